From an optimization exercise on the open Yosys and OpenROAD flow, aimed at small area, a short achievable clock period and few clock cycles; shortcuts taken in it are not production practice. At most, simulation tests tie the RTL to the original design; equivalence was not proved. Runs are listed by start time; runs that overlapped did not see each other's results, and the first one shown may already differ from the original design. Not every run is shown, and edits may drop behaviour that the tests do not exercise. The RTL of runs 1 and 4 was laid out without a check of its function. Power and IR drop assume default switching activity.

$ cat flow/constraint.sdc
create_clock -name core_clock -period 10.0 [get_ports {clk}]
set_input_delay 2.0000 -clock core_clock [delete_from_list [all_inputs] [get_ports {clk}]]
set_output_delay 2.0000 -clock core_clock [all_outputs]
set_load 0.01 [all_outputs]
$ cat flow/config.mk
export PLATFORM = sky130hd
export DESIGN_NAME = fpmc_lutprog
export DESIGN_NICKNAME = fpmc_lutprog
export VERILOG_FILES = /design/flow/design.v
export SDC_FILE = /design/flow/constraint.sdc
export NUM_CORES = 4
export LEC_CHECK = 0
export CAP_MARGIN = 20
export CORE_MARGIN = 2
export CORE_UTILIZATION = 40
export PLACE_DENSITY = 0.6
export SLEW_MARGIN = 20
$ cat flow/run.sh
#!/bin/bash
# synth_recipe.tcl (not shown) runs the flow's synth.tcl, then flattens the netlist and writes it again
# the make line also repeats each setting of config.mk as NAME=value (left out here)
make -C /OpenROAD-flow-scripts/flow DESIGN_CONFIG=/design/flow/config.mk WORK_HOME=/design/flow/orfs CLKGATE_MAP_FILE= SYNTH_SCRIPT=/design/flow/synth_recipe.tcl finish
$ cat flow/design.v
module fpmc_lutprog (
    input  wire        clk,
    input  wire        rst,           
    input  wire        cmd_valid,
    output wire        cmd_ready,
    input  wire [1:0]  cmd_variant,   
    input  wire [1:0]  cmd_role,      
    input  wire        cmd_fr,        
    input  wire        cmd_active,    
    input  wire        cmd_present,   
    input  wire [31:0] cmd_base,      
    input  wire [31:0] cmd_len,       
    input  wire [15:0] cmd_n,         
    output wire        mem_req_valid,
    input  wire        mem_req_ready,
    output wire [31:0] mem_addr,
    input  wire        mem_rvalid,
    input  wire [47:0] mem_rdata,
    output wire        ev_valid,
    input  wire        ev_ready,
    output wire [1:0]  ev_kind,       
    output wire [16:0] ev_index,
    output wire [31:0] ev_data,
    output wire        res_valid,
    input  wire        res_ready,
    output wire [3:0]  res_code,
    output wire [17:0] res_wcount
);
    localparam [1:0] ROLE_DEGAMMA = 2'd0;
    localparam [1:0] ROLE_GAMMA   = 2'd1;
    localparam [1:0] ROLE_PALETTE = 2'd2;
    localparam [1:0] K_PAL   = 2'd0;
    localparam [1:0] K_DGWIN = 2'd1;
    localparam [1:0] K_GWIN  = 2'd2;
    localparam [1:0] K_GMAX  = 2'd3;
    localparam [3:0] RC_OK          = 4'd0;
    localparam [3:0] RC_ILLEGAL_CMD = 4'd2;
    localparam [3:0] RC_UNSUPPORTED = 4'd6;
    localparam [3:0] S_IDLE  = 4'd0;
    localparam [3:0] S_ENTRY = 4'd1;
    localparam [3:0] S_MREQ  = 4'd2;
    localparam [3:0] S_MWAIT = 4'd3;
    localparam [3:0] S_DIV   = 4'd4;
    localparam [3:0] S_EMIT0 = 4'd5;
    localparam [3:0] S_EMIT1 = 4'd6;
    localparam [3:0] S_MAX   = 4'd7;
    localparam [3:0] S_RESP  = 4'd8;
    reg [3:0]  state;
    reg [1:0]  variant;
    reg [1:0]  role;
    reg        use_lut;
    reg [31:0] base;
    reg [16:0] n;           
    reg [4:0]  depth;
    reg [16:0] idx;
    reg [1:0]  chan;        
    reg [15:0] ch_r, ch_g, ch_b;    
    reg [15:0] v_r, v_g, v_b;       
    reg [17:0] wcount;
    reg [3:0]  code;
    localparam DIV_W = 33;
    reg [DIV_W-1:0] div_num;
    reg [DIV_W-1:0] div_quo;
    reg [17:0]      div_rem;
    reg [17:0]      div_den;
    reg [5:0]       div_cnt;
    wire        c_pal   = (cmd_role == ROLE_PALETTE);
    wire [16:0] c_n     = c_pal ? 17'd256 : {1'b0, cmd_n};
    wire        c_uselut = cmd_present && !cmd_fr;
    wire [31:0] c_need  = {12'd0, c_n, 3'b000};         
    reg  [3:0]  c_code;
    reg  [4:0]  c_depth;
    always @(*) begin
        c_code = RC_OK;
        if (cmd_role == 2'd3)
            c_code = RC_ILLEGAL_CMD;
        else if (!c_pal && (cmd_variant == 2'd0 || cmd_variant == 2'd1))
            c_code = RC_UNSUPPORTED;
        else if (!c_pal && cmd_n < 16'd2)
            c_code = RC_UNSUPPORTED;
        else if (c_uselut && cmd_len != c_need)
            c_code = RC_UNSUPPORTED;
        if (c_pal)
            c_depth = 5'd8;
        else if (cmd_variant == 2'd3 && cmd_role == ROLE_DEGAMMA)
            c_depth = 5'd14;
        else
            c_depth = 5'd10;
    end
    function [15:0] extract;
        input [15:0] v;
        input [4:0]  d;
        begin
            extract = v >> (5'd16 - d);
        end
    endfunction
    wire [16:0] last_idx = n - 17'd1;
    wire        is_pal   = (role == ROLE_PALETTE);
    wire [1:0]  win_kind = (role == ROLE_GAMMA) ? K_GWIN : K_DGWIN;
    reg  [1:0]  e_kind;
    reg  [16:0] e_index;
    reg  [31:0] e_data;
    always @(*) begin
        e_kind  = K_PAL;
        e_index = idx;
        e_data  = 32'd0;
        case (state)
            S_EMIT0: begin
                if (is_pal) begin
                    e_kind = K_PAL;
                    e_data = {8'd0, v_r[7:0], v_g[7:0], v_b[7:0]};
                end else if (variant == 2'd2) begin
                    e_kind = win_kind;
                    e_data = {2'b00, v_r[9:0], v_g[9:0], v_b[9:0]};
                end else begin
                    e_kind  = win_kind;
                    e_index = {idx[15:0], 1'b0};
                    e_data  = {v_g, v_b};
                end
            end
            S_EMIT1: begin
                e_kind  = win_kind;
                e_index = {idx[15:0], 1'b1};
                e_data  = {16'd0, v_r};
            end
            S_MAX: begin
                e_kind  = K_GMAX;
                e_index = {15'd0, chan};
                if (!use_lut)
                    e_data = 32'h0000_FFFF;
                else if (chan == 2'd0)
                    e_data = {16'd0, ch_r};
                else if (chan == 2'd1)
                    e_data = {16'd0, ch_g};
                else
                    e_data = {16'd0, ch_b};
            end
            default: ;
        endcase
    end
    assign cmd_ready     = (state == S_IDLE);
    assign mem_req_valid = (state == S_MREQ);
    assign mem_addr      = base + {12'd0, idx, 3'b000};
    assign ev_valid      = (state == S_EMIT0) || (state == S_EMIT1) || (state == S_MAX);
    assign ev_kind       = e_kind;
    assign ev_index      = e_index;
    assign ev_data       = e_data;
    assign res_valid     = (state == S_RESP);
    assign res_code      = code;
    assign res_wcount    = wcount;
    wire [18:0] div_trial = {div_rem, div_num[DIV_W-1]};
    wire        div_fits  = (div_trial >= {1'b0, div_den});
    wire [18:0] div_next  = div_fits ? (div_trial - {1'b0, div_den}) : div_trial;
    wire [15:0] ramp_k    = (16'd1 << depth) - 16'd1;         
    wire [DIV_W-1:0] ramp_num = {16'd0, idx} * {17'd0, ramp_k, 1'b0} + {16'd0, last_idx};
    wire [DIV_W-1:0] div_quo_next = {div_quo[DIV_W-2:0], div_fits};
    always @(posedge clk) begin
        if (rst) begin
            state  <= S_IDLE;
            code   <= RC_OK;
            wcount <= 18'd0;
        end else begin
            case (state)
                S_IDLE: begin
                    if (cmd_valid) begin
                        variant <= cmd_variant;
                        role    <= cmd_role;
                        use_lut <= c_uselut;
                        base    <= cmd_base;
                        n       <= c_n;
                        depth   <= c_depth;
                        idx     <= 17'd0;
                        chan    <= 2'd0;
                        wcount  <= 18'd0;
                        code    <= c_code;
                        if (c_code != RC_OK || !cmd_active)
                            state <= S_RESP;
                        else
                            state <= S_ENTRY;
                    end
                end
                S_ENTRY: begin
                    if (use_lut) begin
                        state <= S_MREQ;
                    end else begin
                        div_num <= ramp_num;
                        div_den <= {last_idx, 1'b0};
                        div_rem <= 18'd0;
                        div_quo <= {DIV_W{1'b0}};
                        div_cnt <= 6'd0;
                        state   <= S_DIV;
                    end
                end
                S_MREQ: begin
                    if (mem_req_ready)
                        state <= S_MWAIT;
                end
                S_MWAIT: begin
                    if (mem_rvalid) begin
                        ch_r <= mem_rdata[15:0];
                        ch_g <= mem_rdata[31:16];
                        ch_b <= mem_rdata[47:32];
                        v_r  <= extract(mem_rdata[15:0],  depth);
                        v_g  <= extract(mem_rdata[31:16], depth);
                        v_b  <= extract(mem_rdata[47:32], depth);
                        state <= S_EMIT0;
                    end
                end
                S_DIV: begin
                    div_rem <= div_next[17:0];
                    div_quo <= div_quo_next;
                    div_num <= {div_num[DIV_W-2:0], 1'b0};
                    div_cnt <= div_cnt + 6'd1;
                    if (div_cnt == DIV_W - 1) begin
                        v_r   <= div_quo_next[15:0];
                        v_g   <= div_quo_next[15:0];
                        v_b   <= div_quo_next[15:0];
                        state <= S_EMIT0;
                    end
                end
                S_EMIT0: begin
                    if (ev_ready) begin
                        wcount <= wcount + 18'd1;
                        if (!is_pal && variant == 2'd3) begin
                            state <= S_EMIT1;
                        end else if (idx == last_idx) begin
                            if (!is_pal && role == ROLE_GAMMA && variant == 2'd2)
                                state <= S_MAX;
                            else
                                state <= S_RESP;
                        end else begin
                            idx   <= idx + 17'd1;
                            state <= S_ENTRY;
                        end
                    end
                end
                S_EMIT1: begin
                    if (ev_ready) begin
                        wcount <= wcount + 18'd1;
                        if (idx == last_idx) begin
                            state <= S_RESP;
                        end else begin
                            idx   <= idx + 17'd1;
                            state <= S_ENTRY;
                        end
                    end
                end
                S_MAX: begin
                    if (ev_ready) begin
                        wcount <= wcount + 18'd1;
                        chan   <= chan + 2'd1;
                        if (chan == 2'd2)
                            state <= S_RESP;
                    end
                end
                S_RESP: begin
                    if (res_ready)
                        state <= S_IDLE;
                end
                default: state <= S_IDLE;
            endcase
        end
    end
endmodule
==> impl_results.md, run 1 <==
* Share of the yosys chip area belonging to registers at 33.0%
* GR Overflow Total at 0
* Synth cell types at 79
* Ys async rst share at 0%
* CTS Hold Bufs at 0
* Cts bufs inserted at 35
* Htree depth at 2
* Synth cell count leaders: inv_1, edfxtp_1, nand2_1, nor2_1, fa_1
* Clock skew at 27.7 ps
* Core area at 0.0618 sq mm
* Ys Warns at 1
* Tot GR Track Use at 22.9%
* Rows at 91
* FF+latch count, synth at 283
* Vias/cell at 5.44
* Detailed Route WL at 74.3 mm
* DRC Markers at 0
* Relative slew margins at 27.6%
* CTS clk-pin slew, worst paths at 60 ps
* Nets at 3,235
* TritonRoute pass-1 iters at 5
* Max Buffers Root-to-Sink at 3
* Biggest area consumer among synthesized cells: edfxtp_1
* Post-CTS setup buffers at 0
* Synthesized area at 0.0250 sq mm
* GR Util met2 at 37.2%
* Synth Area per Inst at 10.1 sq um
* Met1 usage at 31.8%
* M3 GR Usage at 3.63%
* GPL Wtd Cong at 0.923
* Top-count cell post-synth: inv_1
* Number of synthesized flops with an enable pin at 259
* Area post-placement at 0.0285 sq mm
* Critical Path RT at 10,260 ps
* Post-route ant nets at 0
* Post-cts sizing count at 0
* Setup_tns at 0 ps
* Initial DRC count at 1,589
* Number of global-route vias before repair at 19,967
* Share of layout cells above drive strength 1 at 6.41%
* Clock Latency Late Sink at 560 ps
* Starting density of the core at 40.5%
* Routed vias at 19,500
* Avg WL per Cell at 20.7 um
* Max-slew violations at 0
* Leading register cell type out of synthesis: edfxtp_1
* I/O pin count at 251
* Num Clock Sinks at 283
* Final instance area at 0.0297 sq mm
* # setup viols final at 0
* Crit Path Max Fanout at 17
* Crit path DAT at 9020 ps
* Top post-synthesis cells by area: edfxtp_1, fa_1, ha_1
* Max Cap Viol at 0
* CTS tree: built
* GR peak layer: met2
* Share of the clock period used by the worst path at 87.6%
* Root Driver: clkbuf_16
* Max Freq at 114 MHz
* Crit path kind: reg2reg
* Worst Setup Start Kind: flop
* First-pass GRT wire length at 114 mm
* Yosys top cell area share at 31.1%
* Worst hold margin at 469 ps
* Crit. End Element: flop
* Initial antenna violation count at 2
* Cells after synthesis at 2,481
* Die Width at 254 um
* Largest net degree at the start of global routing at 73
* Min-delay worst type: reg2reg
* Die Area at 0.0646 sq mm
* Die Ht at 254 um
* Tmin final at 8760 ps
* Area Growth Syn to Fin at 18.7%
* Detailed Place HPWL at 58.1 mm
* Port Buffers at 248
* Endpoints failing hold at 0
* Outcome: finished clean
* RSZ-0062 raised after global routing: false
* Least-Margin Pin Slew at 1080 ps
area by class of cell:
cell class	instances	area (sq um)
Timing Repair Buffer	283	2750
Tap cell	837	1050
Antenna cell	2	5.00
Multi-Input combinational cell	1809	15300
Fill cell	5748	32100
Inverter	309	1160
Clock inverter	17	165
Sequential cell	283	8260
Clock buffer	44	983
final timing paths:
kind / from / endpoint / slack, ps / cells after the start
max: depth[1] / div_num[32] / 1240 / 27
min: code[2] / code[2] / 470 / 2
max reg2reg: depth[1] / div_num[32] / 1240 / 27
min reg2reg: code[2] / code[2] / 470 / 2
registers in the layout, indices dropped and copies added (netlist names), 17 cells and up:
| name | count |
|---|---|
| idx | 17 |
| div_num | 33 |
| div_den | 17 |
| base | 32 |
| wcount | 18 |
| div_rem | 18 |
cells by family (layout without fill, tap and decap cells):
group | after synthesis | after routing | synth area share [%]
xor+xnor | 158 | 158 | 6.01
other cells | 2 | 21 | 0.0300
fa+ha+maj | 372 | 372 | 24.5
mux | 96 | 96 | 5.23
simple gates | 714 | 714 | 13.7
compound gates | 450 | 450 | 11.4
flops | 283 | 283 | 33.0
buf+inv | 406 | 653 | 6.17
metal layers:
metal | routed length [um] | part of all wire [%]
met1 | 32700 | 44
met2 | 35100 | 47
met3 | 4830 | 6.5
met4 | 1670 | 2.3
met5 | 0 | 0
placed cells by master, fill, tap and decap left out, types with 22 or more instances in the layout:
cell,count
inv_1,309
nand2_1,215
xnor2_1,85
mux2_2,38
mux2i_1,34
ha_1,175
clkbuf_16,38
a21o_1,30
nor2_1,205
xor2_1,64
o21ai_0,104
mux4_2,24
nand2b_1,22
and3_1,38
and2_1,51
nor3_1,28
a21oi_1,147
nor2b_1,33
clkdlybuf4s50_1,248
buf_4,35
dfxtp_1,24
nand3_1,36
edfxtp_1,259
fa_1,196
worst max-delay path, cell delays in order, from the launching register on:
cell and delay (ps):
edfxtp_1 410, inv_1 110, ha_2 200, inv_1 70
ha_1 510, nor3b_2 280, buf_4 250, nand2_1 110
fa_1 520, fa_1 540, inv_1 50, fa_1 500
fa_1 540, inv_1 50, fa_1 520, inv_1 50
fa_1 470, ha_1 390, a21oi_1 370, o21ai_0 150
a21oi_1 270, a21boi_0 170, a2111oi_0 730, nand4_1 270
nor4_1 470, nand4_1 190, xnor2_1 170, o21ai_0 90
per-stage QoR:
| step | std cells | setup WS, ps | util, % |
|---|---|---|---|
| 6_report | 3584 | 1240 | 48.0 |
| 5_1_grt | 3583 | 632 | 48.0 |
| 3_3_place_gp | 3521 | 1620 | 46.2 |
| 3_5_place_dp | 3521 | 1300 | 46.2 |
| 4_1_cts | 3582 | 1270 | 48.0 |
| 2_1_floorplan | 2498 | 260 | - |
Power of run 1 is left out: the tool's default activity adds up to more than one toggle a clock period on the data nets, which glitch-free logic cannot reach.
==> run 2, diff against run 1 <==
==> flow/design.v (replaced) <==
module fpmc_lutprog (
    input  wire        clk,
    input  wire        rst,           
    input  wire        cmd_valid,
    output wire        cmd_ready,
    input  wire [1:0]  cmd_variant,   
    input  wire [1:0]  cmd_role,      
    input  wire        cmd_fr,        
    input  wire        cmd_active,    
    input  wire        cmd_present,   
    input  wire [31:0] cmd_base,      
    input  wire [31:0] cmd_len,       
    input  wire [15:0] cmd_n,         
    output wire        mem_req_valid,
    input  wire        mem_req_ready,
    output wire [31:0] mem_addr,
    input  wire        mem_rvalid,
    input  wire [47:0] mem_rdata,
    output wire        ev_valid,
    input  wire        ev_ready,
    output wire [1:0]  ev_kind,       
    output wire [16:0] ev_index,
    output wire [31:0] ev_data,
    output wire        res_valid,
    input  wire        res_ready,
    output wire [3:0]  res_code,
    output wire [17:0] res_wcount
);
    reg        busy;
    reg        k_pal, k_ill, k_gam, k_v2, k_v3, k_act, k_lut, k_nlt2, k_leneq;
    reg [15:0] nm1;         
    wire        c_pal  = (cmd_role == 2'd2);
    wire [15:0] c_nm1  = c_pal ? 16'd255 : (cmd_n - 16'd1);
    wire [16:0] c_n    = c_pal ? 17'd256 : {1'b0, cmd_n};
    wire        c_leneq = (cmd_len[2:0] == 3'd0) && (cmd_len[31:19] == 13'd0) &&
                          (cmd_len[18:3] == (c_pal ? 16'd256 : cmd_n));
    wire ok   = !k_ill && (k_pal || ((k_v2 || k_v3) && !k_nlt2)) && (!k_lut || k_leneq);
    wire go   = ok && k_act;
    wire f_v3 = !k_pal && k_v3;
    wire gmx  = !k_pal && k_v2 && k_gam;       
    wire lact = busy && go && k_lut;            
    wire ract = busy && go && !k_lut;           
    reg        ev_v;
    reg [29:0] ev_d;
    reg [16:0] ev_i;
    reg [1:0]  ev_k;
    reg        half;        
    reg        gph;         
    reg        wend;        
    reg        fin;         
    reg        stp;         
    reg        res_v;
    reg [1:0]  res_c;       
    reg [17:0] res_w;
    reg        mreq;
    reg [31:0] raddr;
    reg [16:0] rrem;        
    reg [2:0]  outs;        
    reg        flush;       
    reg [2:0]  ucnt;        
    reg [1:0]  rph;         
    reg [3:0]  cnt;
    reg [16:0] e;           
    reg [16:0] rs;          
    reg [17:0] rsm;         
    reg [13:0] qs;          
    wire        ofree = !ev_v || ev_ready;
    wire        arrv  = mem_rvalid;
    wire        fire  = mreq && mem_req_ready;
    wire        take_arr = lact && arrv && !flush && ofree && !half;
    wire        drop     = lact && arrv && !flush && !(ofree && !half);
    wire        wav = busy && go && !wend &&
                      (half || (k_lut ? (arrv && !flush) : (rph == 2'd2 || gph)));
    wire        ld  = ofree && wav;
    wire        gfirst = gph && (ev_k != 2'd3);
    wire [16:0] ev_i_inc = ev_i + 17'd1;
    wire [16:0] lastw = f_v3 ? {nm1, 1'b1} : {1'b0, nm1};
    wire        lastm = (ev_i_inc == lastw);
    wire [16:0] den  = {nm1, 1'b0};
    wire        div_ph  = (rph == 2'd0);
    wire        dbit = (cnt != 4'd0);
    wire [17:0] t_a  = div_ph ? {e, dbit} : {1'b0, e};
    wire [18:0] t_s  = {1'b0, t_a} + {1'b0, rsm} + {18'd0, (rph != 2'd2)};
    wire [17:0] t    = t_s[17:0];
    wire        t_co = t_s[18];
    wire [16:0] u    = e + rs;
    wire [13:0] q_cur = {ev_d[13:10] & {4{f_v3}}, ev_d[9:8] & {2{!k_pal}}, ev_d[7:0]};
    wire [13:0] q_nxt = stp ? (q_cur + qs + {13'd0, t_co}) : 14'd0;
    wire [15:0] mr = mem_rdata[15:0];
    wire [15:0] mg = mem_rdata[31:16];
    wire [15:0] mb = mem_rdata[47:32];
    wire        d14 = f_v3 && !k_gam;
    wire [13:0] xr = k_pal ? {6'd0, mr[15:8]} : d14 ? mr[15:2] : {4'd0, mr[15:6]};
    wire [13:0] xg = k_pal ? {6'd0, mg[15:8]} : d14 ? mg[15:2] : {4'd0, mg[15:6]};
    wire [13:0] xb = k_pal ? {6'd0, mb[15:8]} : d14 ? mb[15:2] : {4'd0, mb[15:6]};
    wire [13:0] cr = k_lut ? xr : q_nxt;
    wire [13:0] cg = k_lut ? xg : q_nxt;
    wire [13:0] cb = k_lut ? xb : q_nxt;
    reg  [29:0] d_nxt;
    always @(*) begin
        if (gph) begin
            if (!k_lut)
                d_nxt = {14'd0, 16'hFFFF};
            else if (gfirst)
                d_nxt = {14'd0, mr};
            else if (!ev_i[0])
                d_nxt = {14'd0, mg};
            else
                d_nxt = {14'd0, mb};
        end else if (half) begin
            d_nxt = {16'd0, k_lut ? rs[13:0] : ev_d[13:0]};
        end else if (k_pal) begin
            d_nxt = {6'd0, cr[7:0], cg[7:0], cb[7:0]};
        end else if (f_v3) begin
            d_nxt = {cg, 2'd0, cb};
        end else begin
            d_nxt = {cr[9:0], cg[9:0], cb[9:0]};
        end
    end
    wire        pos2 = !rrem[16] && (rrem[15:1] != 15'd0);    
    wire        pos1 = !rrem[16] && (rrem[15:0] != 16'd0);    
    wire        unreq = flush && (outs == 3'd0) && !mreq && (ucnt != 3'd0);
    wire [16:0] stop0 = gmx ? 17'h1FFFD : 17'd0;
    wire [16:0] stop1 = gmx ? 17'h1FFFE : 17'd1;
    wire        more_n = fire ? (rrem != stop1) : (rrem != stop0);
    wire [2:0]  outs_n = outs + {2'd0, fire} - {2'd0, arrv};
    wire        flush_n = (flush || drop) &&
                          !(flush && (outs == 3'd0) && !mreq && (ucnt == 3'd0));
    wire        wcomp = wend && ev_v && ev_ready;
    wire        res_free = !res_v || res_ready;
    wire        pst = busy && (!go || wcomp || fin) && res_free;
    wire [16:0] wc_inc = {1'b0, nm1} + (gmx ? 17'd4 : 17'd1);
    wire [17:0] wc = !go ? 18'd0 : f_v3 ? {wc_inc, 1'b0} : {1'b0, wc_inc};
    always @(posedge clk) begin
        if (rst) begin
            busy  <= 1'b0;
            fin   <= 1'b0;
            ev_v  <= 1'b0;
            res_v <= 1'b0;
            mreq  <= 1'b0;
            outs  <= 3'd0;
            flush <= 1'b0;
            ucnt  <= 3'd0;
        end else begin
            if (!busy)
                busy <= cmd_valid;
            else if (pst)
                busy <= 1'b0;
            if (pst) begin
                res_v <= 1'b1;
                fin   <= 1'b0;
            end else begin
                if (res_ready) res_v <= 1'b0;
                if (busy && (wcomp || !go)) fin <= 1'b1;
            end
            if (ld)
                ev_v <= 1'b1;
            else if (ev_ready)
                ev_v <= 1'b0;
            outs  <= outs_n;
            flush <= flush_n;
            if (unreq)
                ucnt <= ucnt - 3'd1;
            else if (drop || (flush && arrv))
                ucnt <= ucnt + 3'd1;
            if (mreq && !mem_req_ready)
                mreq <= 1'b1;
            else
                mreq <= lact && !flush_n && more_n && !outs_n[2] && !(f_v3 && fire);
        end
        if (!busy) begin
            k_pal   <= c_pal;
            k_ill   <= (cmd_role == 2'd3);
            k_gam   <= (cmd_role == 2'd1);
            k_v2    <= (cmd_variant == 2'd2);
            k_v3    <= (cmd_variant == 2'd3);
            k_act   <= cmd_active;
            k_lut   <= cmd_present && !cmd_fr;
            k_nlt2  <= (cmd_n[15:1] == 15'd0);
            k_leneq <= c_leneq;
            nm1     <= c_nm1;
            raddr   <= cmd_base;
            rrem    <= c_n;
            ev_i    <= 17'h1FFFF;
            ev_k    <= c_pal ? 2'd0 : (cmd_role == 2'd1) ? 2'd2 : 2'd1;
            half    <= 1'b0;
            gph     <= 1'b0;
            wend    <= 1'b0;
            stp     <= 1'b0;
            rph     <= 2'd0;
            cnt     <= c_pal ? 4'd8 : (cmd_variant == 2'd3 && cmd_role == 2'd0) ? 4'd14 : 4'd10;
            e       <= 17'd0;
            qs      <= 14'd0;
            rsm     <= ~{1'b0, c_nm1, 1'b0};
        end else begin
            if (fire) begin
                rrem <= rrem - 17'd1;
                if (pos2) raddr[31:3] <= raddr[31:3] + 29'd1;
            end else if (unreq) begin
                rrem <= rrem + 17'd1;
                if (pos1) raddr[31:3] <= raddr[31:3] - 29'd1;
            end
            if (ld) begin
                ev_i <= gfirst ? 17'd0 : ev_i_inc;
                if (gfirst) ev_k <= 2'd3;
                if (gph) begin
                    if (!gfirst && ev_i[0]) wend <= 1'b1;
                end else begin
                    half <= f_v3 && !half;
                    if (lastm) begin
                        if (gmx) gph <= 1'b1;
                        else     wend <= 1'b1;
                    end
                end
                if (!half && !gph && !k_lut) begin
                    stp <= 1'b1;
                    if (stp) e <= t_co ? t[16:0] : u;
                end
            end
            if (!k_lut) begin
                if (rph == 2'd0) begin
                    e   <= t_co ? t[16:0] : {e[15:0], dbit};
                    qs  <= {qs[12:0], t_co};
                    cnt <= cnt - 4'd1;
                    if (cnt == 4'd0) rph <= 2'd1;
                end else if (rph == 2'd1) begin
                    rs  <= e;
                    rsm <= t;
                    e   <= {1'b0, nm1};
                    rph <= 2'd2;
                end
            end
        end
        if (ofree)
            ev_d <= d_nxt;
        if (busy && k_lut && ofree && !half)
            rs <= {3'd0, d14 ? mr[15:2] : {4'd0, mr[15:6]}};
        if (pst) begin
            res_c <= {ok ? 1'b0 : !k_ill, !ok};
            res_w <= wc;
        end
    end
    assign cmd_ready     = !busy;
    assign mem_req_valid = mreq;
    assign mem_addr      = raddr;
    assign ev_valid      = ev_v;
    assign ev_kind       = ev_k;
    assign ev_index      = ev_i;
    assign ev_data       = {2'b00, ev_d};
    assign res_valid     = res_v;
    assign res_code      = {1'b0, res_c, 1'b0};
    assign res_wcount    = res_w;
endmodule
==> impl_results.md, run 2 <==
* Number of synthesized flops with an enable pin at 162 (was 259)
* Initial antenna violation count at 2 (unchanged)
* Area of the multi-input gates at 0.0106 sq mm (was 0.0153 sq mm)
* CTS tree: built (unchanged)
* Clock Latency Late Sink at 580 ps (was 560 ps)
* Htree depth at 1 (was 2)
* Avg WL per Cell at 21.1 um (was 20.7 um)
* Detailed Route WL at 60.0 mm (was 74.3 mm)
* Highest routed layer: met5 (was met4)
* Initial DRC count at 1,199 (was 1,589)
* Leak at 8.24 nW
* Tmin final at 6250 ps (was 8760 ps)
* Met2 routed WL at 27.0 mm (was 35.1 mm)
* Max Buffers Root-to-Sink at 3 (unchanged)
* Die Width at 214 um (was 254 um)
* Commonest non-fill, non-tap cell in the layout: clkdlybuf4s50_1 (was inv_1)
* Max-slew violations at 0 (unchanged)
* Setup_tns at 0 ps (unchanged)
* Core area at 0.0433 sq mm (was 0.0618 sq mm)
* Crit Path Max Fanout at 39 (was 17)
* Crit. End Element: flop (unchanged)
* FF+latch count, synth at 231 (was 283)
* Pwr/cell area at 152 mW/mm^2
* Share of layout cells above drive strength 1 at 5.95% (was 6.41%)
* Crit path kind: reg2reg (unchanged)
* Ys Warns at 1 (unchanged)
* Ant diodes at 0 (was 2)
* Largest net degree at the start of global routing at 58 (was 73)
* CTS Hold Bufs at 0 (unchanged)
* Routed vias at 16,497 (was 19,500)
* GR Overflow Total at 0 (unchanged)
* GPL Wtd Cong at 0.919 (was 0.923)
* I/O pin count at 251 (unchanged)
* Most frequent cells in the layout: clkdlybuf4s50_1, nand2_1, a21oi_1, nor2_1, edfxtp_1 (was inv_1, edfxtp_1, clkdlybuf4s50_1, nand2_1, nor2_1)
* Post-CTS setup buffers at 0 (unchanged)
* DRC Markers at 0 (unchanged)
* TritonRoute pass-1 iters at 5 (unchanged)
* RSZ-0062 raised after global routing: false (unchanged)
* Register area at 0.00625 sq mm (was 0.00826 sq mm)
* Synth cell types at 93 (was 79)
* Maximum VDD drop at 154 uV
* Least-Margin Pin Slew at 977 ps (was 1080 ps)
* Rows at 76 (was 91)
* Die Area at 0.0456 sq mm (was 0.0646 sq mm)
* Compound-Gate Fraction of Synth Area at 22.6% (was 11.4%)
* Share of the clock period used by the worst path at 62.5% (was 87.6%)
* Overall Power at 3.27 mW
* Post-route ant nets at 0 (unchanged)
* Nets at 2,482 (was 3,235)
* Worst hold margin at 464 ps (was 469 ps)
* Top-count cell post-synth: nand2_1 (was inv_1)
* Simple logic cell fraction of the synthesized area at 17.7% (was 13.7%)
* Ys async rst share at 0% (unchanged)
* Endpoints failing hold at 0 (unchanged)
* Biggest area consumer among synthesized cells: edfxtp_1 (unchanged)
* Detailed Place HPWL at 45.0 mm (was 58.1 mm)
* Max Freq at 160 MHz (was 114 MHz)
* Die Ht at 214 um (was 254 um)
* Main combinational cell family by area after synthesis: compound AO/OA/AOI/OAI gates (was adder cells)
* Largest registers: raddr (32), ev_d (30) (was div_num (33), base (32))
* Cts bufs inserted at 28 (was 35)
* Crit path DAT at 6550 ps (was 9020 ps)
* Port Buffers at 246 (was 248)
* Synth cell count leaders: nand2_1, a21oi_1, nor2_1, edfxtp_1, o21ai_0 (was inv_1, edfxtp_1, nand2_1, nor2_1, fa_1)
* CTS clk-pin slew, worst paths at 70 ps (was 60 ps)
* Largest register FFs at 32 (was 33)
* Critical Path RT at 10,310 ps (was 10,260 ps)
* Top post-synthesis cells by area: edfxtp_1, dfxtp_1, ha_1 (was edfxtp_1, fa_1, ha_1)
* Placed insts at 2,785 (was 3,521)
* Min-delay worst type: reg2reg (unchanged)
* Final Non-Filler Cells at 2,838 (was 3,584)
* Leading register cell type out of synthesis: edfxtp_1 (unchanged)
* Outcome: finished clean (unchanged)
* M1 WL at 26.4 mm (was 32.7 mm)
* Synth Area per Inst at 8.61 sq um (was 10.1 sq um)
* First-pass GRT wire length at 90.5 mm (was 114 mm)
* Adder-Cell Fraction of Synth Area at 8.14% (was 24.5%)
* Met3 WL post-DR at 4.38 mm (was 4.83 mm)
* Mux share of post-synthesis cell area at 4.95% (was 5.23%)
* Vias/cell at 5.81 (was 5.44)
* Cells after synthesis at 2,042 (was 2,481)
* Post-cts sizing count at 0 (unchanged)
* Biggest register: raddr (was div_num)
* Max Cap Viol at 0 (unchanged)
* Worst Setup Start Kind: flop (unchanged)
* Relative slew margins at 34.5% (was 27.6%)
* Area Growth Syn to Fin at 22.5% (was 18.7%)
* Root Driver: clkbuf_16 (unchanged)
* Yosys top cell area share at 27.7% (was 31.1%)
* Num Clock Sinks at 231 (was 283)
* Synthesized area at 0.0176 sq mm (was 0.0250 sq mm)
* Clock skew at 19.5 ps (was 27.7 ps)
* Xor/xnor cell area share of the yosys netlist at 6.83% (was 6.01%)
* Tot GR Track Use at 25.7% (was 22.9%)
* Share of the yosys chip area belonging to registers at 35.5% (was 33.0%)
* Number of global-route vias before repair at 15,930 (was 19,967)
* # setup viols final at 0 (unchanged)
* Layout fillers at 4,148 (was 5,748)
* Starting density of the core at 40.6% (was 40.5%)
run 2: cell count changes after synthesis, sizes merged, moves of 32 or more:
| cell | before | now |
|---|---|---|
| edfxtp | 259 | 162 |
| o21ai | 105 | 161 |
| fa | 196 | 9 |
| and2 | 52 | 20 |
| a211oi | 11 | 49 |
| a21oi | 147 | 184 |
| ha | 176 | 100 |
| inv | 309 | 72 |
| dfxtp | 24 | 69 |
run 2: critical path: stages, from the launching register on:
cell       delay (ps)
dfxtp_1           310
buf_4             280
nor2_1             70
buf_4             220
nand2_1            70
o21ai_0           100
fa_1              450
fa_1              410
nor2b_1           160
o31a_1            200
o22ai_1           170
a211o_1           300
o21a_1            180
buf_4             250
inv_2             330
fa_1              270
inv_1              60
fa_1              370
nor2b_1           170
o21ai_0           120
a21boi_0          320
o41a_1            240
a41oi_1           170
xnor2_1           180
a2111oi_0         440
nor3_1            110
run 2: area by class of cell:
cell class	count	area share, %
Sequential cell	231	29.0
Multi-Input combinational cell	1625	49.3
Inverter	74	1.30
Clock buffer	30	3.39
Timing Repair Buffer	271	12.3
Tap cell	585	3.40
Clock inverter	22	1.25
run 2: worst paths after layout:
check | to | cells after the start | slack, ps | start
worst max-delay path | ev_d[10] | 25 | 3750 | rph[0]
worst min-delay path | rs[15] | 2 | 460 | rs[15]
worst max register to register | ev_d[10] | 25 | 3750 | rph[0]
worst min register to register | rs[15] | 2 | 460 | rs[15]
run 2: cell families (layout without fill, tap and decap cells):
kind of cell               Yosys count  in the layout
xor gates and xnor gates           137            137
adders and majority gates          109            109
and+or+nand+nor                    668            668
muxes                               83             83
buffers and inverters              189            397
DFF                                231            231
AOI/OAI and AO/OA                  624            624
other                                1              4
run 2: power by group:
| part | switching, mW | internal, mW |
|---|---|---|
| clock network | 0.444 | 0.681 |
| logic | 0.494 | 0.405 |
| registers | 0.100 | 1.15 |
| total | 1.04 | 2.23 |
run 2: metal layers:
| layer | track usage, % | vias up |
|---|---|---|
| li1 | - | 7921 |
| met1 | 34.4 | 7828 |
| met2 | 41.9 | 642 |
| met3 | 4.77 | 102 |
| met4 | 8.79 | 4 |
| met5 | 0 | - |
run 2: per-stage QoR:
step           setup slack (ps)  utilization (%)  area [sq um]
3_5_place_dp               3830             47.5         20500
5_1_grt                    3130             49.8         21500
6_report                   3750             49.8         21500
2_1_floorplan              4310                -         17600
3_3_place_gp               3930             47.4         20500
4_1_cts                    3790             49.8         21500
Testbench counts for the RTL of run 2, summed over its fixed seeds: cycles 37,618.
==> run 3, diff against run 2 <==
--- a/flow/design.v
+++ b/flow/design.v
@@ -60,32 +60,33 @@
     reg [2:0]  ucnt;        
     reg [1:0]  rph;         
     reg [3:0]  cnt;
-    reg [16:0] e;           
+    reg [17:0] e;           
     reg [16:0] rs;          
     reg [17:0] rsm;         
     reg [13:0] qs;          
+    reg        cy;          
+    reg [1:0]  g2;          
     wire        ofree = !ev_v || ev_ready;
     wire        arrv  = mem_rvalid;
     wire        fire  = mreq && mem_req_ready;
     wire        take_arr = lact && arrv && !flush && ofree && !half;
     wire        drop     = lact && arrv && !flush && !(ofree && !half);
     wire        wav = busy && go && !wend &&
-                      (half || (k_lut ? (arrv && !flush) : (rph == 2'd2 || gph)));
+                      (half || (k_lut ? (arrv && !flush) : (rph == 2'd3 || gph)));
     wire        ld  = ofree && wav;
     wire        gfirst = gph && (ev_k != 2'd3);
     wire [16:0] ev_i_inc = ev_i + 17'd1;
     wire [16:0] lastw = f_v3 ? {nm1, 1'b1} : {1'b0, nm1};
     wire        lastm = (ev_i_inc == lastw);
-    wire [16:0] den  = {nm1, 1'b0};
-    wire        div_ph  = (rph == 2'd0);
-    wire        dbit = (cnt != 4'd0);
-    wire [17:0] t_a  = div_ph ? {e, dbit} : {1'b0, e};
-    wire [18:0] t_s  = {1'b0, t_a} + {1'b0, rsm} + {18'd0, (rph != 2'd2)};
+    wire        gmk   = (ev_k == 2'd3);
+    wire [18:0] t_s  = {1'b0, e} + {1'b0, rsm};
     wire [17:0] t    = t_s[17:0];
     wire        t_co = t_s[18];
-    wire [16:0] u    = e + rs;
+    wire [16:0] u    = e[16:0] + rs;
+    wire [16:0] nr   = t_co ? t[16:0] : e[16:0];
     wire [13:0] q_cur = {ev_d[13:10] & {4{f_v3}}, ev_d[9:8] & {2{!k_pal}}, ev_d[7:0]};
-    wire [13:0] q_nxt = stp ? (q_cur + qs + {13'd0, t_co}) : 14'd0;
+    wire [14:0] q_add = {q_cur, 1'b1} + {qs, cy};
+    wire [13:0] q_nxt = stp ? q_add[14:1] : 14'd0;
     wire [15:0] mr = mem_rdata[15:0];
     wire [15:0] mg = mem_rdata[31:16];
     wire [15:0] mb = mem_rdata[47:32];
@@ -103,7 +104,7 @@
                 d_nxt = {14'd0, 16'hFFFF};
             else if (gfirst)
                 d_nxt = {14'd0, mr};
-            else if (!ev_i[0])
+            else if (!g2[0])
                 d_nxt = {14'd0, mg};
             else
                 d_nxt = {14'd0, mb};
@@ -123,14 +124,15 @@
     wire [16:0] stop0 = gmx ? 17'h1FFFD : 17'd0;
     wire [16:0] stop1 = gmx ? 17'h1FFFE : 17'd1;
     wire        more_n = fire ? (rrem != stop1) : (rrem != stop0);
+    wire [16:0] rrem_s = rrem + {{16{!unreq}}, 1'b1};
+    wire [28:0] raddr_s = raddr[31:3] + {{28{unreq}}, 1'b1};
     wire [2:0]  outs_n = outs + {2'd0, fire} - {2'd0, arrv};
     wire        flush_n = (flush || drop) &&
                           !(flush && (outs == 3'd0) && !mreq && (ucnt == 3'd0));
     wire        wcomp = wend && ev_v && ev_ready;
     wire        res_free = !res_v || res_ready;
     wire        pst = busy && (!go || wcomp || fin) && res_free;
-    wire [16:0] wc_inc = {1'b0, nm1} + (gmx ? 17'd4 : 17'd1);
-    wire [17:0] wc = !go ? 18'd0 : f_v3 ? {wc_inc, 1'b0} : {1'b0, wc_inc};
+    wire [17:0] wc = go ? {1'b0, ev_i_inc} : 18'd0;
     always @(posedge clk) begin
         if (rst) begin
             busy  <= 1'b0;
@@ -189,22 +191,20 @@
             stp     <= 1'b0;
             rph     <= 2'd0;
             cnt     <= c_pal ? 4'd8 : (cmd_variant == 2'd3 && cmd_role == 2'd0) ? 4'd14 : 4'd10;
-            e       <= 17'd0;
+            e       <= 18'd1;
             qs      <= 14'd0;
             rsm     <= ~{1'b0, c_nm1, 1'b0};
         end else begin
-            if (fire) begin
-                rrem <= rrem - 17'd1;
-                if (pos2) raddr[31:3] <= raddr[31:3] + 29'd1;
-            end else if (unreq) begin
-                rrem <= rrem + 17'd1;
-                if (pos1) raddr[31:3] <= raddr[31:3] - 29'd1;
-            end
+            if (fire || unreq)
+                rrem <= rrem_s;
+            if ((fire && pos2) || (unreq && pos1))
+                raddr[31:3] <= raddr_s;
             if (ld) begin
-                ev_i <= gfirst ? 17'd0 : ev_i_inc;
+                ev_i <= ev_i_inc;
+                g2   <= gfirst ? 2'd0 : g2 + 2'd1;
                 if (gfirst) ev_k <= 2'd3;
                 if (gph) begin
-                    if (!gfirst && ev_i[0]) wend <= 1'b1;
+                    if (!gfirst && g2[0]) wend <= 1'b1;
                 end else begin
                     half <= f_v3 && !half;
                     if (lastm) begin
@@ -214,20 +214,24 @@
                 end
                 if (!half && !gph && !k_lut) begin
                     stp <= 1'b1;
-                    if (stp) e <= t_co ? t[16:0] : u;
+                    e   <= t_co ? t : {1'b0, u};
+                    cy  <= t_co;
                 end
             end
             if (!k_lut) begin
                 if (rph == 2'd0) begin
-                    e   <= t_co ? t[16:0] : {e[15:0], dbit};
+                    rsm <= t;                    
+                    rph <= 2'd1;
+                end else if (rph == 2'd1) begin
+                    e   <= (cnt == 4'd0) ? {1'b0, nr} : {nr, (cnt >= 4'd2)};
                     qs  <= {qs[12:0], t_co};
                     cnt <= cnt - 4'd1;
-                    if (cnt == 4'd0) rph <= 2'd1;
-                end else if (rph == 2'd1) begin
-                    rs  <= e;
+                    if (cnt == 4'd0) rph <= 2'd2;
+                end else if (rph == 2'd2) begin
+                    rs  <= e[16:0];
                     rsm <= t;
-                    e   <= {1'b0, nm1};
-                    rph <= 2'd2;
+                    e   <= {2'b0, nm1};
+                    rph <= 2'd3;
                 end
             end
         end
@@ -245,7 +249,7 @@
     assign mem_addr      = raddr;
     assign ev_valid      = ev_v;
     assign ev_kind       = ev_k;
-    assign ev_index      = ev_i;
+    assign ev_index      = gmk ? {15'd0, g2} : ev_i;
     assign ev_data       = {2'b00, ev_d};
     assign res_valid     = res_v;
     assign res_code      = {1'b0, res_c, 1'b0};
==> impl_results.md, run 3 <==
* GPL Wtd Cong at 0.950 (was 0.919)
* Synth cell count leaders: nand2_1, nor2_1, edfxtp_1, a21oi_1, o21ai_0 (was nand2_1, a21oi_1, nor2_1, edfxtp_1, o21ai_0)
* Setup_tns at 0 ps (unchanged)
* FF+latch count, synth at 234 (was 231)
* Detailed Route WL at 58.2 mm (was 60.0 mm)
* DRC Markers at 0 (unchanged)
* Ant diodes at 0 (unchanged)
* RSZ-0062 raised after global routing: false (unchanged)
* Leak at 8.39 nW (was 8.24 nW)
* Vias/cell at 5.82 (was 5.81)
* I/O pin count at 251 (unchanged)
* Yosys top cell area share at 28.1% (was 27.7%)
* Overall Power at 3.14 mW (was 3.27 mW)
* Largest net degree at the start of global routing at 68 (was 58)
* Worst hold margin at 475 ps (was 464 ps)
* CTS clk-pin slew, worst paths at 60 ps (was 70 ps)
* Area of the multi-input gates at 0.0105 sq mm (was 0.0106 sq mm)
* Outcome: finished clean (unchanged)
* Post-route ant nets at 0 (unchanged)
* Core area at 0.0432 sq mm (was 0.0433 sq mm)
* Biggest area consumer among synthesized cells: edfxtp_1 (unchanged)
* Commonest non-fill, non-tap cell in the layout: clkdlybuf4s50_1 (unchanged)
* Post-cts sizing count at 0 (unchanged)
* Share of the clock period used by the worst path at 48.6% (was 62.5%)
* Port Buffers at 245 (was 246)
* Worst reg-to-reg setup slack at 5140 ps (was 3750 ps)
* Biggest register: raddr (unchanged)
* Synth Area per Inst at 8.87 sq um (was 8.61 sq um)
* Cells after synthesis at 1,974 (was 2,042)
* Rows at 76 (unchanged)
* Worst r2r path cells at 14 (was 25)
* Area Growth Syn to Fin at 22.4% (was 22.5%)
* Crit path kind: reg2reg (unchanged)
* Crit. End Element: flop (unchanged)
* Number of synthesized flops with an enable pin at 164 (was 162)
* Top post-synthesis cells by area: edfxtp_1, dfxtp_1, ha_1 (unchanged)
* GR Overflow Total at 0 (unchanged)
* Layout fillers at 4,122 (was 4,148)
* Synth cell types at 96 (was 93)
* Relative slew margins at 26.5% (was 34.5%)
* Initial DRC count at 1,462 (was 1,199)
* Worst Setup Start Kind: flop (unchanged)
* Num Clock Sinks at 234 (was 231)
* Ys Warns at 1 (unchanged)
* Max Cap Viol at 0 (unchanged)
* Maximum VDD drop at 127 uV (was 154 uV)
* Critical Path RT at 10,320 ps (was 10,310 ps)
* Leading register cell type out of synthesis: edfxtp_1 (unchanged)
* Largest register FFs at 32 (unchanged)
* Synthesized area at 0.0175 sq mm (was 0.0176 sq mm)
* Crit path DAT at 5190 ps (was 6550 ps)
* Detailed Place HPWL at 44.1 mm (was 45.0 mm)
* Top-count cell post-synth: nand2_1 (unchanged)
* Cts bufs inserted at 29 (was 28)
* Starting density of the core at 40.6% (about the same)
* Initial antenna violation count at 3 (was 2)
* CTS Hold Bufs at 0 (unchanged)
* Ys async rst share at 0% (unchanged)
* Share of the yosys chip area belonging to registers at 36.1% (was 35.5%)
* Max Buffers Root-to-Sink at 3 (unchanged)
* Tot GR Track Use at 25.0% (was 25.7%)
* Number of global-route vias before repair at 15,558 (was 15,930)
* Clock Latency Late Sink at 570 ps (was 580 ps)
* Endpoints failing hold at 0 (unchanged)
* CP Capture Point: raddr[24] (was ev_d[10])
* Max-slew violations at 0 (unchanged)
* Routed vias at 16,201 (was 16,497)
* Crit Path Max Fanout at 32 (was 39)
* Share of layout cells above drive strength 1 at 6.05% (was 5.95%)
* Avg WL per Cell at 20.9 um (was 21.1 um)
* R2r endpoint: raddr[24] (was ev_d[10])
* Pwr/cell area at 146 mW/mm^2 (was 152 mW/mm^2)
* Largest registers: raddr (32), ev_d (30) (unchanged)
* R2r startpoint: mreq (was rph[0])
* Tmin final at 4860 ps (was 6250 ps)
* Least-Margin Pin Slew at 1100 ps (was 977 ps)
* Worst Setup SP: mreq (was rph[0])
* Die Area at 0.0455 sq mm (was 0.0456 sq mm)
* Nets at 2,423 (was 2,482)
* First-pass GRT wire length at 88.9 mm (was 90.5 mm)
* Htree depth at 1 (unchanged)
* Root Driver: clkbuf_16 (unchanged)
* Min-delay worst type: reg2reg (unchanged)
* TritonRoute pass-1 iters at 6 (was 5)
* Die Width at 213 um (was 214 um)
* Place WS at 5000 ps (was 3830 ps)
* # setup viols final at 0 (unchanged)
* CTS tree: built (unchanged)
* Max Freq at 206 MHz (was 160 MHz)
* Most frequent cells in the layout: clkdlybuf4s50_1, nand2_1, nor2_1, edfxtp_1, a21oi_1 (was clkdlybuf4s50_1, nand2_1, a21oi_1, nor2_1, edfxtp_1)
* Die Ht at 213 um (was 214 um)
* Register area at 0.00633 sq mm (was 0.00625 sq mm)
* Setup WS post-layout at 5140 ps (was 3750 ps)
* Clock skew at 13.3 ps (was 19.5 ps)
* Post-CTS setup buffers at 0 (unchanged)
[run 3: per-stage QoR]
stage	std cells	instance area, sq um	util, %
after floorplan	1978	17500	-
after global placement	2727	20400	47.4
after detailed placement	2727	20400	47.4
after CTS	2781	21400	49.6
after global routing	2782	21400	49.7
final	2782	21400	49.7
[run 3: worst min-delay path by stage]
stage               startpoint  endpoint  slack, ps  cells after the start
floorplan                  stp       stp        430                      2
detailed placement         stp       stp        470                      2
global placement           stp       stp        450                      2
finish                     stp       stp        470                      2
global route               stp       stp        530                      2
CTS                        stp       stp        480                      2
[run 3: critical path, cell delays in order (launching register included)]
cell      delay, ps
dfxtp_1         340
or3_1           360
nor3_1          200
nand2b_1        650
inv_1           190
buf_4           400
ha_1            370
a211oi_1        340
nor2_1          140
o21a_1          200
a311o_1         360
o41ai_2         430
o21ai_0         180
xor2_1          170
mux2_2          270
[run 3: final cells by class]
type | instances | area share (%)
tap | 585 | 3.41
sequential | 234 | 29.5
inverter | 61 | 1.07
timing repair buffer | 268 | 12.2
multi-input combinational | 1580 | 49.2
clock inverter | 17 | 1.02
clock buffer | 37 | 3.57
[run 3: cells by family after synthesis]
group | synth area share (%)
xor+xnor | 6.83
flops | 36.1
fa+ha+maj | 7.95
simple gates | 18.0
compound gates | 21.9
other cells | 0.0214
mux | 5.19
buf+inv | 3.92
[run 3: where the power goes]
group	switching (mW)	internal [mW]
clock network	0.437	0.669
registers	0.0853	1.15
logic	0.430	0.366
[run 3: metal layers]
metal | vias up | wire (um) | global-route usage (%)
met5 | - | 35 | 0
li1 | 7759 | - | -
met2 | 620 | 26500 | 40.8
met1 | 7694 | 25300 | 33.2
met4 | 6 | 2620 | 10.4
met3 | 122 | 3760 | 3.79
Testbench counts for the RTL of run 3, summed over its fixed seeds: cycles 37,671.
==> run 4, diff against run 3 <==
==> flow/design.v (replaced) <==
module fpmc_lutprog (
    input  wire        clk,
    input  wire        rst,           
    input  wire        cmd_valid,
    output wire        cmd_ready,
    input  wire [1:0]  cmd_variant,   
    input  wire [1:0]  cmd_role,      
    input  wire        cmd_fr,        
    input  wire        cmd_active,    
    input  wire        cmd_present,   
    input  wire [31:0] cmd_base,      
    input  wire [31:0] cmd_len,       
    input  wire [15:0] cmd_n,         
    output wire        mem_req_valid,
    input  wire        mem_req_ready,
    output wire [31:0] mem_addr,
    input  wire        mem_rvalid,
    input  wire [47:0] mem_rdata,
    output wire        ev_valid,
    input  wire        ev_ready,
    output wire [1:0]  ev_kind,       
    output wire [16:0] ev_index,
    output wire [31:0] ev_data,
    output wire        res_valid,
    input  wire        res_ready,
    output wire [3:0]  res_code,
    output wire [17:0] res_wcount
);
    reg        busy;        
    reg        res_v;
    reg        k_pal, k_ill, k_gam, k_v2, k_v3, k_act, k_lut, k_nlt2, k_leneq;
    reg [15:0] nm1;         
    reg        ev_v;
    reg [29:0] ev_d;
    reg [16:0] ev_i;        
    reg [1:0]  ev_k;
    reg [1:0]  g2;          
    reg        gl;          
    reg        half;        
    reg        gph;         
    reg        wend;        
    reg        stp;         
    reg        mreq;
    reg [31:0] raddr;
    reg [16:0] rrem;        
    reg [2:0]  outs;        
    reg        flush;       
    reg [2:0]  ucnt;        
    reg        rw;          
    reg [1:0]  rc;          
    reg [1:0]  rph;         
    reg [3:0]  cnt;
    reg [17:0] e;           
    reg [16:0] rs;          
    reg [17:0] rsm;         
    reg [13:0] qs;          
    reg        cy;          
    wire        c_pal   = (cmd_role == 2'd2);
    wire [15:0] c_nm1   = c_pal ? 16'd255 : (cmd_n - 16'd1);
    wire [16:0] c_n     = c_pal ? 17'd256 : {1'b0, cmd_n};
    wire        c_leneq = (cmd_len[2:0] == 3'd0) && (cmd_len[31:19] == 13'd0) &&
                          (cmd_len[18:3] == (c_pal ? 16'd256 : cmd_n));
    wire [1:0]  c_kind  = c_pal ? 2'd0 : (cmd_role == 2'd1) ? 2'd2 : 2'd1;
    wire [3:0]  c_cnt   = c_pal ? 4'd8 : (cmd_variant == 2'd3 && cmd_role == 2'd0) ? 4'd14 : 4'd10;
    wire ok   = !k_ill && (k_pal || ((k_v2 || k_v3) && !k_nlt2)) && (!k_lut || k_leneq);
    wire go   = ok && k_act;
    wire f_v3 = !k_pal && k_v3;
    wire gmx  = !k_pal && k_v2 && k_gam;       
    wire d14  = f_v3 && !k_gam;
    wire lact = busy && go && k_lut;            
    wire ract = busy && go && !k_lut;           
    wire gmk  = (ev_k == 2'd3);
    wire ofree = !ev_v || ev_ready;
    wire cons  = ev_v && ev_ready;
    wire arrv  = mem_rvalid;
    wire fire  = mreq && mem_req_ready;
    wire rstep  = ract && !wend && (rph == 2'd3) && !half && !gph;      
    wire rwav   = ract && !wend && (half || gph || (rph == 2'd3));
    wire lhalf  = lact && !wend && half;
    wire larr   = lact && !wend && !half && !flush;
    wire ld     = ofree && (rwav || lhalf || (larr && arrv));
    wire drop   = lact && arrv && !flush && !(ofree && !half);
    wire [16:0] ev_i_inc = ev_i + 17'd1;
    wire [16:0] lastw = f_v3 ? {nm1, 1'b1} : {1'b0, nm1};
    wire        lastm = ev_v ? (ev_i_inc == lastw) : (ev_i == lastw);
    wire        wlast = gph ? (gmk && gl) : (lastm && !gmx);
    wire [18:0] t_s  = {1'b0, e} + {1'b0, rsm};
    wire [17:0] t    = t_s[17:0];
    wire        t_co = t_s[18];
    wire [16:0] u    = e[16:0] + rs;
    wire [16:0] nr   = t_co ? t[16:0] : e[16:0];
    wire [13:0] q_cur = {ev_d[13:10] & {4{f_v3}}, ev_d[9:8] & {2{!k_pal}}, ev_d[7:0]};
    wire [14:0] q_add = {q_cur, 1'b1} + {qs, cy};
    wire [13:0] q_nxt = stp ? q_add[14:1] : 14'd0;
    reg  [17:0] e_nxt;
    always @(*) begin
        case (rph)
            2'd1:    e_nxt = (cnt == 4'd0) ? {1'b0, nr} : {nr, (cnt >= 4'd2)};
            2'd2:    e_nxt = {2'b0, nm1};
            default: e_nxt = t_co ? t : {1'b0, u};
        endcase
    end
    wire e_en_early = !busy || (!k_lut && (rph == 2'd1 || rph == 2'd2));
    wire [15:0] mr = mem_rdata[15:0];
    wire [15:0] mg = mem_rdata[31:16];
    wire [15:0] mb = mem_rdata[47:32];
    wire [13:0] xr = k_pal ? {6'd0, mr[15:8]} : d14 ? mr[15:2] : {4'd0, mr[15:6]};
    wire [13:0] xg = k_pal ? {6'd0, mg[15:8]} : d14 ? mg[15:2] : {4'd0, mg[15:6]};
    wire [13:0] xb = k_pal ? {6'd0, mb[15:8]} : d14 ? mb[15:2] : {4'd0, mb[15:6]};
    wire [13:0] cr = k_lut ? xr : q_nxt;
    wire [13:0] cg = k_lut ? xg : q_nxt;
    wire [13:0] cb = k_lut ? xb : q_nxt;
    reg  [29:0] d_nxt;
    always @(*) begin
        if (gph) begin
            if (!k_lut)
                d_nxt = {14'd0, 16'hFFFF};
            else if (!gmk)
                d_nxt = {14'd0, mr};
            else if (!gl)
                d_nxt = {14'd0, mg};
            else
                d_nxt = {14'd0, mb};
        end else if (half) begin
            d_nxt = {16'd0, k_lut ? rs[13:0] : ev_d[13:0]};
        end else if (k_pal) begin
            d_nxt = {6'd0, cr[7:0], cg[7:0], cb[7:0]};
        end else if (f_v3) begin
            d_nxt = {cg, 2'd0, cb};
        end else begin
            d_nxt = {cr[9:0], cg[9:0], cb[9:0]};
        end
    end
    wire        pos2   = !rrem[16] && (rrem[15:1] != 15'd0);    
    wire        pos1   = !rrem[16] && (rrem[15:0] != 16'd0);    
    wire        unreq  = rw && (ucnt != 3'd0);
    wire [16:0] stop0  = gmx ? 17'h1FFFD : 17'd0;
    wire [16:0] stop1  = gmx ? 17'h1FFFE : 17'd1;
    wire        more_n = fire ? (rrem != stop1) : (rrem != stop0);
    wire [16:0] rrem_s = rrem + {{16{!rw}}, 1'b1};
    wire [28:0] raddr_s = raddr[31:3] + {{28{rw}}, 1'b1};
    wire [2:0]  outs_n = (fire && !arrv) ? outs + 3'd1 :
                         (!fire && arrv) ? outs - 3'd1 : outs;
    wire        flush_n = (flush || drop) && !(rw && (ucnt == 3'd0));
    wire        mreq_n  = (mreq && !mem_req_ready) ||
                          (lact && !flush_n && more_n && !outs_n[2] && !(f_v3 && fire));
    always @(posedge clk) begin
        if (rst) begin
            busy  <= 1'b0;
            res_v <= 1'b0;
            ev_v  <= 1'b0;
            mreq  <= 1'b0;
            outs  <= 3'd0;
            flush <= 1'b0;
            ucnt  <= 3'd0;
            rw    <= 1'b0;
        end else begin
            busy  <= busy ? !(res_v && res_ready) : cmd_valid;
            res_v <= res_v ? !res_ready : (busy && (!go || (wend && cons)));
            ev_v  <= ld || (ev_v && !ev_ready);
            outs  <= outs_n;
            flush <= flush_n;
            if (unreq)
                ucnt <= ucnt - 3'd1;
            else if (drop || (flush && arrv))
                ucnt <= ucnt + 3'd1;
            mreq  <= mreq_n;
            rw    <= flush_n && (outs_n == 3'd0) && !mreq_n;
        end
        if (!busy) begin
            k_pal   <= c_pal;
            k_ill   <= (cmd_role == 2'd3);
            k_gam   <= (cmd_role == 2'd1);
            k_v2    <= (cmd_variant == 2'd2);
            k_v3    <= (cmd_variant == 2'd3);
            k_act   <= cmd_active;
            k_lut   <= cmd_present && !cmd_fr;
            k_nlt2  <= (cmd_n[15:1] == 15'd0);
            k_leneq <= c_leneq;
            nm1     <= c_nm1;
            cnt     <= c_cnt;
        end else if (rph == 2'd1) begin
            cnt     <= cnt - 4'd1;
        end
        if (ofree)
            ev_d <= d_nxt;
        if (!res_v)
            rc <= {!ok && !k_ill, !ok};
        if (!busy || cons)
            ev_i <= busy ? ev_i_inc : 17'd0;
        if (!busy || (ld && gph))
            ev_k <= busy ? 2'd3 : c_kind;
        if (!busy || (cons && gmk))
            g2 <= busy ? g2 + 2'd1 : 2'd0;
        if (!busy || (ld && gph && gmk))
            gl <= busy;
        if (!busy || (ld && !gph))
            half <= busy && f_v3 && !half;
        if (!busy || (ld && !gph && lastm && gmx))
            gph <= busy;
        if (!busy || (ld && wlast))
            wend <= busy;
        if (!busy || (ofree && rstep))
            stp <= busy;
        if (ofree && rstep)
            cy <= t_co;
        if (e_en_early || (ofree && rstep))
            e <= busy ? e_nxt : 18'd1;
        if (!busy || (!k_lut && (rph == 2'd0 || rph == 2'd2)))
            rsm <= busy ? t : ~{1'b0, c_nm1, 1'b0};
        if (!busy || (!k_lut && rph == 2'd1))
            qs <= busy ? {qs[12:0], t_co} : 14'd0;
        if (!busy)
            rph <= 2'd0;
        else if (!k_lut && (rph != 2'd1 || cnt == 4'd0) && rph != 2'd3)
            rph <= rph + 2'd1;
        if ((busy && !k_lut && rph == 2'd2) || (ofree && lact && !half))
            rs <= k_lut ? {3'd0, d14 ? mr[15:2] : {4'd0, mr[15:6]}} : e[16:0];
        if (!busy || fire || unreq)
            rrem <= busy ? rrem_s : c_n;
        if (!busy || (fire && pos2) || (unreq && pos1))
            raddr <= busy ? {raddr_s, raddr[2:0]} : cmd_base;
    end
    assign cmd_ready     = !busy;
    assign mem_req_valid = mreq;
    assign mem_addr      = raddr;
    assign ev_valid      = ev_v;
    assign ev_kind       = ev_k;
    assign ev_index      = gmk ? {15'd0, g2} : ev_i;
    assign ev_data       = {2'b00, ev_d};
    assign res_valid     = res_v;
    assign res_code      = {1'b0, rc, 1'b0};
    assign res_wcount    = {1'b0, ev_i};
endmodule
==> impl_results.md, run 4 <==
* Crit Path Max Fanout at 56 (was 32)
* Setup WS post-layout at 5180 ps (was 5140 ps)
* Synth Area per Inst at 8.89 sq um (was 8.87 sq um)
* Routed vias at 15,703 (was 16,201)
* CTS tree: built (unchanged)
* GR Overflow Total at 0 (unchanged)
* Top-count cell post-synth: nand2_1 (unchanged)
* Cts bufs inserted at 28 (was 29)
* I/O pin count at 251 (unchanged)
* Pwr/cell area at 207 mW/mm^2 (was 146 mW/mm^2)
* CTS clk-pin slew, worst paths at 60 ps (about the same)
* Area Growth Syn to Fin at 22.8% (was 22.4%)
* Crit path DAT at 2820 ps (was 5190 ps)
* Starting density of the core at 40.4% (was 40.6%)
* # setup viols final at 0 (unchanged)
* Register share of total power at 30.8% (was 39.4%)
* Ant diodes at 0 (unchanged)
* GPL Wtd Cong at 0.932 (was 0.950)
* Place WS at 5250 ps (was 5000 ps)
* Clk pwr share at 24.2% (was 35.3%)
* Share of the yosys chip area belonging to registers at 37.0% (was 36.1%)
* Synth cell count leaders: nand2_1, edfxtp_1, nor2_1, a21oi_1, o21ai_0 (was nand2_1, nor2_1, edfxtp_1, a21oi_1, o21ai_0)
* Post-CTS setup buffers at 0 (unchanged)
* Leak at 8.11 nW (was 8.39 nW)
* Largest register FFs at 32 (unchanged)
* Post-route ant nets at 0 (unchanged)
* Die Ht at 212 um (was 213 um)
* Min-delay worst type: reg2reg (unchanged)
* Core area at 0.0429 sq mm (was 0.0432 sq mm)
* Port Buffers at 245 (unchanged)
* Largest registers: raddr (32), ev_d (30) (unchanged)
* Nets at 2,400 (was 2,423)
* Tmin final at 4820 ps (was 4860 ps)
* Critical Path RT at 8000 ps (was 10,320 ps)
* Tot GR Track Use at 24.1% (was 25.0%)
* Endpoints failing hold at 0 (unchanged)
* Clock skew at 24.0 ps (was 13.3 ps)
* Power Internal at 2.70 mW (was 2.18 mW)
* Post-cts sizing count at 0 (unchanged)
* Overall Power at 4.41 mW (was 3.14 mW)
* Relative slew margins at 37.8% (was 26.5%)
* FF+latch count, synth at 218 (was 234)
* Share of the clock period used by the worst path at 48.2% (was 48.6%)
* Clock Latency Late Sink at 570 ps (about the same)
* Critical path, cell by cell: clkinv_2 -> clkdlybuf4s50_1 (was or3_1 -> nor3_1 -> nand2b_1 -> inv_1 -> buf_4 -> ha_1 -> a211oi_1 -> nor2_1 -> o21a_1 -> a311o_1 -> o41ai_2 -> o21ai_0 -> xor2_1 -> mux2_2)
* Root Driver: clkbuf_16 (unchanged)
* Die Area at 0.0450 sq mm (was 0.0455 sq mm)
* Max Cap Viol at 0 (unchanged)
* Sw frac at 38.7% (was 30.4%)
* Synthesized area at 0.0173 sq mm (was 0.0175 sq mm)
* Synth cell types at 85 (was 96)
* Leading register cell type out of synthesis: edfxtp_1 (unchanged)
* Cells after synthesis at 1,951 (was 1,974)
* Number of synthesized flops with an enable pin at 204 (was 164)
* DRC Markers at 0 (unchanged)
* Initial antenna violation count at 0 (was 3)
* Number of global-route vias before repair at 15,220 (was 15,558)
* Comb pwr share at 45.0% (was 25.4%)
* Detailed Route WL at 55.3 mm (was 58.2 mm)
* Rows at 76 (unchanged)
* RSZ-0062 raised after global routing: false (unchanged)
* Most frequent cells in the layout: clkdlybuf4s50_1, nand2_1, edfxtp_1, nor2_1, a21oi_1 (was clkdlybuf4s50_1, nand2_1, nor2_1, edfxtp_1, a21oi_1)
* Ys async rst share at 0% (unchanged)
* Outcome: finished clean (unchanged)
* Biggest area consumer among synthesized cells: edfxtp_1 (unchanged)
* Yosys top cell area share at 35.3% (was 28.1%)
* Biggest register: raddr (unchanged)
* Share of layout cells above drive strength 1 at 5.62% (was 6.05%)
* Commonest non-fill, non-tap cell in the layout: clkdlybuf4s50_1 (unchanged)
* CP max stage delay at 810 ps (was 650 ps)
* Max Buffers Root-to-Sink at 3 (unchanged)
* Largest net degree at the start of global routing at 71 (was 68)
* Crit path kind: reg2out (was reg2reg)
* Worst Setup Start Kind: flop (unchanged)
* Die Width at 212 um (was 213 um)
* Htree depth at 1 (unchanged)
* Maximum VDD drop at 120 uV (was 127 uV)
* Ys Warns at 1 (unchanged)
* Least-Margin Pin Slew at 930 ps (was 1100 ps)
* Setup_tns at 0 ps (unchanged)
* TritonRoute pass-1 iters at 5 (was 6)
* P_sw at 1.71 mW (was 0.952 mW)
* CTS Hold Bufs at 0 (unchanged)
* Detailed Place HPWL at 42.3 mm (was 44.1 mm)
* Num Clock Sinks at 218 (was 234)
* CP max stage cell: dfxtp_4 (was nand2b_1)
* Initial DRC count at 1,210 (was 1,462)
* First-pass GRT wire length at 85.0 mm (was 88.9 mm)
* Max Freq at 208 MHz (was 206 MHz)
* Crit. End Element: output pin (was flop)
* Avg WL per Cell at 20.1 um (was 20.9 um)
* Max-slew violations at 0 (unchanged)
* Top post-synthesis cells by area: edfxtp_1, ha_1, nand2_1 (was edfxtp_1, dfxtp_1, ha_1)
* Vias/cell at 5.70 (was 5.82)
## run 4: cell families (layout without fill, tap and decap cells)
family          after synthesis  count (layout)  synth area share [%]
other cells                   1               5                0.0216
mux                          71              71                  4.27
fa+ha+maj                   110             110                  8.20
xor+xnor                    137             137                  6.92
simple gates                673             673                  18.4
compound gates              560             560                  21.1
buf+inv                     181             396                  4.19
flops                       218             218                  37.0
## run 4: layout make-up
cell class,instances,area [sq um]
Fill cell,4151,21600
Tap cell,585,732
Inverter,76,289
Clock inverter,17,234
Sequential cell,218,6410
Multi-Input combinational cell,1556,10200
Clock buffer,35,747
Timing Repair Buffer,268,2650
## run 4: power groups by stage
stage          registers, mW  logic [mW]  clock network, mW
2_1_floorplan           1.33        1.40                  0
4_1_cts                 1.36        1.97               1.09
3_3_place_gp            1.38        1.92                  0
5_1_grt                 1.38        2.19               1.12
6_report                1.36        1.98               1.07
3_5_place_dp            1.38        1.96                  0
## run 4: per-stage QoR
step	util, %	cells	cell area, sq um	hold WS, ps
finish	49.6	2755	21300	493
CTS	49.6	2755	21300	504
detailed placement	47.3	2703	20300	497
floorplan	-	1955	17400	480
global placement	47.3	2702	20300	469
global route	49.6	2755	21300	526
## run 4: worst paths after layout
check / from / endpoint / slack (ps) / depth (start not counted)
worst max-delay path: busy / cmd_ready / 5180 / 2
worst min-delay path: res_v / busy / 490 / 1
worst max register to register: e[0] / e[1] / 5910 / 12
worst min register to register: res_v / busy / 490 / 1
## run 4: per-layer routing
layer	wire length, um	vias up	track usage [%]
li1	-	7626	-
met1	23900	7432	31.4
met2	25900	542	40.5
met3	3260	103	3.37
met4	2160	0	9.32
met5	0	-	0
## run 4: critical path: cells and delay by family, from the launching register on
family,cells,cell delay (ps)
buffers and inverters,2,1410
flip-flops,1,810
==> run 5, diff against run 4 <==
--- a/flow/design.v
+++ b/flow/design.v
@@ -41,8 +41,10 @@
     reg        wend;        
     reg        stp;         
     reg        mreq;
-    reg [31:0] raddr;
-    reg [16:0] rrem;        
+    reg [10:0] ahi;         
+    reg [2:0]  alo;         
+    reg [17:0] ax;
+    reg [16:0] rr;
     reg [2:0]  outs;        
     reg        flush;       
     reg [2:0]  ucnt;        
@@ -51,11 +53,14 @@
     reg [1:0]  rph;         
     reg [3:0]  cnt;
     reg [17:0] e;           
-    reg [16:0] rs;          
-    reg [17:0] rsm;         
-    reg [13:0] qs;          
+    reg [13:0] qs;
+    wire [16:0] rs   = rr;           
+    wire [17:0] rsm  = ax;           
+    wire [16:0] rrem = rr;
+    wire [31:0] raddr = {ahi, ax, alo};
     reg        cy;          
     wire        c_pal   = (cmd_role == 2'd2);
+    wire        c_lut   = cmd_present && !cmd_fr;
     wire [15:0] c_nm1   = c_pal ? 16'd255 : (cmd_n - 16'd1);
     wire [16:0] c_n     = c_pal ? 17'd256 : {1'b0, cmd_n};
     wire        c_leneq = (cmd_len[2:0] == 3'd0) && (cmd_len[31:19] == 13'd0) &&
@@ -122,7 +127,7 @@
             else
                 d_nxt = {14'd0, mb};
         end else if (half) begin
-            d_nxt = {16'd0, k_lut ? rs[13:0] : ev_d[13:0]};
+            d_nxt = {16'd0, k_lut ? qs : ev_d[13:0]};
         end else if (k_pal) begin
             d_nxt = {6'd0, cr[7:0], cg[7:0], cb[7:0]};
         end else if (f_v3) begin
@@ -206,20 +211,22 @@
             cy <= t_co;
         if (e_en_early || (ofree && rstep))
             e <= busy ? e_nxt : 18'd1;
-        if (!busy || (!k_lut && (rph == 2'd0 || rph == 2'd2)))
-            rsm <= busy ? t : ~{1'b0, c_nm1, 1'b0};
-        if (!busy || (!k_lut && rph == 2'd1))
-            qs <= busy ? {qs[12:0], t_co} : 14'd0;
+        if (!busy || (k_lut ? ((fire && pos2) || (unreq && pos1)) : (rph == 2'd0 || rph == 2'd2)))
+            ax <= !busy ? (c_lut ? cmd_base[20:3] : ~{1'b0, c_nm1, 1'b0}) :
+                  k_lut ? raddr_s[17:0] : t;
+        if (!busy || (k_lut ? (ofree && lact && !half) : (rph == 2'd1)))
+            qs <= !busy ? 14'd0 :
+                  k_lut ? (d14 ? mr[15:2] : {4'd0, mr[15:6]}) : {qs[12:0], t_co};
         if (!busy)
             rph <= 2'd0;
         else if (!k_lut && (rph != 2'd1 || cnt == 4'd0) && rph != 2'd3)
             rph <= rph + 2'd1;
-        if ((busy && !k_lut && rph == 2'd2) || (ofree && lact && !half))
-            rs <= k_lut ? {3'd0, d14 ? mr[15:2] : {4'd0, mr[15:6]}} : e[16:0];
-        if (!busy || fire || unreq)
-            rrem <= busy ? rrem_s : c_n;
+        if (!busy || (k_lut ? (fire || unreq) : (rph == 2'd2)))
+            rr <= !busy ? c_n : k_lut ? rrem_s : e[16:0];
         if (!busy || (fire && pos2) || (unreq && pos1))
-            raddr <= busy ? {raddr_s, raddr[2:0]} : cmd_base;
+            ahi <= busy ? raddr_s[28:18] : cmd_base[31:21];
+        if (!busy)
+            alo <= cmd_base[2:0];
     end
     assign cmd_ready     = !busy;
     assign mem_req_valid = mreq;
==> flow/flow/run.sh (new file) <==
#!/bin/bash
# Layout flow: the standard ORFS flow (standard.sh, unchanged synthesis),
# with the port buffers that global placement inserts made of a plain
# sky130_fd_sc_hd__buf_2 instead of the delay-cell buffer it picks by default.
# make's full output goes to flow_standard.log; ORFS keeps each step's log
# under orfs/logs/.
set -o pipefail
export BUFFER_PORTS_ARGS="-buffer_cell sky130_fd_sc_hd__buf_2"
bash standard.sh > flow_standard.log 2>&1
st=$?
tail -3 flow_standard.log
exit $st
==> flow/standard.sh (new file) <==
#!/bin/bash
# synth_recipe.tcl (not shown) runs the flow's synth.tcl, then flattens the netlist and writes it again
# the make line also repeats each setting of config.mk as NAME=value (left out here)
make -C /OpenROAD-flow-scripts/flow DESIGN_CONFIG=/design/flow/config.mk WORK_HOME=/design/flow/orfs CLKGATE_MAP_FILE= SYNTH_SCRIPT=/design/flow/synth_recipe.tcl "${@:-finish}"
removed: flow/run.sh
==> impl_results.md, run 5 <==
* Area Growth Syn to Fin at 13.0% (was 22.8%)
* Detailed Route WL at 54.3 mm (was 55.3 mm)
* Mux share of post-synthesis cell area at 6.09% (was 4.27%)
* Vias/cell at 5.90 (was 5.70)
* Leak at 7.47 nW (was 8.11 nW)
* Rows at 74 (was 76)
* Ant diodes at 0 (unchanged)
* Compound-Gate Fraction of Synth Area at 22.1% (was 21.1%)
* Largest registers: ev_d (30), ax (18), e (18) (was raddr (32), ev_d (30))
* Critical Path RT at 10,200 ps (was 8000 ps)
* I/O pin count at 251 (unchanged)
* CTS tree: built (unchanged)
* Number of global-route vias before repair at 14,526 (was 15,220)
* Num Clock Sinks at 183 (was 218)
* GPL Wtd Cong at 0.936 (was 0.932)
* Die Area at 0.0425 sq mm (was 0.0450 sq mm)
* Clock Latency Late Sink at 470 ps (was 570 ps)
* Share of the clock period used by the worst path at 43.9% (was 48.2%)
* FF+latch count, synth at 183 (was 218)
* Post-route ant nets at 0 (unchanged)
* Synth cell count leaders: nor2_1, nand2_1, edfxtp_1, a21oi_1, o21ai_0 (was nand2_1, edfxtp_1, nor2_1, a21oi_1, o21ai_0)
* Sw frac at 43.5% (was 38.7%)
* Root Driver: clkbuf_16 (unchanged)
* Min-delay worst type: reg2reg (unchanged)
* Least-Margin Pin Slew at 1060 ps (was 930 ps)
* Final instance area at 0.0185 sq mm (was 0.0213 sq mm)
* Die Ht at 206 um (was 212 um)
* Clock skew at 15.6 ps (was 24.0 ps)
* Port Buffers at 245 (unchanged)
* Max Cap Viol at 0 (unchanged)
* Register share of total power at 31.2% (was 30.8%)
* Most frequent cells in the layout: buf_2, nor2_1, nand2_1, edfxtp_1, a21oi_1 (was clkdlybuf4s50_1, nand2_1, edfxtp_1, nor2_1, a21oi_1)
* Number of synthesized flops with an enable pin at 169 (was 204)
* Avg WL per Cell at 20.9 um (was 20.1 um)
* P_sw at 1.67 mW (was 1.71 mW)
* Crit path kind: reg2reg (was reg2out)
* R2r startpoint: ax[0] (was e[0])
* CTS clk-pin slew, worst paths at 70 ps (was 60 ps)
* Xor/xnor cell area share of the yosys netlist at 8.04% (was 6.92%)
* First-pass GRT wire length at 82.7 mm (was 85.0 mm)
* Worst Setup Start Kind: flop (unchanged)
* Commonest non-fill, non-tap cell in the layout: buf_2 (was clkdlybuf4s50_1)
* Ys async rst share at 0% (unchanged)
* Max-slew violations at 0 (unchanged)
* Die Width at 206 um (was 212 um)
* Crit path DAT at 4590 ps (was 2820 ps)
* Endpoints failing hold at 0 (unchanged)
* Hold path start: res_v (unchanged)
* Cts bufs inserted at 17 (was 28)
* Maximum VDD drop at 127 uV (was 120 uV)
* # setup viols final at 0 (unchanged)
* Crit Path Max Fanout at 41 (was 56)
* Share of the yosys chip area belonging to registers at 32.7% (was 37.0%)
* Largest net degree at the start of global routing at 75 (was 71)
* Routed vias at 15,345 (was 15,703)
* Share of layout cells above drive strength 1 at 16.8% (was 5.62%)
* Starting density of the core at 40.3% (was 40.4%)
* Leading register cell type out of synthesis: edfxtp_1 (unchanged)
* Detailed Place HPWL at 41.8 mm (was 42.3 mm)
* Nets at 2,306 (was 2,400)
* Synthesized area at 0.0164 sq mm (was 0.0173 sq mm)
* Max Freq at 228 MHz (was 208 MHz)
* Post-CTS setup buffers at 0 (unchanged)
* TritonRoute pass-1 iters at 5 (unchanged)
* Clk pwr share at 18.4% (was 24.2%)
* Comb pwr share at 50.4% (was 45.0%)
* Initial antenna violation count at 1 (was 0)
* Outcome: finished clean (unchanged)
* Cells after synthesis at 1,886 (was 1,951)
* Core area at 0.0406 sq mm (was 0.0429 sq mm)
* Area post-placement at 0.0179 sq mm (was 0.0203 sq mm)
* Htree depth at 4 (was 1)
* Relative slew margins at 29.6% (was 37.8%)
* Tmin final at 4390 ps (was 4820 ps)
* Biggest area consumer among synthesized cells: edfxtp_1 (unchanged)
* Yosys top cell area share at 31.0% (was 35.3%)
* Adder-Cell Fraction of Synth Area at 8.64% (was 8.20%)
* Synth Area per Inst at 8.68 sq um (was 8.89 sq um)
* Ys Warns at 1 (unchanged)
* Worst Setup SP: ax[0] (was busy)
* Synth cell types at 86 (was 85)
* Power Internal at 2.17 mW (was 2.70 mW)
* Setup_tns at 0 ps (unchanged)
* Main combinational cell family by area after synthesis: compound AO/OA/AOI/OAI gates (unchanged)
* CTS Hold Bufs at 0 (unchanged)
* DRC Markers at 0 (unchanged)
* Pwr/cell area at 208 mW/mm^2 (was 207 mW/mm^2)
* Post-cts sizing count at 0 (unchanged)
* Crit. End Element: flop (was output pin)
* Tot GR Track Use at 25.3% (was 24.1%)
* Top-count cell post-synth: nor2_1 (was nand2_1)
* Simple logic cell fraction of the synthesized area at 17.9% (was 18.4%)
* GR Overflow Total at 0 (unchanged)
* Max Buffers Root-to-Sink at 2 (was 3)
* Top post-synthesis cells by area: edfxtp_1, ha_1, xnor2_1 (was edfxtp_1, ha_1, nand2_1)
* Initial DRC count at 1,208 (was 1,210)
* RSZ-0062 raised after global routing: false (unchanged)
* Largest register FFs at 30 (was 32)
* Biggest register: ev_d (was raddr)
run 5: cell types whose count changed after synthesis, moves of 10 or more:
cell,delta
a211oi_1,+13
and2_1,-11
clkbuf_1,+13
edfxtp_1,-35
inv_1,-16
mux2_2,-12
mux2i_1,+37
nand2_1,-32
nor2_1,+17
nor2b_1,-10
nor3_1,-11
xnor2_1,+19
xor2_1,-11
run 5: per-stage QoR:
| stage | power, mW | hold slack (ps) | util [%] | cells | setup WS, ps |
|---|---|---|---|---|---|
| floorplan | 2.57 | 481 | - | 1890 | 5760 |
| global placement | 3.07 | 471 | 44.0 | 2567 | 5770 |
| detailed placement | 3.10 | 469 | 44.0 | 2567 | 5710 |
| CTS | 3.82 | 482 | 45.5 | 2599 | 5680 |
| global route | 4.09 | 507 | 45.5 | 2599 | 5330 |
| finish | 3.84 | 485 | 45.5 | 2599 | 5610 |
run 5: power groups by stage:
stage	Combinational, mW	Sequential (mW)	Clock [mW]
after floorplan	1.41	1.15	0
after global placement	1.86	1.21	0
after detailed placement	1.89	1.21	0
after CTS	1.91	1.19	0.722
after global routing	2.13	1.21	0.745
final	1.94	1.20	0.707
run 5: kinds of logic after synthesis:
family	count (synthesis)
simple gates	619
compound gates	552
flops	183
buf+inv	177
xor+xnor	147
fa+ha+maj	110
mux	97
other cells	1
run 5: final cells by class:
| cell class | instances | area (sq um) |
|---|---|---|
| sequential | 183 | 5360 |
| clock buffer | 18 | 429 |
| tap | 532 | 666 |
| multi-input combinational | 1530 | 10300 |
| inverter | 59 | 223 |
| clock inverter | 14 | 159 |
| timing repair buffer | 263 | 1360 |
| fill | 4033 | 22200 |
run 5: worst paths after layout:
| path | to | slack [ps] | cells past startpoint |
|---|---|---|---|
| worst min register to register | busy | 490 | 1 |
| worst max-delay path | e[11] | 5610 | 12 |
| worst min-delay path | busy | 490 | 1 |
| worst max register to register | e[11] | 5610 | 12 |
run 5: worst max-delay path: stages (launching register included):
cell and delay [ps]:
edfxtp_1 460, ha_1 280, fa_1 440, a211oi_2 300, o21ai_1 170, a21oi_2 220
nor3_2 80, o2111ai_1 220, and2_1 640, inv_2 520, mux2_2 430, a221oi_1 290
nor3_1 70
run 5: routing by layer:
| metal | up-vias | wire [um] | GRT usage (%) |
|---|---|---|---|
| met5 | - | 13 | 0 |
| met4 | 2 | 1650 | 9.46 |
| met3 | 93 | 3580 | 3.42 |
| met2 | 606 | 25200 | 41.2 |
| met1 | 7316 | 23900 | 34.1 |
| li1 | 7328 | - | - |
Testbench counts for the RTL of run 5, summed over its fixed seeds: cycles 37,743.
==> run 6, diff against run 5 <==
--- a/flow/design.v
+++ b/flow/design.v
@@ -49,16 +49,17 @@
     reg        flush;       
     reg [2:0]  ucnt;        
     reg        rw;          
+    reg        crdy;        
+    reg        gsel;        
     reg [1:0]  rc;          
-    reg [1:0]  rph;         
+    reg [2:0]  rph;         
     reg [3:0]  cnt;
-    reg [17:0] e;           
+    reg [18:0] f;           
     reg [13:0] qs;
     wire [16:0] rs   = rr;           
     wire [17:0] rsm  = ax;           
     wire [16:0] rrem = rr;
     wire [31:0] raddr = {ahi, ax, alo};
-    reg        cy;          
     wire        c_pal   = (cmd_role == 2'd2);
     wire        c_lut   = cmd_present && !cmd_fr;
     wire [15:0] c_nm1   = c_pal ? 16'd255 : (cmd_n - 16'd1);
@@ -79,8 +80,10 @@
     wire cons  = ev_v && ev_ready;
     wire arrv  = mem_rvalid;
     wire fire  = mreq && mem_req_ready;
-    wire rstep  = ract && !wend && (rph == 2'd3) && !half && !gph;      
-    wire rwav   = ract && !wend && (half || gph || (rph == 2'd3));
+    wire rdy    = (rph == 3'd5);
+    wire rstep  = ract && !wend && rdy && !half && !gph && stp;         
+    wire rmain  = ract && !wend && rdy && !half && !gph;                
+    wire rwav   = ract && !wend && (half || gph || rdy);
     wire lhalf  = lact && !wend && half;
     wire larr   = lact && !wend && !half && !flush;
     wire ld     = ofree && (rwav || lhalf || (larr && arrv));
@@ -89,23 +92,24 @@
     wire [16:0] lastw = f_v3 ? {nm1, 1'b1} : {1'b0, nm1};
     wire        lastm = ev_v ? (ev_i_inc == lastw) : (ev_i == lastw);
     wire        wlast = gph ? (gmk && gl) : (lastm && !gmx);
-    wire [18:0] t_s  = {1'b0, e} + {1'b0, rsm};
-    wire [17:0] t    = t_s[17:0];
-    wire        t_co = t_s[18];
-    wire [16:0] u    = e[16:0] + rs;
-    wire [16:0] nr   = t_co ? t[16:0] : e[16:0];
+    wire        fneg = f[18];
+    wire        stepm = (rph >= 3'd4);                     
+    wire [18:0] bop  = !fneg ? {rsm[17], rsm} :
+                       stepm ? {2'b0, rs} : {2'b0, nm1, 1'b0};
+    wire [18:0] sf   = f + bop;
     wire [13:0] q_cur = {ev_d[13:10] & {4{f_v3}}, ev_d[9:8] & {2{!k_pal}}, ev_d[7:0]};
-    wire [14:0] q_add = {q_cur, 1'b1} + {qs, cy};
+    wire [14:0] q_add = {q_cur, 1'b1} + {qs, !fneg};
     wire [13:0] q_nxt = stp ? q_add[14:1] : 14'd0;
-    reg  [17:0] e_nxt;
+    reg  [18:0] f_nxt;
     always @(*) begin
         case (rph)
-            2'd1:    e_nxt = (cnt == 4'd0) ? {1'b0, nr} : {nr, (cnt >= 4'd2)};
-            2'd2:    e_nxt = {2'b0, nm1};
-            default: e_nxt = t_co ? t : {1'b0, u};
+            3'd1:    f_nxt = (cnt == 4'd0) ? sf : {sf[17:0], (cnt >= 4'd2)};
+            3'd2:    f_nxt = fneg ? sf : f;
+            3'd3:    f_nxt = {3'b0, nm1};
+            default: f_nxt = sf;
         endcase
     end
-    wire e_en_early = !busy || (!k_lut && (rph == 2'd1 || rph == 2'd2));
+    wire f_en_early = !busy || (!k_lut && (rph == 3'd1 || rph == 3'd2 || rph == 3'd3 || rph == 3'd4));
     wire [15:0] mr = mem_rdata[15:0];
     wire [15:0] mg = mem_rdata[31:16];
     wire [15:0] mb = mem_rdata[47:32];
@@ -152,6 +156,7 @@
     always @(posedge clk) begin
         if (rst) begin
             busy  <= 1'b0;
+            crdy  <= 1'b1;
             res_v <= 1'b0;
             ev_v  <= 1'b0;
             mreq  <= 1'b0;
@@ -161,6 +166,7 @@
             rw    <= 1'b0;
         end else begin
             busy  <= busy ? !(res_v && res_ready) : cmd_valid;
+            crdy  <= busy ? (res_v && res_ready) : !cmd_valid;
             res_v <= res_v ? !res_ready : (busy && (!go || (wend && cons)));
             ev_v  <= ld || (ev_v && !ev_ready);
             outs  <= outs_n;
@@ -184,13 +190,15 @@
             k_leneq <= c_leneq;
             nm1     <= c_nm1;
             cnt     <= c_cnt;
-        end else if (rph == 2'd1) begin
+        end else if (rph == 3'd1) begin
             cnt     <= cnt - 4'd1;
         end
         if (ofree)
             ev_d <= d_nxt;
         if (!res_v)
             rc <= {!ok && !k_ill, !ok};
+        if (!busy || (ld && gph))
+            gsel <= busy;
         if (!busy || cons)
             ev_i <= busy ? ev_i_inc : 17'd0;
         if (!busy || (ld && gph))
@@ -205,35 +213,33 @@
             gph <= busy;
         if (!busy || (ld && wlast))
             wend <= busy;
-        if (!busy || (ofree && rstep))
+        if (!busy || (ofree && rmain))
             stp <= busy;
-        if (ofree && rstep)
-            cy <= t_co;
-        if (e_en_early || (ofree && rstep))
-            e <= busy ? e_nxt : 18'd1;
-        if (!busy || (k_lut ? ((fire && pos2) || (unreq && pos1)) : (rph == 2'd0 || rph == 2'd2)))
+        if (f_en_early || (ofree && rstep))
+            f <= busy ? f_nxt : 19'd1;
+        if (!busy || (k_lut ? ((fire && pos2) || (unreq && pos1)) : (rph == 3'd0 || rph == 3'd3)))
             ax <= !busy ? (c_lut ? cmd_base[20:3] : ~{1'b0, c_nm1, 1'b0}) :
-                  k_lut ? raddr_s[17:0] : t;
-        if (!busy || (k_lut ? (ofree && lact && !half) : (rph == 2'd1)))
+                  k_lut ? raddr_s[17:0] : sf[17:0];
+        if (!busy || (k_lut ? (ofree && lact && !half) : (rph == 3'd1)))
             qs <= !busy ? 14'd0 :
-                  k_lut ? (d14 ? mr[15:2] : {4'd0, mr[15:6]}) : {qs[12:0], t_co};
+                  k_lut ? (d14 ? mr[15:2] : {4'd0, mr[15:6]}) : {qs[12:0], !sf[18]};
         if (!busy)
-            rph <= 2'd0;
-        else if (!k_lut && (rph != 2'd1 || cnt == 4'd0) && rph != 2'd3)
-            rph <= rph + 2'd1;
-        if (!busy || (k_lut ? (fire || unreq) : (rph == 2'd2)))
-            rr <= !busy ? c_n : k_lut ? rrem_s : e[16:0];
+            rph <= 3'd0;
+        else if (!k_lut && (rph != 3'd1 || cnt == 4'd0) && !rdy)
+            rph <= rph + 3'd1;
+        if (!busy || (k_lut ? (fire || unreq) : (rph == 3'd2)))
+            rr <= !busy ? c_n : k_lut ? rrem_s : (fneg ? sf[16:0] : f[16:0]);
         if (!busy || (fire && pos2) || (unreq && pos1))
             ahi <= busy ? raddr_s[28:18] : cmd_base[31:21];
         if (!busy)
             alo <= cmd_base[2:0];
     end
-    assign cmd_ready     = !busy;
+    assign cmd_ready     = crdy;
     assign mem_req_valid = mreq;
     assign mem_addr      = raddr;
     assign ev_valid      = ev_v;
     assign ev_kind       = ev_k;
-    assign ev_index      = gmk ? {15'd0, g2} : ev_i;
+    assign ev_index      = gsel ? {15'd0, g2} : ev_i;
     assign ev_data       = {2'b00, ev_d};
     assign res_valid     = res_v;
     assign res_code      = {1'b0, rc, 1'b0};
==> impl_results.md, run 6 <==
* Number of global-route vias before repair at 14,685 (was 14,526)
* Clock skew at 14.8 ps (was 15.6 ps)
* Clock Latency Late Sink at 450 ps (was 470 ps)
* Die Ht at 203 um (was 206 um)
* R2r endpoint: f[12] (was e[11])
* Maximum VDD drop at 140 uV (was 127 uV)
* Pwr/cell area at 224 mW/mm^2 (was 208 mW/mm^2)
* Routed vias at 15,334 (was 15,345)
* Largest registers: ev_d (30), f (19), ax (18) (was ev_d (30), ax (18), e (18))
* Synth Area per Inst at 8.65 sq um (was 8.68 sq um)
* DRC Markers at 0 (unchanged)
* Crit path kind: reg2reg (unchanged)
* Crit Path Max Fanout at 58 (was 41)
* Hold path start: mreq (was res_v)
* R2r startpoint: f[18] (was ax[0])
* Avg WL per Cell at 22.3 um (was 20.9 um)
* Layout fillers at 3,901 (was 4,033)
* Layout Utilization at 46.4% (was 45.5%)
* Port Buffers at 245 (unchanged)
* Max Buffers Root-to-Sink at 2 (unchanged)
* FF+latch count, synth at 186 (was 183)
* Top post-synthesis cells by area: edfxtp_1, ha_1, mux2i_1 (was edfxtp_1, ha_1, xnor2_1)
* Post-cts sizing count at 0 (unchanged)
* CTS tree: built (unchanged)
* Cts bufs inserted at 17 (unchanged)
* GPL Wtd Cong at 0.930 (was 0.936)
* Cells after synthesis at 1,833 (was 1,886)
* Biggest area consumer among synthesized cells: edfxtp_1 (unchanged)
* Ys Warns at 1 (unchanged)
* Root Driver: clkbuf_16 (unchanged)
* Share of the clock period used by the worst path at 40.3% (was 43.9%)
* Worst Setup Start Kind: flop (unchanged)
* Worst r2r path cells at 12 (unchanged)
* Max Cap Viol at 0 (unchanged)
* Detailed Place HPWL at 42.5 mm (was 41.8 mm)
* Most frequent cells in the layout: buf_2, nor2_1, edfxtp_1, a21oi_1, nand2_1 (was buf_2, nor2_1, nand2_1, edfxtp_1, a21oi_1)
* Biggest register: ev_d (unchanged)
* Commonest non-fill, non-tap cell in the layout: buf_2 (unchanged)
* Post-CTS setup buffers at 0 (unchanged)
* Critical Path RT at 10,160 ps (was 10,200 ps)
* Nets at 2,240 (was 2,306)
* I/O pin count at 251 (unchanged)
* Rows at 72 (was 74)
* Top-count cell post-synth: nor2_1 (unchanged)
* Hold path endpoint: mreq (was busy)
* Outcome: finished clean (unchanged)
* Core area at 0.0389 sq mm (was 0.0406 sq mm)
* Max-slew violations at 0 (unchanged)
* Synthesized area at 0.0159 sq mm (was 0.0164 sq mm)
* Leading register cell type out of synthesis: edfxtp_1 (unchanged)
* Ys async rst share at 0% (unchanged)
* Htree depth at 4 (unchanged)
* RSZ-0062 raised after global routing: false (unchanged)
* CTS clk-pin slew, worst paths at 80 ps (was 70 ps)
* Share of the yosys chip area belonging to registers at 34.2% (was 32.7%)
* Crit. End Element: flop (unchanged)
* TritonRoute pass-1 iters at 8 (was 5)
* Relative slew margins at 27.1% (was 29.6%)
* Initial antenna violation count at 0 (was 1)
* Largest net degree at the start of global routing at 81 (was 75)
* Starting density of the core at 40.7% (was 40.3%)
* Area Growth Syn to Fin at 13.9% (was 13.0%)
* Leak at 7.23 nW (was 7.47 nW)
* Least-Margin Pin Slew at 1090 ps (was 1060 ps)
* Crit path DAT at 4190 ps (was 4590 ps)
* Die Width at 203 um (was 206 um)
* Die Area at 0.0412 sq mm (was 0.0425 sq mm)
* Number of synthesized flops with an enable pin at 170 (was 169)
* First-pass GRT wire length at 86.0 mm (was 82.7 mm)
* Tot GR Track Use at 27.0% (was 25.3%)
* Worst reg-to-reg setup slack at 5970 ps (was 5610 ps)
* GR Overflow Total at 0 (unchanged)
* Initial DRC count at 1,428 (was 1,208)
* Post-route ant nets at 0 (unchanged)
* Worst hold margin at 527 ps (was 485 ps)
* Synth cell types at 86 (unchanged)
* Tmin final at 4030 ps (was 4390 ps)
* Vias/cell at 6.05 (was 5.90)
* Yosys top cell area share at 32.2% (was 31.0%)
* Synth cell count leaders: nor2_1, edfxtp_1, a21oi_1, nand2_1, mux2i_1 (was nor2_1, nand2_1, edfxtp_1, a21oi_1, o21ai_0)
* Min-delay worst type: reg2reg (unchanged)
* # setup viols final at 0 (unchanged)
* Share of layout cells above drive strength 1 at 16.3% (was 16.8%)
* Setup_tns at 0 ps (unchanged)
* Max Freq at 248 MHz (was 228 MHz)
* Detailed Route WL at 56.5 mm (was 54.3 mm)
* Ant diodes at 0 (unchanged)
* Largest register FFs at 30 (unchanged)
* Worst Setup SP: f[18] (was ax[0])
* Hold Crit Depth at 2 (was 1)
* CTS Hold Bufs at 0 (unchanged)
* Endpoints failing hold at 0 (unchanged)
* Num Clock Sinks at 186 (was 183)
[run 6: cell count changes after synthesis, moves of 10 or more]
cell / previous run / this run
a222oi_1: 0 / 13
and2_1: 33 / 13
clkbuf_1: 80 / 94
ha_1: 105 / 90
inv_1: 57 / 39
mux2i_1: 85 / 95
nand2_1: 180 / 159
nand3_1: 49 / 37
nor2_1: 193 / 217
nor2b_1: 15 / 39
o21ai_0: 112 / 74
o21ai_1: 3 / 31
o31ai_1: 18 / 8
xnor2_1: 102 / 78
[run 6: final cells by class]
class | count | area (sq um) | share of cell area (%)
timing repair buffer | 267 | 1390 | 7.71
multi-input combinational | 1487 | 9830 | 54.4
clock inverter | 14 | 156 | 0.866
clock buffer | 18 | 429 | 2.38
sequential | 186 | 5430 | 30.1
inverter | 45 | 170 | 0.943
tap | 518 | 648 | 3.59
[run 6: critical path, cell delays in order (launching register included)]
cell       delay [ps]
edfxtp_1          350
buf_4             550
nor2_1            100
a21oi_1           150
ha_1              310
a2111oi_0         600
o31a_1            370
nor3_1             80
or3_1             330
xnor2_1           350
nor3_1            110
a221oi_1          340
nor2_1             70
[run 6: worst max-delay path by stage]
stage | to | slack (ps) | depth (start not counted)
after global routing | f[12] | 5620 | 12
final | f[12] | 5970 | 12
after global placement | gph | 5760 | 9
after floorplan | ax[0] | 5700 | 6
after detailed placement | gph | 5660 | 9
after CTS | f[12] | 6040 | 12
[run 6: cell families after synthesis]
family	synth area share, %
AOI/OAI and AO/OA	22.3
xor gates and xnor gates	6.74
adders and majority gates	7.61
buffers and inverters	4.05
DFF	34.2
muxes	6.71
other	0.0237
and+or+nand+nor	18.4
[run 6: stage by stage]
stage | power, mW | area [sq um] | cells | setup slack [ps]
finish | 4.04 | 18100 | 2535 | 5970
global route | 4.29 | 18100 | 2535 | 5620
global placement | 3.28 | 17500 | 2503 | 5760
CTS | 4.02 | 18000 | 2535 | 6040
detailed placement | 3.31 | 17500 | 2503 | 5660
floorplan | 2.65 | 15900 | 1837 | 5700
[run 6: where the power goes]
group	switching [mW]	total, mW	internal, mW
Sequential	0.182	1.23	1.05
Combinational	1.29	2.10	0.813
Clock	0.350	0.705	0.355
[run 6: metal layers]
metal / vias to the layer above / GRT usage, % / routed length [um]
met2: 687 / 46.6 / 27500
li1: 7198 / - / -
met1: 7350 / 34.5 / 23300
met3: 99 / 3.85 / 3700
met5: - / 0 / 0
met4: 0 / 9.78 / 2010
Testbench counts for the RTL of run 6, summed over its fixed seeds: cycles 37,849.
==> run 7, diff against run 6 <==
--- a/flow/design.v
+++ b/flow/design.v
@@ -28,17 +28,15 @@
 );
     reg        busy;        
     reg        res_v;
-    reg        k_pal, k_ill, k_gam, k_v2, k_v3, k_act, k_lut, k_nlt2, k_leneq;
+    reg        k_pal, k_ill, k_gam, k_lut, k_ok, k_go;
+    reg        f_v3, gmx, d14;                      
     reg [15:0] nm1;         
     reg        ev_v;
     reg [29:0] ev_d;
     reg [16:0] ev_i;        
     reg [1:0]  ev_k;
     reg [1:0]  g2;          
-    reg        gl;          
-    reg        half;        
-    reg        gph;         
-    reg        wend;        
+    reg        pm;          
     reg        stp;         
     reg        mreq;
     reg [10:0] ahi;         
@@ -68,14 +66,21 @@
                           (cmd_len[18:3] == (c_pal ? 16'd256 : cmd_n));
     wire [1:0]  c_kind  = c_pal ? 2'd0 : (cmd_role == 2'd1) ? 2'd2 : 2'd1;
     wire [3:0]  c_cnt   = c_pal ? 4'd8 : (cmd_variant == 2'd3 && cmd_role == 2'd0) ? 4'd14 : 4'd10;
-    wire ok   = !k_ill && (k_pal || ((k_v2 || k_v3) && !k_nlt2)) && (!k_lut || k_leneq);
-    wire go   = ok && k_act;
-    wire f_v3 = !k_pal && k_v3;
-    wire gmx  = !k_pal && k_v2 && k_gam;       
-    wire d14  = f_v3 && !k_gam;
+    wire c_ok = (cmd_role != 2'd3) && (c_pal || (cmd_variant[1] && (cmd_n[15:1] != 15'd0))) &&
+                (!c_lut || c_leneq);
+    wire ok   = k_ok;
+    wire go   = k_go;
     wire lact = busy && go && k_lut;            
     wire ract = busy && go && !k_lut;           
     wire gmk  = (ev_k == 2'd3);
+    wire [16:0] lastw = f_v3 ? {nm1, 1'b1} : {1'b0, nm1};
+    reg         eqw;                                
+    wire        tlast = ev_v && eqw;                    
+    wire        gph   = tlast || pm;                    
+    wire        half  = f_v3 && (ev_i[0] ^ ev_v);       
+    wire        wend  = res_v || (gmx ? (gsel && ev_v && g2 == 2'd2) : tlast);
+    wire        wlast = gmx ? (gsel && g2 == 2'd2) : eqw;   
+    wire        gsel2 = (g2[0] ^ ev_v);                 
     wire ofree = !ev_v || ev_ready;
     wire cons  = ev_v && ev_ready;
     wire arrv  = mem_rvalid;
@@ -89,9 +94,6 @@
     wire ld     = ofree && (rwav || lhalf || (larr && arrv));
     wire drop   = lact && arrv && !flush && !(ofree && !half);
     wire [16:0] ev_i_inc = ev_i + 17'd1;
-    wire [16:0] lastw = f_v3 ? {nm1, 1'b1} : {1'b0, nm1};
-    wire        lastm = ev_v ? (ev_i_inc == lastw) : (ev_i == lastw);
-    wire        wlast = gph ? (gmk && gl) : (lastm && !gmx);
     wire        fneg = f[18];
     wire        stepm = (rph >= 3'd4);                     
     wire [18:0] bop  = !fneg ? {rsm[17], rsm} :
@@ -124,9 +126,9 @@
         if (gph) begin
             if (!k_lut)
                 d_nxt = {14'd0, 16'hFFFF};
-            else if (!gmk)
+            else if (!gsel)
                 d_nxt = {14'd0, mr};
-            else if (!gl)
+            else if (gsel2)
                 d_nxt = {14'd0, mg};
             else
                 d_nxt = {14'd0, mb};
@@ -167,7 +169,7 @@
         end else begin
             busy  <= busy ? !(res_v && res_ready) : cmd_valid;
             crdy  <= busy ? (res_v && res_ready) : !cmd_valid;
-            res_v <= res_v ? !res_ready : (busy && (!go || (wend && cons)));
+            res_v <= res_v ? !res_ready : (busy && (!go || (wlast && cons)));
             ev_v  <= ld || (ev_v && !ev_ready);
             outs  <= outs_n;
             flush <= flush_n;
@@ -182,12 +184,12 @@
             k_pal   <= c_pal;
             k_ill   <= (cmd_role == 2'd3);
             k_gam   <= (cmd_role == 2'd1);
-            k_v2    <= (cmd_variant == 2'd2);
-            k_v3    <= (cmd_variant == 2'd3);
-            k_act   <= cmd_active;
+            k_ok    <= c_ok;
+            k_go    <= c_ok && cmd_active;
+            f_v3    <= !c_pal && (cmd_variant == 2'd3);
+            gmx     <= !c_pal && (cmd_variant == 2'd2) && (cmd_role == 2'd1);
+            d14     <= !c_pal && (cmd_variant == 2'd3) && (cmd_role == 2'd0);
             k_lut   <= cmd_present && !cmd_fr;
-            k_nlt2  <= (cmd_n[15:1] == 15'd0);
-            k_leneq <= c_leneq;
             nm1     <= c_nm1;
             cnt     <= c_cnt;
         end else if (rph == 3'd1) begin
@@ -201,18 +203,14 @@
             gsel <= busy;
         if (!busy || cons)
             ev_i <= busy ? ev_i_inc : 17'd0;
+        if (!busy || cons)
+            eqw  <= busy && (ev_i_inc == lastw);
         if (!busy || (ld && gph))
             ev_k <= busy ? 2'd3 : c_kind;
-        if (!busy || (cons && gmk))
+        if (!busy || (cons && gsel))
             g2 <= busy ? g2 + 2'd1 : 2'd0;
-        if (!busy || (ld && gph && gmk))
-            gl <= busy;
-        if (!busy || (ld && !gph))
-            half <= busy && f_v3 && !half;
-        if (!busy || (ld && !gph && lastm && gmx))
-            gph <= busy;
-        if (!busy || (ld && wlast))
-            wend <= busy;
+        if (!busy || (cons && eqw))
+            pm <= busy;
         if (!busy || (ofree && rmain))
             stp <= busy;
         if (f_en_early || (ofree && rstep))
==> flow/flow/run.sh (replaced) <==
#!/bin/bash
set -o pipefail
export BUFFER_PORTS_ARGS="-buffer_cell sky130_fd_sc_hd__buf_2"
export SETUP_SLACK_MARGIN="${MARGIN:-6.6}"
bash standard.sh > flow_standard.log 2>&1
st=$?
tail -3 flow_standard.log
exit $st
==> impl_results.md, run 7 <==
* Detailed Route WL at 57.5 mm (was 56.5 mm)
* Outcome: finished clean (unchanged)
* Hold path start: k_ill (was mreq)
* CP max stage delay at 440 ps (was 600 ps)
* Hold Crit Depth at 1 (was 2)
* Crit. End Element: output pin (was flop)
* Clock skew at 24.5 ps (was 14.8 ps)
* Share of the yosys chip area belonging to registers at 34.5% (was 34.2%)
* Largest net degree at the start of global routing at 62 (was 81)
* Crit path DAT at 1520 ps (was 4190 ps)
* Critical Path RT at 8000 ps (was 10,160 ps)
* Detailed Place HPWL at 41.8 mm (was 42.5 mm)
* I/O pin count at 251 (unchanged)
* Largest registers: ev_d (30), f (19), ax (18) (unchanged)
* Initial DRC count at 1,442 (was 1,428)
* Buf/Inv on CP at 2 (was 1)
* Critical path, cell by cell: buf_12 -> mux2_4 -> buf_6 (was buf_4 -> nor2_1 -> a21oi_1 -> ha_1 -> a2111oi_0 -> o31a_1 -> nor3_1 -> or3_1 -> xnor2_1 -> nor3_1 -> a221oi_1 -> nor2_1)
* Worst Setup Start Kind: flop (unchanged)
* Endpoints failing hold at 0 (unchanged)
* Number of global-route vias before repair at 14,439 (was 14,685)
* Tot GR Track Use at 27.4% (was 27.0%)
* Yosys top cell area share at 32.4% (was 32.2%)
* M3 GR Usage at 4.17% (was 3.85%)
* Share of the clock period used by the worst path at 35.2% (was 40.3%)
* Num Clock Sinks at 183 (was 186)
* Top post-synthesis cells by area: edfxtp_1, ha_1, a21oi_1 (was edfxtp_1, ha_1, mux2i_1)
* DRC Markers at 0 (unchanged)
* Worst reg-to-reg setup slack at 6670 ps (was 5970 ps)
* Pwr/cell area at 223 mW/mm^2 (was 224 mW/mm^2)
* Worst Setup SP: gsel (was f[18])
* Clock Latency Late Sink at 480 ps (was 450 ps)
* Ys async rst share at 0% (unchanged)
* Leak at 7.79 nW (was 7.23 nW)
* Synth cell count leaders: nor2_1, nand2_1, edfxtp_1, a21oi_1, ha_1 (was nor2_1, edfxtp_1, a21oi_1, nand2_1, mux2i_1)
* Met1 usage at 35.7% (was 34.5%)
* Share of layout cells above drive strength 1 at 23.0% (was 16.3%)
* Place WS at 5750 ps (was 5660 ps)
* Die Area at 0.0402 sq mm (was 0.0412 sq mm)
* Rows at 72 (unchanged)
* Die Width at 201 um (was 203 um)
* Area post-placement at 0.0172 sq mm (was 0.0175 sq mm)
* GR Util met2 at 44.9% (was 46.6%)
* CTS clk-pin slew, worst paths at 90 ps (was 80 ps)
* GR peak layer: met2 (unchanged)
* Ant diodes at 0 (unchanged)
* Critical path's top delay family: flip-flops (was compound AO/OA/AOI/OAI gates)
* Synth Area per Inst at 8.64 sq um (was 8.65 sq um)
* Most frequent cells in the layout: buf_2, nor2_1, nand2_1, edfxtp_1, a21oi_1 (was buf_2, nor2_1, edfxtp_1, a21oi_1, nand2_1)
* Port Buffers at 245 (unchanged)
* Least-Margin Pin Slew at 1110 ps (was 1090 ps)
* Number of synthesized flops with an enable pin at 167 (was 170)
* RSZ-0062 raised after global routing: true (was false)
* Initial antenna violation count at 0 (unchanged)
* CP max stage cell: edfxtp_1 (was a2111oi_0)
* Setup_tns at 0 ps (unchanged)
* Biggest area consumer among synthesized cells: edfxtp_1 (unchanged)
* Final instance area at 0.0190 sq mm (was 0.0181 sq mm)
* Routed vias at 15,411 (was 15,334)
* GPL Wtd Cong at 0.957 (was 0.930)
* Crit path kind: reg2out (was reg2reg)
* Crit Path Max Fanout at 4 (was 58)
* TritonRoute pass-1 iters at 9 (was 8)
* Max Buffers Root-to-Sink at 2 (unchanged)
* Relative slew margins at 25.9% (was 27.1%)
* Layout fillers at 3,695 (was 3,901)
* Vias/cell at 6.02 (was 6.05)
* Max Freq at 284 MHz (was 248 MHz)
* Register area at 0.00535 sq mm (was 0.00543 sq mm)
* Commonest non-fill, non-tap cell in the layout: buf_2 (unchanged)
* # setup viols final at 0 (unchanged)
* Top-count cell post-synth: nor2_1 (unchanged)
* Setup WS post-layout at 6480 ps (was 5970 ps)
* Max-slew violations at 0 (unchanged)
* Nets at 2,266 (was 2,240)
* Ys Warns at 1 (unchanged)
* Post-route ant nets at 0 (unchanged)
* Tmin final at 3520 ps (was 4030 ps)
* Starting density of the core at 40.3% (was 40.7%)
* CTS tree: built (unchanged)
* Area of the multi-input gates at 0.0101 sq mm (was 0.00983 sq mm)
* GR Overflow Total at 0 (unchanged)
* Biggest register: ev_d (unchanged)
* Largest register FFs at 30 (unchanged)
* Leading register cell type out of synthesis: edfxtp_1 (unchanged)
* Root Driver: clkbuf_16 (unchanged)
* Cells after synthesis at 1,789 (was 1,833)
* First-pass GRT wire length at 85.7 mm (was 86.0 mm)
* Worst r2r path cells at 14 (was 12)
* Area Growth Syn to Fin at 23.1% (was 13.9%)
* Maximum VDD drop at 145 uV (was 140 uV)
* Synthesized area at 0.0155 sq mm (was 0.0159 sq mm)
* Core area at 0.0384 sq mm (was 0.0389 sq mm)
* Synth cell types at 81 (was 86)
* Max Cap Viol at 0 (unchanged)
* Min-delay worst type: reg2reg (unchanged)
* Die Ht at 201 um (was 203 um)
* Avg WL per Cell at 22.5 um (was 22.3 um)
* R2r startpoint: rph[2] (was f[18])
* Critical path depth in cells at 3 (was 12)
* FF+latch count, synth at 183 (was 186)
* Cts bufs inserted at 17 (unchanged)
* Htree depth at 4 (unchanged)
-- run 7: cell families after synthesis --
family | count (synthesis) | synth area share (%)
buffers and inverters | 165 | 4.14
adders and majority gates | 95 | 7.88
AOI/OAI and AO/OA | 540 | 22.9
xor gates and xnor gates | 121 | 6.85
DFF | 183 | 34.5
other | 1 | 0.0243
muxes | 95 | 6.30
and+or+nand+nor | 589 | 17.4
-- run 7: worst register-to-register path, cell delays in order, from the launching register on --
cell and delay (ps):
dfxtp_4 380, buf_12 150, buf_4 150, mux2i_1 280, a21oi_1 110, ha_1 380
nand2_1 140, nor4_4 330, o31ai_2 130, nand2b_1 210, a21oi_2 110, xnor2_2 180
mux2i_1 150, nand2_1 90, a32o_1 280
-- run 7: routing by layer --
| metal | vias up | share of wire (%) |
|---|---|---|
| met1 | 7426 | 41 |
| li1 | 7150 | - |
| met3 | 139 | 7.3 |
| met2 | 696 | 47 |
| met4 | 0 | 4.6 |
| met5 | - | 0 |
-- run 7: metrics by stage --
stage                     util, %  total power, mW  hold WS (ps)  instances
final                        49.6             4.25           501       2560
after global placement       44.9             3.23           503       2473
after global routing         49.6             4.51           527       2560
after CTS                    47.4             4.01           512       2522
after detailed placement     44.9             3.25           501       2473
after floorplan                 -             2.63           480       1793
-- run 7: timing repair --
action	CTS	global route
pin swaps	6	41
endpoints found under the setup margin	96	104
setup buffers	13	35
gates cloned	4	3
gates resized for setup	40	104
hold buffers	0	0
-- run 7: final timing paths --
kind | endpoint
max | ev_index[1]
min | rc[1]
max reg2reg | rr[14]
min reg2reg | rc[1]
-- run 7: power by group --
group / internal, mW / switching (mW) / total [mW]
logic: 0.968 / 1.39 / 2.35
clock network: 0.334 / 0.357 / 0.691
registers: 1.04 / 0.172 / 1.21
-- run 7: final cells by class --
cell class              instances  share of cell area [%]
inverters                      65                    1.48
multi-input cells            1445                    52.9
flip-flops and latches        183                    28.1
well taps                     518                    3.40
clock inverters                14                   0.782
repair buffers                317                    11.1
clock buffers                  18                    2.25
Testbench counts for the RTL of run 7, summed over its fixed seeds: cycles 37,849.
==> run 8, diff against run 7 <==
--- a/flow/design.v
+++ b/flow/design.v
@@ -35,7 +35,6 @@
     reg [29:0] ev_d;
     reg [16:0] ev_i;        
     reg [1:0]  ev_k;
-    reg [1:0]  g2;          
     reg        pm;          
     reg        stp;         
     reg        mreq;
@@ -78,17 +77,19 @@
     wire        tlast = ev_v && eqw;                    
     wire        gph   = tlast || pm;                    
     wire        half  = f_v3 && (ev_i[0] ^ ev_v);       
-    wire        wend  = res_v || (gmx ? (gsel && ev_v && g2 == 2'd2) : tlast);
-    wire        wlast = gmx ? (gsel && g2 == 2'd2) : eqw;   
-    wire        gsel2 = (g2[0] ^ ev_v);                 
+    wire        g2is2 = pm && (ev_i[1:0] == 2'd2);      
+    wire        wend  = res_v || (gmx ? (gsel && ev_v && g2is2) : tlast);
+    wire        wlast = gmx ? (gsel && g2is2) : eqw;    
+    wire        gsel2 = (ev_i[0] ^ ev_v);               
+    wire [16:0] wc_g  = {1'b0, nm1} + 17'd4;            
     wire ofree = !ev_v || ev_ready;
     wire cons  = ev_v && ev_ready;
     wire arrv  = mem_rvalid;
     wire fire  = mreq && mem_req_ready;
     wire rdy    = (rph == 3'd5);
     wire rstep  = ract && !wend && rdy && !half && !gph && stp;         
-    wire rmain  = ract && !wend && rdy && !half && !gph;                
-    wire rwav   = ract && !wend && (half || gph || rdy);
+    wire rmain  = ract && !wend && (rdy || !stp) && !half && !gph;      
+    wire rwav   = ract && !wend && (half || gph || rdy || !stp);
     wire lhalf  = lact && !wend && half;
     wire larr   = lact && !wend && !half && !flush;
     wire ld     = ofree && (rwav || lhalf || (larr && arrv));
@@ -195,20 +196,20 @@
         end else if (rph == 3'd1) begin
             cnt     <= cnt - 4'd1;
         end
-        if (ofree)
+        if (ofree && !(ract && stp && !rdy && !half))    
             ev_d <= d_nxt;
         if (!res_v)
             rc <= {!ok && !k_ill, !ok};
         if (!busy || (ld && gph))
             gsel <= busy;
         if (!busy || cons)
-            ev_i <= busy ? ev_i_inc : 17'd0;
+            ev_i <= !busy ? 17'd0 :
+                    (gmx && wlast) ? wc_g :
+                    (gmx && eqw && !pm) ? 17'd0 : ev_i_inc;
         if (!busy || cons)
             eqw  <= busy && (ev_i_inc == lastw);
         if (!busy || (ld && gph))
             ev_k <= busy ? 2'd3 : c_kind;
-        if (!busy || (cons && gsel))
-            g2 <= busy ? g2 + 2'd1 : 2'd0;
         if (!busy || (cons && eqw))
             pm <= busy;
         if (!busy || (ofree && rmain))
@@ -237,7 +238,7 @@
     assign mem_addr      = raddr;
     assign ev_valid      = ev_v;
     assign ev_kind       = ev_k;
-    assign ev_index      = gsel ? {15'd0, g2} : ev_i;
+    assign ev_index      = ev_i;
     assign ev_data       = {2'b00, ev_d};
     assign res_valid     = res_v;
     assign res_code      = {1'b0, rc, 1'b0};
==> impl_results.md, run 8 <==
* Outcome: finished clean (unchanged)
* Least-Margin Pin Slew at 1040 ps (was 1110 ps)
* Worst Setup Start Kind: input pin (was flop)
* Crit path kind: in2reg (was reg2out)
* Htree depth at 4 (unchanged)
* Vias/cell at 6.13 (was 6.02)
* Critical Path RT at 10,220 ps (was 8000 ps)
* Relative slew margins at 30.4% (was 25.9%)
* Detailed Route WL at 60.2 mm (was 57.5 mm)
* Core area at 0.0395 sq mm (was 0.0384 sq mm)
* Avg WL per Cell at 23.0 um (was 22.5 um)
* Share of layout cells above drive strength 1 at 22.6% (was 23.0%)
* Pwr/cell area at 227 mW/mm^2 (was 223 mW/mm^2)
* Leak at 7.68 nW (was 7.79 nW)
* Setup_tns at 0 ps (unchanged)
* Top post-synthesis cells by area: edfxtp_1, ha_1, a21oi_1 (unchanged)
* I/O pin count at 251 (unchanged)
* Yosys top cell area share at 31.0% (was 32.4%)
* Port Buffers at 245 (unchanged)
* TritonRoute pass-1 iters at 7 (was 9)
* Ys async rst share at 0% (unchanged)
* Synthesized area at 0.0160 sq mm (was 0.0155 sq mm)
* Max-slew violations at 0 (unchanged)
* # setup viols final at 0 (unchanged)
* Cts bufs inserted at 17 (unchanged)
* Die Ht at 204 um (was 201 um)
* Nets at 2,313 (was 2,266)
* GR Overflow Total at 0 (unchanged)
* DRC Markers at 0 (unchanged)
* Worst r2r path cells at 13 (was 14)
* Clock Latency Late Sink at 480 ps (about the same)
* Synth cell types at 90 (was 81)
* Share of the yosys chip area belonging to registers at 33.0% (was 34.5%)
* Clock skew at 22.1 ps (was 24.5 ps)
* Biggest area consumer among synthesized cells: edfxtp_1 (unchanged)
* Largest register FFs at 30 (unchanged)
* Max Cap Viol at 0 (unchanged)
* Number of global-route vias before repair at 15,113 (was 14,439)
* Largest registers: ev_d (30), f (19), ax (18) (unchanged)
* Commonest non-fill, non-tap cell in the layout: buf_2 (unchanged)
* Crit path DAT at 3700 ps (was 1520 ps)
* Most frequent cells in the layout: buf_2, nor2_1, edfxtp_1, nand2_1, a21oi_1 (was buf_2, nor2_1, nand2_1, edfxtp_1, a21oi_1)
* CTS Hold Bufs at 0 (unchanged)
* GPL Wtd Cong at 0.972 (was 0.957)
* Place WS at 5640 ps (was 5750 ps)
* Synth Area per Inst at 8.54 sq um (was 8.64 sq um)
* Min-delay worst type: reg2reg (unchanged)
* Root Driver: clkbuf_16 (unchanged)
* Largest net degree at the start of global routing at 66 (was 62)
* Num Clock Sinks at 181 (was 183)
* Initial antenna violation count at 2 (was 0)
* Area Growth Syn to Fin at 19.7% (was 23.1%)
* Setup WS post-layout at 6510 ps (was 6480 ps)
* Endpoints failing hold at 0 (unchanged)
* Share of the clock period used by the worst path at 34.9% (was 35.2%)
* Die Area at 0.0415 sq mm (was 0.0402 sq mm)
* Hold Crit Depth at 2 (was 1)
* Starting density of the core at 40.4% (was 40.3%)
* FF+latch count, synth at 181 (was 183)
* Synth cell count leaders: nor2_1, a21oi_1, edfxtp_1, nand2_1, o21ai_0 (was nor2_1, nand2_1, edfxtp_1, a21oi_1, ha_1)
* Biggest register: ev_d (unchanged)
* Area post-placement at 0.0176 sq mm (was 0.0172 sq mm)
* RSZ-0062 raised after global routing: true (unchanged)
* Tot GR Track Use at 28.5% (was 27.4%)
* Initial DRC count at 1,671 (was 1,442)
* Max Freq at 287 MHz (was 284 MHz)
* Die Width at 204 um (was 201 um)
* Leading register cell type out of synthesis: edfxtp_1 (unchanged)
* CTS clk-pin slew, worst paths at 70 ps (was 90 ps)
* Routed vias at 16,027 (was 15,411)
* Crit Path Max Fanout at 4 (unchanged)
* Post-route ant nets at 0 (unchanged)
* Maximum VDD drop at 145 uV (about the same)
* Cells after synthesis at 1,870 (was 1,789)
* Layout Utilization at 48.4% (was 49.6%)
* First-pass GRT wire length at 89.9 mm (was 85.7 mm)
* Overall Power at 4.34 mW (was 4.25 mW)
* Max Buffers Root-to-Sink at 2 (unchanged)
* CTS tree: built (unchanged)
* Tmin final at 3490 ps (was 3520 ps)
* Final instance area at 0.0191 sq mm (was 0.0190 sq mm)
* Top-count cell post-synth: nor2_1 (unchanged)
* Detailed Place HPWL at 44.4 mm (was 41.8 mm)
* Crit. End Element: flop (was output pin)
* Ys Warns at 1 (unchanged)
* Number of synthesized flops with an enable pin at 165 (was 167)
* Rows at 73 (was 72)
==> run 8: kinds of logic after synthesis <==
kind of cell | after synthesis | synth area share, %
AOI/OAI and AO/OA | 577 | 23.3
xor gates and xnor gates | 119 | 6.66
adders and majority gates | 96 | 7.75
buffers and inverters | 190 | 5.11
DFF | 181 | 33.0
muxes | 89 | 5.66
other | 1 | 0.0235
and+or+nand+nor | 617 | 18.5
==> run 8: power by group <==
| part | internal [mW] | switching, mW | leakage [nW] | total [mW] |
|---|---|---|---|---|
| Combinational | 0.975 | 1.46 | 5.55 | 2.44 |
| Sequential | 1.03 | 0.194 | 1.87 | 1.23 |
| Clock | 0.346 | 0.333 | 0.266 | 0.679 |
==> run 8: area by class of cell <==
type | instances | area, sq um
diodes | 1 | 2.50
clock buffers | 18 | 429
clock inverters | 14 | 128
fillers | 3857 | 20400
inverters | 65 | 268
multi-input cells | 1503 | 10400
flip-flops and latches | 181 | 5280
well taps | 525 | 657
repair buffers | 307 | 1930
==> run 8: path summary, 6_finish.rpt <==
path / from / endpoint / slack, ps
hold reg to reg: ucnt[1] / ucnt[1] / 520
hold / removal: ucnt[1] / ucnt[1] / 520
setup / recovery: cmd_n[0] / ax[11] / 6510
setup reg to reg: rph[2] / rr[12] / 6660
==> run 8: what timing repair did <==
| item | in CTS | in global routing |
|---|---|---|
| pin swaps | 12 | 44 |
| endpoints found under the setup margin | 121 | 99 |
| setup buffers | 21 | 19 |
| gates resized for setup | 53 | 78 |
| gates cloned | 3 | 1 |
==> run 8: per-stage QoR <==
stage / hold WS (ps) / cells
after detailed placement: 510 / 2537
after global placement: 499 / 2537
after CTS: 521 / 2593
after floorplan: 464 / 1874
final: 518 / 2614
after global routing: 548 / 2613
==> run 8: worst max-delay path, stage by stage <==
cell       delay, ps
buf_12           110
inv_6             50
ha_4             130
nand2b_4          50
or3_4            350
or2_4            290
or3_4            350
a21oi_4          170
a21oi_2           70
a2bb2oi_1        130
==> run 8: routing by layer <==
layer | global-route usage (%) | part of all wire [%]
met4 | 9.72 | 3.0
met5 | 0 | 0.022
met1 | 38.9 | 42
met2 | 44.9 | 46
met3 | 5.50 | 9.3
Testbench counts for the RTL of run 8, summed over its fixed seeds: cycles 37,771.
==> run 9, diff against run 8 <==
--- a/flow/design.v
+++ b/flow/design.v
@@ -28,7 +28,8 @@
 );
     reg        busy;        
     reg        res_v;
-    reg        k_pal, k_ill, k_gam, k_lut, k_ok, k_go;
+    reg        k_pal, k_gam, k_lut, k_go;
+    reg        st;          
     reg        f_v3, gmx, d14;                      
     reg [15:0] nm1;         
     reg        ev_v;
@@ -59,7 +60,7 @@
     wire [31:0] raddr = {ahi, ax, alo};
     wire        c_pal   = (cmd_role == 2'd2);
     wire        c_lut   = cmd_present && !cmd_fr;
-    wire [15:0] c_nm1   = c_pal ? 16'd255 : (cmd_n - 16'd1);
+    wire [15:0] c_n16   = c_pal ? 16'd256 : cmd_n;
     wire [16:0] c_n     = c_pal ? 17'd256 : {1'b0, cmd_n};
     wire        c_leneq = (cmd_len[2:0] == 3'd0) && (cmd_len[31:19] == 13'd0) &&
                           (cmd_len[18:3] == (c_pal ? 16'd256 : cmd_n));
@@ -67,7 +68,6 @@
     wire [3:0]  c_cnt   = c_pal ? 4'd8 : (cmd_variant == 2'd3 && cmd_role == 2'd0) ? 4'd14 : 4'd10;
     wire c_ok = (cmd_role != 2'd3) && (c_pal || (cmd_variant[1] && (cmd_n[15:1] != 15'd0))) &&
                 (!c_lut || c_leneq);
-    wire ok   = k_ok;
     wire go   = k_go;
     wire lact = busy && go && k_lut;            
     wire ract = busy && go && !k_lut;           
@@ -106,13 +106,14 @@
     reg  [18:0] f_nxt;
     always @(*) begin
         case (rph)
+            3'd0:    f_nxt = 19'd1;
             3'd1:    f_nxt = (cnt == 4'd0) ? sf : {sf[17:0], (cnt >= 4'd2)};
             3'd2:    f_nxt = fneg ? sf : f;
             3'd3:    f_nxt = {3'b0, nm1};
             default: f_nxt = sf;
         endcase
     end
-    wire f_en_early = !busy || (!k_lut && (rph == 3'd1 || rph == 3'd2 || rph == 3'd3 || rph == 3'd4));
+    wire f_en_early = !busy || (!k_lut && (rph <= 3'd4));
     wire [15:0] mr = mem_rdata[15:0];
     wire [15:0] mg = mem_rdata[31:16];
     wire [15:0] mb = mem_rdata[47:32];
@@ -183,23 +184,26 @@
         end
         if (!busy) begin
             k_pal   <= c_pal;
-            k_ill   <= (cmd_role == 2'd3);
             k_gam   <= (cmd_role == 2'd1);
-            k_ok    <= c_ok;
+            rc      <= {!c_ok && (cmd_role != 2'd3), !c_ok};
             k_go    <= c_ok && cmd_active;
             f_v3    <= !c_pal && (cmd_variant == 2'd3);
             gmx     <= !c_pal && (cmd_variant == 2'd2) && (cmd_role == 2'd1);
             d14     <= !c_pal && (cmd_variant == 2'd3) && (cmd_role == 2'd0);
             k_lut   <= cmd_present && !cmd_fr;
-            nm1     <= c_nm1;
+            nm1     <= c_n16;
             cnt     <= c_cnt;
         end else if (rph == 3'd1) begin
             cnt     <= cnt - 4'd1;
         end
         if (ofree && !(ract && stp && !rdy && !half))    
             ev_d <= d_nxt;
-        if (!res_v)
-            rc <= {!ok && !k_ill, !ok};
+        if (!busy)
+            st <= cmd_valid;
+        else
+            st <= 1'b0;
+        if (busy && st)
+            nm1 <= nm1 - 16'd1;
         if (!busy || (ld && gph))
             gsel <= busy;
         if (!busy || cons)
@@ -215,9 +219,9 @@
         if (!busy || (ofree && rmain))
             stp <= busy;
         if (f_en_early || (ofree && rstep))
-            f <= busy ? f_nxt : 19'd1;
+            f <= busy ? f_nxt : 19'd3;
         if (!busy || (k_lut ? ((fire && pos2) || (unreq && pos1)) : (rph == 3'd0 || rph == 3'd3)))
-            ax <= !busy ? (c_lut ? cmd_base[20:3] : ~{1'b0, c_nm1, 1'b0}) :
+            ax <= !busy ? (c_lut ? cmd_base[20:3] : ~{1'b0, c_n16, 1'b0}) :
                   k_lut ? raddr_s[17:0] : sf[17:0];
         if (!busy || (k_lut ? (ofree && lact && !half) : (rph == 3'd1)))
             qs <= !busy ? 14'd0 :
==> flow/flow/run.sh (replaced) <==
#!/bin/bash
set -o pipefail
export BUFFER_PORTS_ARGS="-buffer_cell sky130_fd_sc_hd__buf_2"
export SETUP_SLACK_MARGIN="${MARGIN:-6.7}"
bash standard.sh > flow_standard.log 2>&1
st=$?
tail -3 flow_standard.log
exit $st
--- a/flow/config.mk
+++ b/flow/config.mk
@@ -7,6 +7,7 @@
 export LEC_CHECK = 0
 export CAP_MARGIN = 20
 export CORE_MARGIN = 2
-export CORE_UTILIZATION = 40
-export PLACE_DENSITY = 0.6
+export CORE_UTILIZATION = 60
+export CTS_BUF_LIST = sky130_fd_sc_hd__clkbuf_4 sky130_fd_sc_hd__clkbuf_8
+export PLACE_DENSITY = 0.75
 export SLEW_MARGIN = 20
==> impl_results.md, run 9 <==
* Tot GR Track Use at 37.7% (was 28.5%)
* # setup viols final at 0 (unchanged)
* Cts bufs inserted at 17 (unchanged)
* Die Width at 168 um (was 204 um)
* Ys async rst share at 0% (unchanged)
* Crit path DAT at 3700 ps (about the same)
* Tmin final at 3460 ps (was 3490 ps)
* Critical path, cell by cell: buf_4 -> clkbuf_16 -> nor2_1 -> a21oi_1 -> ha_2 -> a21o_1 -> a221oi_4 -> nand3_2 -> a211o_1 -> a21oi_1 -> xnor2_1 -> a222oi_1 -> nor2_1 (was buf_12 -> inv_6 -> ha_4 -> nand2b_4 -> or3_4 -> or2_4 -> or3_4 -> a21oi_4 -> a21oi_2 -> a2bb2oi_1)
* Top post-synthesis cells by area: edfxtp_1, ha_1, a21oi_1 (unchanged)
* Crit. End Element: flop (unchanged)
* Vias/cell at 6.68 (was 6.13)
* CP max stage delay at 500 ps (was 350 ps)
* Layout fillers at 2,212 (was 3,857)
* Synth Area per Inst at 8.56 sq um (was 8.54 sq um)
* Relative slew margins at 25.8% (was 30.4%)
* CP max stage cell: edfxtp_1 (was or3_4)
* Max Freq at 289 MHz (was 287 MHz)
* Cells after synthesis at 1,887 (was 1,870)
* Synthesized area at 0.0162 sq mm (was 0.0160 sq mm)
* TritonRoute pass-1 iters at 6 (was 7)
* P_sw at 1.45 mW (was 1.99 mW)
* Largest net degree at the start of global routing at 64 (was 66)
* Setup WS post-layout at 6540 ps (was 6510 ps)
* Power Internal at 1.87 mW (was 2.35 mW)
* Leak at 7.66 nW (was 7.68 nW)
* Register share of total power at 33.2% (was 28.2%)
* Routed vias at 16,313 (was 16,027)
* Share of the clock period used by the worst path at 34.6% (was 34.9%)
* Area post-placement at 0.0175 sq mm (was 0.0176 sq mm)
* Final Non-Filler Cells at 2,442 (was 2,614)
* Initial antenna violation count at 0 (was 2)
* Initial DRC count at 2,146 (was 1,671)
* Clk pwr share at 16.6% (was 15.6%)
* Max Cap Viol at 0 (unchanged)
* Clock Latency Late Sink at 500 ps (was 480 ps)
* Ant diodes at 0 (was 1)
* Area Growth Syn to Fin at 15.5% (was 19.7%)
* Yosys top cell area share at 30.3% (was 31.0%)
* Top-count cell post-synth: nor2_1 (unchanged)
* Maximum VDD drop at 90.8 uV (was 145 uV)
* Avg WL per Cell at 22.8 um (was 23.0 um)
* Largest registers: ev_d (30), f (19), ax (18) (unchanged)
* Crit path kind: reg2reg (was in2reg)
* Endpoints failing hold at 0 (unchanged)
* Die Ht at 168 um (was 204 um)
* GR Overflow Total at 0 (unchanged)
* Comb pwr share at 50.2% (was 56.1%)
* Setup_tns at 0 ps (unchanged)
* Detailed Place HPWL at 39.1 mm (was 44.4 mm)
* Biggest register: ev_d (unchanged)
* Outcome: finished clean (unchanged)
* Starting density of the core at 60.4% (was 40.4%)
* RSZ-0062 raised after global routing: true (unchanged)
* Rows at 60 (was 73)
* Pwr/cell area at 178 mW/mm^2 (was 227 mW/mm^2)
* Max-slew violations at 0 (unchanged)
* First-pass GRT wire length at 82.8 mm (was 89.9 mm)
* Clock skew at 30.1 ps (was 22.1 ps)
* CTS tree: built (unchanged)
* Min-delay worst type: reg2reg (unchanged)
* GPL Wtd Cong at 1.00 (was 0.972)
* DRC Markers at 0 (unchanged)
* Share of the yosys chip area belonging to registers at 32.4% (was 33.0%)
* Place WS at 5840 ps (was 5640 ps)
* Leading register cell type out of synthesis: edfxtp_1 (unchanged)
* Least-Margin Pin Slew at 1110 ps (was 1040 ps)
* Synth cell types at 93 (was 90)
* Layout Utilization at 69.8% (was 48.4%)
* Max Buffers Root-to-Sink at 2 (unchanged)
* Final instance area at 0.0187 sq mm (was 0.0191 sq mm)
* Placed insts at 2,373 (was 2,537)
* Core area at 0.0267 sq mm (was 0.0395 sq mm)
* Sw frac at 43.7% (was 45.8%)
* CTS Hold Bufs at 0 (unchanged)
* Number of synthesized flops with an enable pin at 163 (was 165)
* Crit Path Max Fanout at 15 (was 4)
* Most frequent cells in the layout: buf_2, nor2_1, a21oi_1, edfxtp_1, nand2_1 (was buf_2, nor2_1, edfxtp_1, nand2_1, a21oi_1)
* Share of layout cells above drive strength 1 at 21.7% (was 22.6%)
* Worst Setup Start Kind: flop (was input pin)
* Num Clock Sinks at 180 (was 181)
* Post-route ant nets at 0 (unchanged)
* I/O pin count at 251 (unchanged)
* Critical Path RT at 10,230 ps (was 10,220 ps)
* CTS clk-pin slew, worst paths at 110 ps (was 70 ps)
* Die Area at 0.0283 sq mm (was 0.0415 sq mm)
* FF+latch count, synth at 180 (was 181)
* Synth cell count leaders: nor2_1, a21oi_1, edfxtp_1, nand2_1, o21ai_0 (unchanged)
* Commonest non-fill, non-tap cell in the layout: buf_2 (unchanged)
* Nets at 2,327 (was 2,313)
* Detailed Route WL at 55.6 mm (was 60.2 mm)
* Htree depth at 4 (unchanged)
* Number of global-route vias before repair at 14,697 (was 15,113)
* Root Driver: clkbuf_8 (was clkbuf_16)
* Port Buffers at 245 (unchanged)
* Ys Warns at 1 (unchanged)
* Biggest area consumer among synthesized cells: edfxtp_1 (unchanged)
* Largest register FFs at 30 (unchanged)
-- run 9: cell count changes after synthesis, sizes merged, moves of 10 or more --
cell and change:
nand3 -23, nor2b +22, nor2 +16, o21ai +13, xor2 +13, nand2b -12
a21o +10, inv -10
-- run 9: path summary, 6_finish.rpt --
path	startpoint	end	slack, ps	cells past startpoint
worst max-delay path	f[18]	f[15]	6540	13
worst min-delay path	outs[1]	outs[1]	560	2
worst max register to register	f[18]	f[15]	6540	13
worst min register to register	outs[1]	outs[1]	560	2
-- run 9: logic make-up (layout without fill, tap and decap cells) --
| family | Yosys count | in the layout | share of synthesized area [%] |
|---|---|---|---|
| AOI/OAI and AO/OA | 580 | 580 | 23.1 |
| other | 1 | 5 | 0.0232 |
| muxes | 101 | 101 | 6.38 |
| xor gates and xnor gates | 131 | 131 | 7.22 |
| adders and majority gates | 97 | 97 | 7.70 |
| DFF | 180 | 180 | 32.4 |
| and+or+nand+nor | 614 | 614 | 18.2 |
| buffers and inverters | 183 | 393 | 5.00 |
-- run 9: timing repair --
action | 4_1_cts | 5_1_grt
pin swaps | 9 | 24
resized for setup | 24 | 44
setup endpoints to repair | 105 | 42
setup buffers | 18 | 13
gates cloned | 4 | 1
-- run 9: power by group through the flow --
stage                     combinational, mW  clock [mW]  sequential, mW
final                                  1.67       0.551            1.11
after global routing                   1.79       0.578            1.12
after detailed placement               1.46           0            1.12
after floorplan                        1.06           0            1.10
after global placement                 1.44           0            1.12
after CTS                              1.52       0.552            1.10
-- run 9: cell type report --
| type | instances | area (sq um) | area share [%] |
|---|---|---|---|
| timing repair inverter | 1 | 5.00 | 0.0268 |
| tap | 341 | 427 | 2.29 |
| sequential | 180 | 5250 | 28.1 |
| clock inverter | 13 | 160 | 0.859 |
| inverter | 54 | 225 | 1.21 |
| clock buffer | 19 | 262 | 1.40 |
| multi-input combinational | 1528 | 10500 | 56.1 |
| timing repair buffer | 306 | 1860 | 10.0 |
-- run 9: layer usage --
layer	GRT usage, %	vias to the layer above	share of wire [%]
met5	0	-	0
met4	17.1	0	5.0
li1	-	7399	-
met2	59.6	1030	45
met3	5.71	171	9.5
met1	51.4	7713	40
-- run 9: critical path: cells and delay by family (launching register included) --
| kind | cells | cell delay [ps] |
|---|---|---|
| AND/OR/NAND/NOR | 3 | 370 |
| buffers and inverters | 2 | 390 |
| adder cells (fa/ha/maj) | 1 | 210 |
| XOR/XNOR | 1 | 190 |
| AO/OA/AOI/OAI | 6 | 1560 |
| flip-flops | 1 | 500 |
-- run 9: stage by stage --
stage	power [mW]	hold WS, ps
final	3.33	557
after global routing	3.48	593
after CTS	3.17	547
after detailed placement	2.58	530
after global placement	2.56	503
after floorplan	2.15	485
Testbench counts for the RTL of run 9, summed over its fixed seeds: cycles 37,771.
==> run 10, diff against run 9 <==
--- a/flow/design.v
+++ b/flow/design.v
@@ -103,10 +103,25 @@
     wire [13:0] q_cur = {ev_d[13:10] & {4{f_v3}}, ev_d[9:8] & {2{!k_pal}}, ev_d[7:0]};
     wire [14:0] q_add = {q_cur, 1'b1} + {qs, !fneg};
     wire [13:0] q_nxt = stp ? q_add[14:1] : 14'd0;
+    wire [15:0] m_dec = nm1 - 16'd1;                  
+    wire [15:0] msm1  = m_dec | {1'b0, m_dec[15:1]};
+    wire [15:0] msm2  = msm1 | {2'b0, msm1[15:2]};
+    wire [15:0] msm3  = msm2 | {4'b0, msm2[15:4]};
+    wire [15:0] msm   = msm3 | {8'b0, msm3[15:8]};    
+    reg  [4:0]  mbl;
+    integer     bi;
+    always @(*) begin
+        mbl = 5'd0;
+        for (bi = 0; bi < 16; bi = bi + 1)
+            if (m_dec[bi]) mbl = bi[4:0] + 5'd1;
+    end
+    wire [4:0]  cdiff   = {1'b0, cnt} - mbl;           
+    wire        skipall = cdiff[4];
+    wire [18:0] twok    = (cnt == 4'd8) ? 19'd510 : (cnt == 4'd14) ? 19'd32766 : 19'd2046;
     reg  [18:0] f_nxt;
     always @(*) begin
         case (rph)
-            3'd0:    f_nxt = 19'd1;
+            3'd0:    f_nxt = skipall ? twok : {2'b0, msm, (cdiff[3:0] != 4'd0)};
             3'd1:    f_nxt = (cnt == 4'd0) ? sf : {sf[17:0], (cnt >= 4'd2)};
             3'd2:    f_nxt = fneg ? sf : f;
             3'd3:    f_nxt = {3'b0, nm1};
@@ -193,6 +208,8 @@
             k_lut   <= cmd_present && !cmd_fr;
             nm1     <= c_n16;
             cnt     <= c_cnt;
+        end else if (rph == 3'd0) begin
+            cnt     <= cdiff[3:0];
         end else if (rph == 3'd1) begin
             cnt     <= cnt - 4'd1;
         end
@@ -203,7 +220,7 @@
         else
             st <= 1'b0;
         if (busy && st)
-            nm1 <= nm1 - 16'd1;
+            nm1 <= m_dec;
         if (!busy || (ld && gph))
             gsel <= busy;
         if (!busy || cons)
@@ -228,6 +245,8 @@
                   k_lut ? (d14 ? mr[15:2] : {4'd0, mr[15:6]}) : {qs[12:0], !sf[18]};
         if (!busy)
             rph <= 3'd0;
+        else if (!k_lut && rph == 3'd0 && skipall)
+            rph <= 3'd2;
         else if (!k_lut && (rph != 3'd1 || cnt == 4'd0) && !rdy)
             rph <= rph + 3'd1;
         if (!busy || (k_lut ? (fire || unreq) : (rph == 3'd2)))
--- a/flow/config.mk
+++ b/flow/config.mk
@@ -8,6 +8,5 @@
 export CAP_MARGIN = 20
 export CORE_MARGIN = 2
 export CORE_UTILIZATION = 60
-export CTS_BUF_LIST = sky130_fd_sc_hd__clkbuf_4 sky130_fd_sc_hd__clkbuf_8
 export PLACE_DENSITY = 0.75
 export SLEW_MARGIN = 20
==> impl_results.md, run 10 <==
* Synth Area per Inst at 8.37 sq um (was 8.56 sq um)
* Avg WL per Cell at 23.1 um (was 22.8 um)
* Cells after synthesis at 2,014 (was 1,887)
* CTS clk-pin slew, worst paths at 70 ps (was 110 ps)
* Die Width at 172 um (was 168 um)
* DRC Markers at 0 (unchanged)
* R2r endpoint: f[12] (was f[15])
* GR Overflow Total at 0 (unchanged)
* Clock Latency Late Sink at 460 ps (was 500 ps)
* CP max stage cell: or4_4 (was edfxtp_1)
* Register area at 0.00524 sq mm (was 0.00525 sq mm)
* Crit path DAT at 5070 ps (was 3700 ps)
* Routed vias at 17,773 (was 16,313)
* Detailed Place HPWL at 43.6 mm (was 39.1 mm)
* Comb pwr share at 60.9% (was 50.2%)
* Cts bufs inserted at 17 (unchanged)
* I/O pin count at 251 (unchanged)
* Vias/cell at 6.71 (was 6.68)
* R2r startpoint: nm1[9] (was f[18])
* FF+latch count, synth at 180 (unchanged)
* Place WS at 4370 ps (was 5840 ps)
* Crit. End Element: flop (unchanged)
* Power Internal at 2.56 mW (was 1.87 mW)
* Max Freq at 205 MHz (was 289 MHz)
* Endpoints failing hold at 0 (unchanged)
* Top post-synthesis cells by area: edfxtp_1, ha_1, a21oi_1 (unchanged)
* Tmin final at 4870 ps (was 3460 ps)
* Register share of total power at 25.2% (was 33.2%)
* Detailed Route WL at 61.3 mm (was 55.6 mm)
* Sw frac at 47.3% (was 43.7%)
* Largest register FFs at 30 (unchanged)
* Top-count cell post-synth: nor2_1 (unchanged)
* Yosys top cell area share at 29.0% (was 30.3%)
* Leading register cell type out of synthesis: edfxtp_1 (unchanged)
* Min-delay worst type: reg2reg (unchanged)
* Biggest area consumer among synthesized cells: edfxtp_1 (unchanged)
* Clk pwr share at 13.9% (was 16.6%)
* Worst hold margin at 535 ps (was 557 ps)
* Area Growth Syn to Fin at 20.9% (was 15.5%)
* Share of the yosys chip area belonging to registers at 31.0% (was 32.4%)
* Max Cap Viol at 0 (unchanged)
* Rows at 61 (was 60)
* Core area at 0.0277 sq mm (was 0.0267 sq mm)
* First-pass GRT wire length at 90.6 mm (was 82.8 mm)
* Ys Warns at 1 (unchanged)
* Hold path start: ucnt[2] (was outs[1])
* Worst reg-to-reg setup slack at 5130 ps (was 6540 ps)
* # setup viols final at 0 (unchanged)
* Hold Crit Depth at 2 (unchanged)
* Layout Utilization at 73.6% (was 69.8%)
* RSZ-0062 raised after global routing: true (unchanged)
* Crit Path Max Fanout at 5 (was 15)
* Number of global-route vias before repair at 16,107 (was 14,697)
* Pwr/cell area at 238 mW/mm^2 (was 178 mW/mm^2)
* P_sw at 2.29 mW (was 1.45 mW)
* CTS tree: built (unchanged)
* Share of the clock period used by the worst path at 48.7% (was 34.6%)
* Synth cell count leaders: nor2_1, a21oi_1, nand2_1, edfxtp_1, o21ai_0 (was nor2_1, a21oi_1, edfxtp_1, nand2_1, o21ai_0)
* CTS Hold Bufs at 0 (unchanged)
* Synthesized area at 0.0169 sq mm (was 0.0162 sq mm)
* Ant diodes at 0 (unchanged)
* Root Driver: clkbuf_16 (was clkbuf_8)
* Max-slew violations at 0 (unchanged)
* Biggest register: ev_d (unchanged)
* Worst r2r path cells at 17 (was 13)
* Largest net degree at the start of global routing at 67 (was 64)
* Commonest non-fill, non-tap cell in the layout: buf_2 (unchanged)
* Largest registers: ev_d (30), f (19), ax (18) (unchanged)
* Layout fillers at 2,154 (was 2,212)
* Die Area at 0.0295 sq mm (was 0.0283 sq mm)
* Port Buffers at 245 (unchanged)
* Post-route ant nets at 0 (unchanged)
* Tot GR Track Use at 40.1% (was 37.7%)
* Relative slew margins at 21.2% (was 25.8%)
* Maximum VDD drop at 161 uV (was 90.8 uV)
* Number of synthesized flops with an enable pin at 163 (unchanged)
* Most frequent cells in the layout: buf_2, nor2_1, a21oi_1, nand2_1, edfxtp_1 (was buf_2, nor2_1, a21oi_1, edfxtp_1, nand2_1)
* Share of layout cells above drive strength 1 at 24.2% (was 21.7%)
* Area of the multi-input gates at 0.0116 sq mm (was 0.0105 sq mm)
* Initial DRC count at 2,287 (was 2,146)
* Clock skew at 16.7 ps (was 30.1 ps)
* Synth cell types at 80 (was 93)
* Critical path, cell by cell: or4_4 -> or3_4 -> nor4_4 -> xnor2_2 -> o21ai_1 -> a31oi_1 -> ha_2 -> inv_2 -> fa_2 -> a21o_1 -> a21oi_2 -> ha_1 -> or4b_4 -> buf_6 -> a221oi_2 -> a22oi_1 -> o21a_1 (was buf_4 -> clkbuf_16 -> nor2_1 -> a21oi_1 -> ha_2 -> a21o_1 -> a221oi_4 -> nand3_2 -> a211o_1 -> a21oi_1 -> xnor2_1 -> a222oi_1 -> nor2_1)
* TritonRoute pass-1 iters at 8 (was 6)
* Worst Setup Start Kind: flop (unchanged)
* Critical Path RT at 10,200 ps (was 10,230 ps)
* Starting density of the core at 60.9% (was 60.4%)
* Least-Margin Pin Slew at 1170 ps (was 1110 ps)
* CP max stage delay at 580 ps (was 500 ps)
* Nets at 2,508 (was 2,327)
* Ys async rst share at 0% (unchanged)
* Leak at 8.47 nW (was 7.66 nW)
* Num Clock Sinks at 180 (unchanged)
* Initial antenna violation count at 0 (unchanged)
* Crit path kind: reg2reg (unchanged)
* Die Ht at 172 um (was 168 um)
* Hold path endpoint: ucnt[2] (was outs[1])
* Max Buffers Root-to-Sink at 2 (unchanged)
* Setup WS post-layout at 5130 ps (was 6540 ps)
* Setup_tns at 0 ps (unchanged)
* GPL Wtd Cong at 1.05 (was 1.00)
* Htree depth at 4 (unchanged)
* Outcome: finished clean (unchanged)
## run 10: cell count changes in the layout (fill, tap and decap cells not counted), sizes merged, moves of 9 or more
cell	before	now
o31ai	6	16
or3	10	19
o21ai	133	124
nor2	231	210
buf	302	356
nor3	41	30
a21oi	177	200
ha	93	102
a222oi	14	4
nand3	32	51
a311oi	2	13
nor2b	33	44
nand2	156	182
## run 10: power groups by stage
stage | logic (mW) | clock network (mW) | registers [mW]
6_report | 2.96 | 0.675 | 1.22
5_1_grt | 3.14 | 0.696 | 1.23
4_1_cts | 2.57 | 0.673 | 1.21
3_5_place_dp | 2.30 | 0 | 1.25
3_3_place_gp | 2.26 | 0 | 1.25
2_1_floorplan | 1.66 | 0 | 1.18
## run 10: cells by family (layout without fill, tap and decap cells)
logic type | count (synthesis) | in the layout | share of synthesized area (%)
xor gates and xnor gates | 136 | 136 | 7.06
buffers and inverters | 199 | 453 | 4.98
and+or+nand+nor | 661 | 661 | 18.7
DFF | 180 | 180 | 31.0
muxes | 101 | 101 | 6.11
other | 1 | 5 | 0.0222
AOI/OAI and AO/OA | 629 | 629 | 23.9
adders and majority gates | 107 | 107 | 8.16
## run 10: timing repair
| item | 4_1_cts | 5_1_grt |
|---|---|---|
| pin swaps | 43 | 45 |
| gates cloned | 2 | 0 |
| setup buffers | 59 | 33 |
| setup endpoints to repair | 125 | 116 |
| hold endpoints to repair | 0 | 0 |
| resized for setup | 78 | 74 |
## run 10: area by class of cell
class	count	share of cell area (%)
Clock buffer	17	2.09
Clock inverter	15	0.681
Inverter	62	1.25
Multi-Input combinational cell	1639	56.9
Sequential cell	180	25.7
Tap cell	378	2.32
Timing Repair Buffer	359	11.0
## run 10: critical path, delay by kind of cell (launching register included)
family,cells,cell delay [ps]
xor+xnor,1,160
buf+inv,2,190
flops,1,440
fa+ha+maj,3,830
compound gates,7,1130
simple gates,4,1850
## run 10: worst max path at each step
stage,from,end,slack (ps),cells after the start
finish,nm1[9],f[12],5130,17
floorplan,nm1[10],f[1],5240,18
CTS,nm1[0],f[1],5070,21
global route,nm1[1],f[12],5030,20
detailed placement,nm1[0],f[1],4370,17
global placement,nm1[0],f[1],4580,17
## run 10: routing by layer
layer  wire, um  track usage, %  vias up
li1           -               -     7964
met1      24000            52.2     8365
met2      28100            65.8     1226
met3       6280            6.90      218
met4       2930            17.0        0
met5          0               0        -
## run 10: per-stage QoR
stage               power [mW]  instance area (sq um)  std cells
floorplan                 2.84                  17100       2018
global placement          3.51                  18300       2523
detailed placement        3.55                  18300       2523
CTS                       4.45                  19700       2616
global route              5.07                  20400       2650
finish                    4.85                  20400       2650
Testbench counts for the RTL of run 10, summed over its fixed seeds: cycles 37,339.
==> run 11, diff against run 10 <==
==> flow/flow/run.sh (replaced) <==
#!/bin/bash
set -o pipefail
export BUFFER_PORTS_ARGS="-buffer_cell sky130_fd_sc_hd__buf_2"
export SETUP_SLACK_MARGIN="${MARGIN:-6.85}"
bash standard.sh > flow_standard.log 2>&1
st=$?
tail -3 flow_standard.log
exit $st
==> impl_results.md, run 11 <==
* Initial DRC count at 2,954 (was 2,287)
* Crit path DAT at 5060 ps (was 5070 ps)
* Yosys top cell area share at 29.0% (unchanged)
* Cts bufs inserted at 17 (unchanged)
* Core area at 0.0277 sq mm (unchanged)
* Largest net degree at the start of global routing at 81 (was 67)
* Die Width at 172 um (unchanged)
* Share of the clock period used by the worst path at 48.3% (was 48.7%)
* CP Capture Point: f[12] (unchanged)
* Number of synthesized flops with an enable pin at 163 (unchanged)
* Setup_tns at 0 ps (unchanged)
* Synth cell types at 80 (unchanged)
* Share of layout cells above drive strength 1 at 29.0% (was 24.2%)
* CP max stage delay at 560 ps (was 580 ps)
* M3 GR Usage at 7.78% (was 6.90%)
* Max-slew violations at 0 (unchanged)
* Leading register cell type out of synthesis: edfxtp_1 (unchanged)
* Root Driver: clkbuf_16 (unchanged)
* Top post-synthesis cells by area: edfxtp_1, ha_1, a21oi_1 (unchanged)
* Compound-Gate Fraction of Synth Area at 23.9% (unchanged)
* Tot GR Track Use at 42.3% (was 40.1%)
* Mux share of post-synthesis cell area at 6.11% (unchanged)
* Clock skew at 14.2 ps (was 16.7 ps)
* Htree depth at 4 (unchanged)
* Area post-placement at 0.0183 sq mm (about the same)
* Xor/xnor cell area share of the yosys netlist at 7.06% (unchanged)
* Adder-Cell Fraction of Synth Area at 8.16% (unchanged)
* Largest registers: ev_d (30), f (19), ax (18) (unchanged)
* Routed vias at 18,583 (was 17,773)
* Worst r2r path cells at 19 (was 17)
* Die Area at 0.0295 sq mm (unchanged)
* Synthesized area at 0.0169 sq mm (unchanged)
* GPL Wtd Cong at 0.996 (was 1.05)
* Critical Path RT at 10,230 ps (was 10,200 ps)
* Rows at 61 (unchanged)
* Detailed Route WL at 67.5 mm (was 61.3 mm)
* Min-delay worst type: reg2reg (unchanged)
* GR Overflow Total at 0 (unchanged)
* Area Growth Syn to Fin at 26.7% (was 20.9%)
* Nets at 2,539 (was 2,508)
* Worst Setup SP: nm1[2] (was nm1[9])
* Worst Setup Start Kind: flop (unchanged)
* Top-count cell post-synth: nor2_1 (unchanged)
* Pwr/cell area at 258 mW/mm^2 (was 238 mW/mm^2)
* CTS clk-pin slew, worst paths at 80 ps (was 70 ps)
* Crit path kind: reg2reg (unchanged)
* Avg WL per Cell at 25.2 um (was 23.1 um)
* Layout fillers at 1,965 (was 2,154)
* Detailed Place HPWL at 45.1 mm (was 43.6 mm)
* Crit Path Max Fanout at 7 (was 5)
* CTS tree: built (unchanged)
* Biggest area consumer among synthesized cells: edfxtp_1 (unchanged)
* Ys Warns at 1 (unchanged)
* Synth cell count leaders: nor2_1, a21oi_1, nand2_1, edfxtp_1, o21ai_0 (unchanged)
* Tmin final at 4830 ps (was 4870 ps)
* Share of the yosys chip area belonging to registers at 31.0% (unchanged)
* Cells after synthesis at 2,014 (unchanged)
* Number of global-route vias before repair at 16,572 (was 16,107)
* TritonRoute pass-1 iters at 9 (was 8)
* I/O pin count at 251 (unchanged)
* DRC Markers at 0 (unchanged)
* Synth Area per Inst at 8.37 sq um (unchanged)
* FF+latch count, synth at 180 (unchanged)
* Outcome: finished clean (unchanged)
* Endpoints failing hold at 0 (unchanged)
* Ys async rst share at 0% (unchanged)
* Starting density of the core at 60.9% (unchanged)
* Simple logic cell fraction of the synthesized area at 18.7% (unchanged)
* Commonest non-fill, non-tap cell in the layout: buf_2 (unchanged)
* GR peak layer: met2 (unchanged)
* Relative slew margins at 26.6% (was 21.2%)
* Max Freq at 207 MHz (was 205 MHz)
* Num Clock Sinks at 180 (unchanged)
* Least-Margin Pin Slew at 1090 ps (was 1170 ps)
* Initial antenna violation count at 1 (was 0)
* Port Buffers at 245 (unchanged)
* Max Cap Viol at 0 (unchanged)
* First-pass GRT wire length at 94.6 mm (was 90.6 mm)
* Clock Latency Late Sink at 480 ps (was 460 ps)
* Met1 usage at 54.7% (was 52.2%)
* Final instance area at 0.0214 sq mm (was 0.0204 sq mm)
* Largest register FFs at 30 (unchanged)
* Most frequent cells in the layout: buf_2, nor2_1, a21oi_1, nand2_1, edfxtp_1 (unchanged)
* CP max stage cell: or4b_4 (was or4_4)
* R2r endpoint: f[12] (unchanged)
* Critical path, cell by cell: buf_4 -> nor3_4 -> nand3_4 -> xor2_1 -> a21boi_0 -> o21a_1 -> o21ai_1 -> a31oi_1 -> ha_2 -> inv_2 -> fa_2 -> a21o_1 -> a21oi_2 -> ha_1 -> or4b_4 -> buf_4 -> a221oi_2 -> a22oi_1 -> o21a_1 (was or4_4 -> or3_4 -> nor4_4 -> xnor2_2 -> o21ai_1 -> a31oi_1 -> ha_2 -> inv_2 -> fa_2 -> a21o_1 -> a21oi_2 -> ha_1 -> or4b_4 -> buf_6 -> a221oi_2 -> a22oi_1 -> o21a_1)
* GR Util met2 at 66.2% (was 65.8%)
* Max Buffers Root-to-Sink at 2 (unchanged)
* Post-route ant nets at 0 (unchanged)
* # setup viols final at 0 (unchanged)
* Crit. End Element: flop (unchanged)
* Vias/cell at 6.93 (was 6.71)
* RSZ-0062 raised after global routing: true (unchanged)
* Leak at 8.76 nW (was 8.47 nW)
* R2r startpoint: nm1[2] (was nm1[9])
* Main combinational cell family by area after synthesis: compound AO/OA/AOI/OAI gates (unchanged)
* Die Ht at 172 um (unchanged)
* Hold Crit Depth at 2 (unchanged)
* Worst reg-to-reg setup slack at 5170 ps (was 5130 ps)
* Biggest register: ev_d (unchanged)
* Maximum VDD drop at 171 uV (was 161 uV)
[run 11: cell counts after synthesis]
No cell type changed its count.
[run 11: worst min path at each step]
stage | start | endpoint
2_1_floorplan | busy | gsel
3_3_place_gp | ucnt[2] | ucnt[2]
3_5_place_dp | ucnt[2] | ucnt[2]
4_1_cts | ucnt[2] | ucnt[2]
5_1_grt | outs[1] | outs[1]
6_report | ucnt[2] | ucnt[2]
[run 11: routing by layer]
layer / share of wire, % / up-vias
met5: 0.019 / -
met4: 7.4 / 2
met3: 12 / 401
met2: 44 / 1539
met1: 37 / 8610
li1: - / 8031
[run 11: critical path, delay by kind of cell, from the launching register on]
kind                       cells  cell delay [ps]
DFF                            1              430
xor gates and xnor gates       1              340
adders and majority gates      3              820
AOI/OAI and AO/OA              9             1560
buffers and inverters          3              400
and+or+nand+nor                3             1020
[run 11: final cells by class]
cell class | count | area (sq um) | area share, %
antenna | 1 | 2.50 | 0.0117
clock buffer | 17 | 425 | 1.99
clock inverter | 15 | 161 | 0.755
inverter | 62 | 264 | 1.23
multi-input combinational | 1639 | 12200 | 57.3
sequential | 180 | 5250 | 24.6
tap | 378 | 473 | 2.21
timing repair buffer | 390 | 2560 | 12.0
[run 11: power breakdown]
group	internal (mW)	total, mW	switching (mW)
combinational	1.50	3.56	2.07
clock	0.356	0.724	0.368
sequential	1.03	1.24	0.208
total	2.88	5.52	2.64
[run 11: cells by family after synthesis]
kind of cell               after synthesis
adders and majority gates              107
and+or+nand+nor                        661
AOI/OAI and AO/OA                      629
muxes                                  101
xor gates and xnor gates               136
DFF                                    180
other                                    1
buffers and inverters                  199
[run 11: what timing repair did]
item / in CTS / in global routing
hold buffers: 0 / 0
gates resized for setup: 133 / 149
pin swaps: 51 / 70
endpoints found under the setup margin: 165 / 127
cloned: 2 / 1
setup buffers: 79 / 47
[run 11: per-stage QoR]
step	hold slack (ps)	setup WS [ps]	util (%)	instances	power, mW
after floorplan	464	5240	-	2018	2.86
final	549	5170	77.2	2682	5.52
after global placement	500	4580	66.0	2519	3.55
after CTS	540	5190	72.8	2632	4.70
after detailed placement	515	4490	66.0	2519	3.59
after global routing	583	5080	77.1	2681	5.68
==> run 12, diff against run 11 <==
--- a/flow/design.v
+++ b/flow/design.v
@@ -103,25 +103,10 @@
     wire [13:0] q_cur = {ev_d[13:10] & {4{f_v3}}, ev_d[9:8] & {2{!k_pal}}, ev_d[7:0]};
     wire [14:0] q_add = {q_cur, 1'b1} + {qs, !fneg};
     wire [13:0] q_nxt = stp ? q_add[14:1] : 14'd0;
-    wire [15:0] m_dec = nm1 - 16'd1;                  
-    wire [15:0] msm1  = m_dec | {1'b0, m_dec[15:1]};
-    wire [15:0] msm2  = msm1 | {2'b0, msm1[15:2]};
-    wire [15:0] msm3  = msm2 | {4'b0, msm2[15:4]};
-    wire [15:0] msm   = msm3 | {8'b0, msm3[15:8]};    
-    reg  [4:0]  mbl;
-    integer     bi;
-    always @(*) begin
-        mbl = 5'd0;
-        for (bi = 0; bi < 16; bi = bi + 1)
-            if (m_dec[bi]) mbl = bi[4:0] + 5'd1;
-    end
-    wire [4:0]  cdiff   = {1'b0, cnt} - mbl;           
-    wire        skipall = cdiff[4];
-    wire [18:0] twok    = (cnt == 4'd8) ? 19'd510 : (cnt == 4'd14) ? 19'd32766 : 19'd2046;
     reg  [18:0] f_nxt;
     always @(*) begin
         case (rph)
-            3'd0:    f_nxt = skipall ? twok : {2'b0, msm, (cdiff[3:0] != 4'd0)};
+            3'd0:    f_nxt = 19'd1;
             3'd1:    f_nxt = (cnt == 4'd0) ? sf : {sf[17:0], (cnt >= 4'd2)};
             3'd2:    f_nxt = fneg ? sf : f;
             3'd3:    f_nxt = {3'b0, nm1};
@@ -208,8 +193,6 @@
             k_lut   <= cmd_present && !cmd_fr;
             nm1     <= c_n16;
             cnt     <= c_cnt;
-        end else if (rph == 3'd0) begin
-            cnt     <= cdiff[3:0];
         end else if (rph == 3'd1) begin
             cnt     <= cnt - 4'd1;
         end
@@ -220,7 +203,7 @@
         else
             st <= 1'b0;
         if (busy && st)
-            nm1 <= m_dec;
+            nm1 <= nm1 - 16'd1;
         if (!busy || (ld && gph))
             gsel <= busy;
         if (!busy || cons)
@@ -245,8 +228,6 @@
                   k_lut ? (d14 ? mr[15:2] : {4'd0, mr[15:6]}) : {qs[12:0], !sf[18]};
         if (!busy)
             rph <= 3'd0;
-        else if (!k_lut && rph == 3'd0 && skipall)
-            rph <= 3'd2;
         else if (!k_lut && (rph != 3'd1 || cnt == 4'd0) && !rdy)
             rph <= rph + 3'd1;
         if (!busy || (k_lut ? (fire || unreq) : (rph == 3'd2)))
==> flow/flow/run.sh (replaced) <==
#!/bin/bash
set -o pipefail
export BUFFER_PORTS_ARGS="-buffer_cell sky130_fd_sc_hd__buf_2"
export SETUP_SLACK_MARGIN="${MARGIN:-6.7}"
bash standard.sh > flow_standard.log 2>&1
st=$?
tail -3 flow_standard.log
exit $st
==> impl_results.md, run 12 <==
* Outcome: finished clean (unchanged)
* Ys async rst share at 0% (unchanged)
* First-pass GRT wire length at 84.4 mm (was 94.6 mm)
* Routed vias at 16,526 (was 18,583)
* Maximum VDD drop at 96.9 uV (was 171 uV)
* Area Growth Syn to Fin at 18.5% (was 26.7%)
* Worst hold margin at 554 ps (was 549 ps)
* Avg WL per Cell at 23.1 um (was 25.2 um)
* Layout fillers at 2,130 (was 1,965)
* Commonest non-fill, non-tap cell in the layout: buf_2 (unchanged)
* Biggest area consumer among synthesized cells: edfxtp_1 (unchanged)
* Die Width at 168 um (was 172 um)
* Worst Setup Start Kind: flop (unchanged)
* Power Internal at 2.05 mW (was 2.88 mW)
* Crit. End Element: flop (unchanged)
* Synthesized area at 0.0162 sq mm (was 0.0169 sq mm)
* Tmin final at 3530 ps (was 4830 ps)
* Clk pwr share at 20.4% (was 13.1%)
* FF+latch count, synth at 180 (unchanged)
* I/O pin count at 251 (unchanged)
* Most frequent cells in the layout: buf_2, nor2_1, a21oi_1, edfxtp_1, nand2_1 (was buf_2, nor2_1, a21oi_1, nand2_1, edfxtp_1)
* Clock Latency Late Sink at 460 ps (was 480 ps)
* Setup_tns at 0 ps (unchanged)
* Ant diodes at 0 (was 1)
* Num Clock Sinks at 180 (unchanged)
* Leading register cell type out of synthesis: edfxtp_1 (unchanged)
* GR Overflow Total at 0 (unchanged)
* Rows at 60 (was 61)
* GPL Wtd Cong at 1.00 (was 0.996)
* Cells after synthesis at 1,887 (was 2,014)
* Crit path DAT at 3720 ps (was 5060 ps)
* Largest net degree at the start of global routing at 64 (was 81)
* Largest registers: ev_d (30), f (19), ax (18) (unchanged)
* Yosys top cell area share at 30.3% (was 29.0%)
* Simple logic cell fraction of the synthesized area at 18.2% (was 18.7%)
* Share of layout cells above drive strength 1 at 23.0% (was 29.0%)
* Detailed Route WL at 56.9 mm (was 67.5 mm)
* Synth cell count leaders: nor2_1, a21oi_1, edfxtp_1, nand2_1, o21ai_0 (was nor2_1, a21oi_1, nand2_1, edfxtp_1, o21ai_0)
* CTS Hold Bufs at 0 (unchanged)
* Compound-Gate Fraction of Synth Area at 23.1% (was 23.9%)
* Max Buffers Root-to-Sink at 2 (unchanged)
* Top-count cell post-synth: nor2_1 (unchanged)
* Post-route ant nets at 0 (unchanged)
* Number of global-route vias before repair at 14,949 (was 16,572)
* Crit path kind: reg2reg (unchanged)
* Leak at 7.91 nW (was 8.76 nW)
* Htree depth at 4 (unchanged)
* P_sw at 1.51 mW (was 2.64 mW)
* Initial DRC count at 2,151 (was 2,954)
* Max Cap Viol at 0 (unchanged)
* CTS clk-pin slew, worst paths at 80 ps (about the same)
* Clock skew at 20.5 ps (was 14.2 ps)
* Overall Power at 3.56 mW (was 5.52 mW)
* Ys Warns at 1 (unchanged)
* Comb pwr share at 48.5% (was 64.5%)
* Critical Path RT at 10,190 ps (was 10,230 ps)
* Detailed Place HPWL at 39.1 mm (was 45.1 mm)
* Initial antenna violation count at 0 (was 1)
* Port Buffers at 245 (unchanged)
* Max-slew violations at 0 (unchanged)
* Share of the clock period used by the worst path at 35.3% (was 48.3%)
* Pwr/cell area at 186 mW/mm^2 (was 258 mW/mm^2)
* Mux share of post-synthesis cell area at 6.38% (was 6.11%)
* RSZ-0062 raised after global routing: true (unchanged)
* Max Freq at 283 MHz (was 207 MHz)
* # setup viols final at 0 (unchanged)
* CTS tree: built (unchanged)
* Relative slew margins at 25.1% (was 26.6%)
* Xor/xnor cell area share of the yosys netlist at 7.22% (was 7.06%)
* Starting density of the core at 60.4% (was 60.9%)
* Main combinational cell family by area after synthesis: compound AO/OA/AOI/OAI gates (unchanged)
* Adder-Cell Fraction of Synth Area at 7.70% (was 8.16%)
* Synth cell types at 93 (was 80)
* Die Ht at 168 um (was 172 um)
* Die Area at 0.0283 sq mm (was 0.0295 sq mm)
* Crit Path Max Fanout at 15 (was 7)
* Sw frac at 42.4% (was 47.8%)
* Top post-synthesis cells by area: edfxtp_1, ha_1, a21oi_1 (unchanged)
* Least-Margin Pin Slew at 1120 ps (was 1090 ps)
* Root Driver: clkbuf_16 (unchanged)
* DRC Markers at 0 (unchanged)
* Largest register FFs at 30 (unchanged)
* Number of synthesized flops with an enable pin at 163 (unchanged)
* Vias/cell at 6.70 (was 6.93)
* Core area at 0.0267 sq mm (was 0.0277 sq mm)
* Tot GR Track Use at 38.4% (was 42.3%)
* Cts bufs inserted at 17 (unchanged)
* TritonRoute pass-1 iters at 9 (unchanged)
* Biggest register: ev_d (unchanged)
* Register share of total power at 31.0% (was 22.4%)
* Share of the yosys chip area belonging to registers at 32.4% (was 31.0%)
* Nets at 2,352 (was 2,539)
* Endpoints failing hold at 0 (unchanged)
* Min-delay worst type: reg2reg (unchanged)
* Synth Area per Inst at 8.56 sq um (was 8.37 sq um)
run 12: changes by cell type after synthesis, moves of 10 or more:
cell and change:
nand2_1 -27, a21oi_1 -23, nor2_1 +21, nand3_1 -20, a311oi_1 -11, buf_1 -11, nor2b_1 -11, or3_1 -11
a222oi_1 +10
run 12: stage by stage:
stage | instances | cell area (sq um) | worst slack, ps | utilization (%)
after floorplan | 1891 | 16300 | 6540 | -
after global placement | 2373 | 17500 | 5850 | 65.6
after detailed placement | 2373 | 17500 | 5840 | 65.6
after CTS | 2432 | 18600 | 6690 | 69.5
after global routing | 2467 | 19100 | 6440 | 71.6
final | 2467 | 19100 | 6470 | 71.6
run 12: layer usage:
layer | track usage [%] | share of wire [%]
met1 | 51.8 | 39
met2 | 60.7 | 45
met3 | 6.11 | 10
met4 | 18.3 | 5.7
met5 | 0 | 0
run 12: power groups by stage:
stage	Sequential [mW]	Combinational, mW	Clock [mW]
final	1.10	1.73	0.726
after global routing	1.11	1.85	0.749
after CTS	1.10	1.54	0.720
after detailed placement	1.12	1.46	0
after global placement	1.12	1.44	0
after floorplan	1.10	1.06	0
run 12: path summary, 6_finish.rpt:
| path | startpoint | to | slack, ps | cells past startpoint |
|---|---|---|---|---|
| hold / removal | ucnt[2] | ucnt[2] | 550 | 2 |
| setup reg to reg | f[18] | rr[15] | 6470 | 12 |
| setup / recovery | f[18] | rr[15] | 6470 | 12 |
| hold reg to reg | ucnt[2] | ucnt[2] | 550 | 2 |
run 12: logic make-up (layout without fill, tap and decap cells):
family	Yosys count	after routing
buf+inv	183	418
simple gates	614	614
fa+ha+maj	97	97
mux	101	101
xor+xnor	131	131
compound gates	580	580
flops	180	180
other cells	1	5
run 12: layout make-up:
class                      count  area (sq um)  share of cell area [%]
multi-input combinational   1528         10500                    55.0
sequential                   180          5250                    27.4
timing repair buffer         331          2090                    10.9
clock buffer                  19           453                    2.37
tap                          341           427                    2.23
inverter                      54           225                    1.18
clock inverter                13           160                   0.837
timing repair inverter         1          5.00                  0.0262
run 12: timing repair:
| item | 4_1_cts | 5_1_grt |
|---|---|---|
| pin swaps | 16 | 23 |
| resized for setup | 33 | 55 |
| setup buffers | 23 | 33 |
| endpoints found under the hold margin | 0 | 0 |
| setup endpoints to repair | 104 | 87 |
| gates cloned | 4 | 1 |
run 12: worst max-delay path: stages (launching register included):
cell and delay [ps]:
edfxtp_1 480, buf_4 200, clkbuf_16 180, a21oi_1 140, ha_1 290, o21ai_0 370, nand4bb_4 250, nand3_2 140
a211o_1 400, and4_4 200, or4_4 470, o211ai_2 90, o21ai_2 60
Testbench counts for the RTL of run 12, summed over its fixed seeds: cycles 37,771.
==> run 13, diff against run 12 <==
==> flow/flow/run.sh (replaced) <==
#!/bin/bash
set -o pipefail
export BUFFER_PORTS_ARGS="-buffer_cell sky130_fd_sc_hd__buf_1"
export SETUP_SLACK_MARGIN="${MARGIN:-6.7}"
bash standard.sh > flow_standard.log 2>&1
st=$?
tail -3 flow_standard.log
exit $st
==> impl_results.md, run 13 <==
* Endpoints failing hold at 0 (unchanged)
* Max-slew violations at 0 (unchanged)
* Die Ht at 168 um (unchanged)
* Least-Margin Pin Slew at 1110 ps (was 1120 ps)
* Min-delay worst type: reg2reg (unchanged)
* DRC Markers at 0 (unchanged)
* Root Driver: clkbuf_16 (unchanged)
* Routed vias at 16,211 (was 16,526)
* Clock Latency Late Sink at 450 ps (was 460 ps)
* RSZ-0062 raised after global routing: true (unchanged)
* Crit. End Element: flop (unchanged)
* Core area at 0.0267 sq mm (unchanged)
* Htree depth at 4 (unchanged)
* Share of layout cells above drive strength 1 at 11.4% (was 23.0%)
* Ys async rst share at 0% (unchanged)
* Detailed Place HPWL at 38.9 mm (was 39.1 mm)
* Crit Path Max Fanout at 8 (was 15)
* CTS tree: built (unchanged)
* Cts bufs inserted at 17 (unchanged)
* Starting density of the core at 60.4% (unchanged)
* Post-route ant nets at 0 (unchanged)
* Share of the yosys chip area belonging to registers at 32.4% (unchanged)
* Commonest non-fill, non-tap cell in the layout: buf_1 (was buf_2)
* Num Clock Sinks at 180 (unchanged)
* Leading register cell type out of synthesis: edfxtp_1 (unchanged)
* Ant diodes at 0 (unchanged)
* Synthesized area at 0.0162 sq mm (unchanged)
* Synth Area per Inst at 8.56 sq um (unchanged)
* Yosys top cell area share at 30.3% (unchanged)
* Max Cap Viol at 0 (unchanged)
* Detailed Route WL at 55.3 mm (was 56.9 mm)
* Number of synthesized flops with an enable pin at 163 (unchanged)
* Initial DRC count at 2,206 (was 2,151)
* Area Growth Syn to Fin at 16.0% (was 18.5%)
* Die Width at 168 um (unchanged)
* Top post-synthesis cells by area: edfxtp_1, ha_1, a21oi_1 (unchanged)
* Max Freq at 297 MHz (was 283 MHz)
* Cells after synthesis at 1,887 (unchanged)
* Critical Path RT at 10,180 ps (was 10,190 ps)
* Crit path DAT at 3540 ps (was 3720 ps)
* Worst reg-to-reg setup slack at 6640 ps (was 6470 ps)
* Outcome: finished clean (unchanged)
* FF+latch count, synth at 180 (unchanged)
* Biggest area consumer among synthesized cells: edfxtp_1 (unchanged)
* Rows at 60 (unchanged)
* Number of global-route vias before repair at 14,978 (was 14,949)
* Die Area at 0.0283 sq mm (unchanged)
* GR Overflow Total at 0 (unchanged)
* Ys Warns at 1 (unchanged)
* Vias/cell at 6.57 (was 6.70)
* Avg WL per Cell at 22.4 um (was 23.1 um)
* Tot GR Track Use at 37.8% (was 38.4%)
* # setup viols final at 0 (unchanged)
* Most frequent cells in the layout: buf_1, nor2_1, a21oi_1, edfxtp_1, nand2_1 (was buf_2, nor2_1, a21oi_1, edfxtp_1, nand2_1)
* Largest registers: ev_d (30), f (19), ax (18) (unchanged)
* Nets at 2,351 (was 2,352)
* Initial antenna violation count at 1 (was 0)
* Maximum VDD drop at 105 uV (was 96.9 uV)
* Setup_tns at 0 ps (unchanged)
* Synth cell types at 93 (unchanged)
* Port Buffers at 245 (unchanged)
* Worst hold margin at 539 ps (was 554 ps)
* Relative slew margins at 25.8% (was 25.1%)
* First-pass GRT wire length at 83.3 mm (was 84.4 mm)
* I/O pin count at 251 (unchanged)
* TritonRoute pass-1 iters at 6 (was 9)
* Top-count cell post-synth: nor2_1 (unchanged)
* Share of the clock period used by the worst path at 33.6% (was 35.3%)
* Largest net degree at the start of global routing at 66 (was 64)
* Biggest register: ev_d (unchanged)
* Layout Utilization at 70.1% (was 71.6%)
* Largest register FFs at 30 (unchanged)
* Clock skew at 17.7 ps (was 20.5 ps)
* Worst Setup Start Kind: flop (unchanged)
* Leak at 7.15 nW (was 7.91 nW)
* Tmin final at 3360 ps (was 3530 ps)
* Synth cell count leaders: nor2_1, a21oi_1, edfxtp_1, nand2_1, o21ai_0 (unchanged)
* GPL Wtd Cong at 1.04 (was 1.00)
* CTS clk-pin slew, worst paths at 70 ps (was 80 ps)
* CTS Hold Bufs at 0 (unchanged)
* Crit path kind: reg2reg (unchanged)
* Max Buffers Root-to-Sink at 2 (unchanged)
* Pwr/cell area at 183 mW/mm^2 (was 186 mW/mm^2)
## run 13: cell types whose count changed in the layout (fill, tap and decap cells not counted), sizes merged
cell    before  now
bufbuf       3    1
clkinv       3    5
bufinv       1    0
clkbuf      20   21
inv         59   58
## run 13: worst paths after layout
kind           start  endpoint  cells after the start
min          outs[1]   outs[1]                      2
max reg2reg   rph[2]    rr[15]                     12
max           rph[2]    rr[15]                     12
min reg2reg  outs[1]   outs[1]                      2
## run 13: cells by family after synthesis
kind of cell,after synthesis,synth area share (%)
AND/OR/NAND/NOR,614,18.2
AO/OA/AOI/OAI,580,23.1
buffers and inverters,183,5.00
flip-flops,180,32.4
XOR/XNOR,131,7.22
multiplexers,101,6.38
adder cells (fa/ha/maj),97,7.70
other,1,0.0232
## run 13: where the power goes
| part | internal [mW] | switching, mW | leakage [nW] |
|---|---|---|---|
| combinational | 0.661 | 1.00 | 5.01 |
| sequential | 0.976 | 0.129 | 1.87 |
| clock | 0.328 | 0.337 | 0.267 |
| total | 1.96 | 1.47 | 7.15 |
## run 13: repair_timing
item                       in CTS  in global routing
setup endpoints to repair     112                 70
gates cloned                    2                  1
pin swaps                      15                 27
setup buffers                  40                 20
resized for setup              35                 59
## run 13: critical path, cell delays in order (launching register included)
cell and delay, ps:
dfxtp_4 440, buf_6 130, mux2i_1 200, a21oi_1 110, ha_1 360, a21o_1 200, a221oi_4 290, nand3_2 190
a211o_1 360, and4_4 200, or4_4 470, o211ai_2 90, o21ai_2 70
## run 13: final cells by class
class / instances / area [sq um]
multi-input cells: 1528 / 10600
fillers: 2213 / 7990
flip-flops and latches: 180 / 5250
repair buffers: 330 / 1720
clock buffers: 19 / 433
well taps: 341 / 427
inverters: 54 / 225
clock inverters: 13 / 119
repair inverters: 1 / 5.00
## run 13: stage by stage
stage	setup slack [ps]	cells	cell area, sq um	total power, mW
after floorplan	6540	1891	16300	2.15
after global placement	5700	2371	17200	2.53
after detailed placement	5660	2371	17200	2.56
after CTS	6640	2445	18300	3.27
after global routing	6560	2466	18700	3.59
final	6640	2466	18700	3.43
## run 13: metal layers
metal | up-vias | global-route usage (%) | routed length [um]
met5 | - | 0 | 13
met4 | 2 | 18.5 | 2730
met3 | 170 | 5.97 | 5580
met2 | 1018 | 59.8 | 24700
met1 | 7569 | 50.7 | 22300
li1 | 7452 | - | -
==> run 14, diff against run 13 <==
==> flow/design.v: back to that of run 8 <==
==> impl_results.md, run 14 <==
* Tot GR Track Use at 38.1% (was 37.8%)
* Setup WS post-layout at 6380 ps (was 6640 ps)
* Most frequent cells in the layout: buf_1, nor2_1, edfxtp_1, nand2_1, a21oi_1 (was buf_1, nor2_1, a21oi_1, edfxtp_1, nand2_1)
* Ant diodes at 0 (unchanged)
* Crit path DAT at 3810 ps (was 3540 ps)
* Leading register cell type out of synthesis: edfxtp_1 (unchanged)
* Avg WL per Cell at 23.0 um (was 22.4 um)
* Max Freq at 276 MHz (was 297 MHz)
* TritonRoute pass-1 iters at 19 (was 6)
* Die Area at 0.0279 sq mm (was 0.0283 sq mm)
* Biggest register: ev_d (unchanged)
* Top post-synthesis cells by area: edfxtp_1, ha_1, a21oi_1 (unchanged)
* Die Width at 167 um (was 168 um)
* Core area at 0.0261 sq mm (was 0.0267 sq mm)
* Biggest area consumer among synthesized cells: edfxtp_1 (unchanged)
* Area post-placement at 0.0171 sq mm (was 0.0172 sq mm)
* Setup_tns at 0 ps (unchanged)
* Detailed Place HPWL at 39.5 mm (was 38.9 mm)
* GR Overflow Total at 0 (unchanged)
* Outcome: finished clean (unchanged)
* Min-delay worst type: reg2reg (unchanged)
* Buf/Inv on CP at 2 (was 1)
* Ys Warns at 1 (unchanged)
* Synth Area per Inst at 8.54 sq um (was 8.56 sq um)
* Post-route ant nets at 0 (unchanged)
* Synth cell types at 90 (was 93)
* Overall Power at 4.49 mW (was 3.43 mW)
* Maximum VDD drop at 162 uV (was 105 uV)
* Max-slew violations at 0 (unchanged)
* Least-Margin Pin Slew at 1200 ps (was 1110 ps)
* FF+latch count, synth at 181 (was 180)
* Critical path, cell by cell: buf_12 -> clkinv_8 -> ha_4 -> nand2b_4 -> or3_4 -> or2_4 -> or3_4 -> a21oi_4 -> a21oi_2 -> a2bb2oi_2 (was buf_6 -> mux2i_1 -> a21oi_1 -> ha_1 -> a21o_1 -> a221oi_4 -> nand3_2 -> a211o_1 -> and4_4 -> or4_4 -> o211ai_2 -> o21ai_2)
* CP max stage delay at 400 ps (was 470 ps)
* Die Ht at 167 um (was 168 um)
* GPL Wtd Cong at 0.985 (was 1.04)
* Rows at 59 (was 60)
* Largest registers: ev_d (30), f (19), ax (18) (unchanged)
* Ys async rst share at 0% (unchanged)
* Starting density of the core at 61.1% (was 60.4%)
* Top-count cell post-synth: nor2_1 (unchanged)
* CTS tree: built (unchanged)
* Commonest non-fill, non-tap cell in the layout: buf_1 (unchanged)
* Synthesized area at 0.0160 sq mm (was 0.0162 sq mm)
* CTS Hold Bufs at 0 (unchanged)
* Leak at 7.25 nW (was 7.15 nW)
* Worst Setup Start Kind: input pin (was flop)
* Clock skew at 18.6 ps (was 17.7 ps)
* Share of layout cells above drive strength 1 at 13.2% (was 11.4%)
* First-pass GRT wire length at 83.8 mm (was 83.3 mm)
* Crit path kind: in2reg (was reg2reg)
* Pwr/cell area at 235 mW/mm^2 (was 183 mW/mm^2)
* Hold path start: k_ill (was outs[1])
* CP max stage cell: or3_4 (was or4_4)
* Critical Path RT at 10,190 ps (was 10,180 ps)
* Largest net degree at the start of global routing at 77 (was 66)
* Share of the yosys chip area belonging to registers at 33.0% (was 32.4%)
* Cts bufs inserted at 17 (unchanged)
* Tmin final at 3620 ps (was 3360 ps)
* Worst Setup SP: cmd_n[1] (was rph[2])
* Initial DRC count at 2,357 (was 2,206)
* # setup viols final at 0 (unchanged)
* Largest register FFs at 30 (unchanged)
* Initial antenna violation count at 0 (was 1)
* Crit. End Element: flop (unchanged)
* Synth cell count leaders: nor2_1, a21oi_1, edfxtp_1, nand2_1, o21ai_0 (unchanged)
* Num Clock Sinks at 181 (was 180)
* Routed vias at 16,430 (was 16,211)
* Share of the clock period used by the worst path at 36.2% (was 33.6%)
* Place WS at 5730 ps (was 5660 ps)
* Nets at 2,339 (was 2,351)
* Area Growth Syn to Fin at 19.4% (was 16.0%)
* Max Cap Viol at 0 (unchanged)
* I/O pin count at 251 (unchanged)
* Port Buffers at 245 (unchanged)
* Max Buffers Root-to-Sink at 2 (unchanged)
* Cells after synthesis at 1,870 (was 1,887)
* CP dominant cell by count: or3_4
* Detailed Route WL at 56.4 mm (was 55.3 mm)
* CTS clk-pin slew, worst paths at 90 ps (was 70 ps)
* Relative slew margins at 19.7% (was 25.8%)
* DRC Markers at 0 (unchanged)
* Htree depth at 4 (unchanged)
* Crit Path Max Fanout at 4 (was 8)
* Endpoints failing hold at 0 (unchanged)
* Final instance area at 0.0191 sq mm (was 0.0187 sq mm)
* Clock Latency Late Sink at 450 ps (about the same)
* R2r startpoint: f[18] (was rph[2])
* Number of global-route vias before repair at 15,133 (was 14,978)
* Yosys top cell area share at 31.0% (was 30.3%)
* Root Driver: clkbuf_16 (unchanged)
* Number of synthesized flops with an enable pin at 165 (was 163)
* Vias/cell at 6.71 (was 6.57)
* RSZ-0062 raised after global routing: true (unchanged)
* Critical path's top delay family: simple AND/OR/NAND/NOR gates (was compound AO/OA/AOI/OAI gates)
[run 14: changes by cell type after synthesis, moves of 10 or more]
cell	previous run	this run
a21o_1	36	26
xor2_1	47	34
o21ai_0	126	103
o21ai_1	6	17
nor2b_1	33	11
nand3_1	31	55
inv_1	52	62
nor2_1	231	215
nand2b_1	15	27
[run 14: through the flow]
stage | hold slack, ps | util (%) | cells
6_report | 511 | 73.0 | 2449
5_1_grt | 547 | 73.0 | 2449
4_1_cts | 506 | 69.7 | 2407
3_5_place_dp | 512 | 65.3 | 2349
3_3_place_gp | 504 | 65.2 | 2348
2_1_floorplan | 464 | - | 1874
[run 14: final cells by class]
| type | count | area, sq um |
|---|---|---|
| multi-input cells | 1504 | 10600 |
| clock inverters | 15 | 181 |
| clock buffers | 17 | 425 |
| well taps | 335 | 419 |
| fillers | 2021 | 7050 |
| inverters | 65 | 280 |
| repair buffers | 332 | 1910 |
| flip-flops and latches | 181 | 5280 |
[run 14: worst register-to-register path, cell delays in order, from the launching register on]
cell and delay [ps]:
edfxtp_1 480, buf_6 170, buf_4 130, bufbuf_16 310
nor2_1 120, a21oi_1 60, ha_1 200, or2_2 360
nor2_1 320, o21a_1 310, nor3b_1 110, nor3_1 530
o22a_1 250
[run 14: timing repair]
item	in CTS	in global routing
setup buffers	24	37
cloned	2	5
pin swaps	22	46
gates resized for setup	77	93
setup endpoints to repair	137	121
[run 14: kinds of logic after synthesis]
group | synth area share, %
buffers and inverters | 5.11
other | 0.0235
AND/OR/NAND/NOR | 18.5
adder cells (fa/ha/maj) | 7.75
multiplexers | 5.66
flip-flops | 33.0
XOR/XNOR | 6.66
AO/OA/AOI/OAI | 23.3
[run 14: final timing paths]
path              cells after the start  slack, ps  endpoint
hold / removal                        1        510     rc[1]
hold reg to reg                       1        510     rc[1]
setup reg to reg                     12       6520    ax[16]
setup / recovery                     10       6380    ax[11]
[run 14: report_power, final]
| group | total (mW) | switching [mW] | leakage [nW] | internal (mW) |
|---|---|---|---|---|
| Combinational | 2.56 | 1.52 | 5.09 | 1.04 |
| Clock | 0.722 | 0.361 | 0.298 | 0.361 |
| Sequential | 1.21 | 0.180 | 1.87 | 1.03 |
[run 14: layer usage]
metal  track usage (%)  routed length, um  up-vias
met1              50.9              21300     7681
met2              59.6              25300     1135
met5                 0                  0        -
li1                  -                  -     7425
met4              19.3               3020        0
met3              7.14               6820      189
Testbench counts for the RTL of run 14, summed over its fixed seeds: cycles 37,771.
==> run 15, diff against run 14 <==
==> flow/design.v: back to that of run 9 <==
==> flow/flow/run.sh (replaced) <==
#!/bin/bash
set -o pipefail
export BUFFER_PORTS_ARGS="-buffer_cell sky130_fd_sc_hd__buf_1"
export SETUP_SLACK_MARGIN="${MARGIN:-6.8}"
bash standard.sh > flow_standard.log 2>&1
st=$?
tail -3 flow_standard.log
exit $st
==> impl_results.md, run 15 <==
* GR Overflow Total at 0 (unchanged)
* GPL Wtd Cong at 0.993 (was 0.985)
* CTS tree: built (unchanged)
* Placed insts at 2,372 (was 2,349)
* Critical path, cell by cell: buf_6 -> buf_16 -> nor2_4 -> a21oi_2 -> ha_1 -> and3_4 -> a221oi_4 -> nand3_2 -> a211o_1 -> a21oi_1 -> xnor2_2 -> a222oi_1 -> nor2_1 (was buf_12 -> clkinv_8 -> ha_4 -> nand2b_4 -> or3_4 -> or2_4 -> or3_4 -> a21oi_4 -> a21oi_2 -> a2bb2oi_2)
* FF+latch count, synth at 180 (was 181)
* Power Internal at 2.12 mW (was 2.43 mW)
* # setup viols final at 0 (unchanged)
* Htree depth at 4 (unchanged)
* Root Driver: clkbuf_16 (unchanged)
* Post-route ant nets at 0 (unchanged)
* Min-delay worst type: reg2reg (unchanged)
* Area Growth Syn to Fin at 19.1% (was 19.4%)
* Max-slew violations at 0 (unchanged)
* Synth Area per Inst at 8.56 sq um (was 8.54 sq um)
* Max Freq at 292 MHz (was 276 MHz)
* Clock skew at 18.8 ps (was 18.6 ps)
* Largest register FFs at 30 (unchanged)
* Routed vias at 16,790 (was 16,430)
* Relative slew margins at 25.5% (was 19.7%)
* Synth cell count leaders: nor2_1, a21oi_1, edfxtp_1, nand2_1, o21ai_0 (unchanged)
* Setup_tns at 0 ps (unchanged)
* Nets at 2,367 (was 2,339)
* Synth cell types at 93 (was 90)
* Cells after synthesis at 1,887 (was 1,870)
* Biggest register: ev_d (unchanged)
* Ys async rst share at 0% (unchanged)
* Port Buffers at 245 (unchanged)
* Ant diodes at 0 (unchanged)
* Critical path depth in cells at 13 (was 10)
* Least-Margin Pin Slew at 1120 ps (was 1200 ps)
* Comb pwr share at 49.5% (was 57.0%)
* Outcome: finished clean (unchanged)
* CP max stage cell: edfxtp_1 (was or3_4)
* Die Area at 0.0283 sq mm (was 0.0279 sq mm)
* Top post-synthesis cells by area: edfxtp_1, ha_1, a21oi_1 (unchanged)
* Sw frac at 42.3% (was 45.9%)
* Tmin final at 3420 ps (was 3620 ps)
* Clk pwr share at 20.3% (was 16.1%)
* Layout Utilization at 72.0% (was 73.0%)
* Endpoints failing hold at 0 (unchanged)
* Share of layout cells above drive strength 1 at 14.3% (was 13.2%)
* Rows at 60 (was 59)
* First-pass GRT wire length at 86.1 mm (was 83.8 mm)
* Hold Crit Depth at 2 (was 1)
* TritonRoute pass-1 iters at 6 (was 19)
* Max Cap Viol at 0 (unchanged)
* Setup WS post-layout at 6580 ps (was 6380 ps)
* Crit path kind: reg2reg (was in2reg)
* Hold path start: ucnt[2] (was k_ill)
* Critical path's top delay family: compound AO/OA/AOI/OAI gates (was simple AND/OR/NAND/NOR gates)
* Worst Setup SP: f[18] (was cmd_n[1])
* DRC Markers at 0 (unchanged)
* Leading register cell type out of synthesis: edfxtp_1 (unchanged)
* Number of global-route vias before repair at 15,313 (was 15,133)
* Top-count cell post-synth: nor2_1 (unchanged)
* Yosys top cell area share at 30.3% (was 31.0%)
* Maximum VDD drop at 114 uV (was 162 uV)
* Starting density of the core at 60.4% (was 61.1%)
* Synthesized area at 0.0162 sq mm (was 0.0160 sq mm)
* RSZ-0062 raised after global routing: true (unchanged)
* Buf/Inv on CP at 2 (unchanged)
* Detailed Place HPWL at 39.1 mm (was 39.5 mm)
* Overall Power at 3.66 mW (was 4.49 mW)
* Clock Latency Late Sink at 450 ps (about the same)
* R2r startpoint: f[18] (unchanged)
* Max Buffers Root-to-Sink at 2 (unchanged)
* Detailed Route WL at 58.2 mm (was 56.4 mm)
* Cts bufs inserted at 17 (unchanged)
* CTS clk-pin slew, worst paths at 70 ps (was 90 ps)
* CP max stage delay at 520 ps (was 400 ps)
* Ys Warns at 1 (unchanged)
* Place WS at 5660 ps (was 5730 ps)
* Leak at 7.36 nW (was 7.25 nW)
* Crit. End Element: flop (unchanged)
* Crit Path Max Fanout at 7 (was 4)
* Critical Path RT at 10,180 ps (was 10,190 ps)
* Worst hold margin at 549 ps (was 511 ps)
* Avg WL per Cell at 23.4 um (was 23.0 um)
* P_sw at 1.55 mW (was 2.06 mW)
* Commonest non-fill, non-tap cell in the layout: buf_1 (unchanged)
* Final instance area at 0.0192 sq mm (was 0.0191 sq mm)
* Largest registers: ev_d (30), f (19), ax (18) (unchanged)
* Share of the yosys chip area belonging to registers at 32.4% (was 33.0%)
* Vias/cell at 6.76 (was 6.71)
* Number of synthesized flops with an enable pin at 163 (was 165)
* Die Width at 168 um (was 167 um)
* Worst Setup Start Kind: flop (was input pin)
* I/O pin count at 251 (unchanged)
* Num Clock Sinks at 180 (was 181)
* Crit path DAT at 3600 ps (was 3810 ps)
* Largest net degree at the start of global routing at 68 (was 77)
* Tot GR Track Use at 39.1% (was 38.1%)
* Register share of total power at 30.2% (was 26.9%)
* Initial antenna violation count at 0 (unchanged)
* Final Non-Filler Cells at 2,482 (was 2,449)
* Initial DRC count at 2,388 (was 2,357)
* Die Ht at 168 um (was 167 um)
* Biggest area consumer among synthesized cells: edfxtp_1 (unchanged)
* Worst r2r path cells at 13 (was 12)
* Most frequent cells in the layout: buf_1, nor2_1, a21oi_1, edfxtp_1, nand2_1 (was buf_1, nor2_1, edfxtp_1, nand2_1, a21oi_1)
* Share of the clock period used by the worst path at 34.2% (was 36.2%)
* Core area at 0.0267 sq mm (was 0.0261 sq mm)
* Pwr/cell area at 190 mW/mm^2 (was 235 mW/mm^2)
* Area post-placement at 0.0173 sq mm (was 0.0171 sq mm)
[run 15: power by group through the flow]
stage	clock network [mW]	registers, mW	logic, mW
after floorplan	0	1.10	1.06
after global placement	0	1.12	1.42
after detailed placement	0	1.12	1.44
after CTS	0.744	1.10	1.59
after global routing	0.774	1.12	1.93
final	0.745	1.11	1.81
[run 15: worst min-delay path: cells and delay by family (launching register included)]
kind | cells | cell delay, ps
DFF | 1 | 350
AOI/OAI and AO/OA | 2 | 150
[run 15: worst paths after layout]
check,to,slack [ps]
worst max register to register,f[15],6580
worst min register to register,ucnt[2],550
worst max-delay path,f[15],6580
worst min-delay path,ucnt[2],550
[run 15: cell type report]
class / instances / area (sq um)
sequential: 180 / 5250
inverter: 54 / 228
clock inverter: 15 / 213
clock buffer: 17 / 425
timing repair buffer: 344 / 1900
tap: 341 / 427
timing repair inverter: 1 / 5.00
fill: 2098 / 7480
multi-input combinational: 1530 / 10800
[run 15: kinds of logic (layout without fill, tap and decap cells)]
logic type | after synthesis | count (layout) | share of synthesized area (%)
other | 1 | 5 | 0.0232
AND/OR/NAND/NOR | 614 | 616 | 18.2
buffers and inverters | 183 | 431 | 5.00
XOR/XNOR | 131 | 131 | 7.22
multiplexers | 101 | 101 | 6.38
flip-flops | 180 | 180 | 32.4
adder cells (fa/ha/maj) | 97 | 97 | 7.70
AO/OA/AOI/OAI | 580 | 580 | 23.1
[run 15: layer usage]
layer  part of all wire (%)  global-route usage (%)
met3                     11                    6.30
met4                    5.4                    21.1
met5                      0                       0
met2                     45                    61.2
met1                     39                    52.2
[run 15: repair_timing]
item,in CTS,in global routing
pin swaps,26,53
hold buffers,0,0
hold endpoints to repair,0,0
endpoints found under the setup margin,141,96
gates resized for setup,53,95
cloned,8,0
setup buffers,48,22
Testbench counts for the RTL of run 15, summed over its fixed seeds: cycles 37,771.

[afterwards: timing with drivers on the ports]
No port has a modelled driver above. Below, the same layouts with a new extraction and two added sets of constraints. Step 1, drivers: a clkbuf_16 drives clk and a buf_2 each remaining input, both assumed. Step 2 also shifts input and output timing later by t, the mid clock arrival at the registers, as if the neighbouring blocks saw the same clock. Slacks: no drivers / after step 1 / after step 2; pairs: no drivers / after step 1.
| run | t, ns | slack for setup (ns) | worst register clock-pin slew, ns |
|---|---|---|---|
| run 1 | 0.605 | 1.236 / 1.236 / 1.236 | 0.07 / 0.07 |
| run 2 | 0.625 | 3.755 / 3.755 / 3.755 | 0.07 / 0.07 |
| run 3 | 0.619 | 5.138 / 5.138 / 5.000 | 0.06 / 0.06 |
| run 4 | 0.617 | 5.182 / 5.124 / 5.230 | 0.06 / 0.06 |
| run 5 | 0.512 | 5.607 / 5.607 / 5.607 | 0.08 / 0.08 |
| run 6 | 0.499 | 5.975 / 5.975 / 5.652 | 0.08 / 0.08 |
| run 7 | 0.524 | 6.478 / 6.423 / 5.994 | 0.09 / 0.09 |
| run 8 | 0.520 | 6.514 / 6.500 / 5.980 | 0.09 / 0.09 |
| run 9 | 0.534 | 6.537 / 6.537 / 6.185 | 0.12 / 0.12 |
| run 10 | 0.508 | 5.130 / 5.130 / 5.130 | 0.08 / 0.08 |
| run 11 | 0.522 | 5.168 / 5.168 / 5.168 | 0.09 / 0.09 |
| run 12 | 0.495 | 6.473 / 6.473 / 6.220 | 0.09 / 0.09 |
| run 13 | 0.489 | 6.637 / 6.637 / 6.173 | 0.09 / 0.09 |
| run 14 | 0.492 | 6.380 / 6.375 / 5.882 | 0.09 / 0.09 |
| run 15 | 0.492 | 6.580 / 6.580 / 6.178 | 0.09 / 0.09 |
After both steps every run listed still meets setup and hold. For run 8, which loses most, drivers alone change the setup slack by -0.014 ns; drivers and shift together by -0.534 ns.
